This is an optimization exercise on Yosys and OpenROAD, whose aim is small area, not a production implementation. RTL that was checked went through simulation tests only; none was proved equivalent to the original. The runs stand in the order in which they began. Some may have run side by side, so a run need not build on the results above it, and the first need not be the original design. Not every run is shown, and edits may drop behaviour that the tests do not exercise. Function not checked in runs 2 to 5: the RTL went through the layout flow alone. Power figures rest on the tool's default switching activity, not on a simulated workload.

===== flow/config.mk =====
export PLATFORM = sky130hd
export DESIGN_NAME = uc1609_framer
export DESIGN_NICKNAME = uc1609_framer
export VERILOG_FILES = /design/flow/design.v
export SDC_FILE = /design/flow/constraint.sdc
export NUM_CORES = 4
export LEC_CHECK = 0
export CAP_MARGIN = 20
export CORE_MARGIN = 2
export CORE_UTILIZATION = 40
export SLEW_MARGIN = 20

===== flow/constraint.sdc =====
create_clock -name core_clock -period 12.0 [get_ports {clk}]
set_input_delay 2.4000 -clock core_clock [delete_from_list [all_inputs] [get_ports {clk}]]
set_output_delay 2.4000 -clock core_clock [all_outputs]
set_load 0.01 [all_outputs]

===== flow/design.v =====
module uc1609_framer (
    input  wire        clk,
    input  wire        rst,           
    input  wire        req_valid,
    input  wire [31:0] req_word,
    output wire        req_ready,
    output wire        sts_valid,
    output wire [1:0]  sts_kind,      
    output wire [3:0]  sts_code,      
    output wire [3:0]  fault_code,
    output wire [31:0] fault_req,
    output wire        fm_re,
    output wire [16:0] fm_addr,
    input  wire [7:0]  fm_rdata,
    input  wire [16:0] fm_size,
    output reg         ev_valid,
    output reg  [2:0]  ev_type,
    output reg  [7:0]  ev_data,
    input  wire        ev_ready
);
    localparam [2:0] EV_TXN_BEGIN = 3'd0, EV_TXN_END = 3'd1,
                     EV_CS_ASSERT = 3'd2, EV_CS_DEASSERT = 3'd3,
                     EV_CD_COMMAND = 3'd4, EV_CD_DATA = 3'd5,
                     EV_BYTE = 3'd6, EV_RESET_PULSE = 3'd7;
    localparam [3:0] F_ILLEGAL_OP = 4'd1, F_RESERVED = 4'd2, F_VALUE_RANGE = 4'd3,
                     F_OVERLAP = 4'd4, F_ADDR_RANGE = 4'd5, F_NO_FONT = 4'd6,
                     F_FONT_OOB = 4'd7, F_GLYPH_WIDTH = 4'd8, F_CURSOR_OVF = 4'd9;
    localparam [7:0] OP_SENDCMD = 8'h01, OP_SETCUR = 8'h02, OP_CONTRAST = 8'h03,
                     OP_SCROLL = 8'h04, OP_ROTATE = 8'h05, OP_INVERT = 8'h06,
                     OP_ALLON = 8'h07, OP_DISPEN = 8'h08, OP_SYSRST = 8'h09,
                     OP_HWRST = 8'h0A, OP_INIT = 8'h0B, OP_PWRDN = 8'h0C,
                     OP_CLEAR = 8'h0D, OP_SETFONT = 8'h0E, OP_SETSCALE = 8'h0F,
                     OP_SETAA = 8'h10, OP_PUTC = 8'h11, OP_PUTCAT = 8'h12;
    localparam [4:0] S_IDLE = 5'd0,  S_ACC  = 5'd1,  S_STS  = 5'd2,  S_SF   = 5'd3,
                     S_H3   = 5'd4,  S_H5   = 5'd5,  S_MUL  = 5'd6,  S_ADV  = 5'd7,
                     S_PULSE= 5'd8,  S_TB   = 5'd9,  S_CSA  = 5'd10, S_SEL  = 5'd11,
                     S_F0   = 5'd12, S_F1   = 5'd13, S_F2   = 5'd14, S_CLRD = 5'd15,
                     S_G1Z  = 5'd16, S_G1E  = 5'd17, S_G2D  = 5'd18, S_CSD  = 5'd19,
                     S_TE   = 5'd20;
    reg [4:0]  state;
    reg [15:0] col_q;
    reg [2:0]  row_q;
    reg        scale2_q;
    reg        aa_q;
    reg        font_valid_q;
    reg [16:0] fb3_q;          
    reg [7:0]  fw_q;
    reg [7:0]  contrast_q;
    reg [1:0]  orient_q;       
    reg [3:0]  fault_q;
    reg [31:0] fault_req_q;
    reg [16:0] acc;
    reg [7:0]  cnt;
    reg [7:0]  prev;
    reg        rej;
    reg        f_clear, f_repos, f_glyph, half;
    assign fault_code = fault_q;
    assign fault_req  = fault_req_q;
    assign req_ready  = (state == S_ACC);
    assign sts_valid  = (state == S_STS);
    wire   fault_nz   = |fault_q;
    assign sts_kind   = !fault_nz ? 2'd0 : (rej ? 2'd2 : 2'd1);
    assign sts_code   = (fault_nz && !rej) ? fault_q : 4'd0;
    wire [7:0] op = req_word[31:24];
    wire [7:0] fa = req_word[23:16];
    wire [7:0] fb = req_word[15:8];
    wire [7:0] fc = req_word[7:0];
    wire is_putcat = (op == OP_PUTCAT);
    wire is_char   = (op == OP_PUTC) || is_putcat;
    wire [7:0] code = fa;
    wire cls_cr  = (code == 8'h0D);
    wire cls_lf  = (code == 8'h0A);
    wire cls_tab = (code == 8'h09);
    wire cls_bs  = (code == 8'h08);
    wire [15:0] ecol = is_putcat ? {8'h00, fb} : col_q;
    wire [2:0]  erow = is_putcat ? fc[2:0]     : row_q;
    wire [3:0]  nl_row   = {1'b0, erow} + (scale2_q ? 4'd2 : 4'd1);
    wire        nl_clear = nl_row[3];
    function lt192;
        input [15:0] v;
        lt192 = (v[15:8] == 8'd0) && !(v[7] && v[6]);
    endfunction
    wire is_cmd = (op == OP_SENDCMD) || (op == OP_CONTRAST) || (op == OP_SCROLL) ||
                  (op == OP_ROTATE) || (op == OP_INVERT) || (op == OP_ALLON) ||
                  (op == OP_DISPEN) || (op == OP_SYSRST) || (op == OP_INIT) ||
                  (op == OP_PWRDN);
    reg [31:0] mask;
    always @(*) begin
        case (op)
            OP_SENDCMD, OP_SETCUR, OP_SETFONT:             mask = 32'hFF0000FF;
            OP_CONTRAST, OP_SCROLL, OP_ROTATE, OP_INVERT,
            OP_ALLON, OP_DISPEN, OP_SETSCALE, OP_SETAA,
            OP_PUTC:                                       mask = 32'hFF00FFFF;
            OP_PUTCAT:                                     mask = 32'hFF000000;
            default:                                       mask = 32'hFFFFFFFF;
        endcase
    end
    reg [3:0] dec_fault;
    always @(*) begin
        dec_fault = 4'd0;
        if (op == 8'h00 || op > 8'h12)
            dec_fault = F_ILLEGAL_OP;
        else if ((req_word & mask) != {op, 24'h000000})
            dec_fault = F_RESERVED;
        else begin
            case (op)
                OP_SENDCMD:  if ((fa & fb) != 8'h00) dec_fault = F_OVERLAP;
                OP_SETCUR:   if (fa >= 8'd192 || fb >= 8'd8) dec_fault = F_ADDR_RANGE;
                OP_SCROLL:   if (fa >= 8'd64) dec_fault = F_VALUE_RANGE;
                OP_ROTATE:   if ((fa & 8'hF9) != 8'h00) dec_fault = F_VALUE_RANGE;
                OP_INVERT, OP_ALLON, OP_DISPEN, OP_SETAA:
                             if (fa > 8'd1) dec_fault = F_VALUE_RANGE;
                OP_PUTCAT:   if (fb >= 8'd192 || fc >= 8'd8) dec_fault = F_ADDR_RANGE;
                             else if (!font_valid_q) dec_fault = F_NO_FONT;
                OP_PUTC:     if (!font_valid_q) dec_fault = F_NO_FONT;
                default: ;
            endcase
        end
    end
    reg        ld_fb3, ld_ab, ld_ecol, ld_col;    
    reg        x_fw, x_3, x_4, sub, cin;
    wire       keep = !(ld_fb3 || ld_ab || ld_ecol || ld_col);
    wire [16:0] ain = ({17{keep}}   & acc) |
                      ({17{ld_fb3}} & fb3_q) |
                      ({17{ld_ab}}  & {1'b0, fa, fb}) |
                      ({17{ld_ecol}} & {1'b0, ecol}) |
                      ({17{ld_col}} & {1'b0, col_q});
    wire [7:0]  xv  = ({8{x_fw}} & fw_q) | (x_3 ? 8'd3 : 8'd0) | (x_4 ? 8'd4 : 8'd0);
    wire [16:0] bin = {{9{sub}}, xv ^ {8{sub}}};
    wire [16:0] sum = ain + bin + {16'd0, cin};
    wire        ge_size = (sum >= fm_size);
    reg         re;
    assign fm_re   = re;
    assign fm_addr = sum;
    reg [3:0] nlast;    
    always @(*) begin
        if (is_cmd)
            nlast = (op == OP_INIT) ? 4'd8 : (op == OP_CONTRAST) ? 4'd1 : 4'd0;
        else
            nlast = 4'd2;
    end
    reg [7:0] cmd_byte;
    always @(*) begin
        case (op)
            OP_SENDCMD:  cmd_byte = fa | fb;
            OP_CONTRAST: cmd_byte = (cnt[3:0] == 4'd0) ? 8'h81 : fa;
            OP_SCROLL:   cmd_byte = 8'h40 | fa;
            OP_ROTATE:   cmd_byte = 8'hC0 | fa;
            OP_INVERT:   cmd_byte = 8'hA6 | fa;
            OP_ALLON:    cmd_byte = 8'hA4 | fa;
            OP_DISPEN:   cmd_byte = 8'hAE | fa;
            OP_SYSRST:   cmd_byte = 8'hE2;
            OP_PWRDN:    cmd_byte = 8'hAE;
            default: begin  
                case (cnt[3:0])
                    4'd0: cmd_byte = 8'h27;
                    4'd1: cmd_byte = 8'h8A;
                    4'd2: cmd_byte = 8'hA1;
                    4'd3: cmd_byte = 8'hEB;
                    4'd4: cmd_byte = 8'h2F;
                    4'd5: cmd_byte = 8'h81;
                    4'd6: cmd_byte = contrast_q;
                    4'd7: cmd_byte = 8'hAF;
                    default: cmd_byte = {5'b11000, orient_q, 1'b0};
                endcase
            end
        endcase
    end
    wire [2:0] page = row_q + {2'b00, half};
    reg  [7:0] cur_byte;
    always @(*) begin
        case (cnt[1:0])
            2'd0:    cur_byte = {4'h0, col_q[3:0]};
            2'd1:    cur_byte = {4'h1, col_q[7:4]};
            default: cur_byte = {5'b10110, page};
        endcase
    end
    wire [3:0] gx = cnt[3:0];
    wire       g_left = (gx == 4'd0) || (gx[0] && gx != 4'd11);
    wire       g_aa   = aa_q && (gx != 4'd11);
    wire [7:0] gP = prev;
    wire [7:0] gQ = fm_rdata;
    wire [7:0] own = g_left ? gP : gQ;
    reg  [15:0] gcol;
    integer i;
    always @(*) begin
        for (i = 0; i < 8; i = i + 1) begin
            gcol[2*i]   = own[i];
            gcol[2*i+1] = own[i];
        end
        if (g_aa) begin
            for (i = 0; i < 6; i = i + 1) begin
                if (!gP[i] && gP[i+1] && gQ[i] && !gQ[i+1]) begin
                    if (g_left) gcol[2*i+1] = 1'b1; else gcol[2*i+2] = 1'b1;
                end
                if (gP[i] && !gP[i+1] && !gQ[i] && gQ[i+1]) begin
                    if (g_left) gcol[2*i+2] = 1'b1; else gcol[2*i+1] = 1'b1;
                end
            end
        end
    end
    wire [7:0] g2byte = half ? gcol[15:8] : gcol[7:0];
    wire g1_done = (cnt == fw_q);
    always @(*) begin
        ev_valid = 1'b1;
        ev_type  = EV_BYTE;
        ev_data  = 8'h00;
        case (state)
            S_PULSE: ev_type = EV_RESET_PULSE;
            S_TB:    ev_type = EV_TXN_BEGIN;
            S_CSA:   ev_type = EV_CS_ASSERT;
            S_CSD:   ev_type = EV_CS_DEASSERT;
            S_TE:    ev_type = EV_TXN_END;
            S_F0:    ev_type = EV_CD_COMMAND;
            S_F1:    ev_data = is_cmd ? cmd_byte : cur_byte;
            S_F2:    ev_type = EV_CD_DATA;
            S_CLRD, S_G1Z: ;
            S_G1E:   begin ev_data = fm_rdata; ev_valid = !g1_done; end
            S_G2D:   ev_data = g2byte;
            default: ev_valid = 1'b0;
        endcase
    end
    wire fire = ev_valid && ev_ready;
    wire g2_step = (gx == 4'd2) || (gx == 4'd4) || (gx == 4'd6) || (gx == 4'd8);
    wire g2_bot  = !half && (row_q != 3'd7);
    always @(*) begin
        ld_fb3 = 1'b0; ld_ab = 1'b0; ld_ecol = 1'b0; ld_col = 1'b0;
        x_fw = 1'b0; x_3 = 1'b0; x_4 = 1'b0; sub = 1'b0; cin = 1'b0;
        re = 1'b0;
        case (state)
            S_IDLE: begin
                if (op == OP_SETFONT) ld_ab = 1'b1;
                else if (cls_tab || cls_bs) ld_ecol = 1'b1;
                else ld_fb3 = 1'b1;
                re = 1'b1;
            end
            S_SF:  x_3 = 1'b1;
            S_H3:  begin sub = 1'b1; re = 1'b1; end
            S_H5:  ld_fb3 = 1'b1;
            S_MUL: x_fw = 1'b1;
            S_ADV: begin x_fw = 1'b1; sub = cls_bs; cin = !cls_bs; end
            S_TE:  ld_col = 1'b1;
            S_F2:  begin cin = 1'b1; re = 1'b1; end
            S_G1E: begin cin = fire; re = 1'b1; end
            S_G2D: begin
                re = (gx != 4'd11);
                if (gx == 4'd11) begin sub = 1'b1; x_4 = 1'b1; end
                else cin = fire && g2_step;
            end
            default: ;
        endcase
    end
    wire [2:0] adv_lim = {cls_tab && scale2_q, cls_tab, cls_tab || scale2_q};
    wire [16:0] adv_val = (cls_bs && sum[16]) ? 17'd0 : sum;
    always @(posedge clk) begin
        begin
            case (state)
                S_IDLE: begin
                    f_clear <= 1'b0;
                    f_repos <= 1'b0;
                    f_glyph <= 1'b0;
                    half    <= 1'b0;
                    rej     <= fault_nz;
                    acc     <= sum;
                    cnt     <= 8'd0;
                    if (req_valid) begin
                        if (fault_nz) begin
                            state <= S_ACC;
                        end else if (dec_fault != 4'd0) begin
                            fault_q     <= dec_fault;
                            fault_req_q <= req_word;
                            state       <= S_ACC;
                        end else begin
                            state <= S_ACC;
                            case (op)
                                OP_SENDCMD, OP_SCROLL, OP_INVERT, OP_ALLON,
                                OP_DISPEN, OP_SYSRST: state <= S_TB;
                                OP_CONTRAST: begin contrast_q <= fa; state <= S_TB; end
                                OP_ROTATE:   begin orient_q <= fa[2:1]; state <= S_TB; end
                                OP_HWRST, OP_INIT, OP_PWRDN: state <= S_PULSE;
                                OP_SETCUR: begin
                                    col_q   <= {8'h00, fa};
                                    row_q   <= fb[2:0];
                                    f_repos <= 1'b1;
                                    state   <= S_TB;
                                end
                                OP_CLEAR: begin
                                    col_q   <= 16'd0;
                                    row_q   <= 3'd0;
                                    f_clear <= 1'b1;
                                    state   <= S_TB;
                                end
                                OP_SETFONT: state <= S_SF;
                                OP_SETSCALE: begin
                                    if (fa == 8'd1) scale2_q <= 1'b0;
                                    if (fa == 8'd2) scale2_q <= 1'b1;
                                end
                                OP_SETAA: aa_q <= fa[0];
                                OP_PUTC, OP_PUTCAT: begin
                                    if (cls_cr) begin
                                        col_q <= 16'd0;
                                        row_q <= erow;
                                    end else if (cls_lf) begin
                                        if (nl_clear) begin
                                            col_q   <= 16'd0;
                                            row_q   <= 3'd0;
                                            f_clear <= 1'b1;
                                            f_repos <= 1'b1;
                                            state   <= S_TB;
                                        end else begin
                                            col_q <= ecol;
                                            row_q <= nl_row[2:0];
                                            if (lt192(ecol)) begin
                                                f_repos <= 1'b1;
                                                state   <= S_TB;
                                            end
                                        end
                                    end else if (cls_tab || cls_bs) begin
                                        state <= S_ADV;
                                    end else begin
                                        state <= S_H3;
                                    end
                                end
                                default: ;
                            endcase
                        end
                    end
                end
                S_SF: begin
                    if (ge_size) begin
                        fault_q     <= F_FONT_OOB;
                        fault_req_q <= req_word;
                    end else begin
                        fb3_q        <= sum;
                        fw_q         <= fm_rdata;
                        font_valid_q <= 1'b1;
                    end
                    state <= S_ACC;
                end
                S_H3: begin
                    acc <= sum;
                    if (code > fm_rdata) begin
                        col_q <= ecol;
                        row_q <= erow;
                        state <= S_ACC;
                    end else begin
                        state <= S_H5;
                    end
                end
                S_H5: begin
                    acc <= sum;
                    cnt <= fm_rdata;
                    if (code < fm_rdata) begin
                        col_q <= ecol;
                        row_q <= erow;
                        state <= S_ACC;
                    end else if (scale2_q && fw_q != 8'd5) begin
                        fault_q     <= F_GLYPH_WIDTH;
                        fault_req_q <= req_word;
                        state       <= S_ACC;
                    end else begin
                        state <= S_MUL;
                    end
                end
                S_MUL: begin
                    if (cnt == code) begin
                        if (fw_q != 8'd0 && ge_size) begin
                            fault_q     <= F_FONT_OOB;
                            fault_req_q <= req_word;
                            state       <= S_ACC;
                        end else begin
                            f_glyph <= 1'b1;
                            state   <= S_TB;
                            if (!lt192(ecol)) begin
                                col_q   <= 16'd0;
                                f_repos <= 1'b1;
                                if (nl_clear) begin
                                    f_clear <= 1'b1;
                                    row_q   <= 3'd0;
                                end else begin
                                    row_q   <= nl_row[2:0];
                                end
                            end else begin
                                col_q <= ecol;
                                row_q <= erow;
                            end
                        end
                    end else begin
                        acc <= sum;
                        cnt <= cnt + 8'd1;
                    end
                end
                S_ADV: begin
                    acc <= adv_val;
                    cnt <= cnt + 8'd1;
                    if (cnt[2:0] == adv_lim) begin
                        state <= S_ACC;
                        if (cls_tab) begin
                            if (sum[16]) begin
                                fault_q     <= F_CURSOR_OVF;
                                fault_req_q <= req_word;
                            end else begin
                                col_q <= sum[15:0];
                                row_q <= erow;
                                if (lt192(sum[15:0])) begin
                                    f_repos <= 1'b1;
                                    state   <= S_TB;
                                end
                            end
                        end else if (cls_bs) begin
                            col_q <= adv_val[15:0];
                            row_q <= erow;
                            if (lt192(adv_val[15:0])) begin
                                f_repos <= 1'b1;
                                state   <= S_TB;
                            end
                        end else begin
                            col_q <= sum[15:0];
                        end
                    end
                end
                S_PULSE: if (fire) state <= (op == OP_HWRST) ? S_ACC : S_TB;
                S_TB:    if (fire) state <= S_CSA;
                S_CSA: begin
                    cnt <= 8'd0;
                    if (fire) state <= is_cmd ? S_F0 : S_SEL;
                end
                S_SEL: begin
                    cnt <= 8'd0;
                    state <= (f_clear || f_repos || f_glyph) ? S_F0 : S_CSD;
                end
                S_F0: if (fire) state <= S_F1;
                S_F1: if (fire) state <= S_F2;
                S_F2: begin
                    if (fire) begin
                        if (cnt[3:0] != nlast) begin
                            cnt   <= cnt + 8'd1;
                            state <= S_F0;
                        end else begin
                            cnt <= 8'd0;
                            if (is_cmd) begin
                                state <= S_CSD;
                            end else if (f_clear) begin
                                state <= S_CLRD;
                            end else if (f_repos) begin
                                f_repos <= 1'b0;
                                state   <= S_SEL;
                            end else begin
                                acc   <= sum;
                                prev  <= 8'd0;
                                state <= scale2_q ? S_G2D : S_G1Z;
                            end
                        end
                    end
                end
                S_CLRD: begin
                    if (fire) begin
                        cnt <= cnt + 8'd1;
                        if (cnt == 8'd191) begin
                            cnt   <= 8'd0;
                            row_q <= row_q + 3'd1;
                            if (row_q == 3'd7) begin
                                f_clear <= 1'b0;
                                state   <= S_SEL;
                            end else begin
                                state   <= S_F0;
                            end
                        end
                    end
                end
                S_G1Z: if (fire) state <= S_G1E;
                S_G1E: begin
                    acc <= sum;
                    if (g1_done) begin
                        f_glyph <= 1'b0;
                        state   <= S_SEL;
                    end else if (fire) begin
                        cnt <= cnt + 8'd1;
                    end
                end
                S_G2D: begin
                    if (fire) begin
                        cnt <= cnt + 8'd1;
                        if (g2_step) begin
                            prev <= fm_rdata;
                            acc  <= sum;
                        end
                        if (gx == 4'd11) begin
                            cnt <= 8'd0;
                            if (g2_bot) begin
                                half  <= 1'b1;
                                acc   <= sum;
                                state <= S_F0;
                            end else begin
                                f_glyph <= 1'b0;
                                state   <= S_SEL;
                            end
                        end
                    end
                end
                S_CSD: if (fire) state <= S_TE;
                S_TE: begin
                    cnt <= 8'd0;
                    acc <= sum;
                    if (fire) state <= (is_char && !cls_lf && !cls_tab && !cls_bs) ? S_ADV : S_ACC;
                end
                S_ACC: state <= S_STS;
                S_STS: state <= S_IDLE;
                default: state <= S_IDLE;
            endcase
        end
        if (rst) begin
            state        <= S_IDLE;
            col_q        <= 16'd0;
            row_q        <= 3'd0;
            scale2_q     <= 1'b0;
            aa_q         <= 1'b0;
            font_valid_q <= 1'b0;
            contrast_q   <= 8'h49;
            orient_q     <= 2'd0;
            fault_q      <= 4'd0;
            fault_req_q  <= 32'd0;
        end
    end
endmodule

===== flow/run.sh =====
#!/bin/bash
# synth_recipe.tcl (not shown) runs the flow's synth.tcl, then flattens the netlist and writes it again
# the make line also repeats each setting of config.mk as NAME=value (left out here)
make -C /OpenROAD-flow-scripts/flow DESIGN_CONFIG=/design/flow/config.mk WORK_HOME=/design/flow/orfs CLKGATE_MAP_FILE= SYNTH_SCRIPT=/design/flow/synth_recipe.tcl finish

==> flow_metrics.env, run 1 <==
export IMPL_grt_util_met2=0.475
export IMPL_final_hold_violation_count=0
export IMPL_drtPass1Iterations=7
export IMPL_clock_skew_ps=21.1
export IMPL_vdd_ir_drop_max_uv=149
export IMPL_clock_tree_root_cell="clkbuf_16"
export IMPL_nets=1706
export IMPL_critPathKind="input pin to output pin"
export IMPL_synth_area_leaders="edfxtp_1 (16%), dfxtp_1 (13%), ha_1 (5.9%), o21ai_0 (5.9%), a21oi_1 (5.8%)"
export IMPL_rsz0062_at_grt="false"
export IMPL_syn_nets=1622
export IMPL_grt_pass1_vias=11800
export IMPL_rows=62
export IMPL_grt_overflow=0
export IMPL_io_buffers=134
export IMPL_synth_distinct_cells=89
export IMPL_place_hpwl_um=34700
export IMPL_hp_start="fault_req_q[1]$_SDFFE_PP0P_"
export IMPL_finalMaxSlewViolations=0
export IMPL_die_w_um=174
export IMPL_die_area_um2=30200
export IMPL_worst_slew_pin_slew_ps=1050
export IMPL_grt_use_met1=0.428
export IMPL_worst_setup_path_start_kind="input pin"
export IMPL_arrival_ps=7930
export IMPL_period_share=0.861
export IMPL_ant_nets=0
export IMPL_status="timing/DRC/antenna clean"
export IMPL_final_setup_tns_ps=0
export IMPL_ios=135
export IMPL_cts_tree="done"
export IMPL_yosysWarnings=1
export IMPL_antenna_found_initial=0
export IMPL_cts_sinks=136
export IMPL_n_antenna_cell=0
export IMPL_required_ps=9600
export IMPL_ff2ff_setup_slack_ps=3680
export IMPL_maxCapViolCount=0
export IMPL_drive_above_1_share=0.0656
export IMPL_critPathMaxFanout=16
export IMPL_finalSetupViolations=0
export IMPL_synthToLayoutAreaGrowth_pct=19.6
export IMPL_min_path_type="flip-flop to flip-flop"
export IMPL_timing_fmax_mhz=96.8
export IMPL_cts_setup_buffers=0
export IMPL_min_to="fault_req_q[1]$_SDFFE_PP0P_"
export IMPL_reg2regPathDepth=23
export IMPL_p_leak_nw=5.04
export IMPL_yosys_top_cells_count="nand2_1 (165), o21ai_0 (135), a21oi_1 (134)"
export IMPL_grt_usage=0.310
export IMPL_worstReg2RegStart="cnt[2]$_DFFE_PP_"
export IMPL_max_slew_margin=0.303
export IMPL_clk_insertion_delay_late_ps=450
export IMPL_hold_depth=2
export IMPL_crit_path_end_kind="output pin"
export IMPL_p_per_area_nw_per_um2=206
export IMPL_synth_seq_area_share=0.290
export IMPL_r2r_end="fault_q[1]$_SDFFE_PP0P_"
export IMPL_fp_coreArea_um2=28500
export IMPL_cts_buffers=17
export IMPL_top_usage_layer="met2"
export IMPL_vias=12700
export IMPL_cts_hold_buf=0
export IMPL_drt_total_wl_um=47600
export IMPL_post_route_drc_count=0
export IMPL_async_reset_ff_frac=0
export IMPL_cts_buffer_depth=2
export IMPL_synth_edf_count=63
export IMPL_grt_util_met3=0.0529
export IMPL_die_h_um=174
export IMPL_syn_avg_cell_area_um2=7.68
export IMPL_initial_core_util=0.404
export IMPL_syn_inst=1504
export IMPL_period_needed_ps=10330
export IMPL_viasPerCell=6.38
export IMPL_ys_dominant_reg_cell="dfxtp_1"
export IMPL_netlist_area_um2=11500
export IMPL_pre_cts_slack_ps=1410
export IMPL_synth_top_area_share=0.164
export IMPL_gp_congestion=0.984
export IMPL_drt_iter0_markers=1748
export IMPL_yosys_area_top_type="edfxtp_1"
export IMPL_routedWlPerCell_um=24.0
export IMPL_synth_most_common_cell="nand2_1"
export IMPL_cts_clk_slew_worst_paths_ps=70
export IMPL_worst_slack_ps=1670
export IMPL_ctsResizeCount=0
export IMPL_grt_max_degree=43
export IMPL_h_tree_depth=4
export IMPL_ys_ff_latch=136
export IMPL_grt_pass1_wl_um=72600
## per-stage QoR
stage	power [mW]	area (um^2)	cells	hold slack, ps	utilization
final	2.84	13800	1985	477	0.484
after global routing	3.02	13800	1985	499	0.484
after CTS	2.82	13800	1984	478	0.483
after detailed placement	2.27	13200	1952	469	0.463
after global placement	2.27	13200	1952	462	0.463
after floorplan	1.68	11500	1504	454	-
## final cells by class
class / count / area (um^2)
fillers: 2926 / 14700
multi-input cells: 1193 / 7520
flip-flops and latches: 136 / 3350
repair buffers: 171 / 1610
well taps: 384 / 480
clock buffers: 18 / 439
inverters: 69 / 259
clock inverters: 14 / 141
## state kept, by name, summed over array words and instances, names as in the netlist, 2 cells and up
register	cells
orient_q	2
state	5
prev	8
col_q	16
fw_q	8
cnt	8
acc	17
fault_q	4
fb3_q	17
contrast_q	8
row_q	3
fault_req_q	32
## placed cells by master (no fill, tap or decap), types with 11 or more instances in the layout
master,n
nand2_1,165
o21ai_0,135
a21oi_1,134
clkdlybuf4s50_1,133
nor2_1,108
dfxtp_1,73
inv_1,67
nand3_1,65
edfxtp_1,63
ha_1,54
nor3_1,52
buf_4,36
mux2i_1,35
xor2_1,34
nor2b_1,30
nand2b_1,24
nor4_1,23
nand4_1,18
clkbuf_16,17
a211oi_1,16
a222oi_1,16
a22oi_1,16
or3_1,15
xnor2_1,15
o22ai_1,15
a221oi_1,15
and3_1,12
o211ai_1,11
o31ai_1,11
a31oi_1,11
## critical path, cell delays in order
cell,delay (ps)
clkdlybuf4s50_1,580
ha_1,550
inv_1,180
nor3_2,290
buf_4,330
a21oi_1,110
nor2_1,560
a222oi_1,240
nand2_1,140
ha_1,290
a21oi_1,200
nand2_1,90
o21ai_0,420
a21o_1,220
o211a_1,230
nand3_1,90
o211a_1,200
inv_1,220
clkdlybuf4s50_1,580
## worst max-delay path by stage
stage,startpoint,end,cells after the start
detailed placement,req_word[28],fault_q[1]$_SDFFE_PP0P_,25
floorplan,req_word[20],fault_req_q[16]$_SDFFE_PP0P_,29
global route,req_word[25],fault_q[1]$_SDFFE_PP0P_,27
global placement,req_word[20],fault_q[1]$_SDFFE_PP0P_,26
finish,req_word[25],fm_addr[15],19
CTS,req_word[24],fm_addr[15],20
## power breakdown
part / internal [mW] / switching (mW) / leakage [nW]
Clock: 0.283 / 0.258 / 0.285
Combinational: 0.610 / 0.951 / 3.55
Sequential: 0.641 / 0.0970 / 1.21
## layer usage
layer	vias up	routed length, um
met1	6079	20200
met5	-	0
met4	0	2110
met2	667	21100
met3	137	4210
li1	5791	-
## logic make-up (layout without fill, tap and decap cells)
family / after synthesis / count (layout) / synth area share
XOR/XNOR: 49 / 49 / 0.0372
AO/OA/AOI/OAI: 487 / 487 / 0.273
buffers and inverters: 175 / 272 / 0.0609
multiplexers: 38 / 38 / 0.0343
adder cells (fa/ha/maj): 57 / 57 / 0.0637
flip-flops: 136 / 136 / 0.290
AND/OR/NAND/NOR: 562 / 562 / 0.241
==> run 2: changes to the inputs <==
--- a/flow/design.v
+++ b/flow/design.v
@@ -74,12 +74,66 @@
     wire cls_bs  = (code == 8'h08);
     wire [15:0] ecol = is_putcat ? {8'h00, fb} : col_q;
     wire [2:0]  erow = is_putcat ? fc[2:0]     : row_q;
-    wire [3:0]  nl_row   = {1'b0, erow} + (scale2_q ? 4'd2 : 4'd1);
+    wire [3:0]  nl_row   = scale2_q ? {erow[2] & erow[1], erow[2] ^ erow[1], !erow[1], erow[0]} : inc3(erow);
     wire        nl_clear = nl_row[3];
     function lt192;
         input [15:0] v;
         lt192 = (v[15:8] == 8'd0) && !(v[7] && v[6]);
     endfunction
+    function [16:0] add17;
+        input [16:0] a;
+        input [16:0] b;
+        input        c;
+        integer k;
+        reg cy;
+        begin
+            cy = c;
+            for (k = 0; k < 17; k = k + 1) begin
+                add17[k] = a[k] ^ b[k] ^ cy;
+                cy = (a[k] & b[k]) | (a[k] & cy) | (b[k] & cy);
+            end
+        end
+    endfunction
+    function ge17;
+        input [16:0] a;
+        input [16:0] b;
+        integer k;
+        reg br;
+        begin
+            br = 1'b0;
+            for (k = 0; k < 17; k = k + 1)
+                br = (!a[k] & b[k]) | (!a[k] & br) | (b[k] & br);
+            ge17 = !br;
+        end
+    endfunction
+    function gt8;
+        input [7:0] a;
+        input [7:0] b;
+        integer k;
+        reg g;
+        begin
+            g = 1'b0;
+            for (k = 0; k < 8; k = k + 1)
+                g = (a[k] & !b[k]) | (a[k] & g) | (!b[k] & g);
+            gt8 = g;
+        end
+    endfunction
+    function [3:0] inc3;    
+        input [2:0] a;
+        inc3 = {a[2] & a[1] & a[0], a[2] ^ (a[1] & a[0]), a[1] ^ a[0], !a[0]};
+    endfunction
+    function [7:0] inc8;
+        input [7:0] a;
+        integer k;
+        reg cy;
+        begin
+            cy = 1'b1;
+            for (k = 0; k < 8; k = k + 1) begin
+                inc8[k] = a[k] ^ cy;
+                cy = a[k] & cy;
+            end
+        end
+    endfunction
     wire is_cmd = (op == OP_SENDCMD) || (op == OP_CONTRAST) || (op == OP_SCROLL) ||
                   (op == OP_ROTATE) || (op == OP_INVERT) || (op == OP_ALLON) ||
                   (op == OP_DISPEN) || (op == OP_SYSRST) || (op == OP_INIT) ||
@@ -98,19 +152,19 @@
     reg [3:0] dec_fault;
     always @(*) begin
         dec_fault = 4'd0;
-        if (op == 8'h00 || op > 8'h12)
+        if (op == 8'h00 || (|op[7:5]) || (op[4] && (op[3] || op[2] || (op[1] && op[0]))))
             dec_fault = F_ILLEGAL_OP;
         else if ((req_word & mask) != {op, 24'h000000})
             dec_fault = F_RESERVED;
         else begin
             case (op)
                 OP_SENDCMD:  if ((fa & fb) != 8'h00) dec_fault = F_OVERLAP;
-                OP_SETCUR:   if (fa >= 8'd192 || fb >= 8'd8) dec_fault = F_ADDR_RANGE;
-                OP_SCROLL:   if (fa >= 8'd64) dec_fault = F_VALUE_RANGE;
+                OP_SETCUR:   if ((fa[7] && fa[6]) || (|fb[7:3])) dec_fault = F_ADDR_RANGE;
+                OP_SCROLL:   if (|fa[7:6]) dec_fault = F_VALUE_RANGE;
                 OP_ROTATE:   if ((fa & 8'hF9) != 8'h00) dec_fault = F_VALUE_RANGE;
                 OP_INVERT, OP_ALLON, OP_DISPEN, OP_SETAA:
-                             if (fa > 8'd1) dec_fault = F_VALUE_RANGE;
-                OP_PUTCAT:   if (fb >= 8'd192 || fc >= 8'd8) dec_fault = F_ADDR_RANGE;
+                             if (|fa[7:1]) dec_fault = F_VALUE_RANGE;
+                OP_PUTCAT:   if ((fb[7] && fb[6]) || (|fc[7:3])) dec_fault = F_ADDR_RANGE;
                              else if (!font_valid_q) dec_fault = F_NO_FONT;
                 OP_PUTC:     if (!font_valid_q) dec_fault = F_NO_FONT;
                 default: ;
@@ -127,8 +181,8 @@
                       ({17{ld_col}} & {1'b0, col_q});
     wire [7:0]  xv  = ({8{x_fw}} & fw_q) | (x_3 ? 8'd3 : 8'd0) | (x_4 ? 8'd4 : 8'd0);
     wire [16:0] bin = {{9{sub}}, xv ^ {8{sub}}};
-    wire [16:0] sum = ain + bin + {16'd0, cin};
-    wire        ge_size = (sum >= fm_size);
+    wire [16:0] sum = add17(ain, bin, cin);
+    wire        ge_size = ge17(sum, fm_size);
     reg         re;
     assign fm_re   = re;
     assign fm_addr = sum;
@@ -166,7 +220,8 @@
             end
         endcase
     end
-    wire [2:0] page = row_q + {2'b00, half};
+    wire [3:0] row_inc = inc3(row_q);
+    wire [2:0] page = half ? row_inc[2:0] : row_q;
     reg  [7:0] cur_byte;
     always @(*) begin
         case (cnt[1:0])
@@ -339,7 +394,7 @@
                 end
                 S_H3: begin
                     acc <= sum;
-                    if (code > fm_rdata) begin
+                    if (gt8(code, fm_rdata)) begin
                         col_q <= ecol;
                         row_q <= erow;
                         state <= S_ACC;
@@ -350,7 +405,7 @@
                 S_H5: begin
                     acc <= sum;
                     cnt <= fm_rdata;
-                    if (code < fm_rdata) begin
+                    if (gt8(fm_rdata, code)) begin
                         col_q <= ecol;
                         row_q <= erow;
                         state <= S_ACC;
@@ -387,12 +442,12 @@
                         end
                     end else begin
                         acc <= sum;
-                        cnt <= cnt + 8'd1;
+                        cnt <= inc8(cnt);
                     end
                 end
                 S_ADV: begin
                     acc <= adv_val;
-                    cnt <= cnt + 8'd1;
+                    cnt <= inc8(cnt);
                     if (cnt[2:0] == adv_lim) begin
                         state <= S_ACC;
                         if (cls_tab) begin
@@ -434,7 +489,7 @@
                 S_F2: begin
                     if (fire) begin
                         if (cnt[3:0] != nlast) begin
-                            cnt   <= cnt + 8'd1;
+                            cnt   <= inc8(cnt);
                             state <= S_F0;
                         end else begin
                             cnt <= 8'd0;
@@ -455,10 +510,10 @@
                 end
                 S_CLRD: begin
                     if (fire) begin
-                        cnt <= cnt + 8'd1;
+                        cnt <= inc8(cnt);
                         if (cnt == 8'd191) begin
                             cnt   <= 8'd0;
-                            row_q <= row_q + 3'd1;
+                            row_q <= row_inc[2:0];
                             if (row_q == 3'd7) begin
                                 f_clear <= 1'b0;
                                 state   <= S_SEL;
@@ -475,12 +530,12 @@
                         f_glyph <= 1'b0;
                         state   <= S_SEL;
                     end else if (fire) begin
-                        cnt <= cnt + 8'd1;
+                        cnt <= inc8(cnt);
                     end
                 end
                 S_G2D: begin
                     if (fire) begin
-                        cnt <= cnt + 8'd1;
+                        cnt <= inc8(cnt);
                         if (g2_step) begin
                             prev <= fm_rdata;
                             acc  <= sum;
==> run 2 against run 1 <==
  * The layout now fails its checks (negative setup slack)
  * Clock power is 1% higher
  * Largest cell class unchanged
  * Largest power group unchanged
  * Via count is 2.3% lower
  * Highest routed layer unchanged
  * Hold slack worse by 2.9 ps
==> flow_metrics.env, run 2 <==
export IMPL_worst_slew_pin_slew_ps=973
export IMPL_largest_register_ffs=32
export IMPL_hold_ws_ps=474
export IMPL_n_antenna_cell=0
export IMPL_period_needed_ps=12610
export IMPL_clk_insertion_delay_late_ps=440
export IMPL_drive_above_1_share=0.150
export IMPL_ff2ff_setup_slack_ps=1590
export IMPL_so_faults="negative setup slack"
export IMPL_io_buffers=134
export IMPL_die_area_um2=28900
export IMPL_grt_max_degree=59
export IMPL_grt_pass1_vias=11600
export IMPL_yosysWarnings=1
export IMPL_ys_ff_latch=136
export IMPL_worst_setup_path_start_kind="input pin"
export IMPL_synth_most_common_cell="a21oi_1"
export IMPL_period_share=1.05
export IMPL_vdd_ir_drop_max_uv=96.1
export IMPL_post_route_drc_count=0
export IMPL_placed_area_um2=13300
export IMPL_nets=1641
export IMPL_drt_iter0_markers=1495
export IMPL_drtPass1Iterations=5
export IMPL_crit_slowest_cell="or4_4"
export IMPL_grt_usage=0.333
export IMPL_initial_core_util=0.408
export IMPL_async_reset_ff_frac=0
export IMPL_finalMaxSlewViolations=0
export IMPL_viasPerCell=6.51
export IMPL_die_h_um=170
export IMPL_cts_tree="done"
export IMPL_fp_coreArea_um2=27000
export IMPL_synthToLayoutAreaGrowth_pct=26.8
export IMPL_postLayoutCellArea_um2=14000
export IMPL_synthMuxAreaShare=0.0222
export IMPL_drt_total_wl_um=48900
export IMPL_synth_distinct_cells=94
export IMPL_grt_pass1_wl_um=72200
export IMPL_place_hpwl_um=36700
export IMPL_wl_met1_um=20200
export IMPL_synth_compound_area_frac=0.309
export IMPL_largestRegisters="fault_req_q x32, acc x17, fb3_q x17"
export IMPL_clock_skew_ps=12.8
export IMPL_cts_clk_slew_worst_paths_ps=70
export IMPL_routedWlPerCell_um=25.7
export IMPL_yosys_area_top_type="edfxtp_1"
export IMPL_placedCellCount=1868
export IMPL_wl_met3_um=4240
export IMPL_cpPeakStageDelay_ps=550
export IMPL_min_path_type="flip-flop to flip-flop"
export IMPL_grt_overflow=0
export IMPL_ant_nets=0
export IMPL_critPathMaxFanout=4
export IMPL_worst_slack_ps=-608
export IMPL_regMostFlops="fault_req_q"
export IMPL_clock_tree_root_cell="clkbuf_16"
export IMPL_cts_buffers=17
export IMPL_cts_sinks=136
export IMPL_h_tree_depth=4
export IMPL_arrival_ps=10210
export IMPL_final_cell_mix="nand2_1 (139), a21oi_1 (139), clkdlybuf4s50_1 (115)"
export IMPL_synthSimpleGateAreaFrac=0.223
export IMPL_timing_fmax_mhz=79.3
export IMPL_synth_xor_area_share=0.0269
export IMPL_vias=12400
export IMPL_required_ps=9600
export IMPL_p_leak_nw=5.19
export IMPL_cp_common_cell="fa_2"
export IMPL_critPathKind="input pin to output pin"
export IMPL_cts_hold_buf=0
export IMPL_yosys_top_cells_count="a21oi_1 (141), nand2_1 (139), nor2_1 (109)"
export IMPL_p_per_area_nw_per_um2=261
export IMPL_gp_congestion=0.991
export IMPL_synth_comb_area_leader="compound AO/OA/AOI/OAI gates"
export IMPL_dr_wl_met2_um=22100
export IMPL_highest_layer="met4"
export IMPL_rows=60
export IMPL_p_total_mw=3.66
export IMPL_fillers=2638
export IMPL_ios=135
export IMPL_cts_buffer_depth=2
export IMPL_status="complete, but fails checks"
export IMPL_syn_inst=1381
export IMPL_syn_avg_cell_area_um2=7.99
export IMPL_synth_fa_ha_area_frac=0.0566
export IMPL_finalSetupViolations=2
export IMPL_postLayoutCoreUtil=0.518
export IMPL_final_cells=1902
export IMPL_synth_top_area_share=0.171
export IMPL_synth_edf_count=63
export IMPL_syn_nets=1474
export IMPL_maxCapViolCount=0
export IMPL_netlist_area_um2=11000
export IMPL_final_hold_violation_count=0
export IMPL_antenna_found_initial=0
export IMPL_ys_dominant_reg_cell="dfxtp_1"
export IMPL_synth_area_leaders="edfxtp_1 (17%), dfxtp_1 (13%), a21oi_1 (6.4%), nand2_1 (4.7%), nor2_1 (3.7%)"
export IMPL_die_w_um=170
export IMPL_synth_seq_area_share=0.304
export IMPL_crit_path_end_kind="output pin"
export IMPL_rsz0062_at_grt="true"
export IMPL_max_slew_margin=0.351
[run 2: final cells by class]
| cell class | instances | area [um^2] | area share |
|---|---|---|---|
| inverters | 43 | 161 | 0.0115 |
| clock inverters | 13 | 124 | 0.00885 |
| multi-input cells | 1095 | 7160 | 0.512 |
| repair buffers | 255 | 2300 | 0.165 |
| flip-flops and latches | 136 | 3350 | 0.240 |
| clock buffers | 19 | 464 | 0.0332 |
| well taps | 341 | 427 | 0.0305 |
[run 2: what timing repair did]
item	in CTS	in global routing
pin swaps	3	5
endpoints found under the setup margin	33	64
gates resized for setup	51	13
setup buffers	2	0
[run 2: power breakdown]
| part | switching [mW] | leakage (nW) | internal, mW | total (mW) |
|---|---|---|---|---|
| Clock | 0.254 | 0.292 | 0.292 | 0.547 |
| Combinational | 1.29 | 3.70 | 0.979 | 2.26 |
| Sequential | 0.150 | 1.20 | 0.694 | 0.844 |
| Total | 1.69 | 5.19 | 1.96 | 3.66 |
[run 2: worst paths after layout]
kind,from,to,cells past startpoint
max,req_word[23],fm_addr[16],28
min,contrast_q[0]$_SDFFE_PP1P_,contrast_q[0]$_SDFFE_PP1P_,2
max reg2reg,cnt[0]$_DFFE_PP_,fw_q[6]$_DFFE_PP_,34
min reg2reg,contrast_q[0]$_SDFFE_PP1P_,contrast_q[0]$_SDFFE_PP1P_,2
[run 2: layer usage]
metal | global-route usage | vias to the layer above
met5 | 0 | -
met4 | 0.153 | 0
met3 | 0.0514 | 121
met2 | 0.526 | 733
met1 | 0.448 | 5970
li1 | - | 5561
[run 2: metrics by stage]
step / setup slack (ps) / TNS [ps]
floorplan: -511 / -688
global placement: -1300 / -24420
detailed placement: -1330 / -33730
CTS: -626 / -940
global route: -882 / -1590
finish: -608 / -921
[run 2: cells by family after synthesis]
family                   after synthesis
AO/OA/AOI/OAI                        500
AND/OR/NAND/NOR                      496
buffers and inverters                150
flip-flops                           136
adder cells (fa/ha/maj)               42
XOR/XNOR                              33
multiplexers                          24
[run 2: worst max-delay path, delay by kind of cell]
family	cells	cell delay, ps
buffers and inverters	5	570
and+or+nand+nor	3	810
adders and majority gates	16	5650
xor gates and xnor gates	2	420
AOI/OAI and AO/OA	2	370
==> run 3: changes to the inputs <==
==> flow/design.v (replaced) <==
module uc1609_framer (
    input  wire        clk,
    input  wire        rst,           
    input  wire        req_valid,
    input  wire [31:0] req_word,
    output wire        req_ready,
    output wire        sts_valid,
    output wire [1:0]  sts_kind,      
    output wire [3:0]  sts_code,      
    output wire [3:0]  fault_code,
    output wire [31:0] fault_req,
    output reg         fm_re,
    output wire [16:0] fm_addr,
    input  wire [7:0]  fm_rdata,
    input  wire [16:0] fm_size,
    output wire        ev_valid,
    output wire [2:0]  ev_type,
    output reg  [7:0]  ev_data,
    input  wire        ev_ready
);
    localparam [3:0] F_ILLEGAL_OP = 4'd1, F_RESERVED = 4'd2, F_VALUE_RANGE = 4'd3,
                     F_OVERLAP = 4'd4, F_ADDR_RANGE = 4'd5, F_NO_FONT = 4'd6,
                     F_FONT_OOB = 4'd7, F_GLYPH_WIDTH = 4'd8, F_CURSOR_OVF = 4'd9;
    localparam [7:0] OP_SENDCMD = 8'h01, OP_SETCUR = 8'h02, OP_CONTRAST = 8'h03,
                     OP_SCROLL = 8'h04, OP_ROTATE = 8'h05, OP_INVERT = 8'h06,
                     OP_ALLON = 8'h07, OP_DISPEN = 8'h08, OP_SYSRST = 8'h09,
                     OP_HWRST = 8'h0A, OP_INIT = 8'h0B, OP_PWRDN = 8'h0C,
                     OP_CLEAR = 8'h0D, OP_SETFONT = 8'h0E, OP_SETSCALE = 8'h0F,
                     OP_SETAA = 8'h10, OP_PUTC = 8'h11, OP_PUTCAT = 8'h12;
    localparam [4:0] S_IDLE = 5'b00000, S_ACC = 5'b00001, S_STS = 5'b00010,
                     S_SF0  = 5'b00011, S_SF1 = 5'b00100, S_H2  = 5'b00101,
                     S_H3   = 5'b00110, S_H4  = 5'b00111, S_MUL = 5'b01000,
                     S_ADV  = 5'b01001, S_SEL = 5'b01010,
                     S_TB   = 5'b10000, S_TE  = 5'b10001, S_CSA = 5'b10010,
                     S_CSD  = 5'b10011, S_F0  = 5'b10100, S_F2  = 5'b10101,
                     S_F1   = 5'b10110, S_PULSE = 5'b10111, S_GD = 5'b11110;
    reg [4:0]  state;
    reg [15:0] col_q;
    reg [2:0]  row_q;
    reg        scale2_q;
    reg        aa_q;
    reg        font_valid_q;
    reg [16:0] fb3_q;          
    reg [7:0]  fw_q;
    reg [7:0]  contrast_q;
    reg [1:0]  orient_q;       
    reg [3:0]  fault_q;
    reg [31:0] fr;             
    reg        rej;
    reg        f_clear, f_repos;
    wire [16:0] acc     = fr[16:0];
    wire [7:0]  cnt     = fr[24:17];
    wire [4:0]  pw      = fr[29:25];
    wire        half    = fr[30];
    wire        f_glyph = fr[31];
    assign fault_code = fault_q;
    assign fault_req  = fr;
    assign req_ready  = (state == S_ACC);
    assign sts_valid  = (state == S_STS);
    wire   fault_nz   = |fault_q;
    assign sts_kind   = {fault_nz & rej, fault_nz & !rej};
    assign sts_code   = rej ? 4'd0 : fault_q;
    assign fm_addr    = acc;
    wire [7:0] op = req_word[31:24];
    wire [7:0] fa = req_word[23:16];
    wire [7:0] fb = req_word[15:8];
    wire [7:0] fc = req_word[7:0];
    wire is_putcat = (op == OP_PUTCAT);
    wire is_char   = (op == OP_PUTC) || is_putcat;
    wire [7:0] code = fa;
    wire cls_cr  = (code == 8'h0D);
    wire cls_lf  = (code == 8'h0A);
    wire cls_tab = (code == 8'h09);
    wire cls_bs  = (code == 8'h08);
    function [3:0] inc3;    
        input [2:0] a;
        inc3 = {a[2] & a[1] & a[0], a[2] ^ (a[1] & a[0]), a[1] ^ a[0], !a[0]};
    endfunction
    function lt192;
        input [15:0] v;
        lt192 = (v[15:8] == 8'd0) && !(v[7] && v[6]);
    endfunction
    function [16:0] add17;
        input [16:0] a;
        input [16:0] b;
        input        c;
        integer k;
        reg cy;
        begin
            cy = c;
            for (k = 0; k < 17; k = k + 1) begin
                add17[k] = a[k] ^ b[k] ^ cy;
                cy = (a[k] & b[k]) | (a[k] & cy) | (b[k] & cy);
            end
        end
    endfunction
    function ge17;
        input [16:0] a;
        input [16:0] b;
        integer k;
        reg br;
        begin
            br = 1'b0;
            for (k = 0; k < 17; k = k + 1)
                br = (!a[k] & b[k]) | (!a[k] & br) | (b[k] & br);
            ge17 = !br;
        end
    endfunction
    function gt8;
        input [7:0] a;
        input [7:0] b;
        integer k;
        reg g;
        begin
            g = 1'b0;
            for (k = 0; k < 8; k = k + 1)
                g = (a[k] & !b[k]) | (a[k] & g) | (!b[k] & g);
            gt8 = g;
        end
    endfunction
    function [7:0] inc8;
        input [7:0] a;
        integer k;
        reg cy;
        begin
            cy = 1'b1;
            for (k = 0; k < 8; k = k + 1) begin
                inc8[k] = a[k] ^ cy;
                cy = a[k] & cy;
            end
        end
    endfunction
    wire [15:0] ecol = is_putcat ? {8'h00, fb} : col_q;
    wire [2:0]  erow = is_putcat ? fc[2:0]     : row_q;
    wire [3:0]  nl_row   = scale2_q ? {erow[2] & erow[1], erow[2] ^ erow[1], !erow[1], erow[0]}
                                    : inc3(erow);
    wire        nl_clear = nl_row[3];
    wire [3:0]  row_inc  = inc3(row_q);
    wire [7:0]  cnt_inc  = inc8(cnt);
    reg [31:0] mask;
    always @(*) begin
        case (op)
            OP_SENDCMD, OP_SETCUR, OP_SETFONT:             mask = 32'hFF0000FF;
            OP_CONTRAST, OP_SCROLL, OP_ROTATE, OP_INVERT,
            OP_ALLON, OP_DISPEN, OP_SETSCALE, OP_SETAA,
            OP_PUTC:                                       mask = 32'hFF00FFFF;
            OP_PUTCAT:                                     mask = 32'hFF000000;
            default:                                       mask = 32'hFFFFFFFF;
        endcase
    end
    reg [3:0] dec_fault;
    always @(*) begin
        dec_fault = 4'd0;
        if (op == 8'h00 || (|op[7:5]) || (op[4] && (op[3] || op[2] || (op[1] && op[0]))))
            dec_fault = F_ILLEGAL_OP;
        else if ((req_word & mask) != {op, 24'h000000})
            dec_fault = F_RESERVED;
        else begin
            case (op)
                OP_SENDCMD:  if ((fa & fb) != 8'h00) dec_fault = F_OVERLAP;
                OP_SETCUR:   if ((fa[7] && fa[6]) || (|fb[7:3])) dec_fault = F_ADDR_RANGE;
                OP_SCROLL:   if (|fa[7:6]) dec_fault = F_VALUE_RANGE;
                OP_ROTATE:   if ((fa & 8'hF9) != 8'h00) dec_fault = F_VALUE_RANGE;
                OP_INVERT, OP_ALLON, OP_DISPEN, OP_SETAA:
                             if (|fa[7:1]) dec_fault = F_VALUE_RANGE;
                OP_PUTCAT:   if ((fb[7] && fb[6]) || (|fc[7:3])) dec_fault = F_ADDR_RANGE;
                             else if (!font_valid_q) dec_fault = F_NO_FONT;
                OP_PUTC:     if (!font_valid_q) dec_fault = F_NO_FONT;
                default: ;
            endcase
        end
    end
    reg         x_fw, x_3, x_5, sub, cin;
    wire [7:0]  xv  = ({8{x_fw}} & fw_q) | {5'd0, x_5, x_3, x_3 | x_5};
    wire [16:0] bin = {{9{sub}}, xv ^ {8{sub}}};
    wire [16:0] sum = add17(acc, bin, cin);
    wire        ge_size = ge17(sum, fm_size);
    wire [16:0] adv_val = (cls_bs && sum[16]) ? 17'd0 : sum;
    wire c_gt = gt8(code, fm_rdata);
    wire c_eq = (code == fm_rdata);
    wire no_flags = !(f_clear || f_repos || f_glyph);
    wire [3:0] nlast = !no_flags ? 4'd2 :
                       (op[3:0] == 4'hB) ? 4'd8 :
                       (op[3:0] == 4'h3) ? 4'd1 : 4'd0;
    reg [7:0] cmd_k;
    always @(*) begin
        case (op[3:0])
            4'h3: cmd_k = cnt[0] ? 8'h00 : 8'h81;
            4'h4: cmd_k = 8'h40;
            4'h5: cmd_k = 8'hC0;
            4'h6: cmd_k = 8'hA6;
            4'h7: cmd_k = 8'hA4;
            4'h8: cmd_k = 8'hAE;
            4'h9: cmd_k = 8'hE2;
            4'hC: cmd_k = 8'hAE;
            4'hB: begin
                case (cnt[3:0])
                    4'd0: cmd_k = 8'h27;
                    4'd1: cmd_k = 8'h8A;
                    4'd2: cmd_k = 8'hA1;
                    4'd3: cmd_k = 8'hEB;
                    4'd4: cmd_k = 8'h2F;
                    4'd5: cmd_k = 8'h81;
                    4'd6: cmd_k = contrast_q;
                    4'd7: cmd_k = 8'hAF;
                    default: cmd_k = {5'b11000, orient_q, 1'b0};
                endcase
            end
            default: cmd_k = 8'h00;
        endcase
    end
    wire       mask_a   = (op[3:0] == 4'h3) && !cnt[0];
    wire [7:0] cmd_byte = cmd_k | (mask_a ? 8'h00 : fa) | fb;
    wire [2:0] page = half ? row_inc[2:0] : row_q;
    reg  [7:0] cur_byte;
    always @(*) begin
        case (cnt[1:0])
            2'd0:    cur_byte = {4'h0, col_q[3:0]};
            2'd1:    cur_byte = {4'h1, col_q[7:4]};
            default: cur_byte = {5'b10110, page};
        endcase
    end
    wire [3:0] gx     = cnt[3:0];
    wire       g_left = gx[0] || (gx == 4'd0);
    wire       g_aa   = aa_q && (gx != 4'd11);
    wire [4:0] gw     = half ? fm_rdata[7:3] : fm_rdata[4:0];
    wire [4:0] gO     = g_left ? pw : gw;
    wire [4:0] gN     = g_left ? gw : pw;
    reg  [3:0] g_odd;
    reg  [2:0] g_even;
    integer i;
    always @(*) begin
        for (i = 0; i < 4; i = i + 1)
            g_odd[i] = g_aa && !gO[i] && gO[i+1] && gN[i] && !gN[i+1];
        for (i = 0; i < 3; i = i + 1)
            g_even[i] = g_aa && gO[i] && !gO[i+1] && !gN[i] && gN[i+1];
    end
    wire [7:0] g_t = {gO[3] | g_odd[3], gO[3] | g_even[2], gO[2] | g_odd[2], gO[2] | g_even[1],
                      gO[1] | g_odd[1], gO[1] | g_even[0], gO[0] | g_odd[0], gO[0]};
    wire [7:0] g2byte = half ? {gO[4], gO[4], gO[3], g_t[6:2]} : g_t;
    wire [7:0] gd_byte = f_clear ? 8'h00 : scale2_q ? g2byte :
                         (cnt == 8'd0) ? 8'h00 : fm_rdata;
    wire g1_last = (cnt == fw_q);
    assign ev_valid = state[4];
    assign ev_type  = state[2:0];
    always @(*) begin
        case (state)
            S_F1:    ev_data = no_flags ? cmd_byte : cur_byte;
            S_GD:    ev_data = gd_byte;
            default: ev_data = 8'h00;
        endcase
    end
    wire fire = ev_valid && ev_ready;
    wire [2:0] adv_lim = {cls_tab && scale2_q, cls_tab, cls_tab || scale2_q};
    wire       g2_bot  = !half && (row_q != 3'd7);
    wire       gd_read = !f_clear && (!scale2_q || !gx[0]);
    always @(*) begin
        x_fw = 1'b0; x_3 = 1'b0; x_5 = 1'b0; sub = 1'b0; cin = 1'b0;
        fm_re = 1'b0;
        case (state)
            S_SF0: begin x_3 = 1'b1; fm_re = 1'b1; end
            S_H2:  begin sub = 1'b1; fm_re = 1'b1; end
            S_H3:  fm_re = 1'b1;
            S_MUL: x_fw = 1'b1;
            S_ADV: begin x_fw = 1'b1; sub = cls_bs; cin = !cls_bs; end
            S_TB:  cin = 1'b1;
            S_GD: begin
                if (scale2_q && gx == 4'd11) begin
                    sub = 1'b1; x_5 = 1'b1;
                end else begin
                    cin   = 1'b1;
                    fm_re = fire && gd_read;
                end
            end
            default: ;
        endcase
    end
    reg [3:0] flt;     
    always @(posedge clk) begin
        flt = 4'd0;
        case (state)
            S_IDLE: begin
                f_clear <= 1'b0;
                f_repos <= 1'b0;
                rej     <= fault_nz;
                if (!fault_nz) begin
                    fr[31:17] <= 15'd0;        
                    if (op == OP_SETFONT)       fr[16:0] <= {1'b0, fa, fb};
                    else if (cls_tab || cls_bs) fr[16:0] <= {1'b0, ecol};
                    else                        fr[16:0] <= fb3_q;
                end
                if (req_valid) begin
                    state <= S_ACC;
                    if (!fault_nz) begin
                        flt = dec_fault;
                        if (dec_fault == 4'd0) begin
                            case (op)
                                OP_SENDCMD, OP_SCROLL, OP_INVERT, OP_ALLON,
                                OP_DISPEN, OP_SYSRST: state <= S_TB;
                                OP_CONTRAST: begin contrast_q <= fa; state <= S_TB; end
                                OP_ROTATE:   begin orient_q <= fa[2:1]; state <= S_TB; end
                                OP_HWRST, OP_INIT, OP_PWRDN: state <= S_PULSE;
                                OP_SETCUR: begin
                                    col_q   <= {8'h00, fa};
                                    row_q   <= fb[2:0];
                                    f_repos <= 1'b1;
                                    state   <= S_TB;
                                end
                                OP_CLEAR: begin
                                    col_q   <= 16'd0;
                                    row_q   <= 3'd0;
                                    f_clear <= 1'b1;
                                    state   <= S_TB;
                                end
                                OP_SETFONT: state <= S_SF0;
                                OP_SETSCALE: begin
                                    if (fa == 8'd1) scale2_q <= 1'b0;
                                    if (fa == 8'd2) scale2_q <= 1'b1;
                                end
                                OP_SETAA: aa_q <= fa[0];
                                OP_PUTC, OP_PUTCAT: begin
                                    if (cls_cr) begin
                                        col_q <= 16'd0;
                                        row_q <= erow;
                                    end else if (cls_lf) begin
                                        if (nl_clear) begin
                                            col_q   <= 16'd0;
                                            row_q   <= 3'd0;
                                            f_clear <= 1'b1;
                                            f_repos <= 1'b1;
                                            state   <= S_TB;
                                        end else begin
                                            col_q <= ecol;
                                            row_q <= nl_row[2:0];
                                            if (lt192(ecol)) begin
                                                f_repos <= 1'b1;
                                                state   <= S_TB;
                                            end
                                        end
                                    end else if (cls_tab || cls_bs) begin
                                        state <= S_ADV;
                                    end else begin
                                        state <= S_H2;
                                    end
                                end
                                default: ;
                            endcase
                        end
                    end
                end
            end
            S_SF0: begin
                if (ge_size) begin
                    flt = F_FONT_OOB;
                    state <= S_ACC;
                end else begin
                    fb3_q <= sum;
                    state <= S_SF1;
                end
            end
            S_SF1: begin
                fw_q         <= fm_rdata;
                font_valid_q <= 1'b1;
                state        <= S_ACC;
            end
            S_H2: begin
                fr[16:0] <= sum;
                state    <= S_H3;
            end
            S_H3: begin
                fr[16:0] <= fb3_q;
                if (c_gt) begin
                    col_q <= ecol;
                    row_q <= erow;
                    state <= S_ACC;
                end else begin
                    state <= S_H4;
                end
            end
            S_H4: begin
                fr[24:17] <= fm_rdata;
                if (!c_gt && !c_eq) begin
                    col_q <= ecol;
                    row_q <= erow;
                    state <= S_ACC;
                end else if (scale2_q && fw_q != 8'd5) begin
                    flt = F_GLYPH_WIDTH;
                    state <= S_ACC;
                end else begin
                    state <= S_MUL;
                end
            end
            S_MUL: begin
                if (cnt == code) begin
                    if (fw_q != 8'd0 && ge_size) begin
                        flt = F_FONT_OOB;
                        state <= S_ACC;
                    end else begin
                        fr[31] <= 1'b1;
                        state  <= S_TB;
                        if (!lt192(ecol)) begin
                            col_q   <= 16'd0;
                            f_repos <= 1'b1;
                            if (nl_clear) begin
                                f_clear <= 1'b1;
                                row_q   <= 3'd0;
                            end else begin
                                row_q   <= nl_row[2:0];
                            end
                        end else begin
                            col_q <= ecol;
                            row_q <= erow;
                        end
                    end
                end else begin
                    fr[16:0]  <= sum;
                    fr[24:17] <= cnt_inc;
                end
            end
            S_ADV: begin
                fr[16:0]  <= adv_val;
                fr[24:17] <= cnt_inc;
                if (cnt[2:0] == adv_lim) begin
                    state <= S_ACC;
                    if (cls_tab && sum[16]) begin
                        flt = F_CURSOR_OVF;
                    end else begin
                        col_q <= adv_val[15:0];
                        if (cls_tab || cls_bs) begin
                            row_q <= erow;
                            if (lt192(adv_val[15:0])) begin
                                f_repos <= 1'b1;
                                state   <= S_TB;
                            end
                        end
                    end
                end
            end
            S_PULSE: if (fire) state <= (op[3:0] == 4'hA) ? S_ACC : S_TB;
            S_TB: begin
                if (fire) begin
                    fr[16:0] <= sum;           
                    state    <= S_CSA;
                end
            end
            S_CSA: begin
                fr[24:17] <= 8'd0;
                if (fire) state <= S_F0;
            end
            S_SEL: begin
                fr[24:17] <= 8'd0;
                state <= no_flags ? S_CSD : S_F0;
            end
            S_F0: if (fire) state <= S_F1;
            S_F1: if (fire) state <= S_F2;
            S_F2: begin
                if (fire) begin
                    if (cnt[3:0] != nlast) begin
                        fr[24:17] <= cnt_inc;
                        state     <= S_F0;
                    end else begin
                        fr[29:17] <= 13'd0;    
                        if (no_flags) begin
                            state <= S_CSD;
                        end else if (f_clear || !f_repos) begin
                            state <= S_GD;
                        end else begin
                            f_repos <= 1'b0;
                            state   <= S_SEL;
                        end
                    end
                end
            end
            S_GD: begin
                if (fire) begin
                    fr[24:17] <= cnt_inc;
                    if (f_clear) begin
                        if (cnt == 8'd191) begin
                            fr[24:17] <= 8'd0;
                            row_q     <= row_inc[2:0];
                            if (row_q == 3'd7) begin
                                f_clear <= 1'b0;
                                state   <= S_SEL;
                            end else begin
                                state   <= S_F0;
                            end
                        end
                    end else if (scale2_q) begin
                        if (!gx[0]) begin
                            fr[16:0] <= sum;
                            if (gx != 4'd0) fr[29:25] <= gw;
                        end
                        if (gx == 4'd11) begin
                            fr[24:17] <= 8'd0;
                            if (g2_bot) begin
                                fr[30]   <= 1'b1;
                                fr[16:0] <= sum;
                                state    <= S_F0;
                            end else begin
                                fr[31] <= 1'b0;
                                state  <= S_SEL;
                            end
                        end
                    end else begin
                        fr[16:0] <= sum;
                        if (g1_last) begin
                            fr[31] <= 1'b0;
                            state  <= S_SEL;
                        end
                    end
                end
            end
            S_CSD: if (fire) state <= S_TE;
            S_TE: begin
                fr[16:0]  <= {1'b0, col_q};
                fr[24:17] <= 8'd0;
                if (fire) state <= (is_char && !cls_lf && !cls_tab && !cls_bs) ? S_ADV : S_ACC;
            end
            S_ACC: state <= S_STS;
            S_STS: state <= S_IDLE;
            default: state <= S_IDLE;
        endcase
        if (flt != 4'd0) begin
            fault_q <= flt;
            fr      <= req_word;
        end
        if (rst || (state == S_ACC && !fault_nz))
            fr <= 32'd0;
        if (rst) begin
            state        <= S_IDLE;
            col_q        <= 16'd0;
            row_q        <= 3'd0;
            scale2_q     <= 1'b0;
            aa_q         <= 1'b0;
            font_valid_q <= 1'b0;
            contrast_q   <= 8'h49;
            orient_q     <= 2'd0;
            fault_q      <= 4'd0;
        end
    end
endmodule
==> run 3 against run 2 <==
  * Now clean on timing, DRC and antenna
  * Non-clock buffer count down 74
  * Final cell count decreased by 9.1%
  * Maximum frequency rose by 9.4%
  * Sequential cell count fell by 35
  * Via count decreased by 5.0%
  * Clock power down 45%
  * Global-route usage hardly changed
  * Clock skew is essentially flat
  * Register-to-register slack worse by 190 ps
  * Largest cell class unchanged
==> flow_metrics.env, run 3 <==
export IMPL_drt_total_wl_um=45200
export IMPL_place_hpwl_um=34300
export IMPL_async_reset_ff_frac=0
export IMPL_min_path_type="flip-flop to flip-flop"
export IMPL_largestRegisters="fr x32, fb3_q x17, col_q x16"
export IMPL_crit_slowest_cell="or4_4"
export IMPL_syn_inst=1313
export IMPL_placedCellCount=1712
export IMPL_cpPeakStageDelay_ps=550
export IMPL_worst_slack_ps=477
export IMPL_crit_buf_inv=5
export IMPL_p_leak_nw=4.36
export IMPL_required_ps=12290
export IMPL_ios=135
export IMPL_synth_edf_count=28
export IMPL_final_hold_violation_count=0
export IMPL_largest_register_ffs=32
export IMPL_ys_dominant_reg_cell="dfxtp_1"
export IMPL_syn_nets=1414
export IMPL_yosys_area_top_type="dfxtp_1"
export IMPL_clock_tree_root_cell="clkbuf_16"
export IMPL_synthToLayoutAreaGrowth_pct=17.5
export IMPL_grt_overflow=0
export IMPL_hold_ws_ps=474
export IMPL_synth_seq_area_share=0.224
export IMPL_routedWlPerCell_um=26.2
export IMPL_grt_usage=0.333
export IMPL_period_needed_ps=11520
export IMPL_worst_slew_pin_slew_ps=1080
export IMPL_cts_sinks=101
export IMPL_ys_ff_latch=101
export IMPL_cts_tree="done"
export IMPL_ant_nets=0
export IMPL_initial_core_util=0.407
export IMPL_antenna_found_initial=0
export IMPL_timing_fmax_mhz=86.8
export IMPL_rows=58
export IMPL_die_w_um=164
export IMPL_p_per_area_nw_per_um2=179
export IMPL_p_total_mw=2.16
export IMPL_netlist_area_um2=10300
export IMPL_die_h_um=164
export IMPL_drive_above_1_share=0.0744
export IMPL_max_slew_margin=0.268
export IMPL_vdd_ir_drop_max_uv=67.5
export IMPL_gp_congestion=0.999
export IMPL_synth_top_area_share=0.142
export IMPL_finalSetupViolations=0
export IMPL_rsz0062_at_grt="false"
export IMPL_placed_area_um2=11800
export IMPL_grt_pass1_vias=10700
export IMPL_grt_pass1_wl_um=67400
export IMPL_fp_coreArea_um2=25200
export IMPL_post_route_drc_count=0
export IMPL_cts_buffer_depth=2
export IMPL_final_setup_tns_ps=0
export IMPL_critical_path_top_delay_family="adder cells"
export IMPL_cts_buffers=9
export IMPL_crit_path_end_kind="flip-flop"
export IMPL_critPathMaxFanout=8
export IMPL_grt_max_degree=39
export IMPL_postLayoutCoreUtil=0.479
export IMPL_syn_avg_cell_area_um2=7.81
export IMPL_ff2ff_setup_slack_ps=1400
export IMPL_cts_hold_buf=0
export IMPL_clk_insertion_delay_late_ps=370
export IMPL_h_tree_depth=3
export IMPL_worst_setup_path_start_kind="input pin"
export IMPL_clock_skew_ps=13.2
export IMPL_status="timing/DRC/antenna clean"
export IMPL_synth_distinct_cells=99
export IMPL_die_area_um2=26900
export IMPL_arrival_ps=11810
export IMPL_final_cells=1728
export IMPL_finalMaxSlewViolations=0
export IMPL_viasPerCell=6.81
export IMPL_regMostFlops="fr"
export IMPL_n_antenna_cell=0
export IMPL_pre_cts_slack_ps=102
export IMPL_maxCapViolCount=0
export IMPL_synth_most_common_cell="nand2_1"
export IMPL_cp_common_cell="fa_1"
export IMPL_yosysWarnings=1
export IMPL_drt_iter0_markers=1782
export IMPL_io_buffers=134
export IMPL_nets=1494
export IMPL_critPathKind="input pin to flip-flop"
export IMPL_yosys_top_cells_count="nand2_1 (134), nor2_1 (112), a21oi_1 (77)"
export IMPL_postLayoutCellArea_um2=12100
export IMPL_final_cell_mix="nand2_1 (134), clkdlybuf4s50_1 (134), nor2_1 (111)"
export IMPL_cts_clk_slew_worst_paths_ps=80
export IMPL_drtPass1Iterations=8
export IMPL_period_share=0.960
export IMPL_synth_area_leaders="dfxtp_1 (14%), edfxtp_1 (8.2%), mux2i_1 (6.2%), nand2_1 (4.9%), nor2_1 (4.1%)"
export IMPL_vias=11800
## run 3: cell types whose count changed after synthesis, moves of 12 or more
cell and delta:
a22o_1 -17, nand3_1 -33, edfxtp_1 -35, o211ai_1 +12
inv_1 +18, a21oi_1 -64, o21ai_0 -18, mux2i_1 +44
clkbuf_1 -13, o21ai_1 -26, o221ai_1 +18, buf_4 +28
## run 3: worst paths after layout
kind / startpoint / endpoint / depth (start not counted)
worst max-delay path: req_word[20] / fr[23]$_SDFFE_PP0P_ / 34
worst min register to register: contrast_q[6]$_SDFFE_PP1P_ / contrast_q[6]$_SDFFE_PP1P_ / 2
worst min-delay path: contrast_q[6]$_SDFFE_PP1P_ / contrast_q[6]$_SDFFE_PP1P_ / 2
worst max register to register: fr[17]$_SDFFE_PP0P_ / fr[23]$_SDFFE_PP0P_ / 34
## run 3: power by group
| part | switching (mW) | internal (mW) |
|---|---|---|
| combinational | 0.758 | 0.525 |
| clock | 0.156 | 0.146 |
| sequential | 0.141 | 0.433 |
| total | 1.05 | 1.10 |
## run 3: worst register-to-register path, delay by kind of cell (launching register included)
family | cells | cell delay (ps)
adder cells (fa/ha/maj) | 17 | 5740
AO/OA/AOI/OAI | 7 | 2340
AND/OR/NAND/NOR | 4 | 790
flip-flops | 1 | 690
buffers and inverters | 4 | 580
XOR/XNOR | 2 | 380
## run 3: layout make-up
| type | count | area (um^2) |
|---|---|---|
| fill | 2482 | 13100 |
| multi-input combinational | 1041 | 7140 |
| timing repair buffer | 181 | 1690 |
| inverter | 59 | 221 |
| sequential | 101 | 2300 |
| clock inverter | 6 | 55.1 |
| tap | 330 | 413 |
| clock buffer | 10 | 229 |
## run 3: per-layer routing
metal / vias to the layer above / share of wire / track usage
li1: 5144 / - / -
met1: 5677 / 0.41 / 0.474
met2: 841 / 0.43 / 0.492
met3: 108 / 0.13 / 0.0972
met4: 0 / 0.026 / 0.0821
met5: - / 0 / 0
## run 3: kinds of logic (layout without fill, tap and decap cells)
logic type	after synthesis	after routing	share of synthesized area
buffers and inverters	171	256	0.0822
DFF	101	101	0.224
muxes	69	69	0.0679
adders and majority gates	40	40	0.0605
and+or+nand+nor	464	464	0.227
AOI/OAI and AO/OA	437	437	0.311
xor gates and xnor gates	31	31	0.0265
## run 3: timing repair
action / CTS / global route
setup endpoints to repair: 0 / 25
gates resized for setup: 0 / 3
setup buffers: 0 / 0
==> run 4: changes to the inputs <==
--- a/flow/design.v
+++ b/flow/design.v
@@ -30,7 +30,7 @@
     localparam [4:0] S_IDLE = 5'b00000, S_ACC = 5'b00001, S_STS = 5'b00010,
                      S_SF0  = 5'b00011, S_SF1 = 5'b00100, S_H2  = 5'b00101,
                      S_H3   = 5'b00110, S_H4  = 5'b00111, S_MUL = 5'b01000,
-                     S_ADV  = 5'b01001, S_SEL = 5'b01010,
+                     S_ADV  = 5'b01001, S_SEL = 5'b01010, S_GC = 5'b01011,
                      S_TB   = 5'b10000, S_TE  = 5'b10001, S_CSA = 5'b10010,
                      S_CSD  = 5'b10011, S_F0  = 5'b10100, S_F2  = 5'b10101,
                      S_F1   = 5'b10110, S_PULSE = 5'b10111, S_GD = 5'b11110;
@@ -48,8 +48,9 @@
     reg [31:0] fr;             
     reg        rej;
     reg        f_clear, f_repos;
-    wire [16:0] acc     = fr[16:0];
-    wire [7:0]  cnt     = fr[24:17];
+    reg        pcd;            
+    wire [7:0]  cnt     = fr[7:0];
+    wire [16:0] acc     = fr[24:8];
     wire [4:0]  pw      = fr[29:25];
     wire        half    = fr[30];
     wire        f_glyph = fr[31];
@@ -130,10 +131,8 @@
             end
         end
     endfunction
-    wire [15:0] ecol = is_putcat ? {8'h00, fb} : col_q;
-    wire [2:0]  erow = is_putcat ? fc[2:0]     : row_q;
-    wire [3:0]  nl_row   = scale2_q ? {erow[2] & erow[1], erow[2] ^ erow[1], !erow[1], erow[0]}
-                                    : inc3(erow);
+    wire [3:0]  nl_row   = scale2_q ? {row_q[2] & row_q[1], row_q[2] ^ row_q[1], !row_q[1], row_q[0]}
+                                    : inc3(row_q);
     wire        nl_clear = nl_row[3];
     wire [3:0]  row_inc  = inc3(row_q);
     wire [7:0]  cnt_inc  = inc8(cnt);
@@ -179,38 +178,43 @@
     wire c_gt = gt8(code, fm_rdata);
     wire c_eq = (code == fm_rdata);
     wire no_flags = !(f_clear || f_repos || f_glyph);
-    wire [3:0] nlast = !no_flags ? 4'd2 :
-                       (op[3:0] == 4'hB) ? 4'd8 :
-                       (op[3:0] == 4'h3) ? 4'd1 : 4'd0;
-    reg [7:0] cmd_k;
+    reg [3:0] cmd_start;
     always @(*) begin
         case (op[3:0])
-            4'h3: cmd_k = cnt[0] ? 8'h00 : 8'h81;
-            4'h4: cmd_k = 8'h40;
-            4'h5: cmd_k = 8'hC0;
-            4'h6: cmd_k = 8'hA6;
-            4'h7: cmd_k = 8'hA4;
-            4'h8: cmd_k = 8'hAE;
-            4'h9: cmd_k = 8'hE2;
-            4'hC: cmd_k = 8'hAE;
-            4'hB: begin
-                case (cnt[3:0])
-                    4'd0: cmd_k = 8'h27;
-                    4'd1: cmd_k = 8'h8A;
-                    4'd2: cmd_k = 8'hA1;
-                    4'd3: cmd_k = 8'hEB;
-                    4'd4: cmd_k = 8'h2F;
-                    4'd5: cmd_k = 8'h81;
-                    4'd6: cmd_k = contrast_q;
-                    4'd7: cmd_k = 8'hAF;
-                    default: cmd_k = {5'b11000, orient_q, 1'b0};
-                endcase
-            end
+            4'hB:    cmd_start = 4'd0;     
+            4'h3:    cmd_start = 4'd5;     
+            4'h5:    cmd_start = 4'd8;     
+            4'h1:    cmd_start = 4'd9;     
+            4'h4:    cmd_start = 4'd10;    
+            4'h6:    cmd_start = 4'd11;    
+            4'h7:    cmd_start = 4'd12;    
+            4'h9:    cmd_start = 4'd14;    
+            default: cmd_start = 4'd13;    
+        endcase
+    end
+    reg [7:0] cmd_k;
+    always @(*) begin
+        case (cnt[3:0])
+            4'd0:    cmd_k = 8'h27;
+            4'd1:    cmd_k = 8'h8A;
+            4'd2:    cmd_k = 8'hA1;
+            4'd3:    cmd_k = 8'hEB;
+            4'd4:    cmd_k = 8'h2F;
+            4'd5:    cmd_k = 8'h81;
+            4'd6:    cmd_k = contrast_q;
+            4'd7:    cmd_k = 8'hAF;
+            4'd8:    cmd_k = {5'b11000, orient_q, 1'b0};
+            4'd10:   cmd_k = 8'h40;
+            4'd11:   cmd_k = 8'hA6;
+            4'd12:   cmd_k = 8'hA4;
+            4'd13:   cmd_k = 8'hAE;
+            4'd14:   cmd_k = 8'hE2;
             default: cmd_k = 8'h00;
         endcase
     end
-    wire       mask_a   = (op[3:0] == 4'h3) && !cnt[0];
-    wire [7:0] cmd_byte = cmd_k | (mask_a ? 8'h00 : fa) | fb;
+    wire [7:0] cmd_byte = cmd_k | (cnt[3] ? fa : 8'h00) | fb;
+    wire frame_last = no_flags ? (cnt[3] || (cnt[3:0] == 4'd6 && op[3:0] == 4'h3))
+                               : (cnt[1:0] == 2'd2);
     wire [2:0] page = half ? row_inc[2:0] : row_q;
     reg  [7:0] cur_byte;
     always @(*) begin
@@ -276,18 +280,19 @@
         endcase
     end
     reg [3:0] flt;     
+    wire special = cls_cr || cls_lf || cls_tab || cls_bs;
     always @(posedge clk) begin
         flt = 4'd0;
+        pcd <= 1'b0;
         case (state)
             S_IDLE: begin
                 f_clear <= 1'b0;
                 f_repos <= 1'b0;
                 rej     <= fault_nz;
                 if (!fault_nz) begin
-                    fr[31:17] <= 15'd0;        
-                    if (op == OP_SETFONT)       fr[16:0] <= {1'b0, fa, fb};
-                    else if (cls_tab || cls_bs) fr[16:0] <= {1'b0, ecol};
-                    else                        fr[16:0] <= fb3_q;
+                    if (op == OP_SETFONT)       fr <= req_word;
+                    else if (cls_tab || cls_bs) fr <= {7'd0, 1'b0, col_q, 8'd0};
+                    else                        fr <= {7'd0, fb3_q, 8'd0};
                 end
                 if (req_valid) begin
                     state <= S_ACC;
@@ -319,9 +324,13 @@
                                 end
                                 OP_SETAA: aa_q <= fa[0];
                                 OP_PUTC, OP_PUTCAT: begin
-                                    if (cls_cr) begin
+                                    if (is_putcat && special && !pcd) begin
+                                        col_q <= {8'h00, fb};
+                                        row_q <= fc[2:0];
+                                        pcd   <= 1'b1;
+                                        state <= S_IDLE;
+                                    end else if (cls_cr) begin
                                         col_q <= 16'd0;
-                                        row_q <= erow;
                                     end else if (cls_lf) begin
                                         if (nl_clear) begin
                                             col_q   <= 16'd0;
@@ -330,9 +339,8 @@
                                             f_repos <= 1'b1;
                                             state   <= S_TB;
                                         end else begin
-                                            col_q <= ecol;
                                             row_q <= nl_row[2:0];
-                                            if (lt192(ecol)) begin
+                                            if (lt192(col_q)) begin
                                                 f_repos <= 1'b1;
                                                 state   <= S_TB;
                                             end
@@ -364,25 +372,17 @@
                 state        <= S_ACC;
             end
             S_H2: begin
-                fr[16:0] <= sum;
+                fr[24:8] <= sum;
                 state    <= S_H3;
             end
             S_H3: begin
-                fr[16:0] <= fb3_q;
-                if (c_gt) begin
-                    col_q <= ecol;
-                    row_q <= erow;
-                    state <= S_ACC;
-                end else begin
-                    state <= S_H4;
-                end
+                fr[24:8] <= fb3_q;
+                state    <= c_gt ? S_GC : S_H4;
             end
             S_H4: begin
-                fr[24:17] <= fm_rdata;
+                fr[7:0] <= fm_rdata;
                 if (!c_gt && !c_eq) begin
-                    col_q <= ecol;
-                    row_q <= erow;
-                    state <= S_ACC;
+                    state <= S_GC;
                 end else if (scale2_q && fw_q != 8'd5) begin
                     flt = F_GLYPH_WIDTH;
                     state <= S_ACC;
@@ -397,41 +397,46 @@
                         state <= S_ACC;
                     end else begin
                         fr[31] <= 1'b1;
-                        state  <= S_TB;
-                        if (!lt192(ecol)) begin
-                            col_q   <= 16'd0;
-                            f_repos <= 1'b1;
-                            if (nl_clear) begin
-                                f_clear <= 1'b1;
-                                row_q   <= 3'd0;
-                            end else begin
-                                row_q   <= nl_row[2:0];
-                            end
+                        state  <= S_GC;
+                    end
+                end else begin
+                    fr[24:8] <= sum;
+                    fr[7:0]  <= cnt_inc;
+                end
+            end
+            S_GC: begin
+                if (is_putcat && !pcd) begin
+                    col_q <= {8'h00, fb};
+                    row_q <= fc[2:0];
+                    pcd   <= 1'b1;
+                end else if (!f_glyph) begin
+                    state <= S_ACC;
+                end else begin
+                    state <= S_TB;
+                    if (!lt192(col_q)) begin
+                        col_q   <= 16'd0;
+                        f_repos <= 1'b1;
+                        if (nl_clear) begin
+                            f_clear <= 1'b1;
+                            row_q   <= 3'd0;
                         end else begin
-                            col_q <= ecol;
-                            row_q <= erow;
+                            row_q   <= nl_row[2:0];
                         end
                     end
-                end else begin
-                    fr[16:0]  <= sum;
-                    fr[24:17] <= cnt_inc;
                 end
             end
             S_ADV: begin
-                fr[16:0]  <= adv_val;
-                fr[24:17] <= cnt_inc;
+                fr[24:8] <= adv_val;
+                fr[7:0]  <= cnt_inc;
                 if (cnt[2:0] == adv_lim) begin
                     state <= S_ACC;
                     if (cls_tab && sum[16]) begin
                         flt = F_CURSOR_OVF;
                     end else begin
                         col_q <= adv_val[15:0];
-                        if (cls_tab || cls_bs) begin
-                            row_q <= erow;
-                            if (lt192(adv_val[15:0])) begin
-                                f_repos <= 1'b1;
-                                state   <= S_TB;
-                            end
+                        if ((cls_tab || cls_bs) && lt192(adv_val[15:0])) begin
+                            f_repos <= 1'b1;
+                            state   <= S_TB;
                         end
                     end
                 end
@@ -439,27 +444,28 @@
             S_PULSE: if (fire) state <= (op[3:0] == 4'hA) ? S_ACC : S_TB;
             S_TB: begin
                 if (fire) begin
-                    fr[16:0] <= sum;           
+                    fr[24:8] <= sum;           
                     state    <= S_CSA;
                 end
             end
             S_CSA: begin
-                fr[24:17] <= 8'd0;
+                fr[7:0] <= {4'd0, no_flags ? cmd_start : 4'd0};
                 if (fire) state <= S_F0;
             end
             S_SEL: begin
-                fr[24:17] <= 8'd0;
+                fr[7:0] <= 8'd0;
                 state <= no_flags ? S_CSD : S_F0;
             end
             S_F0: if (fire) state <= S_F1;
             S_F1: if (fire) state <= S_F2;
             S_F2: begin
                 if (fire) begin
-                    if (cnt[3:0] != nlast) begin
-                        fr[24:17] <= cnt_inc;
-                        state     <= S_F0;
+                    if (!frame_last) begin
+                        fr[7:0] <= cnt_inc;
+                        state   <= S_F0;
                     end else begin
-                        fr[29:17] <= 13'd0;    
+                        fr[7:0]   <= 8'd0;
+                        fr[29:25] <= 5'd0;
                         if (no_flags) begin
                             state <= S_CSD;
                         end else if (f_clear || !f_repos) begin
@@ -473,11 +479,11 @@
             end
             S_GD: begin
                 if (fire) begin
-                    fr[24:17] <= cnt_inc;
+                    fr[7:0] <= cnt_inc;
                     if (f_clear) begin
                         if (cnt == 8'd191) begin
-                            fr[24:17] <= 8'd0;
-                            row_q     <= row_inc[2:0];
+                            fr[7:0] <= 8'd0;
+                            row_q   <= row_inc[2:0];
                             if (row_q == 3'd7) begin
                                 f_clear <= 1'b0;
                                 state   <= S_SEL;
@@ -487,14 +493,14 @@
                         end
                     end else if (scale2_q) begin
                         if (!gx[0]) begin
-                            fr[16:0] <= sum;
+                            fr[24:8] <= sum;
                             if (gx != 4'd0) fr[29:25] <= gw;
                         end
                         if (gx == 4'd11) begin
-                            fr[24:17] <= 8'd0;
+                            fr[7:0] <= 8'd0;
                             if (g2_bot) begin
                                 fr[30]   <= 1'b1;
-                                fr[16:0] <= sum;
+                                fr[24:8] <= sum;
                                 state    <= S_F0;
                             end else begin
                                 fr[31] <= 1'b0;
@@ -502,7 +508,7 @@
                             end
                         end
                     end else begin
-                        fr[16:0] <= sum;
+                        fr[24:8] <= sum;
                         if (g1_last) begin
                             fr[31] <= 1'b0;
                             state  <= S_SEL;
@@ -512,9 +518,9 @@
             end
             S_CSD: if (fire) state <= S_TE;
             S_TE: begin
-                fr[16:0]  <= {1'b0, col_q};
-                fr[24:17] <= 8'd0;
-                if (fire) state <= (is_char && !cls_lf && !cls_tab && !cls_bs) ? S_ADV : S_ACC;
+                fr[24:8] <= {1'b0, col_q};
+                fr[7:0]  <= 8'd0;
+                if (fire) state <= (is_char && !special) ? S_ADV : S_ACC;
             end
             S_ACC: state <= S_STS;
             S_STS: state <= S_IDLE;
==> flow/flow/run.sh (new file) <==
#!/bin/bash
# Layout: the standard flow (standard.sh) with two changes:
#  1. after the standard synthesis, the combinational logic is mapped again by
#     ABC with area-oriented scripts (reabc.tcl, a few scripts, the smallest
#     result is kept); the registers and the adder cells of the standard
#     synthesis stay as they are, with their names;
#  2. the port buffers are buf_1 cells.
# Each tool run writes its full output to a log file of its own in this folder.
set -euo pipefail
R=orfs/results/${FLOW_PLATFORM}/uc1609_framer/base
bash standard.sh synth > 1_standard_synth.log 2>&1
cp "$R/1_2_yosys.v" "$R/1_2_yosys_standard.v"
YOSYS=$(command -v yosys || echo "$FLOW_HOME/../tools/install/yosys/bin/yosys")
LIB="$FLOW_HOME/platforms/${FLOW_PLATFORM}/lib/sky130_fd_sc_hd__tt_025C_1v80.lib"
M="strash;dch;map,-a"
SCRIPTS=(
  "+$M;$M;$M;strash;dch;amap,-F,30,-A,30;topo;dnsize"
  "+$M;$M;$M;strash;dch;amap;topo;dnsize"
  "+$M;$M;$M;$M;$M;$M;topo;dnsize"
  "+$M;$M;$M;topo;dnsize"
)
best=""
best_area=""
for i in "${!SCRIPTS[@]}"; do
  REABC_IN="$R/1_2_yosys_standard.v" REABC_OUT="$R/1_2_yosys_reabc$i.v" REABC_LIB="$LIB" \
  REABC_TOP="$FLOW_TOP" REABC_SCRIPT="${SCRIPTS[$i]}" \
    "$YOSYS" -c flow/reabc.tcl > "2_reabc$i.log" 2>&1 || continue
  area=$(grep "Chip area" "2_reabc$i.log" | tail -1 | awk '{print $NF}')
  echo "script $i: area $area" >> 2_reabc_choice.log
  if [[ -z "$best" ]] || awk "BEGIN{exit !($area < $best_area)}"; then
    best=$i; best_area=$area
  fi
done
if [[ -n "$best" ]]; then
  echo "kept script $best (area $best_area)" >> 2_reabc_choice.log
  cp "$R/1_2_yosys_reabc$best.v" "$R/1_2_yosys.v"
else
  echo "no script succeeded, kept the standard netlist" >> 2_reabc_choice.log
fi
touch "$R/1_2_yosys.v"
bash standard.sh BUFFER_PORTS_ARGS="-buffer_cell sky130_fd_sc_hd__buf_1" finish > 3_standard_finish.log 2>&1
==> flow/flow/reabc.tcl (new file) <==
# Map the combinational logic of the standard synthesis netlist again, for area.
# Registers (flip-flops) and full/half adder cells stay as they are, with their
# instance names; only the other cells are replaced.
yosys -import
set lib $::env(REABC_LIB)
read_liberty -ignore_miss_func $lib
blackbox sky130_fd_sc_hd__*df* sky130_fd_sc_hd__*dl* sky130_fd_sc_hd__fa_* sky130_fd_sc_hd__ha_*
read_verilog $::env(REABC_IN)
hierarchy -check -top $::env(REABC_TOP)
flatten
opt_clean
abc -liberty $lib -dont_use *lpflow* -dont_use *probe* -script $::env(REABC_SCRIPT)
# cell definitions again, for the checks below (flatten dropped the unused ones)
read_liberty -lib -ignore_redef $lib
opt_clean -purge
hilomap -singleton -hicell sky130_fd_sc_hd__conb_1 HI -locell sky130_fd_sc_hd__conb_1 LO
insbuf -buf sky130_fd_sc_hd__buf_1 A X
splitnets
opt_clean -purge
yosys rename -enumerate -pattern _r%_
check -assert
stat -liberty $lib
write_verilog -noattr -nohex -nodec $::env(REABC_OUT)
==> flow/standard.sh (new file) <==
#!/bin/bash
# synth_recipe.tcl (not shown) runs the flow's synth.tcl, then flattens the netlist and writes it again
# the make line also repeats each setting of config.mk as NAME=value (left out here)
make -C /OpenROAD-flow-scripts/flow DESIGN_CONFIG=/design/flow/config.mk WORK_HOME=/design/flow/orfs CLKGATE_MAP_FILE= SYNTH_SCRIPT=/design/flow/synth_recipe.tcl "${@:-finish}"
removed: flow/run.sh
==> run 4 against run 3 <==
  * Still clean on timing, DRC and antenna
  * Sequential power shrank 6.8%
  * Sequential cell count increased by 1
  * Maximum frequency grew 0.36%
  * Global-route usage grew 5.4 points
  * Total power is 13% lower
  * Via count is 5.9% lower
  * Critical path type unchanged
  * Critical endpoint is now fr[1]$_SDFFE_PP0P_
  * Largest power group unchanged
==> flow_metrics.env, run 4 <==
export IMPL_final_cell_mix="clkinv_1 (187), nor2_1 (150), buf_1 (134)"
export IMPL_crit_path_end_kind="flip-flop"
export IMPL_vias=11100
export IMPL_critPathMaxFanout=16
export IMPL_largestRegisters="fr x32, fb3_q x17, col_q x16"
export IMPL_arrival_ps=11750
export IMPL_finalSetupViolations=0
export IMPL_netlist_area_um2=8800
export IMPL_r2r_end="fr[1]$_SDFFE_PP0P_"
export IMPL_critical_path_top_delay_family="adder cells"
export IMPL_antenna_found_initial=0
export IMPL_pre_cts_slack_ps=-146
export IMPL_crit_slowest_cell="fa_1"
export IMPL_worst_slew_pin_slew_ps=1080
export IMPL_p_total_mw=1.88
export IMPL_worst_slack_ps=519
export IMPL_p_comb_frac=0.548
export IMPL_syn_avg_cell_area_um2=7.24
export IMPL_max_slew_margin=0.275
export IMPL_drt_iter0_markers=1481
export IMPL_ios=135
export IMPL_p_leak_nw=3.46
export IMPL_startpoint="req_word[21]"
export IMPL_clk_insertion_delay_late_ps=380
export IMPL_die_h_um=152
export IMPL_yosysWarnings=1
export IMPL_final_hold_violation_count=0
export IMPL_required_ps=12270
export IMPL_status="timing/DRC/antenna clean"
export IMPL_placedCellCount=1616
export IMPL_cts_buffers=9
export IMPL_synthToLayoutAreaGrowth_pct=16.8
export IMPL_grt_pass1_wl_um=67900
export IMPL_largest_register_ffs=32
export IMPL_vdd_ir_drop_max_uv=83.0
export IMPL_initial_core_util=0.406
export IMPL_nets=1453
export IMPL_ant_nets=0
export IMPL_grt_usage=0.387
export IMPL_die_area_um2=23200
export IMPL_mostFrequentLayoutCell="clkinv_1"
export IMPL_routedWlPerCell_um=28.1
export IMPL_grt_pass1_vias=10300
export IMPL_power_frac_seq=0.284
export IMPL_hold_depth=2
export IMPL_viasPerCell=6.77
export IMPL_crit_cells=46
export IMPL_drive_above_1_share=0.0761
export IMPL_postLayoutCoreUtil=0.474
export IMPL_switching_share=0.513
export IMPL_clock_skew_ps=16.1
export IMPL_io_buffers=134
export IMPL_endpoint="fr[1]$_SDFFE_PP0P_"
export IMPL_cts_tree="done"
export IMPL_p_switching_mw=0.966
export IMPL_cpPeakStageDelay_ps=440
export IMPL_die_w_um=152
export IMPL_syn_inst=1215
export IMPL_syn_nets=1319
export IMPL_worstReg2RegStart="state[2]$_SDFFE_PP0P_"
export IMPL_maxCapViolCount=0
export IMPL_place_hpwl_um=36000
export IMPL_final_setup_tns_ps=0
export IMPL_regMostFlops="fr"
export IMPL_reg2regPathDepth=43
export IMPL_cts_sinks=102
export IMPL_period_share=0.957
export IMPL_gp_congestion=1.03
export IMPL_drtPass1Iterations=9
export IMPL_crit_buf_inv=10
export IMPL_cts_hold_buf=0
export IMPL_h_tree_depth=3
export IMPL_final_cells=1636
export IMPL_clockPowerShare=0.168
export IMPL_min_path_type="flip-flop to flip-flop"
export IMPL_period_needed_ps=11480
export IMPL_p_per_area_nw_per_um2=183
export IMPL_finalMaxSlewViolations=0
export IMPL_worst_setup_path_start_kind="input pin"
export IMPL_cts_buffer_depth=2
export IMPL_cp_common_cell="fa_1"
export IMPL_rows=54
export IMPL_cts_clk_slew_worst_paths_ps=80
export IMPL_intPower_mw=0.917
export IMPL_ff2ff_setup_slack_ps=1440
export IMPL_drt_total_wl_um=45900
export IMPL_grt_overflow=0
export IMPL_post_route_drc_count=0
export IMPL_grt_max_degree=24
export IMPL_fp_coreArea_um2=21700
export IMPL_fillers=2288
export IMPL_critPathKind="input pin to flip-flop"
export IMPL_clock_tree_root_cell="clkbuf_16"
export IMPL_timing_fmax_mhz=87.1
run 4: worst min-delay path, cell delays in order (launching register included):
cell      delay, ps
dfxtp_1         310
clkinv_1         50
a221oi_1         60
run 4: layout make-up:
cell class,instances,area [um^2],share of cell area
Multi-Input combinational cell,850,5610,0.546
Sequential cell,102,2320,0.226
Timing Repair Buffer,193,946,0.0920
Inverter,193,759,0.0739
Tap cell,280,350,0.0341
Clock buffer,9,225,0.0219
Clock inverter,7,63.8,0.00621
Antenna cell,2,5.00,0.000487
run 4: how the worst min path moves through the flow:
stage / start / to / slack (ps)
after floorplan: contrast_q[1]$_SDFFE_PP0P_ / contrast_q[1]$_SDFFE_PP0P_ / 430
after global placement: contrast_q[1]$_SDFFE_PP0P_ / contrast_q[1]$_SDFFE_PP0P_ / 450
after detailed placement: contrast_q[1]$_SDFFE_PP0P_ / contrast_q[1]$_SDFFE_PP0P_ / 460
after CTS: contrast_q[1]$_SDFFE_PP0P_ / contrast_q[1]$_SDFFE_PP0P_ / 470
after global routing: contrast_q[2]$_SDFFE_PP0P_ / contrast_q[2]$_SDFFE_PP0P_ / 520
final: contrast_q[1]$_SDFFE_PP0P_ / contrast_q[1]$_SDFFE_PP0P_ / 470
run 4: metrics by stage:
step                hold WS [ps]  instance area, um^2
floorplan                    425                 8920
global placement             454                 9950
detailed placement           456                 9950
CTS                          469                10200
global route                 516                10300
finish                       467                10300
run 4: what timing repair did:
action,in CTS,in global routing
setup buffers,0,2
resized for setup,0,4
setup endpoints to repair,0,29
run 4: power by group through the flow:
stage / Sequential [mW] / Combinational (mW) / Clock [mW]
global placement: 0.539 / 0.988 / 0
detailed placement: 0.537 / 0.986 / 0
finish: 0.535 / 1.03 / 0.315
global route: 0.542 / 1.10 / 0.328
floorplan: 0.503 / 0.641 / 0
CTS: 0.531 / 0.989 / 0.316
run 4: per-layer routing:
| layer | routed length (um) | share of wire | vias to the layer above | global-route usage |
|---|---|---|---|---|
| li1 | - | - | 4853 | - |
| met1 | 17700 | 0.39 | 5138 | 0.504 |
| met2 | 19700 | 0.43 | 888 | 0.594 |
| met3 | 5580 | 0.12 | 194 | 0.0916 |
| met4 | 2980 | 0.065 | 0 | 0.206 |
| met5 | 0 | 0 | - | 0 |
==> run 5: changes to the inputs <==
--- a/flow/config.mk
+++ b/flow/config.mk
@@ -8,4 +8,5 @@
 export CAP_MARGIN = 20
 export CORE_MARGIN = 2
 export CORE_UTILIZATION = 40
+export GPL_TIMING_DRIVEN = 0
 export SLEW_MARGIN = 20
==> run 5 against run 4 <==
  * Synthesized cell count unchanged
  * Non-clock buffer count increased by 44
  * Critical path type unchanged
  * Maximum frequency decreased by 2.0%
  * Synthesized area unchanged
  * Critical path depth increased by 2
  * Largest power group unchanged
  * Via count increased by 2.7%
  * Still clean
  * Largest cell class unchanged
  * Sequential cell count unchanged
  * Die area unchanged
  * Hold slack got worse by 1.1 ps
  * Setup slack got worse by 230 ps
  * Clock power increased by 2%
==> flow_metrics.env, run 5 <==
export IMPL_cpPeakStageDelay_ps=430
export IMPL_cts_clk_slew_worst_paths_ps=80
export IMPL_placedCellCount=1641
export IMPL_critical_path_top_delay_family="adder cells"
export IMPL_drt_total_wl_um=46000
export IMPL_arrival_ps=11990
export IMPL_die_w_um=152
export IMPL_regMostFlops="fr"
export IMPL_gp_congestion=1.06
export IMPL_postLayoutCellArea_um2=10600
export IMPL_yosysWarnings=1
export IMPL_critPathMaxFanout=10
export IMPL_final_cells=1680
export IMPL_viasPerCell=6.77
export IMPL_cts_sinks=102
export IMPL_fillers=2255
export IMPL_vias=11400
export IMPL_required_ps=12280
export IMPL_period_share=0.976
export IMPL_ff2ff_setup_slack_ps=380
export IMPL_min_path_type="flip-flop to flip-flop"
export IMPL_hold_depth=2
export IMPL_antenna_found_initial=1
export IMPL_drt_iter0_markers=1594
export IMPL_status="timing/DRC/antenna clean"
export IMPL_hold_ws_ps=466
export IMPL_drtPass1Iterations=7
export IMPL_p_per_area_nw_per_um2=188
export IMPL_clock_skew_ps=12.6
export IMPL_clock_tree_root_cell="clkbuf_16"
export IMPL_syn_nets=1319
export IMPL_routedWlPerCell_um=27.4
export IMPL_drive_above_1_share=0.0871
export IMPL_mostFrequentLayoutCell="buf_1"
export IMPL_final_setup_tns_ps=0
export IMPL_grt_pass1_wl_um=67700
export IMPL_cts_buffer_depth=2
export IMPL_final_cell_mix="buf_1 (197), clkinv_1 (181), nor2_1 (143)"
export IMPL_largestRegisters="fr x32, fb3_q x17, col_q x16"
export IMPL_grt_max_degree=24
export IMPL_place_hpwl_um=34800
export IMPL_rows=54
export IMPL_synthToLayoutAreaGrowth_pct=20.8
export IMPL_timing_fmax_mhz=85.4
export IMPL_die_h_um=152
export IMPL_period_needed_ps=11710
export IMPL_maxCapViolCount=0
export IMPL_ios=135
export IMPL_n_antenna_cell=0
export IMPL_fp_coreArea_um2=21700
export IMPL_cts_tree="done"
export IMPL_grt_usage=0.385
export IMPL_critPathKind="input pin to flip-flop"
export IMPL_vdd_ir_drop_max_uv=105
export IMPL_finalSetupViolations=0
export IMPL_max_slew_margin=0.231
export IMPL_die_area_um2=23200
export IMPL_syn_avg_cell_area_um2=7.24
export IMPL_worst_setup_path_start_kind="input pin"
export IMPL_crit_buf_inv=11
export IMPL_h_tree_depth=3
export IMPL_ant_nets=0
export IMPL_placed_area_um2=9940
export IMPL_io_buffers=134
export IMPL_initial_core_util=0.406
export IMPL_netlist_area_um2=8800
export IMPL_grt_overflow=0
export IMPL_crit_cells=48
export IMPL_syn_inst=1215
export IMPL_largest_register_ffs=32
export IMPL_grt_pass1_vias=10500
export IMPL_cts_buffers=9
export IMPL_finalMaxSlewViolations=0
export IMPL_p_leak_nw=3.49
export IMPL_clk_insertion_delay_late_ps=380
export IMPL_crit_path_end_kind="flip-flop"
export IMPL_crit_slowest_cell="fa_2"
export IMPL_nets=1499
export IMPL_reg2regPathDepth=45
export IMPL_cp_common_cell="fa_2"
export IMPL_post_route_drc_count=0
export IMPL_final_hold_violation_count=0
export IMPL_pre_cts_slack_ps=-2550
export IMPL_worst_slew_pin_slew_ps=1150
export IMPL_worst_slack_ps=289
run 5: per-layer routing:
| layer | wire, um | global-route usage |
|---|---|---|
| met5 | 0 | 0 |
| met4 | 2690 | 0.193 |
| met3 | 5200 | 0.0859 |
| met2 | 20000 | 0.591 |
| met1 | 18100 | 0.511 |
run 5: cell type report:
cell class | instances | area [um^2] | area share
Buffer | 70 | 263 | 0.0247
Clock buffer | 9 | 225 | 0.0212
Clock inverter | 7 | 81.3 | 0.00765
Inverter | 193 | 791 | 0.0744
Multi-Input combinational cell | 850 | 5770 | 0.543
Sequential cell | 102 | 2320 | 0.218
Tap cell | 280 | 350 | 0.0330
Timing Repair Buffer | 167 | 812 | 0.0764
Timing Repair inverter | 2 | 15.0 | 0.00141
run 5: what timing repair did:
action | in CTS | in global routing
resized for setup | 41 | 23
gates cloned | 2 | 0
hold buffers | 0 | 0
setup buffers | 14 | 8
pin swaps | 5 | 13
setup endpoints to repair | 66 | 33
run 5: where the power goes:
part,internal (mW),switching [mW]
combinational,0.385,0.747
clock,0.150,0.172
sequential,0.430,0.113
run 5: stage by stage:
step	utilization	total power [mW]
CTS	0.484	1.94
finish	0.490	2.00
floorplan	-	1.14
global route	0.490	2.08
global placement	0.451	1.52
detailed placement	0.458	1.55
run 5: path summary, 6_finish.rpt:
kind	endpoint	start
worst max-delay path	fr[30]$_SDFFE_PP0P_	req_word[22]
worst min-delay path	contrast_q[1]$_SDFFE_PP0P_	contrast_q[1]$_SDFFE_PP0P_
worst max register to register	fr[30]$_SDFFE_PP0P_	state[1]$_SDFFE_PP0P_
worst min register to register	contrast_q[1]$_SDFFE_PP0P_	contrast_q[1]$_SDFFE_PP0P_
run 5: tightest hold or removal path, stage by stage (launching register included):
cell,delay [ps]
dfxtp_1,310
clkinv_1,50
a221oi_1,60
==> run 6: changes to the inputs <==
--- a/flow/design.v
+++ b/flow/design.v
@@ -174,7 +174,8 @@
     wire [16:0] bin = {{9{sub}}, xv ^ {8{sub}}};
     wire [16:0] sum = add17(acc, bin, cin);
     wire        ge_size = ge17(sum, fm_size);
-    wire [16:0] adv_val = (cls_bs && sum[16]) ? 17'd0 : sum;
+    wire        adv_sub = cnt[7];            
+    wire [16:0] adv_val = (adv_sub && sum[16]) ? 17'd0 : sum;
     wire c_gt = gt8(code, fm_rdata);
     wire c_eq = (code == fm_rdata);
     wire no_flags = !(f_clear || f_repos || f_glyph);
@@ -266,7 +267,7 @@
             S_H2:  begin sub = 1'b1; fm_re = 1'b1; end
             S_H3:  fm_re = 1'b1;
             S_MUL: x_fw = 1'b1;
-            S_ADV: begin x_fw = 1'b1; sub = cls_bs; cin = !cls_bs; end
+            S_ADV: begin x_fw = 1'b1; sub = adv_sub; cin = !adv_sub; end
             S_TB:  cin = 1'b1;
             S_GD: begin
                 if (scale2_q && gx == 4'd11) begin
@@ -291,7 +292,7 @@
                 rej     <= fault_nz;
                 if (!fault_nz) begin
                     if (op == OP_SETFONT)       fr <= req_word;
-                    else if (cls_tab || cls_bs) fr <= {7'd0, 1'b0, col_q, 8'd0};
+                    else if (cls_tab || cls_bs) fr <= {7'd0, 1'b0, col_q, cls_bs, 7'd0};
                     else                        fr <= {7'd0, fb3_q, 8'd0};
                 end
                 if (req_valid) begin
==> run 6 against run 5 <==
  * Now fails the layout checks on max-capacitance violations, max-slew violations
  * Clock power decreased by 5%
  * Die area decreased by 1.2%
  * Non-clock buffer count decreased by 17
  * Critical path depth decreased by 12
  * First-iteration DRC count decreased by 6.2%
  * Maximum frequency increased by 2.1%
  * Critical endpoint is now fr[3]$_SDFFE_PP0P_
==> flow_metrics.env, run 6 <==
export IMPL_largest_register_ffs=32
export IMPL_vdd_ir_drop_max_uv=158
export IMPL_worstReg2RegStart="state[4]$_SDFFE_PP0P_"
export IMPL_multi_input_area_um2=5500
export IMPL_cp_common_cell="fa_1"
export IMPL_syn_avg_cell_area_um2=7.14
export IMPL_hp_start="orient_q[0]$_SDFFE_PP0P_"
export IMPL_drt_iter0_markers=1495
export IMPL_io_buffers=134
export IMPL_netlist_area_um2=8690
export IMPL_drive_above_1_share=0.0434
export IMPL_reg2regPathDepth=36
export IMPL_drtPass1Iterations=8
export IMPL_period_needed_ps=11470
export IMPL_cts_buffers=9
export IMPL_maxCapViolCount=1
export IMPL_crit_slowest_cell="dfxtp_1"
export IMPL_clock_tree_root_cell="clkbuf_16"
export IMPL_clk_insertion_delay_late_ps=370
export IMPL_place_hpwl_um=34700
export IMPL_cts_clk_slew_worst_paths_ps=80
export IMPL_routedWlPerCell_um=26.8
export IMPL_grt_overflow=0
export IMPL_cpPeakStageDelay_ps=700
export IMPL_rows=53
export IMPL_required_ps=12210
export IMPL_worst_slew_pin_slew_ps=1540
export IMPL_placed_area_um2=9720
export IMPL_n_antenna_cell=0
export IMPL_min_path_type="flip-flop to flip-flop"
export IMPL_ios=135
export IMPL_fillers=2241
export IMPL_crit_path_end_kind="flip-flop"
export IMPL_antenna_found_initial=1
export IMPL_nets=1482
export IMPL_cts_buffer_depth=2
export IMPL_h_tree_depth=3
export IMPL_gp_congestion=1.03
export IMPL_arrival_ps=11680
export IMPL_final_cell_mix="buf_1 (203), clkinv_1 (193), nor2_1 (148)"
export IMPL_fp_coreArea_um2=21200
export IMPL_seqCellArea_um2=2320
export IMPL_postLayoutCellArea_um2=10100
export IMPL_status="complete, but fails checks"
export IMPL_critPathMaxFanout=22
export IMPL_die_w_um=151
export IMPL_p_leak_nw=3.18
export IMPL_viasPerCell=6.71
export IMPL_syn_inst=1217
export IMPL_worst_setup_path_start_kind="flip-flop"
export IMPL_grt_pass1_vias=10200
export IMPL_startpoint="state[4]$_SDFFE_PP0P_"
export IMPL_p_per_area_nw_per_um2=210
export IMPL_period_share=0.956
export IMPL_yosysWarnings=1
export IMPL_die_area_um2=22900
export IMPL_grt_usage=0.389
export IMPL_ant_nets=0
export IMPL_timing_fmax_mhz=87.2
export IMPL_syn_nets=1321
export IMPL_initial_core_util=0.411
export IMPL_cts_tree="done"
export IMPL_synthToLayoutAreaGrowth_pct=16.1
export IMPL_postLayoutCoreUtil=0.477
export IMPL_final_hold_violation_count=0
export IMPL_grt_pass1_wl_um=65400
export IMPL_so_faults="max-capacitance violations, max-slew violations"
export IMPL_regMostFlops="fr"
export IMPL_die_h_um=151
export IMPL_critPathKind="flip-flop to flip-flop"
export IMPL_post_route_drc_count=0
export IMPL_vias=11100
export IMPL_finalMaxSlewViolations=3
export IMPL_largestRegisters="fr x32, fb3_q x17, col_q x16"
export IMPL_max_slew_margin=-0.0360
export IMPL_rsz0062_at_grt="false"
export IMPL_grt_max_degree=24
export IMPL_drt_total_wl_um=44500
export IMPL_clock_skew_ps=13.4
export IMPL_finalSetupViolations=0
export IMPL_hold_depth=2
export IMPL_cts_sinks=102
export IMPL_mostFrequentLayoutCell="buf_1"
[run 6: changes by cell type in the layout (fill, tap and decap cells not counted), sizes merged, moves of 6 or more]
cell,delta
a22oi,+11
buf,-15
o211a,-9
a221oi,+9
a21oi,-13
o221a,-24
a221o,+6
o21ai,-6
o22ai,+11
nand2,+10
[run 6: critical path: cells and delay by family (launching register included)]
family	cells	cell delay, ps
fa+ha+maj	16	5520
compound gates	9	2000
simple gates	6	1980
buf+inv	5	1040
flops	1	700
[run 6: final timing paths]
path                                                 end  slack, ps
worst max-delay path                  fr[3]$_SDFFE_PP0P_        530
worst min-delay path            orient_q[0]$_SDFFE_PP0P_        480
worst max register to register        fr[3]$_SDFFE_PP0P_        530
worst min register to register  orient_q[0]$_SDFFE_PP0P_        480
[run 6: where the power goes]
part	switching, mW	internal (mW)	total, mW
Clock	0.161	0.146	0.307
Sequential	0.139	0.451	0.590
Combinational	0.824	0.399	1.22
Total	1.12	0.996	2.12
[run 6: routing by layer]
| layer | up-vias | part of all wire | GRT usage |
|---|---|---|---|
| met4 | 0 | 0.054 | 0.180 |
| li1 | 4895 | - | - |
| met1 | 5255 | 0.41 | 0.536 |
| met2 | 818 | 0.42 | 0.580 |
| met3 | 163 | 0.12 | 0.0822 |
| met5 | - | 0 | 0 |
[run 6: what timing repair did]
item	in CTS	in global routing
setup endpoints to repair	35	32
pin swaps	0	2
setup buffers	0	3
resized for setup	12	7
hold buffers	0	0
[run 6: cell type report]
class	instances	area share
buffer	70	0.0260
clock buffer	10	0.0227
clock inverter	6	0.00546
inverter	196	0.0735
multi-input combinational	849	0.545
sequential	102	0.230
tap	275	0.0341
timing repair buffer	150	0.0629
[run 6: through the flow]
| step | worst slack, ps | setup TNS, ps | total power [mW] | std cells | hold WS, ps |
|---|---|---|---|---|---|
| after CTS | 34.1 | 0 | 2.07 | 1655 | 475 |
| after global placement | -2590 | -112530 | 1.74 | 1626 | 453 |
| after floorplan | 1760 | 0 | 1.30 | 1217 | 425 |
| final | 527 | 0 | 2.12 | 1658 | 475 |
| after global routing | 13.3 | 0 | 2.23 | 1658 | 496 |
| after detailed placement | -1920 | -54170 | 1.76 | 1639 | 464 |
==> run 7: changes to the inputs <==
--- a/flow/config.mk
+++ b/flow/config.mk
@@ -8,5 +8,4 @@
 export CAP_MARGIN = 20
 export CORE_MARGIN = 2
 export CORE_UTILIZATION = 40
-export GPL_TIMING_DRIVEN = 0
 export SLEW_MARGIN = 20
==> run 7 against run 6 <==
  * Now clean on timing, DRC and antenna
  * Core utilization shrank 1.3 points
  * Critical path depth grew 8
  * Maximum frequency grew 3.2%
  * Synthesized cell count is the same
  * Routed wire length rose by 0.97%
  * Synthesized area stayed put
  * Clock-buffer cell count decreased by 1
  * Global-route usage up 0.13 points
  * Setup slack better by 350 ps
  * Clock skew rose by 0.56 ps
  * Clock power up 2%
  * Critical endpoint is now fr[1]$_SDFFE_PP0P_
==> flow_metrics.env, run 7 <==
export IMPL_crit_slowest_cell="fa_1"
export IMPL_antenna_found_initial=1
export IMPL_vdd_ir_drop_max_uv=122
export IMPL_cts_buffer_depth=2
export IMPL_vias=11000
export IMPL_syn_inst=1217
export IMPL_pre_cts_slack_ps=764
export IMPL_final_cells=1600
export IMPL_clock_skew_ps=14.0
export IMPL_ant_nets=0
export IMPL_regMostFlops="fr"
export IMPL_grt_max_degree=25
export IMPL_mostFrequentLayoutCell="clkinv_1"
export IMPL_arrival_ps=11380
export IMPL_p_leak_nw=3.11
export IMPL_io_buffers=134
export IMPL_rsz0062_at_grt="false"
export IMPL_nets=1423
export IMPL_min_to="orient_q[1]$_SDFFE_PP0P_"
export IMPL_finalMaxSlewViolations=0
export IMPL_grt_usage=0.390
export IMPL_yosysWarnings=1
export IMPL_max_slew_margin=0.242
export IMPL_timing_fmax_mhz=89.9
export IMPL_grt_pass1_wl_um=65500
export IMPL_period_needed_ps=11120
export IMPL_period_share=0.927
export IMPL_ctsResizeCount=0
export IMPL_critical_path_top_delay_family="adder cells"
export IMPL_gp_congestion=1.09
export IMPL_cts_sinks=102
export IMPL_post_route_drc_count=0
export IMPL_critPathMaxFanout=13
export IMPL_cts_tree="done"
export IMPL_syn_nets=1321
export IMPL_cpPeakStageDelay_ps=450
export IMPL_finalSetupViolations=0
export IMPL_min_path_type="flip-flop to flip-flop"
export IMPL_netlist_area_um2=8690
export IMPL_ff2ff_setup_slack_ps=880
export IMPL_cp_common_cell="fa_1"
export IMPL_largest_register_ffs=32
export IMPL_synthToLayoutAreaGrowth_pct=12.8
export IMPL_fp_coreArea_um2=21200
export IMPL_place_hpwl_um=34800
export IMPL_initial_core_util=0.411
export IMPL_clk_insertion_delay_late_ps=380
export IMPL_r2r_end="fr[1]$_SDFFE_PP0P_"
export IMPL_reg2regPathDepth=44
export IMPL_die_area_um2=22900
export IMPL_cts_hold_buf=0
export IMPL_die_w_um=151
export IMPL_worst_slew_pin_slew_ps=1130
export IMPL_postLayoutCoreUtil=0.464
export IMPL_worst_slack_ps=880
export IMPL_drive_above_1_share=0.0378
export IMPL_grt_overflow=0
export IMPL_status="timing/DRC/antenna clean"
export IMPL_maxCapViolCount=0
export IMPL_syn_avg_cell_area_um2=7.14
export IMPL_crit_path_end_kind="flip-flop"
export IMPL_cts_buffers=9
export IMPL_routedWlPerCell_um=28.1
export IMPL_drt_total_wl_um=44900
export IMPL_drt_iter0_markers=1544
export IMPL_drtPass1Iterations=7
export IMPL_largestRegisters="fr x32, fb3_q x17, col_q x16"
export IMPL_ios=135
export IMPL_worstReg2RegStart="state[3]$_SDFFE_PP0P_"
export IMPL_rows=53
export IMPL_grt_pass1_vias=9964
export IMPL_die_h_um=151
export IMPL_final_hold_violation_count=0
export IMPL_final_cell_mix="clkinv_1 (196), nor2_1 (155), buf_1 (134)"
export IMPL_placedCellCount=1583
export IMPL_p_per_area_nw_per_um2=215
export IMPL_clock_tree_root_cell="clkbuf_16"
export IMPL_hp_start="orient_q[1]$_SDFFE_PP0P_"
export IMPL_worst_setup_path_start_kind="flip-flop"
export IMPL_cts_clk_slew_worst_paths_ps=80
export IMPL_cts_setup_buffers=0
export IMPL_hold_depth=2
export IMPL_final_setup_tns_ps=0
export IMPL_postLayoutCellArea_um2=9810
export IMPL_required_ps=12260
export IMPL_placed_area_um2=9510
export IMPL_h_tree_depth=3
export IMPL_viasPerCell=6.90
export IMPL_critPathKind="flip-flop to flip-flop"
export IMPL_crit_buf_inv=8
## run 7: worst max-delay path by stage
stage / cells after the start / slack (ps) / from / end
floorplan: 38 / 1760 / state[4]$_SDFFE_PP0P_ / fr[10]$_SDFFE_PP0P_
global placement: 43 / 1040 / state[3]$_SDFFE_PP0P_ / fr[20]$_SDFFE_PP0P_
detailed placement: 42 / 760 / state[3]$_SDFFE_PP0P_ / fr[10]$_SDFFE_PP0P_
CTS: 42 / 690 / state[3]$_SDFFE_PP0P_ / fr[10]$_SDFFE_PP0P_
global route: 45 / 70 / state[3]$_SDFFE_PP0P_ / fr[1]$_SDFFE_PP0P_
finish: 44 / 880 / state[3]$_SDFFE_PP0P_ / fr[1]$_SDFFE_PP0P_
## run 7: per-stage QoR
step                hold WS (ps)  total power [mW]
floorplan                    425              1.30
global placement             455              1.75
detailed placement           466              1.75
CTS                          478              2.05
global route                 508              2.21
finish                       472              2.11
## run 7: layout make-up
cell class,count,area (um^2)
Multi-Input combinational cell,849,5410
Clock buffer,9,225
Timing Repair Buffer,161,706
Fill cell,2217,11300
Antenna cell,1,2.50
Clock inverter,7,66.3
Sequential cell,102,2320
Tap cell,275,344
Inverter,196,736
## run 7: where the power goes
part | switching, mW | total [mW] | leakage (nW) | internal [mW]
clock | 0.167 | 0.313 | 0.141 | 0.146
combinational | 0.837 | 1.21 | 2.11 | 0.378
sequential | 0.132 | 0.582 | 0.866 | 0.451
total | 1.13 | 2.11 | 3.11 | 0.975
## run 7: worst register-to-register path, delay by kind of cell (launching register included)
| kind | cells | cell delay, ps |
|---|---|---|
| buf+inv | 8 | 1120 |
| simple gates | 10 | 1910 |
| fa+ha+maj | 16 | 5180 |
| compound gates | 10 | 2340 |
| flops | 1 | 440 |
## run 7: metal layers
metal | GRT usage | up-vias | part of all wire
met5 | 0.00909 | - | 0
met3 | 0.0907 | 157 | 0.13
li1 | - | 4781 | -
met1 | 0.537 | 5230 | 0.40
met4 | 0.174 | 0 | 0.051
met2 | 0.578 | 873 | 0.42
==> run 8: changes to the inputs <==
==> flow/flow/run.sh (replaced) <==
#!/bin/bash
# Layout: the standard flow (standard.sh) with two changes:
#  1. after the standard synthesis, the combinational logic is mapped again by
#     ABC with area-oriented scripts (reabc.tcl; several scripts run, some
#     with ABC's time-limited &deepsyn, and the smallest result is kept); the
#     registers and the adder cells of the standard synthesis stay as they
#     are, with their names;
#  2. the port buffers are buf_1 cells.
# Each tool run writes its full output to a log file of its own in this folder.
set -euo pipefail
R=orfs/results/${FLOW_PLATFORM}/uc1609_framer/base
bash standard.sh synth > 1_standard_synth.log 2>&1
cp "$R/1_2_yosys.v" "$R/1_2_yosys_standard.v"
YOSYS=$(command -v yosys || echo "$FLOW_HOME/../tools/install/yosys/bin/yosys")
LIB="$FLOW_HOME/platforms/${FLOW_PLATFORM}/lib/sky130_fd_sc_hd__tt_025C_1v80.lib"
M="strash;dch;map,-a"
T="$M;$M;strash;dch;amap,-F,30,-A,30;topo;dnsize"
SCRIPTS=(
  "+$M;$T"
  "+strash;&get,-n;&deepsyn,-T,240,-S,0;&put;$T"
  "+strash;&get,-n;&deepsyn,-T,240,-S,7;&put;$T"
  "+strash;&get,-n;&deepsyn,-T,240,-S,13;&put;$T"
)
for i in "${!SCRIPTS[@]}"; do
  ( REABC_IN="$R/1_2_yosys_standard.v" REABC_OUT="$R/1_2_yosys_reabc$i.v" REABC_LIB="$LIB" \
    REABC_TOP="$FLOW_TOP" REABC_SCRIPT="${SCRIPTS[$i]}" \
      "$YOSYS" -c flow/reabc.tcl > "2_reabc$i.log" 2>&1 || true ) &
done
wait
best=""
best_area=""
for i in "${!SCRIPTS[@]}"; do
  [[ -f "$R/1_2_yosys_reabc$i.v" ]] || continue
  area=$(grep "Chip area" "2_reabc$i.log" | tail -1 | awk '{print $NF}')
  [[ -n "$area" ]] || continue
  echo "script $i: area $area" >> 2_reabc_choice.log
  if [[ -z "$best" ]] || awk "BEGIN{exit !($area < $best_area)}"; then
    best=$i; best_area=$area
  fi
done
if [[ -n "$best" ]]; then
  echo "kept script $best (area $best_area)" >> 2_reabc_choice.log
  cp "$R/1_2_yosys_reabc$best.v" "$R/1_2_yosys.v"
else
  echo "no script succeeded, kept the standard netlist" >> 2_reabc_choice.log
fi
touch "$R/1_2_yosys.v"
bash standard.sh BUFFER_PORTS_ARGS="-buffer_cell sky130_fd_sc_hd__buf_1" finish > 3_standard_finish.log 2>&1
==> run 8 against run 7 <==
  * Synthesized area fell by 9.7%
  * Cell area shrank 9.3%
  * Global-route usage down 1.4 points
  * Clock skew decreased by 0.72 ps
  * Total power decreased by 14%
  * Core utilization down 0.37 points
  * Largest power group unchanged
  * Still clean on timing, DRC and antenna
  * Highest routed layer unchanged
  * Sequential share of layout area increased by 2.4 points
  * Setup slack got worse by 58 ps
  * Clock-buffer cell count up 1
==> flow_metrics.env, run 8 <==
export IMPL_rsz0062_at_grt="false"
export IMPL_final_setup_tns_ps=0
export IMPL_routedWlPerCell_um=27.2
export IMPL_io_buffers=134
export IMPL_min_path_type="flip-flop to flip-flop"
export IMPL_post_route_drc_count=0
export IMPL_required_ps=12260
export IMPL_fillers=2098
export IMPL_syn_inst=1066
export IMPL_viasPerCell=6.64
export IMPL_r2r_end="fr[23]$_SDFFE_PP0P_"
export IMPL_postLayoutCoreUtil=0.460
export IMPL_vdd_ir_drop_max_uv=95.9
export IMPL_cts_sinks=102
export IMPL_drive_above_1_share=0.0342
export IMPL_final_hold_violation_count=0
export IMPL_rows=51
export IMPL_grt_max_degree=24
export IMPL_crit_path_end_kind="flip-flop"
export IMPL_maxCapViolCount=0
export IMPL_finalMaxSlewViolations=0
export IMPL_drt_iter0_markers=1587
export IMPL_grt_pass1_vias=8509
export IMPL_finalSetupViolations=0
export IMPL_syn_nets=1170
export IMPL_ant_nets=0
export IMPL_nets=1268
export IMPL_mostFrequentLayoutCell="clkinv_1"
export IMPL_synthToLayoutAreaGrowth_pct=13.3
export IMPL_grt_pass1_wl_um=56400
export IMPL_status="timing/DRC/antenna clean"
export IMPL_cts_setup_buffers=0
export IMPL_cpPeakStageDelay_ps=710
export IMPL_cts_buffers=9
export IMPL_ff2ff_setup_slack_ps=820
export IMPL_endpoint="fr[23]$_SDFFE_PP0P_"
export IMPL_period_needed_ps=11180
export IMPL_antenna_found_initial=0
export IMPL_cp_common_cell="fa_1"
export IMPL_critPathMaxFanout=23
export IMPL_h_tree_depth=3
export IMPL_syn_avg_cell_area_um2=7.37
export IMPL_grt_usage=0.376
export IMPL_drt_total_wl_um=39000
export IMPL_gp_congestion=0.997
export IMPL_die_h_um=144
export IMPL_p_per_area_nw_per_um2=204
export IMPL_fp_coreArea_um2=19300
export IMPL_p_leak_nw=2.80
export IMPL_cts_tree="done"
export IMPL_crit_slowest_cell="nand2_1"
export IMPL_grt_overflow=0
export IMPL_ios=135
export IMPL_period_share=0.932
export IMPL_die_w_um=144
export IMPL_arrival_ps=11440
export IMPL_largest_register_ffs=32
export IMPL_place_hpwl_um=31000
export IMPL_initial_core_util=0.406
export IMPL_cts_buffer_depth=2
export IMPL_reg2regPathDepth=41
export IMPL_startpoint="fr[2]$_SDFFE_PP0P_"
export IMPL_worst_slew_pin_slew_ps=1150
export IMPL_worstReg2RegStart="fr[2]$_SDFFE_PP0P_"
export IMPL_regMostFlops="fr"
export IMPL_timing_fmax_mhz=89.5
export IMPL_max_slew_margin=0.233
export IMPL_worst_setup_path_start_kind="flip-flop"
export IMPL_critPathKind="flip-flop to flip-flop"
export IMPL_netlist_area_um2=7850
export IMPL_clk_insertion_delay_late_ps=370
export IMPL_largestRegisters="fr x32, fb3_q x17, col_q x16"
export IMPL_n_antenna_cell=0
export IMPL_clock_tree_root_cell="clkbuf_16"
export IMPL_clock_skew_ps=13.3
export IMPL_vias=9526
export IMPL_die_area_um2=20800
export IMPL_final_cell_mix="clkinv_1 (197), buf_1 (134), nor2_1 (122)"
export IMPL_cts_clk_slew_worst_paths_ps=90
export IMPL_yosysWarnings=1
export IMPL_drtPass1Iterations=9
## run 8: changes by cell type in the layout (fill, tap and decap cells not counted), moves of 6 or more
| cell | before | now |
|---|---|---|
| nor2_1 | 155 | 122 |
| nand3_1 | 26 | 18 |
| a21oi_1 | 68 | 53 |
| o21ai_0 | 101 | 57 |
| a221o_1 | 8 | 2 |
| o22ai_1 | 91 | 82 |
| o21a_1 | 21 | 8 |
| o221ai_1 | 30 | 44 |
| a221oi_1 | 25 | 8 |
| nand2_1 | 55 | 45 |
| or2_0 | 1 | 8 |
| a222oi_1 | 19 | 26 |
| a31oi_1 | 27 | 13 |
## run 8: metal layers
| layer | share of wire | track usage |
|---|---|---|
| met4 | 0.051 | 0.181 |
| met1 | 0.41 | 0.521 |
| met2 | 0.42 | 0.543 |
| met3 | 0.13 | 0.0983 |
| met5 | 0 | 0 |
## run 8: repair_timing
item	in CTS	in global routing
gates resized for setup	0	1
hold buffers	0	0
setup endpoints to repair	0	1
## run 8: how the worst min path moves through the flow
| stage | start | end | slack, ps | cells past startpoint |
|---|---|---|---|---|
| after floorplan | font_valid_q$_SDFFE_PP0P_ | font_valid_q$_SDFFE_PP0P_ | 440 | 2 |
| after global placement | fb3_q[15]$_DFFE_PP_ | fr[23]$_SDFFE_PP0P_ | 450 | 2 |
| after detailed placement | fb3_q[1]$_DFFE_PP_ | fr[9]$_SDFFE_PP0P_ | 460 | 2 |
| after CTS | fb3_q[16]$_DFFE_PP_ | fr[24]$_SDFFE_PP0P_ | 480 | 2 |
| after global routing | contrast_q[4]$_SDFFE_PP0P_ | contrast_q[4]$_SDFFE_PP0P_ | 500 | 2 |
| final | fb3_q[1]$_DFFE_PP_ | fr[9]$_SDFFE_PP0P_ | 480 | 2 |
## run 8: report_power, final
group          internal, mW  switching, mW  total (mW)
Clock                 0.147          0.160       0.307
Combinational         0.301          0.680       0.980
Sequential            0.431         0.0997       0.531
Total                 0.879          0.939        1.82
## run 8: stage by stage
step	hold slack [ps]	cell area [um^2]	cells	power (mW)	setup WS, ps
after CTS	476	8890	1434	1.77	937
after global routing	505	8890	1434	1.90	205
after floorplan	442	7850	1066	1.10	1500
final	479	8890	1434	1.82	822
after detailed placement	460	8600	1418	1.47	1000
after global placement	454	8600	1418	1.48	1240
## run 8: cell type report
| class | count | area, um^2 | area share |
|---|---|---|---|
| timing repair buffer | 157 | 676 | 0.0760 |
| multi-input combinational | 696 | 4530 | 0.509 |
| inverter | 198 | 743 | 0.0836 |
| tap | 265 | 332 | 0.0373 |
| clock buffer | 10 | 229 | 0.0257 |
| sequential | 102 | 2320 | 0.261 |
| clock inverter | 6 | 62.6 | 0.00704 |
## run 8: worst max-delay path: cells and delay by family (launching register included)
| family | cells | cell delay, ps |
|---|---|---|
| flip-flops | 1 | 590 |
| AO/OA/AOI/OAI | 10 | 1960 |
| AND/OR/NAND/NOR | 5 | 1500 |
| buffers and inverters | 10 | 1840 |
| adder cells (fa/ha/maj) | 16 | 5170 |
==> run 9: changes to the inputs <==
--- a/flow/flow/run.sh
+++ b/flow/flow/run.sh
@@ -5,7 +5,9 @@
 #     with ABC's time-limited &deepsyn, and the smallest result is kept); the
 #     registers and the adder cells of the standard synthesis stay as they
 #     are, with their names;
-#  2. the port buffers are buf_1 cells.
+#  2. the port buffers are buf_1 cells;
+#  3. timing-driven global placement does not keep its resizer changes
+#     (GPL_KEEP_OVERFLOW=0); later repair steps run as usual.
 # Each tool run writes its full output to a log file of its own in this folder.
 set -euo pipefail
 R=orfs/results/${FLOW_PLATFORM}/uc1609_framer/base
@@ -45,4 +47,4 @@
   echo "no script succeeded, kept the standard netlist" >> 2_reabc_choice.log
 fi
 touch "$R/1_2_yosys.v"
-bash standard.sh BUFFER_PORTS_ARGS="-buffer_cell sky130_fd_sc_hd__buf_1" finish > 3_standard_finish.log 2>&1
+GPL_KEEP_OVERFLOW=0 bash standard.sh BUFFER_PORTS_ARGS="-buffer_cell sky130_fd_sc_hd__buf_1" finish > 3_standard_finish.log 2>&1
==> run 9 against run 8 <==
  * Still clean
  * Sequential power hardly changed
  * Die area stayed put
  * Clock power is 8.5% higher
  * Register-to-register slack worse by 110 ps
==> flow_metrics.env, run 9 <==
export IMPL_mostFrequentLayoutCell="clkinv_1"
export IMPL_initial_core_util=0.406
export IMPL_p_total_mw=1.82
export IMPL_final_cell_mix="clkinv_1 (191), buf_1 (134), nor2_1 (121)"
export IMPL_cts_clk_slew_worst_paths_ps=80
export IMPL_cts_buffer_depth=2
export IMPL_fillers=2054
export IMPL_cts_hold_buf=0
export IMPL_crit_slowest_cell="dfxtp_1"
export IMPL_max_slew_margin=0.190
export IMPL_ios=135
export IMPL_drt_iter0_markers=1489
export IMPL_syn_nets=1170
export IMPL_nets=1257
export IMPL_maxCapViolCount=0
export IMPL_grt_util_met2=0.558
export IMPL_drive_above_1_share=0.0415
export IMPL_reg2regPathDepth=42
export IMPL_grt_pass1_wl_um=56600
export IMPL_ant_nets=0
export IMPL_critPathKind="flip-flop to flip-flop"
export IMPL_place_hpwl_um=31400
export IMPL_period_needed_ps=11290
export IMPL_p_leak_nw=2.78
export IMPL_yosysWarnings=1
export IMPL_die_w_um=144
export IMPL_grt_usage=0.378
export IMPL_r2r_end="fr[22]$_SDFFE_PP0P_"
export IMPL_vias=9424
export IMPL_synthToLayoutAreaGrowth_pct=13.5
export IMPL_critPathMaxFanout=14
export IMPL_rows=51
export IMPL_arrival_ps=11520
export IMPL_fp_coreArea_um2=19300
export IMPL_n_antenna_cell=0
export IMPL_cts_sinks=102
export IMPL_clock_skew_ps=17.7
export IMPL_postLayoutCellArea_um2=8910
export IMPL_worstReg2RegStart="fr[2]$_SDFFE_PP0P_"
export IMPL_drt_total_wl_um=39200
export IMPL_top_usage_layer="met2"
export IMPL_syn_inst=1066
export IMPL_regMostFlops="fr"
export IMPL_cts_tree="done"
export IMPL_antenna_found_initial=0
export IMPL_finalMaxSlewViolations=0
export IMPL_drtPass1Iterations=7
export IMPL_cpPeakStageDelay_ps=660
export IMPL_io_buffers=134
export IMPL_finalSetupViolations=0
export IMPL_post_route_drc_count=0
export IMPL_required_ps=12230
export IMPL_grt_pass1_vias=8580
export IMPL_netlist_area_um2=7850
export IMPL_timing_fmax_mhz=88.6
export IMPL_gp_congestion=1.03
export IMPL_clk_insertion_delay_late_ps=380
export IMPL_grt_util_met3=0.0954
export IMPL_pre_cts_slack_ps=-737
export IMPL_cts_buffers=9
export IMPL_cp_common_cell="fa_1"
export IMPL_startpoint="fr[2]$_SDFFE_PP0P_"
export IMPL_die_h_um=144
export IMPL_worst_slack_ps=708
export IMPL_final_hold_violation_count=0
export IMPL_crit_path_end_kind="flip-flop"
export IMPL_min_path_type="flip-flop to flip-flop"
export IMPL_period_share=0.941
export IMPL_viasPerCell=6.62
export IMPL_syn_avg_cell_area_um2=7.37
export IMPL_worst_setup_path_start_kind="flip-flop"
export IMPL_routedWlPerCell_um=27.5
export IMPL_largestRegisters="fr x32, fb3_q x17, col_q x16"
export IMPL_ff2ff_setup_slack_ps=710
export IMPL_endpoint="fr[22]$_SDFFE_PP0P_"
export IMPL_vdd_ir_drop_max_uv=87.1
export IMPL_placed_area_um2=8480
export IMPL_grt_overflow=0
export IMPL_die_area_um2=20800
export IMPL_rsz0062_at_grt="false"
export IMPL_largest_register_ffs=32
export IMPL_grt_use_met1=0.518
export IMPL_p_per_area_nw_per_um2=204
export IMPL_h_tree_depth=3
export IMPL_grt_max_degree=24
export IMPL_clock_tree_root_cell="clkbuf_16"
export IMPL_status="timing/DRC/antenna clean"
export IMPL_worst_slew_pin_slew_ps=1210
==> run 9: layer usage <==
layer	part of all wire	vias to the layer above	wire, um
met5	0	-	0
met4	0.050	0	1980
met3	0.12	122	4750
met2	0.42	694	16500
met1	0.41	4486	16000
li1	-	4122	-
==> run 9: worst min-delay path by stage <==
| stage | startpoint | endpoint | slack (ps) | cells past startpoint |
|---|---|---|---|---|
| 6_report | contrast_q[4]$_SDFFE_PP0P_ | contrast_q[4]$_SDFFE_PP0P_ | 480 | 2 |
| 2_1_floorplan | font_valid_q$_SDFFE_PP0P_ | font_valid_q$_SDFFE_PP0P_ | 440 | 2 |
| 3_3_place_gp | contrast_q[4]$_SDFFE_PP0P_ | contrast_q[4]$_SDFFE_PP0P_ | 460 | 2 |
| 3_5_place_dp | fb3_q[12]$_DFFE_PP_ | fr[20]$_SDFFE_PP0P_ | 470 | 2 |
| 4_1_cts | contrast_q[4]$_SDFFE_PP0P_ | contrast_q[4]$_SDFFE_PP0P_ | 480 | 2 |
| 5_1_grt | contrast_q[4]$_SDFFE_PP0P_ | contrast_q[4]$_SDFFE_PP0P_ | 510 | 2 |
==> run 9: critical path: cells and delay by family (launching register included) <==
family | cells | cell delay [ps]
buffers and inverters | 8 | 1420
flip-flops | 1 | 660
AO/OA/AOI/OAI | 13 | 3020
AND/OR/NAND/NOR | 5 | 870
adder cells (fa/ha/maj) | 16 | 5170
==> run 9: per-stage QoR <==
step | setup TNS [ps] | hold slack [ps] | instances | utilization
after floorplan | 0 | 442 | 1066 | -
after global placement | -25250 | 457 | 1395 | 0.436
after detailed placement | -11940 | 466 | 1398 | 0.439
after CTS | 0 | 481 | 1418 | 0.457
after global routing | 0 | 506 | 1423 | 0.461
final | 0 | 479 | 1423 | 0.461
==> run 9: area by class of cell <==
type / count / area (um^2) / area share
repair buffers: 146 / 597 / 0.0670
inverters: 198 / 757 / 0.0849
clock inverters: 7 / 95.1 / 0.0107
well taps: 265 / 332 / 0.0372
multi-input cells: 696 / 4590 / 0.514
clock buffers: 9 / 225 / 0.0253
flip-flops and latches: 102 / 2320 / 0.261
==> run 9: timing repair <==
item	4_1_cts	5_1_grt
pin swaps	1	1
endpoints found under the setup margin	23	23
gates resized for setup	4	9
setup buffers	4	5
==> run 9: where the power goes <==
part / internal [mW] / leakage, nW / switching [mW] / total, mW
Combinational: 0.276 / 1.76 / 0.677 / 0.953
Sequential: 0.431 / 0.864 / 0.102 / 0.533
Clock: 0.169 / 0.158 / 0.164 / 0.333
==> run 10: changes to the inputs <==
--- a/flow/config.mk
+++ b/flow/config.mk
@@ -8,4 +8,5 @@
 export CAP_MARGIN = 20
 export CORE_MARGIN = 2
 export CORE_UTILIZATION = 40
+export CTS_BUF_LIST = sky130_fd_sc_hd__clkbuf_8 sky130_fd_sc_hd__clkbuf_16
 export SLEW_MARGIN = 20
==> run 10 against run 9 <==
  * First-iteration DRC count did not move
  * Highest routed layer unchanged
  * Non-clock buffer count did not move
  * Critical endpoint unchanged
  * Sequential cell count did not move
  * Synthesized cell count did not move
  * Still clean on timing, DRC and antenna
  * Routed wire length did not move
  * Cell area did not move
  * Combinational power barely moved
  * Maximum frequency did not move
  * Largest cell class unchanged
==> flow_metrics.env, run 10 <==
export IMPL_cts_hold_buf=0
export IMPL_regMostFlops="fr"
export IMPL_min_path_type="flip-flop to flip-flop"
export IMPL_ant_nets=0
export IMPL_vdd_ir_drop_max_uv=87.1
export IMPL_drt_iter0_markers=1489
export IMPL_cts_clk_slew_worst_paths_ps=80
export IMPL_syn_inst=1066
export IMPL_largest_register_ffs=32
export IMPL_die_w_um=144
export IMPL_yosysWarnings=1
export IMPL_clock_tree_root_cell="clkbuf_16"
export IMPL_viasPerCell=6.62
export IMPL_pre_cts_slack_ps=-737
export IMPL_status="timing/DRC/antenna clean"
export IMPL_nets=1257
export IMPL_rsz0062_at_grt="false"
export IMPL_vias=9424
export IMPL_antenna_found_initial=0
export IMPL_required_ps=12230
export IMPL_netlist_area_um2=7850
export IMPL_grt_overflow=0
export IMPL_placedCellCount=1398
export IMPL_hold_ws_ps=479
export IMPL_place_hpwl_um=31400
export IMPL_mostFrequentLayoutCell="clkinv_1"
export IMPL_clock_skew_ps=17.7
export IMPL_placed_area_um2=8480
export IMPL_cts_buffers=9
export IMPL_hp_start="contrast_q[4]$_SDFFE_PP0P_"
export IMPL_cts_tree="done"
export IMPL_die_h_um=144
export IMPL_fp_coreArea_um2=19300
export IMPL_grt_pass1_wl_um=56600
export IMPL_cts_buffer_depth=2
export IMPL_cts_sinks=102
export IMPL_period_needed_ps=11290
export IMPL_power_frac_seq=0.293
export IMPL_grt_max_degree=24
export IMPL_worstReg2RegStart="fr[2]$_SDFFE_PP0P_"
export IMPL_largestRegisters="fr x32, fb3_q x17, col_q x16"
export IMPL_h_tree_depth=3
export IMPL_fillers=2054
export IMPL_critPathMaxFanout=14
export IMPL_io_buffers=134
export IMPL_finalMaxSlewViolations=0
export IMPL_critPathKind="flip-flop to flip-flop"
export IMPL_final_cells=1423
export IMPL_crit_slowest_cell="dfxtp_1"
export IMPL_critical_path_top_delay_family="adder cells"
export IMPL_max_slew_margin=0.190
export IMPL_final_setup_tns_ps=0
export IMPL_p_comb_frac=0.524
export IMPL_crit_buf_inv=8
export IMPL_p_per_area_nw_per_um2=204
export IMPL_finalSetupViolations=0
export IMPL_arrival_ps=11520
export IMPL_syn_nets=1170
export IMPL_postLayoutCellArea_um2=8910
export IMPL_startpoint="fr[2]$_SDFFE_PP0P_"
export IMPL_crit_path_end_kind="flip-flop"
export IMPL_drive_above_1_share=0.0415
export IMPL_intPower_mw=0.876
export IMPL_cpPeakStageDelay_ps=660
export IMPL_final_cell_mix="clkinv_1 (191), buf_1 (134), nor2_1 (121)"
export IMPL_p_leak_nw=2.78
export IMPL_gp_congestion=1.03
export IMPL_p_total_mw=1.82
export IMPL_ios=135
export IMPL_rows=51
export IMPL_cp_common_cell="fa_1"
export IMPL_drt_total_wl_um=39200
export IMPL_p_switching_mw=0.943
export IMPL_drtPass1Iterations=7
export IMPL_switching_share=0.518
export IMPL_worst_setup_path_start_kind="flip-flop"
export IMPL_routedWlPerCell_um=27.5
export IMPL_timing_fmax_mhz=88.6
export IMPL_synthToLayoutAreaGrowth_pct=13.5
export IMPL_initial_core_util=0.406
export IMPL_grt_usage=0.378
export IMPL_postLayoutCoreUtil=0.461
export IMPL_n_antenna_cell=0
export IMPL_grt_pass1_vias=8580
export IMPL_post_route_drc_count=0
export IMPL_clk_insertion_delay_late_ps=380
export IMPL_final_hold_violation_count=0
export IMPL_maxCapViolCount=0
export IMPL_clockPowerShare=0.183
export IMPL_syn_avg_cell_area_um2=7.37
export IMPL_worst_slack_ps=708
export IMPL_period_share=0.941
export IMPL_worst_slew_pin_slew_ps=1210
export IMPL_die_area_um2=20800
-- run 10: final cells by class --
| class | instances | area, um^2 | area share |
|---|---|---|---|
| Clock buffer | 9 | 225 | 0.0253 |
| Sequential cell | 102 | 2320 | 0.261 |
| Inverter | 198 | 757 | 0.0849 |
| Clock inverter | 7 | 95.1 | 0.0107 |
| Multi-Input combinational cell | 696 | 4590 | 0.514 |
| Tap cell | 265 | 332 | 0.0372 |
| Timing Repair Buffer | 146 | 597 | 0.0670 |
-- run 10: path summary, 6_finish.rpt --
check,end,slack [ps],cells after the start
worst min register to register,contrast_q[4]$_SDFFE_PP0P_,480,2
worst max register to register,fr[22]$_SDFFE_PP0P_,710,42
worst max-delay path,fr[22]$_SDFFE_PP0P_,710,42
worst min-delay path,contrast_q[4]$_SDFFE_PP0P_,480,2
-- run 10: timing repair --
item                                   4_1_cts  5_1_grt
pin swaps                                    1        1
resized for setup                            4        9
endpoints found under the hold margin        0        0
setup endpoints to repair                   23       23
setup buffers                                4        5
-- run 10: tightest hold or removal path: stages (launching register included) --
cell      delay (ps)
dfxtp_1          320
clkinv_1          40
o22ai_1           70
-- run 10: power by group through the flow --
stage          combinational [mW]  sequential, mW  clock (mW)
2_1_floorplan               0.607           0.494           0
3_3_place_gp                0.908           0.535           0
3_5_place_dp                0.911           0.535           0
4_1_cts                     0.915           0.527       0.332
5_1_grt                      1.02           0.540       0.342
6_report                    0.953           0.533       0.333
-- run 10: metal layers --
layer	global-route usage	vias up	part of all wire
li1	-	4122	-
met1	0.518	4486	0.41
met2	0.558	694	0.42
met3	0.0954	122	0.12
met4	0.171	0	0.050
met5	0	-	0
==> run 11: changes to the inputs <==
--- a/flow/flow/run.sh
+++ b/flow/flow/run.sh
@@ -1,5 +1,5 @@
 #!/bin/bash
-# Layout: the standard flow (standard.sh) with two changes:
+# Layout: the standard flow (standard.sh) with three changes:
 #  1. after the standard synthesis, the combinational logic is mapped again by
 #     ABC with area-oriented scripts (reabc.tcl; several scripts run, some
 #     with ABC's time-limited &deepsyn, and the smallest result is kept); the
@@ -17,11 +17,14 @@
 LIB="$FLOW_HOME/platforms/${FLOW_PLATFORM}/lib/sky130_fd_sc_hd__tt_025C_1v80.lib"
 M="strash;dch;map,-a"
 T="$M;$M;strash;dch;amap,-F,30,-A,30;topo;dnsize"
+A="strash;dch;amap,-F,30,-A,30"
+D="strash;&get,-n;&deepsyn"
 SCRIPTS=(
   "+$M;$T"
-  "+strash;&get,-n;&deepsyn,-T,240,-S,0;&put;$T"
-  "+strash;&get,-n;&deepsyn,-T,240,-S,7;&put;$T"
-  "+strash;&get,-n;&deepsyn,-T,240,-S,13;&put;$T"
+  "+$D,-T,240,-S,7;&put;$D,-T,240,-S,11;&put;$T"
+  "+$D,-T,240,-S,3;&put;$D,-T,240,-S,5;&put;$T"
+  "+$D,-T,480,-S,7;&put;$M;$A;$A;topo;dnsize"
+  "+$D,-T,240,-S,0;&put;$D,-T,240,-S,13;&put;$M;$A;$A;topo;dnsize"
 )
 for i in "${!SCRIPTS[@]}"; do
   ( REABC_IN="$R/1_2_yosys_standard.v" REABC_OUT="$R/1_2_yosys_reabc$i.v" REABC_LIB="$LIB" \
--- a/flow/config.mk
+++ b/flow/config.mk
@@ -8,5 +8,4 @@
 export CAP_MARGIN = 20
 export CORE_MARGIN = 2
 export CORE_UTILIZATION = 40
-export CTS_BUF_LIST = sky130_fd_sc_hd__clkbuf_8 sky130_fd_sc_hd__clkbuf_16
 export SLEW_MARGIN = 20
==> run 11 against run 10 <==
  * Clock-buffer cell count unchanged
  * Critical path depth decreased by 1
  * Setup slack got worse by 190 ps
  * Synthesized cell count decreased by 1.1%
  * Sequential power increased by 6.4%
  * Synthesized area decreased by 0.69%
  * Clock skew decreased by 3.6 ps
  * Hold slack got worse by 5.9 ps
  * Maximum frequency decreased by 1.6%
  * Via count about the same
  * Non-clock buffer count decreased by 3
  * Critical path type unchanged
  * Highest routed layer unchanged
==> flow_metrics.env, run 11 <==
export IMPL_status="timing/DRC/antenna clean"
export IMPL_worstReg2RegStart="fr[3]$_SDFFE_PP0P_"
export IMPL_viasPerCell=6.69
export IMPL_period_share=0.957
export IMPL_place_hpwl_um=30100
export IMPL_clock_tree_root_cell="clkbuf_16"
export IMPL_maxCapViolCount=0
export IMPL_antenna_found_initial=0
export IMPL_vias=9415
export IMPL_timing_fmax_mhz=87.1
export IMPL_max_slew_margin=0.201
export IMPL_mostFrequentLayoutCell="clkinv_1"
export IMPL_grt_max_degree=22
export IMPL_switching_share=0.534
export IMPL_clk_insertion_delay_late_ps=380
export IMPL_cts_clk_slew_worst_paths_ps=90
export IMPL_regMostFlops="fr"
export IMPL_netlist_area_um2=7800
export IMPL_crit_path_end_kind="flip-flop"
export IMPL_postLayoutCoreUtil=0.456
export IMPL_yosysWarnings=1
export IMPL_critical_path_top_delay_family="adder cells"
export IMPL_cp_common_cell="fa_1"
export IMPL_intPower_mw=0.933
export IMPL_fp_coreArea_um2=19300
export IMPL_die_w_um=144
export IMPL_syn_inst=1054
export IMPL_critPathMaxFanout=20
export IMPL_startpoint="fr[3]$_SDFFE_PP0P_"
export IMPL_crit_cells=41
export IMPL_grt_usage=0.368
export IMPL_vdd_ir_drop_max_uv=82.0
export IMPL_critPathKind="flip-flop to flip-flop"
export IMPL_period_needed_ps=11480
export IMPL_largestRegisters="fr x32, fb3_q x17, col_q x16"
export IMPL_rows=51
export IMPL_worst_slack_ps=521
export IMPL_power_frac_seq=0.283
export IMPL_gp_congestion=1.01
export IMPL_r2r_end="fr[15]$_SDFFE_PP0P_"
export IMPL_arrival_ps=11730
export IMPL_n_antenna_cell=0
export IMPL_cts_tree="done"
export IMPL_clockPowerShare=0.160
export IMPL_crit_buf_inv=7
export IMPL_crit_slowest_cell="dfxtp_1"
export IMPL_die_h_um=144
export IMPL_pre_cts_slack_ps=-753
export IMPL_drive_above_1_share=0.0332
export IMPL_cts_buffer_depth=2
export IMPL_p_per_area_nw_per_um2=228
export IMPL_finalSetupViolations=0
export IMPL_routedWlPerCell_um=27.1
export IMPL_reg2regPathDepth=41
export IMPL_initial_core_util=0.405
export IMPL_endpoint="fr[15]$_SDFFE_PP0P_"
export IMPL_postLayoutCellArea_um2=8790
export IMPL_h_tree_depth=3
export IMPL_worst_slew_pin_slew_ps=1180
export IMPL_required_ps=12250
export IMPL_drt_total_wl_um=38100
export IMPL_p_leak_nw=2.79
export IMPL_ios=135
export IMPL_cts_hold_buf=0
export IMPL_largest_register_ffs=32
export IMPL_rsz0062_at_grt="false"
export IMPL_grt_pass1_wl_um=55400
export IMPL_die_area_um2=20600
export IMPL_syn_avg_cell_area_um2=7.40
export IMPL_post_route_drc_count=0
export IMPL_p_switching_mw=1.07
export IMPL_p_comb_frac=0.557
export IMPL_grt_overflow=0
export IMPL_syn_nets=1158
export IMPL_grt_pass1_vias=8602
export IMPL_clock_skew_ps=14.1
export IMPL_final_hold_violation_count=0
export IMPL_synthToLayoutAreaGrowth_pct=12.8
export IMPL_cts_buffers=9
export IMPL_finalMaxSlewViolations=0
export IMPL_io_buffers=134
export IMPL_worst_setup_path_start_kind="flip-flop"
export IMPL_cpPeakStageDelay_ps=680
export IMPL_final_setup_tns_ps=0
export IMPL_nets=1242
export IMPL_drtPass1Iterations=9
export IMPL_placed_area_um2=8440
export IMPL_drt_iter0_markers=1641
export IMPL_cts_sinks=102
export IMPL_ff2ff_setup_slack_ps=520
export IMPL_min_path_type="flip-flop to flip-flop"
export IMPL_final_cell_mix="clkinv_1 (192), buf_1 (134), nor2_1 (120)"
export IMPL_ant_nets=0
export IMPL_p_total_mw=2.00
run 11: layout make-up:
| class | instances | area, um^2 |
|---|---|---|
| well taps | 265 | 332 |
| clock buffers | 9 | 225 |
| flip-flops and latches | 102 | 2320 |
| multi-input cells | 687 | 4520 |
| clock inverters | 7 | 85.1 |
| repair buffers | 143 | 571 |
| fillers | 2082 | 10500 |
| inverters | 195 | 734 |
run 11: how the worst min path moves through the flow:
| stage | start | endpoint | slack, ps | depth (start not counted) |
|---|---|---|---|---|
| final | contrast_q[2]$_SDFFE_PP0P_ | contrast_q[2]$_SDFFE_PP0P_ | 470 | 2 |
| after global routing | contrast_q[2]$_SDFFE_PP0P_ | contrast_q[2]$_SDFFE_PP0P_ | 500 | 2 |
| after CTS | contrast_q[7]$_SDFFE_PP0P_ | contrast_q[7]$_SDFFE_PP0P_ | 470 | 2 |
| after detailed placement | fb3_q[15]$_DFFE_PP_ | fr[23]$_SDFFE_PP0P_ | 460 | 2 |
| after global placement | contrast_q[7]$_SDFFE_PP0P_ | contrast_q[7]$_SDFFE_PP0P_ | 460 | 2 |
| after floorplan | font_valid_q$_SDFFE_PP0P_ | font_valid_q$_SDFFE_PP0P_ | 440 | 2 |
run 11: stage by stage:
| stage | cells | hold slack, ps |
|---|---|---|
| after detailed placement | 1389 | 463 |
| after CTS | 1405 | 475 |
| after floorplan | 1054 | 441 |
| after global routing | 1408 | 499 |
| after global placement | 1383 | 456 |
| final | 1408 | 473 |
run 11: worst min-delay path, stage by stage, from the launching register on:
cell and delay (ps):
dfxtp_1 310, clkinv_1 50, o22ai_1 70
run 11: layer usage:
layer  up-vias  global-route usage  part of all wire
met5         -                   0                 0
met1      4399               0.501              0.40
li1       4067                   -                 -
met4         0               0.188             0.060
met2       794               0.546              0.41
met3       155              0.0796              0.12
run 11: what timing repair did:
item                       CTS  global route
setup endpoints to repair   19            25
gates resized for setup      5             6
setup buffers                0             3
pin swaps                    0             1
run 11: power groups by stage:
stage | Combinational [mW] | Sequential, mW | Clock, mW
global placement | 1.06 | 0.572 | 0
CTS | 1.07 | 0.563 | 0.318
floorplan | 0.708 | 0.524 | 0
global route | 1.19 | 0.578 | 0.329
detailed placement | 1.06 | 0.570 | 0
finish | 1.12 | 0.567 | 0.321
==> run 12: changes to the inputs <==
--- a/flow/flow/run.sh
+++ b/flow/flow/run.sh
@@ -1,13 +1,11 @@
 #!/bin/bash
-# Layout: the standard flow (standard.sh) with three changes:
+# Layout: the standard flow (standard.sh) with two changes:
 #  1. after the standard synthesis, the combinational logic is mapped again by
 #     ABC with area-oriented scripts (reabc.tcl; several scripts run, some
 #     with ABC's time-limited &deepsyn, and the smallest result is kept); the
 #     registers and the adder cells of the standard synthesis stay as they
 #     are, with their names;
-#  2. the port buffers are buf_1 cells;
-#  3. timing-driven global placement does not keep its resizer changes
-#     (GPL_KEEP_OVERFLOW=0); later repair steps run as usual.
+#  2. the port buffers are buf_1 cells.
 # Each tool run writes its full output to a log file of its own in this folder.
 set -euo pipefail
 R=orfs/results/${FLOW_PLATFORM}/uc1609_framer/base
@@ -17,14 +15,11 @@
 LIB="$FLOW_HOME/platforms/${FLOW_PLATFORM}/lib/sky130_fd_sc_hd__tt_025C_1v80.lib"
 M="strash;dch;map,-a"
 T="$M;$M;strash;dch;amap,-F,30,-A,30;topo;dnsize"
-A="strash;dch;amap,-F,30,-A,30"
-D="strash;&get,-n;&deepsyn"
 SCRIPTS=(
   "+$M;$T"
-  "+$D,-T,240,-S,7;&put;$D,-T,240,-S,11;&put;$T"
-  "+$D,-T,240,-S,3;&put;$D,-T,240,-S,5;&put;$T"
-  "+$D,-T,480,-S,7;&put;$M;$A;$A;topo;dnsize"
-  "+$D,-T,240,-S,0;&put;$D,-T,240,-S,13;&put;$M;$A;$A;topo;dnsize"
+  "+strash;&get,-n;&deepsyn,-T,240,-S,0;&put;$T"
+  "+strash;&get,-n;&deepsyn,-T,240,-S,7;&put;$T"
+  "+strash;&get,-n;&deepsyn,-T,240,-S,13;&put;$T"
 )
 for i in "${!SCRIPTS[@]}"; do
   ( REABC_IN="$R/1_2_yosys_standard.v" REABC_OUT="$R/1_2_yosys_reabc$i.v" REABC_LIB="$LIB" \
--- a/flow/config.mk
+++ b/flow/config.mk
@@ -7,5 +7,6 @@
 export LEC_CHECK = 0
 export CAP_MARGIN = 20
 export CORE_MARGIN = 2
-export CORE_UTILIZATION = 40
+export CORE_UTILIZATION = 65
+export PLACE_DENSITY = 0.8
 export SLEW_MARGIN = 20
==> run 12 against run 11 <==
  * Critical endpoint is now fr[17]$_SDFFE_PP0P_
  * Sequential cell count stayed put
  * Largest power group unchanged
  * Clock-buffer cell count rose by 1
  * Still clean on timing, DRC and antenna
  * Maximum frequency shrank 1.3%
  * Non-clock buffer count decreased by 4
  * Via count rose by 7.0%
  * Largest cell class unchanged
==> flow_metrics.env, run 12 <==
export IMPL_status="timing/DRC/antenna clean"
export IMPL_p_leak_nw=2.80
export IMPL_fp_coreArea_um2=11900
export IMPL_cts_buffer_depth=2
export IMPL_p_total_mw=1.71
export IMPL_drt_total_wl_um=36600
export IMPL_worst_slew_pin_slew_ps=1130
export IMPL_grt_pass1_wl_um=53200
export IMPL_die_w_um=114
export IMPL_antenna_found_initial=1
export IMPL_ff2ff_setup_slack_ps=370
export IMPL_ios=135
export IMPL_intPower_mw=0.850
export IMPL_grt_overflow=0
export IMPL_ant_nets=0
export IMPL_nets=1256
export IMPL_clock_skew_ps=9.98
export IMPL_vias=10100
export IMPL_maxCapViolCount=0
export IMPL_largest_register_ffs=32
export IMPL_cpPeakStageDelay_ps=630
export IMPL_placedCellCount=1286
export IMPL_clk_insertion_delay_late_ps=380
export IMPL_crit_slowest_cell="dfxtp_1"
export IMPL_n_antenna_cell=0
export IMPL_syn_avg_cell_area_um2=7.37
export IMPL_worst_setup_path_start_kind="flip-flop"
export IMPL_timing_fmax_mhz=86.0
export IMPL_drtPass1Iterations=17
export IMPL_critPathMaxFanout=14
export IMPL_postLayoutCoreUtil=0.737
export IMPL_place_hpwl_um=27400
export IMPL_clockPowerShare=0.186
export IMPL_p_switching_mw=0.858
export IMPL_yosysWarnings=1
export IMPL_p_per_area_nw_per_um2=195
export IMPL_h_tree_depth=3
export IMPL_period_share=0.969
export IMPL_switching_share=0.502
export IMPL_required_ps=12220
export IMPL_arrival_ps=11850
export IMPL_period_needed_ps=11630
export IMPL_p_comb_frac=0.507
export IMPL_gp_congestion=1.16
export IMPL_die_h_um=114
export IMPL_io_buffers=134
export IMPL_cts_sinks=102
export IMPL_cp_common_cell="fa_1"
export IMPL_final_cells=1304
export IMPL_grt_usage=0.549
export IMPL_netlist_area_um2=7890
export IMPL_drt_iter0_markers=2770
export IMPL_fillers=936
export IMPL_largestRegisters="fr x32, fb3_q x17, col_q x16"
export IMPL_synthToLayoutAreaGrowth_pct=11.2
export IMPL_rows=40
export IMPL_finalMaxSlewViolations=0
export IMPL_final_cell_mix="clkinv_1 (180), buf_1 (134), nor2_1 (126)"
export IMPL_regMostFlops="fr"
export IMPL_post_route_drc_count=0
export IMPL_crit_path_end_kind="flip-flop"
export IMPL_routedWlPerCell_um=28.1
export IMPL_max_slew_margin=0.243
export IMPL_drive_above_1_share=0.0354
export IMPL_finalSetupViolations=0
export IMPL_clock_tree_root_cell="clkbuf_16"
export IMPL_initial_core_util=0.662
export IMPL_cts_hold_buf=0
export IMPL_syn_nets=1175
export IMPL_mostFrequentLayoutCell="clkinv_1"
export IMPL_min_path_type="flip-flop to flip-flop"
export IMPL_syn_inst=1071
export IMPL_viasPerCell=7.73
export IMPL_cts_clk_slew_worst_paths_ps=80
export IMPL_cts_tree="done"
export IMPL_vdd_ir_drop_max_uv=125
export IMPL_grt_max_degree=20
export IMPL_cts_buffers=9
export IMPL_die_area_um2=13000
export IMPL_grt_pass1_vias=9105
export IMPL_final_hold_violation_count=0
export IMPL_critPathKind="flip-flop to flip-flop"
export IMPL_power_frac_seq=0.307
export IMPL_rsz0062_at_grt="false"
run 12: power groups by stage:
stage,registers [mW],logic (mW),clock network (mW)
floorplan,0.489,0.549,0
global placement,0.520,0.771,0
detailed placement,0.522,0.786,0
CTS,0.516,0.796,0.312
global route,0.526,0.897,0.325
finish,0.524,0.866,0.318
run 12: what timing repair did:
action                     CTS  global route
setup buffers                0             1
gates cloned                 0             1
pin swaps                    0             1
setup endpoints to repair   28            28
resized for setup            6            11
run 12: worst max-delay path: cells and delay by family (launching register included):
| family | cells | cell delay [ps] |
|---|---|---|
| and+or+nand+nor | 7 | 2200 |
| adders and majority gates | 15 | 5010 |
| buffers and inverters | 4 | 900 |
| DFF | 1 | 630 |
| AOI/OAI and AO/OA | 10 | 2710 |
run 12: final cells by class:
cell class	instances	area, um^2	share of cell area
flip-flops and latches	102	2320	0.265
multi-input cells	716	4720	0.538
clock buffers	10	229	0.0261
well taps	147	184	0.0210
inverters	184	701	0.0798
repair buffers	139	539	0.0614
clock inverters	6	80.1	0.00912
run 12: worst paths after layout:
path                                 start                        to  cells past startpoint
hold reg to reg   orient_q[1]$_SDFFE_PP0P_  orient_q[1]$_SDFFE_PP0P_                      2
setup / recovery     state[2]$_SDFFE_PP0P_       fr[17]$_SDFFE_PP0P_                     36
setup reg to reg     state[2]$_SDFFE_PP0P_       fr[17]$_SDFFE_PP0P_                     36
hold / removal    orient_q[1]$_SDFFE_PP0P_  orient_q[1]$_SDFFE_PP0P_                      2
run 12: metrics by stage:
stage | setup TNS, ps | area [um^2] | hold slack (ps) | setup slack (ps)
2_1_floorplan | 0 | 7890 | 420 | 1560
3_3_place_gp | -49400 | 8310 | 454 | -1240
3_5_place_dp | -19880 | 8380 | 461 | -977
4_1_cts | 0 | 8700 | 473 | 62.3
5_1_grt | 0 | 8780 | 504 | 60.0
6_report | 0 | 8780 | 472 | 371
run 12: routing by layer:
metal / global-route usage / up-vias / share of wire
met3: 0.251 / 385 / 0.18
met5: 0 / - / 0
met4: 0.380 / 0 / 0.10
li1: - / 4134 / -
met1: 0.645 / 4417 / 0.32
met2: 0.796 / 1140 / 0.40

[what the ideal ports hide]
Ports are ideal in the flow. The routed layouts listed here were re-timed in OpenROAD. Step 1, drivers: a clkbuf_16 drives clk and a buf_2 each remaining input, both assumed. Step 2, shift: input delay + t, output delay - t, t = (earliest + latest rising clock arrival at the registers) / 2. This alone moves slack from input paths to output paths. Slacks: ideal ports / drivers / drivers and shift; pairs: ideal ports / drivers.
run	t (ns)	setup WS [ns]	worst setup path at the end	latest minus earliest clock arrival (ns)	worst slew at a driven data input, ns
run 1	0.491	1.672 / 1.626 / 1.266	input to register	0.022 / 0.021	0.05
run 2	0.479	-0.608 / -0.629 / -0.629	input to output	0.012 / 0.013	0.04
run 3	0.413	0.477 / 0.505 / 0.092	input to register	0.013 / 0.013	0.04
run 4	0.428	0.519 / 0.552 / 0.124	input to register	0.017 / 0.016	0.04
run 5	0.420	0.289 / 0.313 / -0.108	input to register	0.013 / 0.013	0.04
run 6	0.413	0.527 / 0.527 / 0.527	register to register	0.014 / 0.015	0.03
run 7	0.417	0.880 / 0.880 / 0.880	register to register	0.014 / 0.014	0.03
run 8	0.413	0.822 / 0.822 / 0.822	register to register	0.013 / 0.013	0.03
run 9	0.419	0.708 / 0.708 / 0.708	register to register	0.018 / 0.018	0.04
run 10	0.419	0.708 / 0.708 / 0.708	register to register	0.018 / 0.018	0.04
run 11	0.416	0.521 / 0.521 / 0.521	register to register	0.014 / 0.014	0.05
run 12	0.422	0.371 / 0.371 / 0.371	register to register	0.010 / 0.010	0.04
With both steps, setup timing fails in run 5, where it was met with ideal ports. For run 1, which loses most, drivers alone change the setup slack by -0.046 ns; drivers and shift together by -0.406 ns.
